Context: an optimization exercise on an open-source flow, tuned for small area, a short achievable clock period and few clock cycles per item. The choices shown serve that exercise and are no tape-out recipe. The RTL was checked by simulation tests, not by an equivalence proof against the original design. The runs stand in the order in which they began. Some may have run side by side, so a run need not build on the results above it, and the first need not be the original design. The series may have gaps, and a smaller design here may also do less where the tests do not look.

--- flow/run.sh ---
#!/bin/bash
# synth_recipe.tcl (not shown) runs the flow's synth.tcl, then flattens the netlist and writes it again
# the make line also repeats each setting of config.mk as NAME=value (left out here)
make -C /OpenROAD-flow-scripts/flow DESIGN_CONFIG=/design/flow/config.mk WORK_HOME=/design/flow/orfs CLKGATE_MAP_FILE= SYNTH_SCRIPT=/design/flow/synth_recipe.tcl finish
--- flow/config.mk ---
export PLATFORM = sky130hd
export DESIGN_NAME = photon_perm
export DESIGN_NICKNAME = photon_perm
export VERILOG_FILES = /design/flow/design.v
export SDC_FILE = /design/flow/constraint.sdc
export NUM_CORES = 4
export LEC_CHECK = 0
export CAP_MARGIN = 20
export CORE_MARGIN = 2
export CORE_UTILIZATION = 40
export PLACE_DENSITY = 0.6
export SLEW_MARGIN = 20
--- flow/constraint.sdc ---
create_clock -name core_clock -period 5.0 [get_ports {clk}]
set_input_delay 1.0000 -clock core_clock [delete_from_list [all_inputs] [get_ports {clk}]]
set_output_delay 1.0000 -clock core_clock [all_outputs]
set_load 0.01 [all_outputs]
--- flow/design.v ---
module photon_round (
    input  wire [3:0]   rnd,
    input  wire [255:0] s_in,
    output wire [255:0] s_out
);
    function [3:0] gmul;
        input [3:0] a;
        input [3:0] b;
        reg   [3:0] x;
        integer k;
        begin
            gmul = 4'd0;
            x = a;
            for (k = 0; k < 4; k = k + 1) begin
                if (b[k])
                    gmul = gmul ^ x;
                x = {x[2:0], 1'b0} ^ (x[3] ? 4'h3 : 4'h0);
            end
        end
    endfunction
    localparam [63:0] SBOX = 64'h2174_8FE3_DA09_B65C;       
    localparam [63:0] RCR  = 64'h0000_A529_C6BD_E731;       
    localparam [31:0] IC   = 32'h8CEF_7310;                 
    localparam [255:0] MIX = {
        32'h32A5_AD1F,    
        32'hE113_A22C,    
        32'h69C4_F5E9,    
        32'hDE5E_D9CF,    
        32'hEFDC_1561,    
        32'h9D49_DD44,    
        32'h2577_D89C,    
        32'h6582_B242     
    };
    function [3:0] sbox;
        input [3:0] x;
        begin
            sbox = SBOX[{x, 2'b00} +: 4];
        end
    endfunction
    function [3:0] mix_row;
        input [2:0]  i;
        input [31:0] col;      
        integer k;
        begin
            mix_row = 4'd0;
            for (k = 0; k < 8; k = k + 1)
                mix_row = mix_row ^ gmul(MIX[32*i + 4*k +: 4], col[4*k +: 4]);
        end
    endfunction
    wire [255:0] sc;     
    wire [255:0] sr;     
    genvar i, j;
    generate
        for (i = 0; i < 8; i = i + 1) begin : g_row
            for (j = 0; j < 8; j = j + 1) begin : g_col
                if (j == 0) begin : g_ac
                    assign sc[4*(8*i+j) +: 4] = sbox(s_in[4*(8*i+j) +: 4] ^ RCR[{rnd, 2'b00} +: 4] ^ IC[4*i +: 4]);
                end else begin : g_nac
                    assign sc[4*(8*i+j) +: 4] = sbox(s_in[4*(8*i+j) +: 4]);
                end
                assign sr[4*(8*i+j) +: 4] = sc[4*(8*i + ((j + i) % 8)) +: 4];
            end
        end
        for (j = 0; j < 8; j = j + 1) begin : g_mix
            wire [31:0] col;
            for (i = 0; i < 8; i = i + 1) begin : g_in
                assign col[4*i +: 4] = sr[4*(8*i+j) +: 4];
            end
            for (i = 0; i < 8; i = i + 1) begin : g_out
                assign s_out[4*(8*i+j) +: 4] = mix_row(i, col);
            end
        end
    endgenerate
endmodule
module photon_perm (
    input  wire         clk,
    input  wire         rst,         
    input  wire         in_valid,
    output wire         in_ready,
    input  wire [255:0] in_state,
    output wire         out_valid,
    input  wire         out_ready,
    output wire [255:0] out_state
);
    localparam [1:0] S_IDLE = 2'd0,
                     S_RUN  = 2'd1,
                     S_DONE = 2'd2;
    reg [1:0]   fsm;
    reg [3:0]   rnd;
    reg [255:0] state;
    wire [255:0] round_out;
    photon_round u_round (
        .rnd   (rnd),
        .s_in  (state),
        .s_out (round_out)
    );
    always @(posedge clk) begin
        if (rst) begin
            fsm <= S_IDLE;
            rnd <= 4'd0;
        end else begin
            case (fsm)
                S_IDLE: begin
                    if (in_valid) begin
                        state <= in_state;
                        rnd   <= 4'd0;
                        fsm   <= S_RUN;
                    end
                end
                S_RUN: begin
                    state <= round_out;
                    rnd   <= rnd + 4'd1;
                    if (rnd == 4'd11)
                        fsm <= S_DONE;
                end
                S_DONE: begin
                    if (out_ready)
                        fsm <= S_IDLE;
                end
                default: fsm <= S_IDLE;
            endcase
        end
    end
    assign in_ready  = (fsm == S_IDLE);
    assign out_valid = (fsm == S_DONE);
    assign out_state = state;
endmodule
==> results of run 1 <==
cell type report:
class,instances,area [um^2]
clock buffer,52,1150
clock inverter,26,228
fill,9531,50800
inverter,207,777
multi-input combinational,3616,31100
sequential,262,7810
tap,1298,1620
timing repair buffer,705,6660
cell usage in the layout (no fill, tap or decap), types with 4 or more instances in the layout:
master              n
xnor2_1          1417
clkdlybuf4s50_1   517
xor2_1            407
o21ai_0           319
nand2_1           310
ha_1              263
edfxtp_1          256
inv_1             207
buf_4             182
nor2_1            164
a21oi_1           115
xnor3_1           108
a211oi_1           91
mux2i_1            81
mux4_2             63
o21ai_1            59
clkbuf_16          45
a21o_1             38
a31oi_1            26
xor3_1             20
or2_2              18
nand2b_1           12
clkinv_1           11
xnor2_2            10
nor2b_1             7
xor2_2              7
clkinv_2            7
clkbuf_1            7
mux2_2              6
o211ai_1            6
o2111ai_1           6
dfxtp_1             6
buf_12              6
nor3b_1             5
nor3_1              5
nand3b_1            4
bufinv_16           4
kinds of logic (layout without fill, tap and decap cells):
| kind of cell | count (synthesis) | count (layout) |
|---|---|---|
| AOI/OAI and AO/OA | 690 | 690 |
| and+or+nand+nor | 537 | 537 |
| xor gates and xnor gates | 1972 | 1972 |
| DFF | 262 | 262 |
| muxes | 154 | 154 |
| buffers and inverters | 419 | 990 |
| adders and majority gates | 263 | 263 |
final timing paths:
kind	from	endpoint	slack (ps)
max	rnd[1]$_SDFFE_PP0P_	state[46]$_DFFE_PP_	390
min	rnd[0]$_SDFFE_PP0P_	rnd[0]$_SDFFE_PP0P_	620
max reg2reg	rnd[1]$_SDFFE_PP0P_	state[46]$_DFFE_PP_	390
min reg2reg	rnd[0]$_SDFFE_PP0P_	rnd[0]$_SDFFE_PP0P_	620
flip-flops by register name, indices dropped and copies added, names as in the netlist:
| register | cells |
|---|---|
| state | 256 |
| rnd | 4 |
| fsm | 2 |
per-layer routing:
metal | track usage | wire length [um]
met1 | 0.428 | 70700
met2 | 0.481 | 72400
met3 | 0.0790 | 17200
met4 | 0.0934 | 5610
met5 | 0 | 29
metrics by stage:
stage | utilization | cell area (um^2) | TNS, ps
after global placement | 0.479 | 48000 | 0
final | 0.493 | 49400 | 0
after detailed placement | 0.479 | 48000 | 0
after global routing | 0.493 | 49400 | 0
after floorplan | - | 40500 | -78750
after CTS | 0.493 | 49400 | 0
tightest hold or removal path, stage by stage (launching register included):
cell     delay [ps]
dfxtp_1         380
a21oi_1         150
nor2_1           50
==> results.py, run 1 <==
metrics = {
    "yosys": {
        "synth-simple-area-share": 0.0538,
        "ys_warn_count": 2,
        "yosysTopAreaCell": "xnor2_1",
        "synth_cell_type_count": 66,
        "synth_edf_count": 256,
        "muxShareOfSynthArea": 0.0583,
        "synth_most_common_cell": "xnor2_1",
        "synthArstFlopShare": 0,
        "synth_comb_area_leader": "XOR/XNOR gates",
        "synth_xor_area_frac": 0.475,
        "synthTopCellsByArea": "xnor2_1, edfxtp_1, xor2_1",
        "ys.flop_type": "edfxtp_1",
        "synth_common_cells": "xnor2_1, xor2_1, o21ai_0",
        "syn_nets": 4820,
        "yosys_register_bits": 262,
        "synth_compound_area_frac": 0.0992,
        "mappedNetlistArea_um2": 40500,
        "synth_top_area_frac": 0.307,
        "yosysSeqAreaShare": 0.193,
        "synth-adder-area-share": 0.0813,
        "syn_inst": 4297,
        "avgSynthCellArea_um2": 9.42,
    },
    "worst_setup_path": {
        "slowest_delay_ps": 570,
        "cp.arrival_ps": 4960,
        "crit_type": "reg2reg",
        "critical_path.max_fanout": 8,
        "crit_chain": "inv_1 -> ha_1 -> nor3b_1 -> o32ai_4 -> xor2_1 -> inv_1 -> ha_1 -> and2_1 -> o31ai_2 -> xnor3_1 -> xnor2_1 -> xnor2_1 -> buf_4 -> o21ai_1",
        "cpMaxStageDelayCell": "o31ai_2",
        "crit_family": "XOR/XNOR gates",
        "start_kind": "flop",
        "cp_num_cells": 14,
        "cp-end-kind": "flop",
        "crit_required_ps": 5360,
        "r2r_cells": 14,
        "cp_num_buf_inv": 3,
    },
    "layout": {
        "final_cells": 6166,
        "final_layout_size_suffix_gt1_frac": 0.0762,
        "syn2layout_area_growth_pct": 21.9,
        "diodes": 0,
        "nNetsFinal": 5357,
    },
    "clock_network": {
        "cts_buffer_depth": 3,
        "cts-resized-gates": 0,
        "clock_sinks": 262,
        "h-tree-depth": 2,
        "clk_transition_reported_paths_ps": 60,
        "cts_setup_buffers": 0,
        "cts_tree": "built",
        "clockRootBuffer": "clkbuf_16",
        "insertion_delay_ps": 630,
        "cts_buffers": 42,
        "holdBufCountCts": 0,
    },
    "run": {
        "drv_cap": 0,
    },
    "placement": {
        "place_ws_ps": 515,
        "portBuffers": 517,
        "globalplace.congestion": 1.06,
        "dp_cells": 6088,
        "dpl.hpwl_um": 138000,
    },
    "drt": {
        "via_per_inst": 5.39,
        "drt_iter0_drc": 3555,
        "route.detailed.drc": 0,
        "wl_per_cell_um": 26.9,
        "drt_pass1_iterations": 5,
        "wl_um": 166000,
        "vias": 33200,
        "ant_nets": 0,
    },
    "sta": {
        "whs_ps": 619,
        "maxSlewViolCount": 0,
        "fin_ws_ps": 394,
        "worstMarginPinSlew_ps": 928,
        "period_needed_ps": 4610,
        "grt_setup_unrepaired": "no",
        "finalSetupViolCount": 0,
        "finalCritPeriodShare": 0.921,
        "slew_headroom": 0.377,
        "hold_viol": 0,
        "worst_clock_skew_ps": 34.7,
        "fmax_ghz": 0.217,
    },
    "global_route": {
        "gr-total-overflow": 0,
        "grt_max_degree": 130,
        "track_usage": 0.312,
        "grt_pass1_wl_um": 231000,
        "antenna_found_initial": 14,
        "grt_pass1_vias": 31500,
    },
    "floorplanning": {
        "io_pins": 518,
        "die_w_um": 322,
        "initial_core_util": 0.404,
        "fp.dieArea_um2": 104000,
        "die_y_um": 322,
        "rows": 116,
        "core_area_um2": 100000,
    },
    "status": {
        "status": "complete, no violations",
    },
    "min_path": {
        "whs_path_depth": 2,
        "min_path_type": "reg2reg",
    },
}
Testbench counts, summed over its fixed seeds: cycles 7,168, items 512.
Power of run 1 is not shown: default switching activity piles up to over one toggle a cycle in this logic, so the estimate is an artifact.
==> inputs of run 2 (changes only) <==
==> flow/design.v (replaced) <==
module photon_mix (
    input  wire [31:0] x,    
    output wire [31:0] y
);
    wire t32 = x[12] ^ x[19];
    wire t33 = x[18] ^ x[23];
    wire t34 = x[17] ^ x[22];
    wire t35 = x[28] ^ x[29];
    wire t36 = x[1] ^ x[13];
    wire t37 = x[0] ^ x[21];
    wire t38 = x[8] ^ x[25];
    wire t39 = x[15] ^ x[31];
    wire t40 = x[7] ^ x[24];
    wire t41 = x[6] ^ x[30];
    wire t42 = x[9] ^ x[26];
    wire t43 = x[16] ^ x[20];
    wire t44 = x[5] ^ x[14];
    wire t45 = x[4] ^ x[11];
    wire t46 = x[3] ^ x[27];
    wire t47 = x[2] ^ t33;
    wire t48 = t36 ^ t38;
    wire t49 = t34 ^ t42;
    wire t50 = t32 ^ t35;
    wire t51 = t37 ^ t40;
    wire t52 = x[10] ^ t39;
    wire t53 = x[2] ^ x[30];
    wire t54 = x[14] ^ x[16];
    wire t55 = x[22] ^ t41;
    wire t56 = x[10] ^ t45;
    wire t57 = x[20] ^ t44;
    wire t58 = x[11] ^ t39;
    wire t59 = x[21] ^ x[28];
    wire t60 = x[12] ^ x[24];
    wire t61 = x[27] ^ x[29];
    wire t62 = x[7] ^ x[15];
    wire t63 = x[5] ^ x[16];
    wire t64 = x[3] ^ x[21];
    wire t65 = x[0] ^ x[1];
    wire t66 = x[18] ^ t44;
    wire t67 = x[26] ^ t34;
    wire t68 = t37 ^ t46;
    wire t69 = x[4] ^ t36;
    wire t70 = x[10] ^ t61;
    wire t71 = x[6] ^ t43;
    wire t72 = t35 ^ t49;
    wire t73 = x[12] ^ t51;
    wire t74 = t46 ^ t50;
    wire t75 = x[24] ^ t58;
    wire t76 = t32 ^ t47;
    wire t77 = x[19] ^ x[29];
    wire t78 = x[17] ^ x[19];
    wire t79 = x[8] ^ x[31];
    wire t80 = x[9] ^ x[23];
    wire t81 = x[20] ^ x[23];
    wire t82 = t41 ^ t64;
    wire t83 = t33 ^ t37;
    wire t84 = t40 ^ t43;
    wire t85 = t35 ^ t78;
    wire t86 = t38 ^ t54;
    wire t87 = t33 ^ t45;
    wire t88 = x[17] ^ t45;
    wire t89 = x[11] ^ t62;
    wire t90 = x[26] ^ t32;
    wire t91 = t42 ^ t43;
    wire t92 = x[18] ^ t41;
    wire t93 = x[14] ^ t65;
    wire t94 = t32 ^ t81;
    wire t95 = t51 ^ t63;
    wire t96 = t55 ^ t89;
    wire t97 = x[25] ^ t71;
    wire t98 = t48 ^ t55;
    wire t99 = t48 ^ t50;
    wire t100 = x[5] ^ t56;
    wire t101 = t67 ^ t70;
    wire t102 = x[28] ^ t68;
    wire t103 = t53 ^ t66;
    wire t104 = x[13] ^ t57;
    wire t105 = t75 ^ t82;
    wire t106 = x[13] ^ t72;
    wire t107 = x[7] ^ x[8];
    wire t108 = x[0] ^ x[3];
    wire t109 = x[5] ^ x[25];
    wire t110 = x[0] ^ x[2];
    wire t111 = x[4] ^ x[17];
    wire t112 = x[1] ^ x[18];
    wire t113 = x[2] ^ x[10];
    wire t114 = x[22] ^ x[24];
    wire t115 = x[0] ^ x[15];
    wire t116 = x[13] ^ x[22];
    wire t117 = x[12] ^ x[30];
    wire t118 = x[20] ^ x[31];
    wire t119 = x[23] ^ x[25];
    wire t120 = x[8] ^ x[9];
    wire t121 = x[6] ^ x[24];
    wire t122 = x[23] ^ x[27];
    wire t123 = x[26] ^ x[27];
    wire t124 = t54 ^ t62;
    wire t125 = x[30] ^ t32;
    wire t126 = t35 ^ t38;
    wire t127 = x[15] ^ t77;
    wire t128 = x[9] ^ t63;
    wire t129 = t59 ^ t60;
    wire t130 = t60 ^ t65;
    wire t131 = x[4] ^ t40;
    wire t132 = t39 ^ t40;
    wire t133 = x[31] ^ t114;
    wire t134 = t36 ^ t80;
    wire t135 = t34 ^ t119;
    wire t136 = t60 ^ t113;
    wire t137 = t46 ^ t112;
    wire t138 = t79 ^ t116;
    wire t139 = t33 ^ t41;
    wire t140 = t36 ^ t77;
    wire t141 = x[30] ^ t42;
    wire t142 = x[29] ^ t80;
    wire t143 = t39 ^ t53;
    wire t144 = x[16] ^ t120;
    wire t145 = x[11] ^ t43;
    wire t146 = x[27] ^ t34;
    wire t147 = t38 ^ t118;
    wire t148 = t111 ^ t123;
    wire t149 = t79 ^ t108;
    wire t150 = x[25] ^ t117;
    wire t151 = t57 ^ t70;
    wire t152 = t34 ^ t87;
    wire t153 = t47 ^ t148;
    wire t154 = t50 ^ t83;
    wire t155 = t67 ^ t87;
    wire t156 = t49 ^ t110;
    wire t157 = t59 ^ t137;
    wire t158 = t53 ^ t140;
    wire t159 = t49 ^ t107;
    wire t160 = x[28] ^ t130;
    wire t161 = t94 ^ t143;
    wire t162 = t88 ^ t142;
    wire t163 = t85 ^ t121;
    wire t164 = t64 ^ t124;
    wire t165 = t69 ^ t133;
    wire t166 = t59 ^ t141;
    wire t167 = t85 ^ t109;
    wire t168 = t44 ^ t91;
    wire t169 = t48 ^ t57;
    wire t170 = t69 ^ t122;
    wire t171 = x[13] ^ t90;
    wire t172 = t93 ^ t139;
    wire t173 = t83 ^ t127;
    wire t174 = t48 ^ t68;
    wire t175 = t47 ^ t150;
    wire t176 = t48 ^ t129;
    wire t177 = t51 ^ t145;
    wire t178 = t86 ^ t136;
    wire t179 = t94 ^ t131;
    wire t180 = t47 ^ t144;
    wire t181 = t52 ^ t69;
    wire t182 = t84 ^ t126;
    wire t183 = t46 ^ t47;
    wire t184 = t58 ^ t84;
    wire t185 = t71 ^ t138;
    wire t186 = t56 ^ t134;
    wire t187 = t52 ^ t66;
    wire t188 = t52 ^ t135;
    wire t189 = t49 ^ t52;
    wire t190 = t92 ^ t147;
    wire t191 = t86 ^ t90;
    wire t192 = t41 ^ t104;
    wire t193 = t95 ^ t153;
    wire t194 = t104 ^ t154;
    wire t195 = t93 ^ t159;
    wire t196 = x[6] ^ t178;
    wire t197 = t74 ^ t92;
    wire t198 = t149 ^ t179;
    wire t199 = t100 ^ t166;
    wire t200 = t102 ^ t191;
    wire t201 = t52 ^ t74;
    wire t202 = t101 ^ t177;
    wire t203 = t102 ^ t181;
    wire t204 = t88 ^ t164;
    wire t205 = t103 ^ t115;
    wire t206 = t98 ^ t187;
    wire t207 = t72 ^ t170;
    wire t208 = t125 ^ t152;
    wire t209 = t98 ^ t173;
    wire t210 = t73 ^ t101;
    wire t211 = t91 ^ t167;
    wire t212 = t96 ^ t183;
    wire t213 = t75 ^ t146;
    wire t214 = t56 ^ t103;
    wire t215 = t76 ^ t168;
    wire t216 = t97 ^ t157;
    wire t217 = t74 ^ t185;
    wire t218 = t73 ^ t162;
    wire t219 = t128 ^ t176;
    wire t220 = t97 ^ t155;
    wire t221 = t163 ^ t186;
    wire t222 = t158 ^ t184;
    wire t223 = t151 ^ t175;
    wire t224 = t95 ^ t188;
    wire t225 = t156 ^ t169;
    wire t226 = t174 ^ t208;
    wire t227 = t160 ^ t220;
    wire t228 = t76 ^ t202;
    wire t229 = t132 ^ t207;
    wire t230 = t194 ^ t213;
    wire t231 = t182 ^ t214;
    wire t232 = t99 ^ t204;
    wire t233 = t105 ^ t211;
    wire t234 = t189 ^ t216;
    wire t235 = t100 ^ t217;
    wire t236 = t161 ^ t195;
    wire t237 = t73 ^ t206;
    wire t238 = t180 ^ t203;
    wire t239 = t54 ^ t209;
    wire t240 = t192 ^ t218;
    wire t241 = t99 ^ t193;
    wire t242 = t106 ^ t205;
    wire t243 = t106 ^ t196;
    wire t244 = t165 ^ t215;
    wire t245 = t76 ^ t199;
    wire t246 = t190 ^ t210;
    wire t247 = t105 ^ t171;
    wire t248 = t172 ^ t201;
    wire t249 = t96 ^ t200;
    wire t250 = t197 ^ t225;
    assign y[0] = t247;
    assign y[1] = t249;
    assign y[2] = t229;
    assign y[3] = t223;
    assign y[4] = t244;
    assign y[5] = t234;
    assign y[6] = t228;
    assign y[7] = t226;
    assign y[8] = t243;
    assign y[9] = t212;
    assign y[10] = t198;
    assign y[11] = t219;
    assign y[12] = t246;
    assign y[13] = t221;
    assign y[14] = t231;
    assign y[15] = t233;
    assign y[16] = t250;
    assign y[17] = t224;
    assign y[18] = t227;
    assign y[19] = t241;
    assign y[20] = t237;
    assign y[21] = t245;
    assign y[22] = t235;
    assign y[23] = t240;
    assign y[24] = t222;
    assign y[25] = t232;
    assign y[26] = t242;
    assign y[27] = t248;
    assign y[28] = t238;
    assign y[29] = t230;
    assign y[30] = t239;
    assign y[31] = t236;
endmodule
module photon_round (
    input  wire [255:0] s_in,    
    input  wire [31:0]  k,       
    output wire [255:0] s_out
);
    localparam [63:0] SBOX = 64'h2174_8FE3_DA09_B65C;
    function [3:0] sbox;
        input [3:0] x;
        begin
            sbox = SBOX[{x, 2'b00} +: 4];
        end
    endfunction
    wire [255:0] sc, sr;
    genvar i, j;
    generate
        for (i = 0; i < 8; i = i + 1) begin : g_row
            for (j = 0; j < 8; j = j + 1) begin : g_col
                assign sc[4*(8*i+j) +: 4] = sbox(s_in[4*(8*i+j) +: 4]);
                assign sr[4*(8*i+j) +: 4] = sc[4*(8*i + ((j + i) % 8)) +: 4];
            end
        end
        for (j = 0; j < 8; j = j + 1) begin : g_mix
            wire [31:0] col, mc;
            for (i = 0; i < 8; i = i + 1) begin : g_in
                assign col[4*i +: 4] = sr[4*(8*i+j) +: 4];
                if (j == 0) begin : g_k
                    assign s_out[4*(8*i+j) +: 4] = mc[4*i +: 4] ^ k[4*i +: 4];
                end else begin : g_nk
                    assign s_out[4*(8*i+j) +: 4] = mc[4*i +: 4];
                end
            end
            photon_mix u_mix (.x(col), .y(mc));
        end
    endgenerate
endmodule
module photon_perm (
    input  wire         clk,
    input  wire         rst,         
    input  wire         in_valid,
    output wire         in_ready,
    input  wire [255:0] in_state,
    output wire         out_valid,
    input  wire         out_ready,
    output wire [255:0] out_state
);
    localparam [63:0] RCR = 64'h0000_A529_C6BD_E731;    
    localparam [31:0] IC  = 32'h8CEF_7310;              
    reg         busy;        
    reg         done;        
    reg [3:0]   rnd;         
    reg [255:0] state;
    wire [255:0] round_out;
    reg  [31:0]  k_next;     
    wire [255:0] in_ac;      
    integer r;
    always @* begin
        for (r = 0; r < 8; r = r + 1)
            k_next[4*r +: 4] = (rnd == 4'd11) ? 4'd0
                             : (RCR[{rnd + 4'd1, 2'b00} +: 4] ^ IC[4*r +: 4]);
    end
    genvar i, j;
    generate
        for (i = 0; i < 8; i = i + 1) begin : g_row
            for (j = 0; j < 8; j = j + 1) begin : g_col
                if (j == 0) begin : g_ac
                    assign in_ac[4*(8*i+j) +: 4] = in_state[4*(8*i+j) +: 4] ^ RCR[3:0] ^ IC[4*i +: 4];
                end else begin : g_nac
                    assign in_ac[4*(8*i+j) +: 4] = in_state[4*(8*i+j) +: 4];
                end
            end
        end
    endgenerate
    photon_round u_round (
        .s_in  (state),
        .k     (k_next),
        .s_out (round_out)
    );
    assign in_ready  = !busy && (!done || out_ready);
    assign out_valid = done;
    assign out_state = state;
    wire take = in_valid && in_ready;
    always @(posedge clk) begin
        if (busy)
            state <= round_out;
        else if (!done || out_ready)
            state <= in_ac;
    end
    always @(posedge clk) begin
        if (rst) begin
            busy <= 1'b0;
            done <= 1'b0;
            rnd  <= 4'd0;
        end else if (busy) begin
            rnd <= rnd + 4'd1;
            if (rnd == 4'd11) begin
                busy <= 1'b0;
                done <= 1'b1;
            end
        end else begin
            if (out_ready)
                done <= 1'b0;
            if (take) begin
                busy <= 1'b1;
                rnd  <= 4'd0;
            end
        end
    end
endmodule
==> run 2 against run 1 <==
Effect of this change:
- critical path depth down 5
- cell area down 2.9%
- highest routed layer unchanged
- clock skew down 5.5 ps
- register-to-register slack better by 400 ps
- via count down 10%
- first-iteration DRC count down 23%
- hold slack worse by 76 ps
- die area down 0.22%
- largest cell class unchanged
==> results.py, run 2 <==
metrics = {
    "clock_network": {
        "holdBufCountCts": 0,
        "clk_transition_reported_paths_ps": 60,
        "h-tree-depth": 2,
        "cts_tree": "built",
        "clock_sinks": 262,
        "cts_setup_buffers": 0,
        "cts_buffers": 38,
        "cts_buffer_depth": 3,
        "cts-resized-gates": 0,
        "clockRootBuffer": "clkbuf_16",
        "insertion_delay_ps": 610,
    },
    "worst_setup_path": {
        "cp_num_cells": 9,
        "crit_family": "XOR/XNOR gates",
        "crit_chain": "inv_1 -> ha_1 -> mux2i_1 -> o21ai_1 -> xnor3_1 -> xnor2_1 -> xnor3_1 -> xnor2_1 -> mux2_2",
        "crit_required_ps": 5450,
        "critical_path.max_fanout": 6,
        "cp.arrival_ps": 4660,
        "slowest_delay_ps": 630,
        "crit_type": "reg2reg",
        "start_kind": "flop",
        "r2r_cells": 9,
        "cp-end-kind": "flop",
        "cp_num_buf_inv": 1,
        "cpMaxStageDelayCell": "o21ai_1",
    },
    "status": {
        "status": "complete, no violations",
    },
    "layout": {
        "fin_util": 0.479,
        "final_layout_size_suffix_gt1_frac": 0.102,
        "syn2layout_area_growth_pct": 18.7,
        "top_regs": "state x256, rnd x4",
        "final_common_cell": "xnor2_1",
        "largest_reg_flops": 256,
        "top_register": "state",
        "n_fill_cell": 9400,
        "multi_input_area_um2": 30900,
        "final_cell_mix": "xnor2_1, clkdlybuf4s50_1, ha_1",
        "nNetsFinal": 4876,
        "seqCellArea_um2": 7810,
    },
    "yosys": {
        "yosysSeqAreaShare": 0.193,
        "synthTopCellsByArea": "xnor2_1, edfxtp_1, ha_1",
        "ys_warn_count": 2,
        "yosys_register_bits": 262,
        "syn_inst": 3849,
        "ys.flop_type": "edfxtp_1",
        "avgSynthCellArea_um2": 10.5,
        "synthArstFlopShare": 0,
        "mappedNetlistArea_um2": 40400,
        "synth_top_area_frac": 0.261,
        "syn_nets": 4453,
        "yosysTopAreaCell": "xnor2_1",
        "synth_common_cells": "xnor2_1, ha_1, xor2_1",
        "synth_cell_type_count": 58,
        "synth_edf_count": 256,
        "synth_most_common_cell": "xnor2_1",
    },
    "drt": {
        "ant_nets": 0,
        "via_per_inst": 5.32,
        "drt_iter0_drc": 2752,
        "wl_per_cell_um": 26.7,
        "wl_um": 149000,
        "route.detailed.drc": 0,
        "vias": 29800,
        "drt_pass1_iterations": 5,
    },
    "global_route": {
        "track_usage": 0.282,
        "grt_max_degree": 126,
        "grt_pass1_wl_um": 209000,
        "gr-total-overflow": 0,
        "grt_pass1_vias": 28700,
        "antenna_found_initial": 13,
    },
    "placement": {
        "globalplace.congestion": 1.02,
        "portBuffers": 517,
        "dpl.hpwl_um": 123000,
    },
    "floorplanning": {
        "core_area_um2": 100000,
        "io_pins": 518,
        "die_y_um": 322,
        "die_w_um": 322,
        "rows": 116,
        "fp.dieArea_um2": 104000,
        "initial_core_util": 0.403,
    },
    "sta": {
        "finalSetupViolCount": 0,
        "maxSlewViolCount": 0,
        "slew_headroom": 0.320,
        "hold_viol": 0,
        "grt_setup_unrepaired": "no",
        "worst_clock_skew_ps": 29.2,
        "finalCritPeriodShare": 0.841,
        "period_needed_ps": 4210,
        "fmax_ghz": 0.238,
        "tns_ps": 0,
        "worstMarginPinSlew_ps": 1020,
    },
    "run": {
        "drv_cap": 0,
    },
    "min_path": {
        "min_path_type": "reg2reg",
        "whs_path_depth": 2,
    },
}
==> run 2: cell types whose count changed in the layout (fill, tap and decap cells not counted), sizes merged, moves of 44 or more <==
| cell | previous run | this run |
|---|---|---|
| nand2 | 310 | 34 |
| o21ai | 379 | 124 |
| xnor2 | 1429 | 1236 |
| buf | 188 | 50 |
| mux2 | 6 | 118 |
| nor2 | 165 | 269 |
| a21oi | 116 | 208 |
| ha | 263 | 344 |
| xor2 | 415 | 344 |
| mux4 | 63 | 107 |
==> run 2: path summary, 6_finish.rpt <==
| check | from | endpoint | slack [ps] |
|---|---|---|---|
| hold reg to reg | done$_SDFFE_PP0P_ | done$_SDFFE_PP0P_ | 540 |
| hold / removal | done$_SDFFE_PP0P_ | done$_SDFFE_PP0P_ | 540 |
| setup / recovery | state[149]$_DFFE_PP_ | state[132]$_DFFE_PP_ | 790 |
| setup reg to reg | state[149]$_DFFE_PP_ | state[132]$_DFFE_PP_ | 790 |
==> run 2: logic make-up after synthesis <==
| family | Yosys count | share of synthesized area |
|---|---|---|
| buffers and inverters | 405 | 0.0412 |
| XOR/XNOR | 1731 | 0.440 |
| AND/OR/NAND/NOR | 348 | 0.0351 |
| multiplexers | 324 | 0.118 |
| flip-flops | 262 | 0.193 |
| adder cells (fa/ha/maj) | 344 | 0.107 |
| AO/OA/AOI/OAI | 435 | 0.0656 |
==> run 2: layout make-up <==
| class | instances | area share |
|---|---|---|
| multi-input cells | 3182 | 0.645 |
| flip-flops and latches | 262 | 0.163 |
| repair buffers | 567 | 0.117 |
| well taps | 1298 | 0.0339 |
| clock buffers | 52 | 0.0222 |
| inverters | 221 | 0.0175 |
| clock inverters | 14 | 0.00193 |
| diodes | 2 | 0.000104 |
==> run 2: routing by layer <==
metal,share of wire,vias up,track usage
li1,-,13700,-
met5,0.000087,-,0
met3,0.080,212,0.0500
met2,0.46,1170,0.456
met4,0.043,2,0.103
met1,0.42,14700,0.376
==> run 2: metrics by stage <==
step	area, um^2	hold slack [ps]	worst slack [ps]	cells
floorplan	40400	533	-4160	3849
global placement	46800	549	811	5530
detailed placement	46800	552	769	5530
CTS	47900	562	758	5596
global route	47900	573	679	5597
finish	48000	544	793	5598
==> run 2: worst reg2reg max path, stage by stage (launching register included) <==
cell      delay (ps)
edfxtp_1         490
inv_1            140
ha_1             350
mux2i_1           80
o21ai_1          630
xnor3_1          610
xnor2_1          430
xnor3_1          410
xnor2_1          540
mux2_2           380
Testbench counts for the RTL of run 2, summed over its fixed seeds: cycles 6,664, items 512.
Power of run 2 is left out for the same reason.
==> inputs of run 3 (changes only) <==
--- a/flow/design.v
+++ b/flow/design.v
@@ -254,36 +254,37 @@
     assign y[30] = t239;
     assign y[31] = t236;
 endmodule
-module photon_round (
-    input  wire [255:0] s_in,    
-    input  wire [31:0]  k,       
+module photon_sbsr (
+    input  wire [255:0] s_in,
     output wire [255:0] s_out
 );
-    localparam [63:0] SBOX = 64'h2174_8FE3_DA09_B65C;
+    localparam [63:0] SBOX = 64'h2174_8FE3_DA09_B65C;       
     function [3:0] sbox;
         input [3:0] x;
         begin
             sbox = SBOX[{x, 2'b00} +: 4];
         end
     endfunction
-    wire [255:0] sc, sr;
     genvar i, j;
     generate
         for (i = 0; i < 8; i = i + 1) begin : g_row
             for (j = 0; j < 8; j = j + 1) begin : g_col
-                assign sc[4*(8*i+j) +: 4] = sbox(s_in[4*(8*i+j) +: 4]);
-                assign sr[4*(8*i+j) +: 4] = sc[4*(8*i + ((j + i) % 8)) +: 4];
+                assign s_out[4*(8*i+j) +: 4] = sbox(s_in[4*(8*i + ((j + i) % 8)) +: 4]);
             end
         end
+    endgenerate
+endmodule
+module photon_mc (
+    input  wire [255:0] s_in,
+    output wire [255:0] s_out
+);
+    genvar i, j;
+    generate
         for (j = 0; j < 8; j = j + 1) begin : g_mix
             wire [31:0] col, mc;
-            for (i = 0; i < 8; i = i + 1) begin : g_in
-                assign col[4*i +: 4] = sr[4*(8*i+j) +: 4];
-                if (j == 0) begin : g_k
-                    assign s_out[4*(8*i+j) +: 4] = mc[4*i +: 4] ^ k[4*i +: 4];
-                end else begin : g_nk
-                    assign s_out[4*(8*i+j) +: 4] = mc[4*i +: 4];
-                end
+            for (i = 0; i < 8; i = i + 1) begin : g_io
+                assign col[4*i +: 4] = s_in[4*(8*i+j) +: 4];
+                assign s_out[4*(8*i+j) +: 4] = mc[4*i +: 4];
             end
             photon_mix u_mix (.x(col), .y(mc));
         end
@@ -301,64 +302,54 @@
 );
     localparam [63:0] RCR = 64'h0000_A529_C6BD_E731;    
     localparam [31:0] IC  = 32'h8CEF_7310;              
-    reg         busy;        
-    reg         done;        
-    reg [3:0]   rnd;         
-    reg [255:0] state;
-    wire [255:0] round_out;
-    reg  [31:0]  k_next;     
-    wire [255:0] in_ac;      
-    integer r;
-    always @* begin
-        for (r = 0; r < 8; r = r + 1)
-            k_next[4*r +: 4] = (rnd == 4'd11) ? 4'd0
-                             : (RCR[{rnd + 4'd1, 2'b00} +: 4] ^ IC[4*r +: 4]);
-    end
+    reg [255:0] a, b;
+    reg         va, vb;      
+    reg [3:0]   ra, rb;      
+    reg         bdone;       
+    wire cont = vb && !bdone;               
+    wire en   = !bdone || out_ready;        
+    assign in_ready  = !vb || (bdone && out_ready);
+    assign out_valid = bdone;
+    assign out_state = b;
+    wire take = in_valid && in_ready;
+    wire [3:0] rn = cont ? rb + 4'd1 : 4'd0;
+    wire [3:0] rc = RCR[{rn, 2'b00} +: 4];
+    wire [31:0] k;
+    wire [255:0] x = cont ? b : in_state;
+    wire [255:0] x_ac;
     genvar i, j;
     generate
         for (i = 0; i < 8; i = i + 1) begin : g_row
+            assign k[4*i +: 4] = rc ^ IC[4*i +: 4];
             for (j = 0; j < 8; j = j + 1) begin : g_col
                 if (j == 0) begin : g_ac
-                    assign in_ac[4*(8*i+j) +: 4] = in_state[4*(8*i+j) +: 4] ^ RCR[3:0] ^ IC[4*i +: 4];
+                    assign x_ac[4*(8*i+j) +: 4] = x[4*(8*i+j) +: 4] ^ k[4*i +: 4];
                 end else begin : g_nac
-                    assign in_ac[4*(8*i+j) +: 4] = in_state[4*(8*i+j) +: 4];
+                    assign x_ac[4*(8*i+j) +: 4] = x[4*(8*i+j) +: 4];
                 end
             end
         end
     endgenerate
-    photon_round u_round (
-        .s_in  (state),
-        .k     (k_next),
-        .s_out (round_out)
-    );
-    assign in_ready  = !busy && (!done || out_ready);
-    assign out_valid = done;
-    assign out_state = state;
-    wire take = in_valid && in_ready;
+    wire [255:0] a_d, b_d;
+    photon_sbsr u_sbsr (.s_in(x_ac), .s_out(a_d));
+    photon_mc   u_mc   (.s_in(a),    .s_out(b_d));
     always @(posedge clk) begin
-        if (busy)
-            state <= round_out;
-        else if (!done || out_ready)
-            state <= in_ac;
+        if (en) begin
+            a <= a_d;
+            b <= b_d;
+            ra <= rn;
+            rb <= ra;
+        end
     end
     always @(posedge clk) begin
         if (rst) begin
-            busy <= 1'b0;
-            done <= 1'b0;
-            rnd  <= 4'd0;
-        end else if (busy) begin
-            rnd <= rnd + 4'd1;
-            if (rnd == 4'd11) begin
-                busy <= 1'b0;
-                done <= 1'b1;
-            end
-        end else begin
-            if (out_ready)
-                done <= 1'b0;
-            if (take) begin
-                busy <= 1'b1;
-                rnd  <= 4'd0;
-            end
+            va    <= 1'b0;
+            vb    <= 1'b0;
+            bdone <= 1'b0;
+        end else if (en) begin
+            va    <= cont || take;
+            vb    <= va;
+            bdone <= va && (ra == 4'd11);
         end
     end
 endmodule
--- a/flow/config.mk
+++ b/flow/config.mk
@@ -5,8 +5,10 @@
 export SDC_FILE = /design/flow/constraint.sdc
 export NUM_CORES = 4
 export LEC_CHECK = 0
+export ABC_CLOCK_PERIOD_IN_PS = 2500
 export CAP_MARGIN = 20
 export CORE_MARGIN = 2
 export CORE_UTILIZATION = 40
 export PLACE_DENSITY = 0.6
+export SETUP_SLACK_MARGIN = 2.3
 export SLEW_MARGIN = 20
==> run 3 against run 2 <==
Effect of this change:
- via count increased by 17%
- still clean
- area after synthesis up 13%
- global-route usage fell by 0.44 points
==> results.py, run 3 <==
metrics = {
    "yosys": {
        "synth_common_cells": "xnor2_1, nand2_1, edfxtp_1",
        "ys.flop_type": "edfxtp_1",
        "syn_inst": 4479,
        "synth_top_area_frac": 0.343,
        "synthTopCellsByArea": "edfxtp_1, xnor2_1, ha_1",
        "yosysTopAreaCell": "edfxtp_1",
        "synth_most_common_cell": "xnor2_1",
        "yosysSeqAreaShare": 0.344,
        "mappedNetlistArea_um2": 45600,
        "synth_cell_type_count": 67,
        "syn_nets": 5037,
        "synth_edf_count": 520,
        "yosys_register_bits": 523,
        "ys_warn_count": 2,
        "synthArstFlopShare": 0,
        "avgSynthCellArea_um2": 10.2,
    },
    "sta": {
        "fmax_ghz": 0.334,
        "finalSetupViolCount": 0,
        "hold_viol": 0,
        "worst_clock_skew_ps": 24.5,
        "period_needed_ps": 2990,
        "maxSlewViolCount": 0,
        "worstMarginPinSlew_ps": 1100,
        "finalCritPeriodShare": 0.599,
        "slew_headroom": 0.245,
        "grt_setup_unrepaired": "yes",
    },
    "clock_network": {
        "h-tree-depth": 3,
        "cts_buffers": 67,
        "cts_buffer_depth": 3,
        "holdBufCountCts": 0,
        "cts_tree": "built",
        "clock_sinks": 523,
        "clockRootBuffer": "clkbuf_16",
        "insertion_delay_ps": 650,
        "clk_transition_reported_paths_ps": 60,
    },
    "drt": {
        "wl_um": 168000,
        "wl_per_cell_um": 25.2,
        "vias": 34800,
        "drt_pass1_iterations": 6,
        "ant_nets": 0,
        "dr_wl_met3_um": 11700,
        "route.detailed.drc": 0,
        "drt_iter0_drc": 3052,
        "met1_length_um": 72500,
        "wl_met2_um": 77200,
        "via_per_inst": 5.21,
        "highest_layer": "met5",
    },
    "run": {
        "drv_cap": 0,
    },
    "layout": {
        "nNetsFinal": 5680,
        "fin_util": 0.518,
        "n_fill_cell": 9998,
        "final_cell_mix": "xnor2_1, nand2_1, edfxtp_1",
        "top_regs": "a x256, b x256",
        "final_common_cell": "xnor2_1",
        "final_layout_size_suffix_gt1_frac": 0.125,
        "syn2layout_area_growth_pct": 28.3,
    },
    "worst_setup_path": {
        "crit_type": "reg2reg",
        "cp-end-kind": "flop",
        "r2r-end": "a[89]$_DFFE_PP_",
        "r2r_cells": 12,
        "critical_path.max_fanout": 8,
        "start_kind": "flop",
        "rr_startpoint": "rb[0]$_DFFE_PP_",
        "cp.arrival_ps": 3390,
        "crit_required_ps": 5390,
        "regToRegSetupSlack_ps": 2010,
    },
    "global_route": {
        "grt_pass1_vias": 33500,
        "track_usage": 0.278,
        "gr-total-overflow": 0,
        "antenna_found_initial": 12,
        "grt_pass1_wl_um": 234000,
        "grt_max_degree": 97,
    },
    "floorplanning": {
        "io_pins": 518,
        "fp.dieArea_um2": 117000,
        "die_w_um": 342,
        "die_y_um": 342,
        "rows": 123,
        "initial_core_util": 0.404,
        "core_area_um2": 113000,
    },
    "placement": {
        "globalplace.congestion": 0.969,
        "dpl.hpwl_um": 129000,
        "portBuffers": 517,
    },
    "min_path": {
        "whs_path_depth": 0,
        "holdPathEnd": "rb[0]$_DFFE_PP_",
        "hold_start": "ra[0]$_DFFE_PP_",
        "min_path_type": "reg2reg",
    },
    "status": {
        "status": "complete, no violations",
    },
}
[run 3: timing repair]
action	CTS	global route
setup buffers	142	42
endpoints found under the setup margin	373	238
gates cloned	7	4
gates resized for setup	276	144
pin swaps	40	41
[run 3: logic make-up after synthesis]
group / Yosys count / share of synthesized area
xor gates and xnor gates: 1831 / 0.353
muxes: 238 / 0.0548
buffers and inverters: 302 / 0.0266
AOI/OAI and AO/OA: 575 / 0.0768
and+or+nand+nor: 712 / 0.0632
DFF: 523 / 0.344
adders and majority gates: 298 / 0.0818
[run 3: per-stage QoR]
step	instance area (um^2)	TNS [ps]	setup WS (ps)	instances	hold WS [ps]
3_3_place_gp	52600	0	1420	6358	444
3_5_place_dp	52600	0	1330	6358	440
5_1_grt	58500	0	1890	6677	460
4_1_cts	57300	0	2080	6631	455
2_1_floorplan	45900	-113440	-278	4479	418
6_report	58500	0	2010	6679	454
[run 3: layer usage]
metal | global-route usage | up-vias
met5 | 0 | -
met1 | 0.378 | 16900
met3 | 0.0381 | 252
met2 | 0.452 | 1358
li1 | - | 16300
met4 | 0.0955 | 4
[run 3: critical path, stage by stage, from the launching register on]
cell	delay (ps)
edfxtp_1	500
buf_6	170
and3_4	160
mux2i_4	210
buf_6	160
buf_8	130
buf_6	130
and4_4	150
a211oi_4	360
inv_2	100
ha_4	170
mux2_2	250
mux2_2	250
[run 3: cell type report]
class / count / area (um^2) / area share
multi-input cells: 3657 / 30800 / 0.527
flip-flops and latches: 523 / 15700 / 0.268
clock buffers: 76 / 1760 / 0.0301
repair buffers: 742 / 7360 / 0.126
well taps: 1500 / 1880 / 0.0321
diodes: 2 / 5.00 / 0.0000856
clock inverters: 48 / 490 / 0.00839
repair inverters: 1 / 6.26 / 0.000107
inverters: 130 / 495 / 0.00847
[run 3: worst max-delay path by stage]
stage | startpoint | end | slack, ps | cells past startpoint
2_1_floorplan | out_ready | vb$_SDFFE_PP0P_ | -280 | 3
3_3_place_gp | rb[2]$_DFFE_PP_ | a[62]$_DFFE_PP_ | 1420 | 8
3_5_place_dp | rb[2]$_DFFE_PP_ | a[62]$_DFFE_PP_ | 1330 | 8
4_1_cts | rb[0]$_DFFE_PP_ | a[62]$_DFFE_PP_ | 2080 | 9
5_1_grt | rb[0]$_DFFE_PP_ | a[2]$_DFFE_PP_ | 1890 | 13
6_report | rb[0]$_DFFE_PP_ | a[89]$_DFFE_PP_ | 2010 | 12
Testbench counts for the RTL of run 3, summed over its fixed seeds: cycles 6,160, items 512.
Power of run 3 is not shown: the default activity estimate is doubtful for this run.
==> inputs of run 4 (changes only) <==
--- a/flow/config.mk
+++ b/flow/config.mk
@@ -10,5 +10,4 @@
 export CORE_MARGIN = 2
 export CORE_UTILIZATION = 40
 export PLACE_DENSITY = 0.6
-export SETUP_SLACK_MARGIN = 2.3
 export SLEW_MARGIN = 20
==> run 4 against run 3 <==
Effect of this change:
- core utilization fell by 3.5 points
- clock skew increased by 2.4 ps
- cell area is 6.8% lower
- worst setup slack got worse by 930 ps
==> results.py, run 4 <==
metrics = {
    "status": {
        "status": "complete, no violations",
    },
    "sta": {
        "period_needed_ps": 3930,
        "worst_clock_skew_ps": 26.9,
        "worstMarginPinSlew_ps": 1140,
        "grt_setup_unrepaired": "no",
        "fin_ws_ps": 1070,
        "hold_viol": 0,
        "fmax_ghz": 0.255,
        "slew_headroom": 0.221,
        "finalSetupViolCount": 0,
        "finalCritPeriodShare": 0.785,
        "maxSlewViolCount": 0,
    },
    "placement": {
        "dp_cells": 6366,
        "dpl-instance-area_um2": 52300,
        "portBuffers": 517,
        "globalplace.congestion": 0.988,
        "place_ws_ps": 1110,
        "dpl.hpwl_um": 131000,
    },
    "drt": {
        "route.detailed.drc": 0,
        "wl_um": 161000,
        "via_per_inst": 5.21,
        "wl_per_cell_um": 24.8,
        "drt_pass1_iterations": 7,
        "ant_nets": 0,
        "drt_iter0_drc": 3078,
        "vias": 33800,
    },
    "clock_network": {
        "clock_sinks": 523,
        "h-tree-depth": 3,
        "insertion_delay_ps": 640,
        "clk_transition_reported_paths_ps": 60,
        "cts_buffers": 67,
        "cts_buffer_depth": 3,
        "cts-resized-gates": 0,
        "cts_setup_buffers": 0,
        "holdBufCountCts": 0,
        "clockRootBuffer": "clkbuf_16",
        "cts_tree": "built",
    },
    "yosys": {
        "syn_nets": 5037,
        "ys_warn_count": 2,
        "synth_common_cells": "xnor2_1, nand2_1, edfxtp_1",
        "synth_edf_count": 520,
        "synthTopCellsByArea": "edfxtp_1, xnor2_1, ha_1",
        "synth_top_area_frac": 0.343,
        "yosys_register_bits": 523,
        "synth_most_common_cell": "xnor2_1",
        "muxShareOfSynthArea": 0.0548,
        "yosysSeqAreaShare": 0.344,
        "synth_comb_area_leader": "XOR/XNOR gates",
        "synth_xor_area_frac": 0.353,
        "synthArstFlopShare": 0,
        "yosysTopAreaCell": "edfxtp_1",
        "mappedNetlistArea_um2": 45600,
        "synth_compound_area_frac": 0.0768,
        "synth-simple-area-share": 0.0632,
        "synth-adder-area-share": 0.0818,
        "synth_cell_type_count": 67,
        "syn_inst": 4479,
        "ys.flop_type": "edfxtp_1",
        "avgSynthCellArea_um2": 10.2,
    },
    "layout": {
        "final_common_cell": "xnor2_1",
        "nNetsFinal": 5493,
        "fin_util": 0.483,
        "final_cell_mix": "xnor2_1, nand2_1, edfxtp_1",
        "fin_area_um2": 54500,
        "final_cells": 6485,
        "top_regs": "a x256, b x256",
        "syn2layout_area_growth_pct": 19.6,
        "final_layout_size_suffix_gt1_frac": 0.0373,
    },
    "global_route": {
        "busiest_layer": "met2",
        "gr-total-overflow": 0,
        "grt_pass1_vias": 32600,
        "antenna_found_initial": 15,
        "groute.layer.met3.usage": 0.0488,
        "globalRouteMet1Util": 0.358,
        "gr-usage-met2": 0.441,
        "grt_max_degree": 116,
        "track_usage": 0.269,
        "grt_pass1_wl_um": 227000,
    },
    "worst_setup_path": {
        "crit_family": "simple AND/OR/NAND/NOR gates",
        "slowest_delay_ps": 660,
        "start_kind": "flop",
        "crit_required_ps": 5380,
        "crit_type": "reg2reg",
        "critical_path.max_fanout": 8,
        "cpMaxStageDelayCell": "nor3b_1",
        "crit_chain": "nor3b_1 -> inv_1 -> ha_1 -> nor3_1 -> o31ai_2 -> buf_4 -> xnor2_1 -> ha_1 -> nor2_1 -> a211oi_1 -> a31o_2",
        "cp_num_buf_inv": 2,
        "cp-end-kind": "flop",
        "cp_common_cell": "ha_1",
        "cp.arrival_ps": 4310,
    },
    "floorplanning": {
        "die_y_um": 342,
        "io_pins": 518,
        "initial_core_util": 0.404,
        "rows": 123,
        "core_area_um2": 113000,
        "fp.dieArea_um2": 117000,
        "die_w_um": 342,
    },
    "min_path": {
        "min_path_type": "reg2reg",
    },
    "run": {
        "drv_cap": 0,
    },
}
## run 4: cell counts after synthesis
Identical to the previous run, type by type.
## run 4: per-layer routing
| metal | wire length [um] | up-vias | part of all wire |
|---|---|---|---|
| li1 | - | 15900 | - |
| met5 | 80 | - | 0.00050 |
| met2 | 74800 | 1266 | 0.46 |
| met4 | 5040 | 14 | 0.031 |
| met1 | 68400 | 16400 | 0.43 |
| met3 | 12600 | 214 | 0.078 |
## run 4: worst paths after layout
kind	start	endpoint	cells after the start	slack [ps]
setup / recovery	vb$_SDFFE_PP0P_	a[0]$_DFFE_PP_	11	1070
hold / removal	ra[0]$_DFFE_PP_	rb[0]$_DFFE_PP_	0	450
hold reg to reg	ra[0]$_DFFE_PP_	rb[0]$_DFFE_PP_	0	450
setup reg to reg	vb$_SDFFE_PP0P_	a[0]$_DFFE_PP_	11	1070
## run 4: final cells by class
class	count	area, um^2
clock buffer	81	1810
clock inverter	35	347
tap	1500	1880
timing repair buffer	559	5590
multi-input combinational	3654	28700
inverter	130	490
fill	10400	58300
sequential	523	15700
antenna	3	7.51
## run 4: kinds of logic (layout without fill, tap and decap cells)
kind of cell / count (synthesis) / in the layout
flops: 523 / 523
buf+inv: 302 / 805
xor+xnor: 1831 / 1831
mux: 238 / 238
compound gates: 575 / 575
fa+ha+maj: 298 / 298
simple gates: 712 / 712
other cells: 0 / 3
## run 4: worst register-to-register path: cells and delay by family, from the launching register on
| family | cells | cell delay [ps] |
|---|---|---|
| and+or+nand+nor | 3 | 1200 |
| adders and majority gates | 2 | 680 |
| AOI/OAI and AO/OA | 3 | 530 |
| DFF | 1 | 500 |
| buffers and inverters | 2 | 430 |
| xor gates and xnor gates | 1 | 360 |
## run 4: per-stage QoR
stage	setup TNS, ps	hold WS [ps]
detailed placement	0	436
global placement	0	435
finish	0	452
floorplan	-113520	418
CTS	0	452
global route	0	458
Power of run 4 is not shown: default switching activity piles up to over one toggle a cycle in this logic, so the estimate is an artifact.
==> inputs of run 5 (changes only) <==
==> flow/flow/run.sh (new file) <==
#!/bin/bash
# Own layout flow: the standard flow (standard.sh) with a different
# technology mapping in synthesis (flow/synth.tcl: the same synthesis script,
# but no adder extraction and ABC run with flow/abc.script) and smaller port
# buffers. Each tool's output goes to its own log in the work folder.
set -euo pipefail
W=$PWD
EXTRA=()
[ -f flow/extra.txt ] && mapfile -t EXTRA < <(grep -v '^#' flow/extra.txt | grep .)
bash standard.sh \
  SYNTH_SCRIPT=$W/flow/synth.tcl \
  BENCHV_ABC_SCRIPT=$W/flow/abc.script \
  "${EXTRA[@]}" \
  finish > $W/flow_make.log 2>&1
mkdir -p $W/flow_logs
cp -r $W/orfs/logs/* $W/flow_logs/ 2>/dev/null || true
test -f $W/out/final.def
==> flow/flow/abc.script (new file) <==
&get -n
&st
&dch
&nf
&st
&syn2
&if -g -K 6
&synch2
&nf
&st
&syn2
&if -g -K 6
&synch2
&nf
&st
&syn2
&if -g -K 6
&synch2
&nf
&st
&syn2
&if -g -K 6
&synch2
&nf
&st
&syn2
&if -g -K 6
&synch2
&nf
&put
buffer -c
topo
stime -c
upsize -c
dnsize -c
==> flow/flow/extra.txt (new file) <==
# extra make variables, one per line
BUFFER_PORTS_ARGS=-buffer_cell sky130_fd_sc_hd__buf_2
==> flow/flow/synth.tcl (new file) <==
# The standard flow's synthesis (synth_recipe.tcl) with two changes to the technology
# mapping only: no half/full-adder extraction, and ABC run with our script.
proc synth {args} { yosys synth -nofsm -noshare {*}$args }
proc extract_fa {args} { puts "extract_fa skipped" }
proc abc {args} {
  set i [lsearch -exact $args -script]
  if { $i >= 0 && [info exists ::env(BENCHV_ABC_SCRIPT)] } {
    lset args [expr {$i + 1}] $::env(BENCHV_ABC_SCRIPT)
  }
  set j [lsearch -exact $args -D]
  if { $j >= 0 && [info exists ::env(BENCHV_ABC_D)] } {
    lset args [expr {$j + 1}] $::env(BENCHV_ABC_D)
  }
  puts "abc $args"
  yosys abc {*}$args
}
source $::env(SCRIPTS_DIR)/synth.tcl
# left out here: clear keep_hierarchy, flatten, clean up, hide names made inside functions, write 1_2_yosys.v
==> flow/standard.sh (new file) <==
#!/bin/bash
# synth_recipe.tcl (not shown) runs the flow's synth.tcl, then flattens the netlist and writes it again
# the make line also repeats each setting of config.mk as NAME=value (left out here)
make -C /OpenROAD-flow-scripts/flow DESIGN_CONFIG=/design/flow/config.mk WORK_HOME=/design/flow/orfs CLKGATE_MAP_FILE= SYNTH_SCRIPT=/design/flow/synth_recipe.tcl "${@:-finish}"
--- a/flow/config.mk
+++ b/flow/config.mk
@@ -5,7 +5,6 @@
 export SDC_FILE = /design/flow/constraint.sdc
 export NUM_CORES = 4
 export LEC_CHECK = 0
-export ABC_CLOCK_PERIOD_IN_PS = 2500
 export CAP_MARGIN = 20
 export CORE_MARGIN = 2
 export CORE_UTILIZATION = 40
removed: flow/run.sh
==> run 5 against run 4 <==
Effect of this change:
- hold slack better by 1.2 ps
- global-route usage up 0.30 points
- die area down 7.2%
- area after synthesis down 7.3%
- still clean
- cell count down 9.7%
- clock skew down 1.8 ps
- non-clock buffer count down 16
- sequential share of layout area up 3.6 points
==> results.py, run 5 <==
metrics = {
    "worst_setup_path": {
        "crit_family": "compound AO/OA/AOI/OAI gates",
        "slowest_delay_ps": 790,
        "cpMaxStageDelayCell": "a311oi_2",
        "cp-end-kind": "flop",
        "start_kind": "flop",
        "crit_type": "reg2reg",
        "critical_path.max_fanout": 33,
        "cp_num_buf_inv": 1,
        "cp.arrival_ps": 3780,
        "crit_required_ps": 5300,
        "crit_chain": "nand2b_4 -> buf_4 -> mux2i_1 -> xor2_1 -> a211oi_1 -> a311oi_2",
    },
    "drt": {
        "drt_iter0_drc": 2601,
        "wl_um": 151000,
        "wl_per_cell_um": 25.7,
        "drt_pass1_iterations": 6,
        "route.detailed.drc": 0,
        "via_per_inst": 5.25,
        "ant_nets": 0,
        "vias": 30700,
    },
    "clock_network": {
        "holdBufCountCts": 0,
        "cts_tree": "built",
        "clockRootBuffer": "clkbuf_16",
        "h-tree-depth": 3,
        "insertion_delay_ps": 630,
        "clk_transition_reported_paths_ps": 60,
        "cts_buffers": 68,
        "cts_buffer_depth": 3,
        "cts_setup_buffers": 0,
        "clock_sinks": 523,
        "cts-resized-gates": 0,
    },
    "sta": {
        "hold_viol": 0,
        "fmax_ghz": 0.287,
        "worstMarginPinSlew_ps": 1120,
        "grt_setup_unrepaired": "no",
        "worst_clock_skew_ps": 25.1,
        "finalSetupViolCount": 0,
        "fin_ws_ps": 1510,
        "tns_ps": 0,
        "slew_headroom": 0.233,
        "finalCritPeriodShare": 0.697,
        "period_needed_ps": 3490,
        "maxSlewViolCount": 0,
    },
    "yosys": {
        "yosysTopAreaCell": "edfxtp_1",
        "synthArstFlopShare": 0,
        "synth_top_area_frac": 0.370,
        "synth_xor_area_frac": 0.405,
        "synth-simple-area-share": 0.0699,
        "synth_comb_area_leader": "XOR/XNOR gates",
        "synth_compound_area_frac": 0.0559,
        "yosysSeqAreaShare": 0.371,
        "avgSynthCellArea_um2": 10.7,
        "syn_nets": 4207,
        "mappedNetlistArea_um2": 42200,
        "synth_edf_count": 520,
        "synth_most_common_cell": "xnor2_1",
        "synthTopCellsByArea": "edfxtp_1, xnor2_1, xor2_1",
        "synth-adder-area-share": 0,
        "syn_inst": 3947,
        "synth_common_cells": "xnor2_1, edfxtp_1, xor2_1",
        "yosys_register_bits": 523,
        "ys.flop_type": "edfxtp_1",
        "ys_warn_count": 2,
        "synth_cell_type_count": 64,
        "muxShareOfSynthArea": 0.0803,
    },
    "placement": {
        "dpl-instance-area_um2": 46200,
        "dpl.hpwl_um": 122000,
        "globalplace.congestion": 0.999,
        "place_ws_ps": 1640,
        "portBuffers": 517,
    },
    "layout": {
        "nNetsFinal": 4665,
        "final_cell_mix": "xnor2_1, edfxtp_1, buf_2",
        "final_common_cell": "xnor2_1",
        "top_regs": "a x256, b x256",
        "fin_area_um2": 48500,
        "n_fill_cell": 9891,
        "final_layout_size_suffix_gt1_frac": 0.181,
        "syn2layout_area_growth_pct": 14.7,
    },
    "floorplanning": {
        "io_pins": 518,
        "die_w_um": 329,
        "die_y_um": 329,
        "core_area_um2": 105000,
        "fp.dieArea_um2": 108000,
        "initial_core_util": 0.402,
        "rows": 119,
    },
    "global_route": {
        "grt_max_degree": 113,
        "grt_pass1_wl_um": 210000,
        "gr-total-overflow": 0,
        "track_usage": 0.272,
        "grt_pass1_vias": 29100,
        "antenna_found_initial": 20,
    },
    "min_path": {
        "min_path_type": "reg2reg",
    },
    "run": {
        "drv_cap": 0,
    },
    "status": {
        "status": "complete, no violations",
    },
}
-- run 5: path summary, 6_finish.rpt --
check	endpoint	depth (start not counted)	startpoint	slack, ps
min reg2reg	rb[3]$_DFFE_PP_	0	ra[3]$_DFFE_PP_	450
max	a[146]$_DFFE_PP_	6	bdone$_SDFFE_PP0P_	1510
max reg2reg	a[146]$_DFFE_PP_	6	bdone$_SDFFE_PP0P_	1510
min	rb[3]$_DFFE_PP_	0	ra[3]$_DFFE_PP_	450
-- run 5: area by class of cell --
type	instances	area [um^2]	share of cell area
Antenna cell	10	25.0	0.000516
Clock buffer	80	1850	0.0382
Clock inverter	41	394	0.00813
Inverter	9	33.8	0.000697
Multi-Input combinational cell	3260	25800	0.533
Sequential cell	523	15700	0.323
Tap cell	1391	1740	0.0359
Timing Repair Buffer	543	2900	0.0598
-- run 5: worst register-to-register path, delay by kind of cell (launching register included) --
kind                      cells  cell delay, ps
xor gates and xnor gates      1             330
DFF                           1             470
buffers and inverters         1             460
AOI/OAI and AO/OA             2             890
and+or+nand+nor               1             640
muxes                         1             350
-- run 5: cells by family after synthesis --
| family | after synthesis |
|---|---|
| AOI/OAI and AO/OA | 379 |
| xor gates and xnor gates | 1894 |
| muxes | 323 |
| and+or+nand+nor | 664 |
| DFF | 523 |
| buffers and inverters | 164 |
-- run 5: metrics by stage --
step | hold slack, ps | std cells | utilization
2_1_floorplan | 418 | 3947 | -
3_3_place_gp | 433 | 5726 | 0.440
3_5_place_dp | 438 | 5726 | 0.440
4_1_cts | 451 | 5847 | 0.461
5_1_grt | 464 | 5853 | 0.462
6_report | 453 | 5857 | 0.462
-- run 5: layer usage --
layer  track usage  wire, um
met4         0.121      6610
met1         0.372     64700
met5             0        71
met2         0.420     67500
met3        0.0476     11900
Power of run 5 is left out for the same reason.
==> inputs of run 6 (changes only) <==
--- a/flow/design.v
+++ b/flow/design.v
@@ -312,8 +312,9 @@
     assign out_valid = bdone;
     assign out_state = b;
     wire take = in_valid && in_ready;
-    wire [3:0] rn = cont ? rb + 4'd1 : 4'd0;
-    wire [3:0] rc = RCR[{rn, 2'b00} +: 4];
+    reg  [3:0]  rc;
+    wire [3:0]  rn = cont ? rb + 4'd1 : 4'd0;
+    wire        cont_n = va && (ra != 4'd11);
     wire [31:0] k;
     wire [255:0] x = cont ? b : in_state;
     wire [255:0] x_ac;
@@ -343,6 +344,7 @@
     end
     always @(posedge clk) begin
         if (rst) begin
+            rc    <= RCR[3:0];
             va    <= 1'b0;
             vb    <= 1'b0;
             bdone <= 1'b0;
@@ -350,6 +352,7 @@
             va    <= cont || take;
             vb    <= va;
             bdone <= va && (ra == 4'd11);
+            rc    <= cont_n ? RCR[{ra + 4'd1, 2'b00} +: 4] : RCR[3:0];
         end
     end
 endmodule
--- a/flow/config.mk
+++ b/flow/config.mk
@@ -9,4 +9,5 @@
 export CORE_MARGIN = 2
 export CORE_UTILIZATION = 40
 export PLACE_DENSITY = 0.6
+export SETUP_SLACK_MARGIN = 1.8
 export SLEW_MARGIN = 20
==> run 6 against run 5 <==
Effect of this change:
- still clean on timing, DRC and antenna
- sequential cell count rose by 4
- clock-buffer cell count increased by 7
- hold slack improved by 92 ps
- die area grew 1.4%
- non-clock buffer count shrank 10
- critical path depth did not move
- clock skew fell by 3.0 ps
- via count rose by 2.4%
- register-to-register slack improved by 440 ps
- cell count is 1.5% higher
- first-iteration DRC count up 8.3%
- largest cell class unchanged
==> results.py, run 6 <==
metrics = {
    "status": {
        "status": "complete, no violations",
    },
    "worst_setup_path": {
        "crit_chain": "nor2b_4 -> buf_12 -> buf_4 -> mux2i_1 -> xor2_1 -> a221oi_1",
        "critical_path.max_fanout": 59,
        "crit_type": "reg2reg",
        "regToRegSetupSlack_ps": 1950,
        "cp_num_buf_inv": 2,
        "crit_family": "buffers and inverters",
        "r2r_cells": 6,
        "start_kind": "flop",
        "r2r-end": "a[111]$_DFFE_PP_",
        "cp.arrival_ps": 3390,
        "cpMaxStageDelayCell": "buf_4",
        "crit_required_ps": 5340,
        "rr_startpoint": "vb$_SDFFE_PP0P_",
        "cp-end-kind": "flop",
        "slowest_delay_ps": 600,
    },
    "clock_network": {
        "clock_sinks": 527,
        "holdBufCountCts": 0,
        "cts_tree": "built",
        "cts_buffers": 68,
        "cts_buffer_depth": 3,
        "insertion_delay_ps": 630,
        "clockRootBuffer": "clkbuf_16",
        "clk_transition_reported_paths_ps": 60,
        "h-tree-depth": 3,
    },
    "sta": {
        "maxSlewViolCount": 0,
        "grt_setup_unrepaired": "yes",
        "finalSetupViolCount": 0,
        "slew_headroom": 0.314,
        "worstMarginPinSlew_ps": 1000,
        "worst_clock_skew_ps": 22.0,
        "finalCritPeriodShare": 0.610,
        "period_needed_ps": 3050,
        "fmax_ghz": 0.328,
        "hold_viol": 0,
    },
    "placement": {
        "portBuffers": 517,
        "dp_cells": 5818,
        "globalplace.congestion": 0.993,
        "dpl.hpwl_um": 123000,
    },
    "layout": {
        "final_common_cell": "xnor2_1",
        "final_layout_size_suffix_gt1_frac": 0.177,
        "final_cells": 5946,
        "top_regs": "a x256, b x256",
        "final_cell_mix": "xnor2_1, edfxtp_1, buf_2",
        "nNetsFinal": 4745,
        "syn2layout_area_growth_pct": 14.2,
    },
    "yosys": {
        "synth_most_common_cell": "xnor2_1",
        "yosysSeqAreaShare": 0.368,
        "synth-simple-area-share": 0.0699,
        "syn_nets": 4318,
        "ys_warn_count": 2,
        "ys.flop_type": "edfxtp_1",
        "avgSynthCellArea_um2": 10.6,
        "syn_inst": 4058,
        "synthTopCellsByArea": "edfxtp_1, xnor2_1, xor2_1",
        "synth-adder-area-share": 0,
        "mappedNetlistArea_um2": 42800,
        "synth_compound_area_frac": 0.0600,
        "synthArstFlopShare": 0,
        "synth_comb_area_leader": "XOR/XNOR gates",
        "yosysTopAreaCell": "edfxtp_1",
        "synth_top_area_frac": 0.365,
        "synth_edf_count": 520,
        "synth_cell_type_count": 58,
        "synth_common_cells": "xnor2_1, edfxtp_1, xor2_1",
        "muxShareOfSynthArea": 0.0753,
        "synth_xor_area_frac": 0.407,
        "yosys_register_bits": 527,
    },
    "global_route": {
        "antenna_found_initial": 20,
        "grt_pass1_wl_um": 215000,
        "grt_max_degree": 148,
        "gr-total-overflow": 0,
        "grt_pass1_vias": 30100,
        "track_usage": 0.271,
    },
    "drt": {
        "via_per_inst": 5.29,
        "route.detailed.drc": 0,
        "drt_iter0_drc": 2816,
        "vias": 31500,
        "ant_nets": 0,
        "drt_pass1_iterations": 5,
        "wl_um": 153000,
        "wl_per_cell_um": 25.7,
    },
    "min_path": {
        "whs_path_depth": 2,
        "min_path_type": "reg2reg",
        "holdPathEnd": "vb$_SDFFE_PP0P_",
        "hold_start": "vb$_SDFFE_PP0P_",
    },
    "floorplanning": {
        "core_area_um2": 107000,
        "io_pins": 518,
        "die_w_um": 331,
        "fp.dieArea_um2": 110000,
        "rows": 120,
        "die_y_um": 331,
        "initial_core_util": 0.402,
    },
    "run": {
        "drv_cap": 0,
    },
}
==> run 6: cell types whose count changed after synthesis, sizes merged, moves of 13 or more <==
cell | before | now
a21oi | 140 | 74
xor2 | 422 | 409
o21ai | 84 | 153
a221oi | 32 | 17
nor2 | 211 | 187
xnor2 | 1470 | 1520
nand2 | 252 | 319
nand3 | 40 | 90
nor3 | 49 | 31
o211ai | 10 | 56
clkbuf | 74 | 93
==> run 6: cell families (layout without fill, tap and decap cells) <==
group / after synthesis / count (layout)
and+or+nand+nor: 704 / 704
buffers and inverters: 181 / 660
DFF: 527 / 527
xor gates and xnor gates: 1931 / 1931
muxes: 307 / 307
AOI/OAI and AO/OA: 408 / 408
other: 0 / 6
==> run 6: worst register-to-register path: cells and delay by family, from the launching register on <==
kind | cells | cell delay, ps
and+or+nand+nor | 1 | 280
AOI/OAI and AO/OA | 1 | 110
DFF | 1 | 430
buffers and inverters | 2 | 1090
xor gates and xnor gates | 1 | 270
muxes | 1 | 590
==> run 6: cell type report <==
| type | instances | area, um^2 |
|---|---|---|
| multi-input combinational | 3350 | 26300 |
| clock inverter | 35 | 404 |
| fill | 10100 | 57700 |
| timing repair buffer | 533 | 2790 |
| clock buffer | 87 | 1910 |
| tap | 1403 | 1760 |
| sequential | 527 | 15800 |
| inverter | 5 | 22.5 |
| antenna | 6 | 15.0 |
==> run 6: how the worst max path moves through the flow <==
stage | to | from | slack, ps | depth (start not counted)
6_report | a[111]$_DFFE_PP_ | vb$_SDFFE_PP0P_ | 1950 | 6
5_1_grt | a[109]$_DFFE_PP_ | vb$_SDFFE_PP0P_ | 1790 | 7
4_1_cts | a[134]$_DFFE_PP_ | bdone$_SDFFE_PP0P_ | 1820 | 7
3_5_place_dp | a[134]$_DFFE_PP_ | bdone$_SDFFE_PP0P_ | 1830 | 7
3_3_place_gp | a[134]$_DFFE_PP_ | bdone$_SDFFE_PP0P_ | 1940 | 7
2_1_floorplan | a[0]$_DFFE_PP_ | out_ready | -4520 | 3
==> run 6: repair_timing <==
| action | 4_1_cts | 5_1_grt |
|---|---|---|
| resized for setup | 0 | 8 |
| setup buffers | 0 | 0 |
| setup endpoints to repair | 0 | 25 |
==> run 6: metrics by stage <==
stage	utilization	area (um^2)	setup TNS, ps	hold slack, ps	setup WS (ps)
after detailed placement	0.437	46500	0	523	1830
after global placement	0.437	46500	0	518	1940
final	0.459	48900	0	545	1950
after CTS	0.458	48900	0	535	1820
after floorplan	-	42800	-2371220	424	-4520
after global routing	0.459	48900	0	563	1790
==> run 6: metal layers <==
layer | share of wire | global-route usage | vias to the layer above
met5 | 0.00058 | 0 | -
met4 | 0.043 | 0.114 | 12
met3 | 0.065 | 0.0409 | 257
met2 | 0.46 | 0.437 | 1210
met1 | 0.43 | 0.363 | 15400
li1 | - | - | 14600
Testbench counts for the RTL of run 6, summed over its fixed seeds: cycles 6,160, items 512.
Power of run 6 is left out for the same reason.
==> inputs of run 7 (changes only) <==
--- a/flow/config.mk
+++ b/flow/config.mk
@@ -9,5 +9,5 @@
 export CORE_MARGIN = 2
 export CORE_UTILIZATION = 40
 export PLACE_DENSITY = 0.6
-export SETUP_SLACK_MARGIN = 1.8
+export SETUP_SLACK_MARGIN = 2.4
 export SLEW_MARGIN = 20
==> run 7 against run 6 <==
Effect of this change:
- synthesized cell count did not move
- maximum frequency increased by 14%
- sequential share of layout area shrank 1.0 points
- die area unchanged
==> results.py, run 7 <==
metrics = {
    "status": {
        "status": "complete, no violations",
    },
    "yosys": {
        "syn_inst": 4058,
        "synth_top_area_frac": 0.365,
        "synthArstFlopShare": 0,
        "synth_edf_count": 520,
        "yosys_register_bits": 527,
        "synth_common_cells": "xnor2_1, edfxtp_1, xor2_1",
        "yosysTopAreaCell": "edfxtp_1",
        "mappedNetlistArea_um2": 42800,
        "synthTopCellsByArea": "edfxtp_1, xnor2_1, xor2_1",
        "avgSynthCellArea_um2": 10.6,
        "syn_nets": 4318,
        "yosysSeqAreaShare": 0.368,
        "ys.flop_type": "edfxtp_1",
        "ys_warn_count": 2,
        "synth_most_common_cell": "xnor2_1",
        "synth_cell_type_count": 58,
    },
    "worst_setup_path": {
        "cp-end-kind": "flop",
        "cp_common_cell": "buf_16",
        "cpMaxStageDelayCell": "dfxtp_4",
        "start_kind": "flop",
        "rr_startpoint": "vb$_SDFFE_PP0P_",
        "crit_family": "buffers and inverters",
        "cp.arrival_ps": 3040,
        "crit_type": "reg2reg",
        "crit_chain": "nor2b_4 -> buf_4 -> buf_16 -> buf_16 -> buf_16 -> mux2i_2 -> nand2_1 -> mux2_2 -> nor2_1 -> a31oi_1",
        "crit_required_ps": 5370,
        "slowest_delay_ps": 410,
        "critPathLaunch": "vb$_SDFFE_PP0P_",
        "cp_num_buf_inv": 4,
        "critical_path.max_fanout": 16,
    },
    "layout": {
        "fin_area_um2": 50500,
        "top_regs": "a x256, b x256",
        "nNetsFinal": 4779,
        "final_layout_size_suffix_gt1_frac": 0.210,
        "final_common_cell": "xnor2_1",
        "syn2layout_area_growth_pct": 17.9,
        "final_cell_mix": "xnor2_1, edfxtp_1, buf_2",
    },
    "clock_network": {
        "h-tree-depth": 3,
        "cts_buffer_depth": 3,
        "clk_transition_reported_paths_ps": 60,
        "clockRootBuffer": "clkbuf_16",
        "cts_tree": "built",
        "clock_sinks": 527,
        "cts_buffers": 68,
        "holdBufCountCts": 0,
        "insertion_delay_ps": 630,
    },
    "floorplanning": {
        "die_w_um": 331,
        "initial_core_util": 0.402,
        "core_area_um2": 107000,
        "io_pins": 518,
        "die_y_um": 331,
        "fp.dieArea_um2": 110000,
        "rows": 120,
    },
    "placement": {
        "dpl-instance-area_um2": 46500,
        "dpl.hpwl_um": 123000,
        "globalplace.congestion": 0.993,
        "portBuffers": 517,
    },
    "run": {
        "drv_cap": 0,
    },
    "global_route": {
        "gr-total-overflow": 0,
        "track_usage": 0.277,
        "antenna_found_initial": 18,
        "grt_max_degree": 148,
        "grt_pass1_wl_um": 219000,
        "grt_pass1_vias": 30400,
    },
    "sta": {
        "maxSlewViolCount": 0,
        "finalCritPeriodShare": 0.534,
        "period_needed_ps": 2670,
        "tns_ps": 0,
        "finalSetupViolCount": 0,
        "worst_clock_skew_ps": 30.0,
        "fmax_ghz": 0.375,
        "slew_headroom": 0.339,
        "hold_viol": 0,
        "worstMarginPinSlew_ps": 984,
        "grt_setup_unrepaired": "yes",
    },
    "drt": {
        "vias": 31800,
        "ant_nets": 0,
        "wl_um": 158000,
        "wl_per_cell_um": 26.3,
        "route.detailed.drc": 0,
        "via_per_inst": 5.32,
        "drt_iter0_drc": 2902,
        "drt_pass1_iterations": 5,
    },
    "min_path": {
        "hold_start": "vb$_SDFFE_PP0P_",
        "min_path_type": "reg2reg",
    },
}
[run 7: timing repair]
item,CTS,global route
endpoints found under the setup margin,229,505
pin swaps,0,1
gates resized for setup,85,113
setup buffers,16,9
gates cloned,5,4
[run 7: worst paths after layout]
check                      to  slack, ps  depth (start not counted)
min           vb$_SDFFE_PP0P_        550                          2
max          a[134]$_DFFE_PP_       2330                         10
max reg2reg  a[134]$_DFFE_PP_       2330                         10
min reg2reg   vb$_SDFFE_PP0P_        550                          2
[run 7: kinds of logic after synthesis]
group           share of synthesized area
flops                               0.368
compound gates                     0.0600
xor+xnor                            0.407
mux                                0.0753
simple gates                       0.0699
buf+inv                            0.0200
[run 7: metal layers]
layer  global-route usage  routed length, um  share of wire
met5                    0                 98        0.00062
met4                0.120               6820          0.043
met3               0.0389              10300          0.065
met2                0.445              72800           0.46
met1                0.372              67500           0.43
[run 7: worst reg2reg max path, cell delays in order, from the launching register on]
cell and delay (ps):
dfxtp_4 410, nor2b_4 230, buf_4 160, buf_16 230, buf_16 240, buf_16 190, mux2i_2 380, nand2_1 150
mux2_2 280, nor2_1 90, a31oi_1 50
[run 7: through the flow]
stage / setup WS (ps) / std cells / utilization / hold WS, ps
finish: 2330 / 5980 / 0.474 / 546
CTS: 2340 / 5961 / 0.465 / 542
global placement: 1940 / 5818 / 0.437 / 518
floorplan: -4520 / 4058 / - / 424
detailed placement: 1830 / 5818 / 0.437 / 523
global route: 2270 / 5977 / 0.474 / 562
[run 7: final cells by class]
class	instances	area, um^2
Sequential cell	527	15800
Tap cell	1403	1760
Timing Repair Buffer	565	3320
Antenna cell	6	15.0
Inverter	5	22.5
Clock buffer	87	1910
Fill cell	9943	56100
Clock inverter	35	404
Multi-Input combinational cell	3352	27300
Power of run 7 is left out for the same reason.
==> inputs of run 8 (changes only) <==
==> flow/design.v (replaced) <==
module photon_mix (
    input  wire [31:0] x,    
    output wire [31:0] y
);
    wire t32 = x[12] ^ x[19];
    wire t33 = x[0] ^ x[18];
    wire t34 = x[17] ^ x[29];
    wire t35 = x[1] ^ x[13];
    wire t36 = x[16] ^ x[28];
    wire t37 = x[15] ^ x[31];
    wire t38 = x[8] ^ x[25];
    wire t39 = x[22] ^ x[26];
    wire t40 = x[4] ^ x[23];
    wire t41 = x[7] ^ x[24];
    wire t42 = x[6] ^ x[30];
    wire t43 = x[11] ^ x[21];
    wire t44 = x[3] ^ x[27];
    wire t45 = x[2] ^ x[5];
    wire t46 = x[9] ^ x[14];
    wire t47 = x[20] ^ t32;
    wire t48 = t35 ^ t38;
    wire t49 = x[10] ^ x[21];
    wire t50 = t34 ^ t39;
    wire t51 = t33 ^ t42;
    wire t52 = t32 ^ t43;
    wire t53 = x[20] ^ x[25];
    wire t54 = x[10] ^ x[29];
    wire t55 = x[12] ^ x[24];
    wire t56 = x[9] ^ x[28];
    wire t57 = x[5] ^ x[22];
    wire t58 = x[14] ^ x[23];
    wire t59 = x[1] ^ x[17];
    wire t60 = x[18] ^ t45;
    wire t61 = x[2] ^ x[23];
    wire t62 = x[7] ^ x[15];
    wire t63 = x[6] ^ x[11];
    wire t64 = x[9] ^ t36;
    wire t65 = x[27] ^ t41;
    wire t66 = t37 ^ t49;
    wire t67 = t40 ^ t56;
    wire t68 = t33 ^ t40;
    wire t69 = x[20] ^ t41;
    wire t70 = t36 ^ t38;
    wire t71 = x[3] ^ x[24];
    wire t72 = x[13] ^ t46;
    wire t73 = t39 ^ t59;
    wire t74 = t34 ^ t43;
    wire t75 = x[21] ^ t48;
    wire t76 = x[31] ^ t47;
    wire t77 = x[30] ^ t60;
    wire t78 = x[16] ^ x[19];
    wire t79 = x[4] ^ x[14];
    wire t80 = x[0] ^ x[8];
    wire t81 = t35 ^ t37;
    wire t82 = t50 ^ t65;
    wire t83 = x[26] ^ t42;
    wire t84 = x[18] ^ t44;
    wire t85 = x[28] ^ t58;
    wire t86 = t36 ^ t63;
    wire t87 = x[29] ^ t78;
    wire t88 = t44 ^ t54;
    wire t89 = x[28] ^ t45;
    wire t90 = t42 ^ t62;
    wire t91 = x[13] ^ t57;
    wire t92 = t34 ^ t36;
    wire t93 = t41 ^ t57;
    wire t94 = x[24] ^ t35;
    wire t95 = t37 ^ t71;
    wire t96 = t53 ^ t64;
    wire t97 = x[12] ^ x[14];
    wire t98 = t44 ^ t68;
    wire t99 = t83 ^ t95;
    wire t100 = x[5] ^ t74;
    wire t101 = x[16] ^ x[23];
    wire t102 = t50 ^ t89;
    wire t103 = t48 ^ t52;
    wire t104 = t37 ^ t85;
    wire t105 = t48 ^ t51;
    wire t106 = t33 ^ t47;
    wire t107 = t46 ^ t47;
    wire t108 = t66 ^ t93;
    wire t109 = x[10] ^ t67;
    wire t110 = x[11] ^ t69;
    wire t111 = t40 ^ t76;
    wire t112 = t54 ^ t77;
    wire t113 = x[12] ^ x[27];
    wire t114 = x[7] ^ x[30];
    wire t115 = x[17] ^ x[25];
    wire t116 = x[0] ^ x[12];
    wire t117 = x[2] ^ x[8];
    wire t118 = x[22] ^ x[30];
    wire t119 = x[11] ^ x[22];
    wire t120 = x[12] ^ x[31];
    wire t121 = x[2] ^ x[10];
    wire t122 = x[24] ^ x[27];
    wire t123 = x[4] ^ x[8];
    wire t124 = x[15] ^ x[30];
    wire t125 = x[10] ^ x[16];
    wire t126 = x[15] ^ x[22];
    wire t127 = x[2] ^ x[30];
    wire t128 = x[0] ^ x[14];
    wire t129 = x[6] ^ t121;
    wire t130 = x[3] ^ t62;
    wire t131 = x[5] ^ t55;
    wire t132 = t43 ^ t61;
    wire t133 = t39 ^ t44;
    wire t134 = x[20] ^ t120;
    wire t135 = t58 ^ t126;
    wire t136 = t53 ^ t55;
    wire t137 = t40 ^ t116;
    wire t138 = t35 ^ t117;
    wire t139 = t101 ^ t115;
    wire t140 = t61 ^ t114;
    wire t141 = t61 ^ t119;
    wire t142 = x[19] ^ t63;
    wire t143 = t37 ^ t80;
    wire t144 = t41 ^ t80;
    wire t145 = x[1] ^ t32;
    wire t146 = t53 ^ t113;
    wire t147 = t39 ^ t46;
    wire t148 = t32 ^ t45;
    wire t149 = t38 ^ t49;
    wire t150 = x[17] ^ t118;
    wire t151 = t33 ^ t124;
    wire t152 = t70 ^ t129;
    wire t153 = t51 ^ t87;
    wire t154 = t68 ^ t73;
    wire t155 = t94 ^ t147;
    wire t156 = t64 ^ t66;
    wire t157 = t34 ^ t142;
    wire t158 = x[0] ^ t139;
    wire t159 = t74 ^ t91;
    wire t160 = t51 ^ t134;
    wire t161 = t52 ^ t133;
    wire t162 = t91 ^ t123;
    wire t163 = t70 ^ t79;
    wire t164 = t69 ^ t72;
    wire t165 = t92 ^ t148;
    wire t166 = t73 ^ t140;
    wire t167 = t81 ^ t87;
    wire t168 = t86 ^ t88;
    wire t169 = x[26] ^ t52;
    wire t170 = t73 ^ t84;
    wire t171 = x[16] ^ t60;
    wire t172 = t72 ^ t151;
    wire t173 = t79 ^ t130;
    wire t174 = t51 ^ t145;
    wire t175 = t84 ^ t141;
    wire t176 = x[13] ^ t52;
    wire t177 = t55 ^ t72;
    wire t178 = t70 ^ t128;
    wire t179 = t42 ^ t137;
    wire t180 = t125 ^ t132;
    wire t181 = x[26] ^ t68;
    wire t182 = t86 ^ t136;
    wire t183 = t67 ^ t81;
    wire t184 = x[3] ^ t144;
    wire t185 = t64 ^ t131;
    wire t186 = x[6] ^ t66;
    wire t187 = t58 ^ t146;
    wire t188 = t102 ^ t172;
    wire t189 = t92 ^ t103;
    wire t190 = t98 ^ t156;
    wire t191 = t104 ^ t122;
    wire t192 = t82 ^ t106;
    wire t193 = t94 ^ t157;
    wire t194 = t135 ^ t153;
    wire t195 = x[19] ^ t96;
    wire t196 = t44 ^ t105;
    wire t197 = t154 ^ t182;
    wire t198 = t99 ^ t100;
    wire t199 = t98 ^ t103;
    wire t200 = t165 ^ t181;
    wire t201 = t161 ^ t178;
    wire t202 = t75 ^ t185;
    wire t203 = t97 ^ t105;
    wire t204 = t104 ^ t174;
    wire t205 = t107 ^ t166;
    wire t206 = t149 ^ t160;
    wire t207 = t110 ^ t127;
    wire t208 = t76 ^ t162;
    wire t209 = t50 ^ t152;
    wire t210 = t102 ^ t107;
    wire t211 = t100 ^ t179;
    wire t212 = t82 ^ t183;
    wire t213 = t155 ^ t171;
    wire t214 = t77 ^ t109;
    wire t215 = t110 ^ t163;
    wire t216 = t170 ^ t186;
    wire t217 = t65 ^ t75;
    wire t218 = t108 ^ t158;
    wire t219 = t90 ^ t175;
    wire t220 = t106 ^ t159;
    wire t221 = t99 ^ t176;
    wire t222 = t167 ^ t207;
    wire t223 = t200 ^ t217;
    wire t224 = t196 ^ t210;
    wire t225 = t164 ^ t211;
    wire t226 = t111 ^ t213;
    wire t227 = t143 ^ t205;
    wire t228 = t108 ^ t203;
    wire t229 = t82 ^ t206;
    wire t230 = t111 ^ t184;
    wire t231 = t191 ^ t220;
    wire t232 = t112 ^ t187;
    wire t233 = t169 ^ t214;
    wire t234 = t195 ^ t198;
    wire t235 = t177 ^ t209;
    wire t236 = t168 ^ t208;
    wire t237 = t109 ^ t193;
    wire t238 = t173 ^ t189;
    wire t239 = t112 ^ t215;
    wire t240 = t180 ^ t192;
    wire t241 = t88 ^ t204;
    wire t242 = t90 ^ t201;
    wire t243 = t138 ^ t190;
    wire t244 = t96 ^ t216;
    wire t245 = t75 ^ t194;
    wire t246 = t150 ^ t199;
    assign y[0] = t221;
    assign y[1] = t242;
    assign y[2] = t212;
    assign y[3] = t232;
    assign y[4] = t226;
    assign y[5] = t244;
    assign y[6] = t240;
    assign y[7] = t246;
    assign y[8] = t235;
    assign y[9] = t219;
    assign y[10] = t230;
    assign y[11] = t202;
    assign y[12] = t229;
    assign y[13] = t237;
    assign y[14] = t239;
    assign y[15] = t234;
    assign y[16] = t224;
    assign y[17] = t218;
    assign y[18] = t197;
    assign y[19] = t223;
    assign y[20] = t228;
    assign y[21] = t233;
    assign y[22] = t236;
    assign y[23] = t225;
    assign y[24] = t222;
    assign y[25] = t238;
    assign y[26] = t188;
    assign y[27] = t241;
    assign y[28] = t243;
    assign y[29] = t231;
    assign y[30] = t245;
    assign y[31] = t227;
endmodule
module photon_sbsr (
    input  wire [255:0] s_in,
    output wire [255:0] s_out
);
    localparam [63:0] SBOX = 64'h2174_8FE3_DA09_B65C;       
    function [3:0] sbox;
        input [3:0] x;
        begin
            sbox = SBOX[{x, 2'b00} +: 4];
        end
    endfunction
    genvar i, j;
    generate
        for (i = 0; i < 8; i = i + 1) begin : g_row
            for (j = 0; j < 8; j = j + 1) begin : g_col
                assign s_out[4*(8*i+j) +: 4] = sbox(s_in[4*(8*i + ((j + i) % 8)) +: 4]);
            end
        end
    endgenerate
endmodule
module photon_mc (
    input  wire [255:0] s_in,
    output wire [255:0] s_out
);
    genvar i, j;
    generate
        for (j = 0; j < 8; j = j + 1) begin : g_mix
            wire [31:0] col, mc;
            for (i = 0; i < 8; i = i + 1) begin : g_io
                assign col[4*i +: 4] = s_in[4*(8*i+j) +: 4];
                assign s_out[4*(8*i+j) +: 4] = mc[4*i +: 4];
            end
            photon_mix u_mix (.x(col), .y(mc));
        end
    endgenerate
endmodule
module photon_perm (
    input  wire         clk,
    input  wire         rst,         
    input  wire         in_valid,
    output wire         in_ready,
    input  wire [255:0] in_state,
    output wire         out_valid,
    input  wire         out_ready,
    output wire [255:0] out_state
);
    localparam [63:0] RCR = 64'h0000_A529_C6BD_E731;    
    localparam [31:0] IC  = 32'h8CEF_7310;              
    reg [255:0] a, b;
    reg         va, vb;      
    reg [3:0]   ra, rb;      
    reg         bdone;       
    reg  cont;                              
    wire en   = !bdone || out_ready;        
    assign in_ready  = !vb || (bdone && out_ready);
    assign out_valid = bdone;
    assign out_state = b;
    wire take = in_valid && in_ready;
    reg  [3:0]  rc;
    wire [3:0]  rn = cont ? rb + 4'd1 : 4'd0;
    wire        cont_n = va && (ra != 4'd11);
    wire [31:0] k;
    wire [255:0] x = cont ? b : in_state;
    wire [255:0] x_ac;
    genvar i, j;
    generate
        for (i = 0; i < 8; i = i + 1) begin : g_row
            assign k[4*i +: 4] = rc ^ IC[4*i +: 4];
            for (j = 0; j < 8; j = j + 1) begin : g_col
                if (j == 0) begin : g_ac
                    assign x_ac[4*(8*i+j) +: 4] = x[4*(8*i+j) +: 4] ^ k[4*i +: 4];
                end else begin : g_nac
                    assign x_ac[4*(8*i+j) +: 4] = x[4*(8*i+j) +: 4];
                end
            end
        end
    endgenerate
    wire [255:0] a_d, b_d;
    photon_sbsr u_sbsr (.s_in(x_ac), .s_out(a_d));
    photon_mc   u_mc   (.s_in(a),    .s_out(b_d));
    always @(posedge clk) begin
        if (en) begin
            a <= a_d;
            b <= b_d;
            ra <= rn;
            rb <= ra;
        end
    end
    always @(posedge clk) begin
        if (rst) begin
            rc    <= RCR[3:0];
            va    <= 1'b0;
            vb    <= 1'b0;
            bdone <= 1'b0;
            cont  <= 1'b0;
        end else if (en) begin
            cont  <= cont_n;
            va    <= cont || take;
            vb    <= va;
            bdone <= va && (ra == 4'd11);
            rc    <= cont_n ? RCR[{ra + 4'd1, 2'b00} +: 4] : RCR[3:0];
        end
    end
endmodule
--- a/flow/config.mk
+++ b/flow/config.mk
@@ -9,5 +9,5 @@
 export CORE_MARGIN = 2
 export CORE_UTILIZATION = 40
 export PLACE_DENSITY = 0.6
-export SETUP_SLACK_MARGIN = 2.4
+export SETUP_SLACK_MARGIN = 2.7
 export SLEW_MARGIN = 20
==> run 8 against run 7 <==
Effect of this change:
- non-clock buffer count rose by 160
- cell area rose by 4.6%
- clock-buffer cell count fell by 6
- wire length fell by 2.3%
- sequential cell count rose by 1
- synthesized cell count fell by 3.0%
- die area fell by 1.2%
- critical path depth fell by 9
==> results.py, run 8 <==
metrics = {
    "yosys": {
        "yosysSeqAreaShare": 0.373,
        "synth_compound_area_frac": 0.0571,
        "ys_warn_count": 2,
        "avgSynthCellArea_um2": 10.7,
        "synth_most_common_cell": "xnor2_1",
        "yosys_register_bits": 528,
        "syn_nets": 4195,
        "synth_edf_count": 520,
        "synth_comb_area_leader": "XOR/XNOR gates",
        "ys.flop_type": "edfxtp_1",
        "synth_top_area_frac": 0.369,
        "synth_cell_type_count": 60,
        "synth_xor_area_frac": 0.403,
        "muxShareOfSynthArea": 0.0906,
        "synth_common_cells": "xnor2_1, edfxtp_1, xor2_1",
        "yosysTopAreaCell": "edfxtp_1",
        "syn_inst": 3935,
        "mappedNetlistArea_um2": 42300,
        "synthArstFlopShare": 0,
        "synth-adder-area-share": 0,
        "synth-simple-area-share": 0.0580,
        "synthTopCellsByArea": "edfxtp_1, xnor2_1, xor2_1",
    },
    "sta": {
        "grt_setup_unrepaired": "yes",
        "finalCritPeriodShare": 0.477,
        "period_needed_ps": 2390,
        "worstMarginPinSlew_ps": 1070,
        "finalSetupViolCount": 0,
        "slew_headroom": 0.288,
        "maxSlewViolCount": 0,
        "worst_clock_skew_ps": 28.6,
        "hold_viol": 0,
        "fmax_ghz": 0.419,
    },
    "floorplanning": {
        "rows": 119,
        "die_w_um": 329,
        "core_area_um2": 105000,
        "initial_core_util": 0.402,
        "fp.dieArea_um2": 108000,
        "die_y_um": 329,
        "io_pins": 518,
    },
    "status": {
        "status": "complete, no violations",
    },
    "worst_setup_path": {
        "cpMaxStageDelayCell": "edfxtp_1",
        "cp-end-kind": "primary output",
        "critPathLaunch": "b[108]$_DFFE_PP_",
        "r2r_cells": 7,
        "cp_num_buf_inv": 1,
        "r2r-end": "a[157]$_DFFE_PP_",
        "crit_family": "flip-flops",
        "crit_type": "reg2out",
        "slowest_delay_ps": 540,
        "start_kind": "flop",
        "cp_num_cells": 1,
        "rr_startpoint": "cont$_SDFFE_PP0P_",
        "critical_path.max_fanout": 2,
        "crit_required_ps": 4000,
        "regToRegSetupSlack_ps": 2640,
        "crit_chain": "buf_2",
        "cp.arrival_ps": 1390,
    },
    "drt": {
        "wl_per_cell_um": 25.7,
        "via_per_inst": 5.27,
        "drt_pass1_iterations": 5,
        "ant_nets": 0,
        "vias": 31600,
        "route.detailed.drc": 0,
        "wl_um": 154000,
        "drt_iter0_drc": 2591,
    },
    "layout": {
        "final_common_cell": "xnor2_1",
        "n_fill_cell": 9596,
        "nNetsFinal": 4816,
        "final_cell_mix": "xnor2_1, edfxtp_1, buf_2",
        "fin_area_um2": 52800,
        "top_regs": "a x256, b x256",
        "syn2layout_area_growth_pct": 24.9,
        "final_layout_size_suffix_gt1_frac": 0.272,
        "final_cells": 6001,
    },
    "clock_network": {
        "cts_buffer_depth": 3,
        "cts_tree": "built",
        "cts_buffers": 67,
        "clock_sinks": 528,
        "holdBufCountCts": 0,
        "h-tree-depth": 3,
        "insertion_delay_ps": 630,
        "clk_transition_reported_paths_ps": 60,
        "clockRootBuffer": "clkbuf_16",
    },
    "global_route": {
        "track_usage": 0.272,
        "grt_max_degree": 159,
        "gr-total-overflow": 0,
        "antenna_found_initial": 19,
        "grt_pass1_vias": 29700,
        "grt_pass1_wl_um": 211000,
    },
    "min_path": {
        "whs_path_depth": 2,
        "min_path_type": "reg2reg",
        "hold_start": "vb$_SDFFE_PP0P_",
        "holdPathEnd": "vb$_SDFFE_PP0P_",
    },
    "placement": {
        "globalplace.congestion": 0.975,
        "portBuffers": 517,
        "dpl.hpwl_um": 118000,
        "dpl-instance-area_um2": 46200,
        "dp_cells": 5692,
    },
    "run": {
        "drv_cap": 0,
    },
}
-- run 8: cell count changes in the layout (fill, tap and decap cells not counted), sizes merged, moves of 21 or more --
cell,before,now
nand2,319,186
nor3,31,52
o211ai,56,18
nand3,90,52
nor2,187,152
buf,560,721
xor2,409,379
a21oi,74,140
o21ai,153,109
mux2,57,129
-- run 8: what timing repair did --
| item | in CTS | in global routing |
|---|---|---|
| setup buffers | 108 | 72 |
| hold endpoints to repair | 0 | 0 |
| setup endpoints to repair | 992 | 560 |
| resized for setup | 234 | 153 |
| pin swaps | 7 | 5 |
| gates cloned | 2 | 4 |
-- run 8: cell type report --
class,count,area [um^2],area share
multi-input combinational,3221,28300,0.536
sequential,528,15800,0.299
timing repair buffer,725,4710,0.0891
clock buffer,81,1830,0.0347
tap,1391,1740,0.0330
clock inverter,35,393,0.00744
inverter,13,52.6,0.000995
antenna,7,17.5,0.000332
-- run 8: per-stage QoR --
stage / worst slack, ps / TNS [ps] / util / hold WS, ps
after floorplan: -4500 / -2350590 / - / 431
after global placement: 1550 / 0 / 0.439 / 450
after detailed placement: 1460 / 0 / 0.439 / 454
after CTS: 2570 / 0 / 0.486 / 474
after global routing: 2550 / 0 / 0.502 / 510
final: 2610 / 0 / 0.502 / 474
-- run 8: kinds of logic after synthesis --
group	count (synthesis)
xor gates and xnor gates	1912
DFF	528
and+or+nand+nor	544
buffers and inverters	186
muxes	364
AOI/OAI and AO/OA	401
-- run 8: metal layers --
layer | routed length (um) | up-vias | track usage
met5 | 59 | - | 0
met4 | 5820 | 10 | 0.102
met3 | 11200 | 224 | 0.0408
met2 | 71800 | 1245 | 0.442
met1 | 65100 | 15500 | 0.368
li1 | - | 14700 | -
-- run 8: worst max path at each step --
stage,end,slack (ps)
after CTS,out_state[103],2570
after global routing,out_state[44],2550
after global placement,b[59]$_DFFE_PP_,1550
final,out_state[108],2610
after floorplan,a[0]$_DFFE_PP_,-4500
after detailed placement,a[214]$_DFFE_PP_,1460
Testbench counts for the RTL of run 8, summed over its fixed seeds: cycles 6,160, items 512.
Power of run 8 is left out for the same reason.
==> inputs of run 9 (changes only) <==
==> flow/flow/abc.script (replaced) <==
&get -n
&st
&dch
&nf -p
&put
topo
stime -c
==> run 9 against run 8 <==
Effect of this change:
- core utilization rose by 2.8 points
- clock-buffer cell count down 1
- clock skew increased by 11 ps
- non-clock buffer count is 43 higher
- sequential cell count unchanged
- area after synthesis down 4.2%
- critical path depth up 4
- via count shrank 2.0%
- first-iteration DRC count is 13% higher
- synthesized cell count shrank 6.3%
- highest routed layer unchanged
==> results.py, run 9 <==
metrics = {
    "clock_network": {
        "clock_sinks": 528,
        "h-tree-depth": 3,
        "holdBufCountCts": 0,
        "insertion_delay_ps": 640,
        "clockRootBuffer": "clkbuf_16",
        "cts_tree": "built",
        "cts_buffers": 67,
        "cts_buffer_depth": 3,
        "clk_transition_reported_paths_ps": 70,
    },
    "layout": {
        "final_cells": 5939,
        "final_layout_size_suffix_gt1_frac": 0.283,
        "top_regs": "a x256, b x256",
        "syn2layout_area_growth_pct": 31.4,
        "nNetsFinal": 4786,
        "final_cell_mix": "xnor2_1, edfxtp_1, buf_2",
        "final_common_cell": "xnor2_1",
    },
    "drt": {
        "vias": 31000,
        "via_per_inst": 5.22,
        "wl_um": 152000,
        "drt_iter0_drc": 2933,
        "route.detailed.drc": 0,
        "ant_nets": 0,
        "drt_pass1_iterations": 6,
        "wl_per_cell_um": 25.6,
    },
    "worst_setup_path": {
        "cp-end-kind": "flop",
        "start_kind": "flop",
        "cpMaxStageDelayCell": "edfxtp_1",
        "regToRegSetupSlack_ps": 2630,
        "crit_type": "reg2reg",
        "slowest_delay_ps": 640,
        "crit_chain": "xor2_2 -> xnor2_2 -> xor2_2 -> xnor2_1 -> xor2_1",
        "rr_startpoint": "a[174]$_DFFE_PP_",
        "r2r-end": "b[46]$_DFFE_PP_",
        "cp.arrival_ps": 2720,
        "critical_path.max_fanout": 5,
        "cp_common_cell": "xor2_2",
        "r2r_cells": 5,
        "crit_required_ps": 5350,
    },
    "sta": {
        "fmax_ghz": 0.421,
        "finalSetupViolCount": 0,
        "slew_headroom": 0.377,
        "worst_clock_skew_ps": 39.4,
        "tns_ps": 0,
        "grt_setup_unrepaired": "yes",
        "maxSlewViolCount": 0,
        "hold_viol": 0,
        "finalCritPeriodShare": 0.475,
        "period_needed_ps": 2370,
        "worstMarginPinSlew_ps": 934,
        "whs_ps": 519,
    },
    "floorplanning": {
        "die_w_um": 322,
        "rows": 116,
        "io_pins": 518,
        "initial_core_util": 0.404,
        "fp.dieArea_um2": 104000,
        "core_area_um2": 100000,
        "die_y_um": 322,
    },
    "placement": {
        "dpl.hpwl_um": 117000,
        "globalplace.congestion": 1.01,
        "portBuffers": 517,
        "dp_cells": 5585,
    },
    "global_route": {
        "gr-total-overflow": 0,
        "grt_pass1_wl_um": 207000,
        "grt_max_degree": 154,
        "track_usage": 0.280,
        "grt_pass1_vias": 29000,
        "antenna_found_initial": 11,
    },
    "yosys": {
        "syn_nets": 3948,
        "synth_common_cells": "xnor2_1, xor2_1, edfxtp_1",
        "synthTopCellsByArea": "edfxtp_1, xnor2_1, xor2_1",
        "yosysSeqAreaShare": 0.389,
        "syn_inst": 3688,
        "synth-adder-area-share": 0,
        "muxShareOfSynthArea": 0.0820,
        "yosysTopAreaCell": "edfxtp_1",
        "ys_warn_count": 2,
        "synth_xor_area_frac": 0.413,
        "synthArstFlopShare": 0,
        "synth_cell_type_count": 37,
        "synth-simple-area-share": 0.0550,
        "synth_compound_area_frac": 0.0592,
        "synth_top_area_frac": 0.386,
        "yosys_register_bits": 528,
        "synth_comb_area_leader": "XOR/XNOR gates",
        "mappedNetlistArea_um2": 40500,
        "ys.flop_type": "edfxtp_1",
        "synth_most_common_cell": "xnor2_1",
        "synth_edf_count": 520,
        "avgSynthCellArea_um2": 11.0,
    },
    "min_path": {
        "whs_path_depth": 2,
        "holdPathEnd": "vb$_SDFFE_PP0P_",
        "hold_start": "vb$_SDFFE_PP0P_",
        "min_path_type": "reg2reg",
    },
    "status": {
        "status": "complete, no violations",
    },
    "run": {
        "drv_cap": 0,
    },
}
## run 9: through the flow
stage                     worst slack, ps  instance area (um^2)  utilization
after floorplan                       523                 40600            -
after global placement               1470                 45200        0.450
after detailed placement             1540                 45200        0.450
after CTS                            2580                 50200        0.501
after global routing                 2590                 53200        0.531
final                                2630                 53200        0.531
## run 9: kinds of logic (layout without fill, tap and decap cells)
logic type | count (synthesis) | count (layout)
mux | 324 | 324
compound gates | 405 | 405
flops | 528 | 528
other cells | 0 | 6
simple gates | 505 | 505
buf+inv | 18 | 906
xor+xnor | 1908 | 1908
## run 9: how the worst max path moves through the flow
stage / start / to / slack, ps / depth (start not counted)
after floorplan: cont$_SDFFE_PP0P_ / a[38]$_DFFE_PP_ / 520 / 4
after global placement: cont$_SDFFE_PP0P_ / a[62]$_DFFE_PP_ / 1470 / 5
after detailed placement: cont$_SDFFE_PP0P_ / a[60]$_DFFE_PP_ / 1540 / 6
after CTS: b[47]$_DFFE_PP_ / out_state[47] / 2580 / 1
after global routing: a[74]$_DFFE_PP_ / b[170]$_DFFE_PP_ / 2590 / 5
final: a[174]$_DFFE_PP_ / b[46]$_DFFE_PP_ / 2630 / 5
## run 9: what timing repair did
action | CTS | global route
gates resized for setup | 309 | 293
pin swaps | 7 | 18
endpoints found under the setup margin | 515 | 487
cloned | 2 | 7
setup buffers | 99 | 121
## run 9: layer usage
metal,global-route usage,part of all wire,up-vias
met5,0,0.00020,-
met4,0.132,0.053,6
met3,0.0432,0.073,283
met2,0.434,0.45,1311
met1,0.383,0.42,15100
li1,-,-,14300
## run 9: area by class of cell
| type | count | area (um^2) |
|---|---|---|
| fillers | 8748 | 47100 |
| clock inverters | 39 | 370 |
| clock buffers | 80 | 1770 |
| repair inverters | 1 | 11.3 |
| well taps | 1357 | 1700 |
| inverters | 18 | 93.8 |
| flip-flops and latches | 528 | 15800 |
| multi-input cells | 3142 | 28400 |
| repair buffers | 768 | 5140 |
| diodes | 6 | 15.0 |
## run 9: worst max-delay path, delay by kind of cell, from the launching register on
family	cells	cell delay, ps
xor gates and xnor gates	5	1460
DFF	1	640
Power of run 9 is left out for the same reason.
==> inputs of run 10 (changes only) <==
==> flow/flow/abc.script (replaced) <==
&get -n
&st
&dch
&nf
&st
&syn2
&if -g -K 6
&synch2
&nf
&st
&syn2
&if -g -K 6
&synch2
&nf
&st
&syn2
&if -g -K 6
&synch2
&nf
&st
&syn2
&if -g -K 6
&synch2
&nf
&st
&syn2
&if -g -K 6
&synch2
&nf
&put
buffer -c
topo
stime -c
upsize -c
dnsize -c
==> flow/flow/extra.txt (replaced) <==
# extra make variables, one per line
BUFFER_PORTS_ARGS=-buffer_cell sky130_fd_sc_hd__buf_1
--- a/flow/config.mk
+++ b/flow/config.mk
@@ -7,7 +7,7 @@
 export LEC_CHECK = 0
 export CAP_MARGIN = 20
 export CORE_MARGIN = 2
-export CORE_UTILIZATION = 40
-export PLACE_DENSITY = 0.6
+export CORE_UTILIZATION = 65
+export PLACE_DENSITY = 0.75
 export SETUP_SLACK_MARGIN = 2.7
 export SLEW_MARGIN = 20
==> run 10 against run 9 <==
Effect of this change:
- clock skew fell by 9.3 ps
- critical endpoint is now b[168]$_DFFE_PP_
- sequential share of layout area is 1.9 points higher
- highest routed layer unchanged
- largest cell class unchanged
- sequential cell count unchanged
==> results.py, run 10 <==
metrics = {
    "drt": {
        "vias": 32300,
        "route.detailed.drc": 0,
        "wl_per_cell_um": 25.2,
        "via_per_inst": 5.97,
        "drt_pass1_iterations": 6,
        "drt_iter0_drc": 3421,
        "wl_um": 136000,
        "ant_nets": 0,
    },
    "floorplanning": {
        "rows": 93,
        "fp.dieArea_um2": 67100,
        "initial_core_util": 0.657,
        "io_pins": 518,
        "core_area_um2": 64300,
        "die_y_um": 259,
        "die_w_um": 259,
    },
    "placement": {
        "globalplace.congestion": 1.03,
        "portBuffers": 517,
        "place_ws_ps": 1520,
        "dpl.hpwl_um": 103000,
    },
    "yosys": {
        "yosysTopAreaCell": "edfxtp_1",
        "synth_cell_type_count": 60,
        "synth_common_cells": "xnor2_1, edfxtp_1, xor2_1",
        "synth_most_common_cell": "xnor2_1",
        "yosysSeqAreaShare": 0.373,
        "syn_inst": 3935,
        "mappedNetlistArea_um2": 42300,
        "ys_warn_count": 2,
        "synthArstFlopShare": 0,
        "ys.flop_type": "edfxtp_1",
        "syn_nets": 4195,
        "avgSynthCellArea_um2": 10.7,
        "synth_edf_count": 520,
        "synthTopCellsByArea": "edfxtp_1, xnor2_1, xor2_1",
        "synth_top_area_frac": 0.369,
        "yosys_register_bits": 528,
    },
    "worst_setup_path": {
        "start_kind": "flop",
        "cp_common_cell": "xor2_1",
        "cp_num_buf_inv": 0,
        "crit_required_ps": 5410,
        "crit_type": "reg2reg",
        "critical_path.max_fanout": 4,
        "crit_chain": "xor2_1 -> xor2_1 -> xnor2_1 -> xor2_1 -> xnor2_1",
        "cp-end-kind": "flop",
        "crit_family": "XOR/XNOR gates",
        "cpMaxStageDelayCell": "edfxtp_1",
        "cp.arrival_ps": 2800,
        "slowest_delay_ps": 570,
    },
    "layout": {
        "n_fill_cell": 4378,
        "top_regs": "a x256, b x256",
        "final_cell_mix": "xnor2_1, edfxtp_1, buf_1",
        "final_layout_size_suffix_gt1_frac": 0.138,
        "final_common_cell": "xnor2_1",
        "nNetsFinal": 4765,
        "fin_util": 0.777,
        "syn2layout_area_growth_pct": 18.2,
    },
    "status": {
        "status": "complete, no violations",
    },
    "sta": {
        "worstMarginPinSlew_ps": 1190,
        "worst_clock_skew_ps": 30.1,
        "finalSetupViolCount": 0,
        "maxSlewViolCount": 0,
        "fin_ws_ps": 2610,
        "fmax_ghz": 0.419,
        "finalCritPeriodShare": 0.477,
        "hold_viol": 0,
        "tns_ps": 0,
        "slew_headroom": 0.205,
        "grt_setup_unrepaired": "yes",
        "period_needed_ps": 2390,
    },
    "global_route": {
        "globalRouteMet1Util": 0.526,
        "groute.layer.met3.usage": 0.0716,
        "track_usage": 0.389,
        "gr-total-overflow": 0,
        "antenna_found_initial": 5,
        "grt_max_degree": 189,
        "gr-usage-met2": 0.610,
        "grt_pass1_vias": 29700,
        "busiest_layer": "met2",
        "grt_pass1_wl_um": 192000,
    },
    "clock_network": {
        "clk_transition_reported_paths_ps": 70,
        "cts_tree": "built",
        "cts_buffers": 57,
        "clock_sinks": 528,
        "insertion_delay_ps": 650,
        "holdBufCountCts": 0,
        "h-tree-depth": 2,
        "clockRootBuffer": "clkbuf_16",
        "cts_buffer_depth": 3,
    },
    "run": {
        "drv_cap": 0,
    },
    "min_path": {
        "min_path_type": "reg2reg",
    },
}
[run 10: changes by cell type after synthesis, sizes merged, moves of 28 or more]
| cell | before | now |
|---|---|---|
| xnor2 | 1374 | 1521 |
| nand3 | 17 | 52 |
| clkbuf | 0 | 122 |
| mux2i | 261 | 233 |
| xor2 | 534 | 379 |
| nand2b | 60 | 17 |
| mux2 | 63 | 129 |
| buf | 0 | 51 |
| o21ai | 155 | 109 |
| nor3 | 21 | 52 |
| a221oi | 0 | 34 |
| a21oi | 103 | 140 |
| nor2 | 184 | 152 |
[run 10: worst reg2reg max path, delay by kind of cell (launching register included)]
kind / cells / cell delay, ps
flops: 1 / 570
xor+xnor: 5 / 1600
[run 10: final timing paths]
path,start,slack (ps),endpoint,cells past startpoint
min reg2reg,vb$_SDFFE_PP0P_,520,vb$_SDFFE_PP0P_,2
min,vb$_SDFFE_PP0P_,520,vb$_SDFFE_PP0P_,2
max reg2reg,a[107]$_DFFE_PP_,2610,b[168]$_DFFE_PP_,5
max,a[107]$_DFFE_PP_,2610,b[168]$_DFFE_PP_,5
[run 10: per-stage QoR]
stage	cell area, um^2	hold slack (ps)	cells
after detailed placement	44800	463	5153
after global routing	50000	548	5409
after global placement	44800	459	5153
after CTS	48600	495	5353
after floorplan	42300	431	3935
final	50000	521	5410
[run 10: area by class of cell]
type / count / area, um^2 / area share
multi-input cells: 3221 / 27600 / 0.551
flip-flops and latches: 528 / 15800 / 0.316
repair buffers: 683 / 3470 / 0.0695
clock buffers: 70 / 1560 / 0.0312
well taps: 855 / 1070 / 0.0214
clock inverters: 37 / 469 / 0.00939
inverters: 13 / 52.6 / 0.00105
repair inverters: 1 / 5.00 / 0.000100
diodes: 2 / 5.00 / 0.000100
[run 10: routing by layer]
| metal | vias up | share of wire |
|---|---|---|
| met1 | 15700 | 0.39 |
| li1 | 14600 | - |
| met5 | - | 0.00029 |
| met3 | 313 | 0.10 |
| met4 | 6 | 0.053 |
| met2 | 1744 | 0.46 |
[run 10: repair_timing]
action / CTS / global route
setup endpoints to repair: 958 / 540
resized for setup: 133 / 150
setup buffers: 91 / 54
cloned: 2 / 1
pin swaps: 4 / 9
[run 10: logic make-up (layout without fill, tap and decap cells)]
family | count (synthesis) | after routing | synth area share
muxes | 364 | 364 | 0.0906
buffers and inverters | 186 | 804 | 0.0180
other | 0 | 2 | 0
AOI/OAI and AO/OA | 401 | 401 | 0.0571
xor gates and xnor gates | 1912 | 1912 | 0.403
and+or+nand+nor | 544 | 544 | 0.0580
DFF | 528 | 528 | 0.373
Power of run 10 is left out for the same reason.
==> inputs of run 11 (changes only) <==
==> flow/design.v (replaced) <==
module photon_mix (
    input  wire [31:0] x,    
    output wire [31:0] y     
);
    wire t32 = x[7] ^ x[25];
    wire t33 = x[11] ^ x[30];
    wire t34 = x[2] ^ x[9];
    wire t35 = x[20] ^ x[31];
    wire t36 = x[19] ^ x[23];
    wire t37 = x[3] ^ x[22];
    wire t38 = x[18] ^ x[24];
    wire t39 = x[8] ^ x[13];
    wire t40 = x[4] ^ x[29];
    wire t41 = x[6] ^ x[21];
    wire t42 = x[1] ^ x[5];
    wire t43 = x[0] ^ x[16];
    wire t44 = x[17] ^ x[26];
    wire t45 = x[12] ^ x[28];
    wire t46 = t33 ^ t34;
    wire t47 = t32 ^ t35;
    wire t48 = x[10] ^ x[27];
    wire t49 = x[15] ^ t40;
    wire t50 = t41 ^ t44;
    wire t51 = t36 ^ t43;
    wire t52 = x[14] ^ t39;
    wire t53 = x[8] ^ t42;
    wire t54 = x[15] ^ t33;
    wire t55 = x[30] ^ t38;
    wire t56 = x[0] ^ x[20];
    wire t57 = x[18] ^ x[27];
    wire t58 = t40 ^ t45;
    wire t59 = t36 ^ t45;
    wire t60 = x[4] ^ t38;
    wire t61 = x[21] ^ t48;
    wire t62 = x[26] ^ t37;
    wire t63 = x[2] ^ t47;
    wire t64 = x[17] ^ t46;
    wire t65 = x[3] ^ x[14];
    wire t66 = x[5] ^ x[11];
    wire t67 = x[13] ^ x[25];
    wire t68 = x[1] ^ x[31];
    wire t69 = x[16] ^ x[31];
    wire t70 = x[29] ^ t32;
    wire t71 = t34 ^ t39;
    wire t72 = x[7] ^ t37;
    wire t73 = t36 ^ t71;
    wire t74 = x[12] ^ t51;
    wire t75 = t46 ^ t62;
    wire t76 = t41 ^ t55;
    wire t77 = x[19] ^ t52;
    wire t78 = t50 ^ t67;
    wire t79 = x[5] ^ x[13];
    wire t80 = x[5] ^ x[25];
    wire t81 = x[11] ^ x[14];
    wire t82 = x[3] ^ x[23];
    wire t83 = x[7] ^ x[22];
    wire t84 = x[9] ^ x[17];
    wire t85 = x[10] ^ x[16];
    wire t86 = x[24] ^ t42;
    wire t87 = x[10] ^ t68;
    wire t88 = t37 ^ t79;
    wire t89 = t32 ^ t44;
    wire t90 = t34 ^ t35;
    wire t91 = x[15] ^ t56;
    wire t92 = t37 ^ t48;
    wire t93 = x[6] ^ t48;
    wire t94 = x[27] ^ t42;
    wire t95 = x[0] ^ t83;
    wire t96 = t49 ^ t72;
    wire t97 = x[29] ^ t50;
    wire t98 = t59 ^ t65;
    wire t99 = t58 ^ t86;
    wire t100 = t53 ^ t70;
    wire t101 = t54 ^ t57;
    wire t102 = t38 ^ t53;
    wire t103 = t43 ^ t52;
    wire t104 = t47 ^ t51;
    wire t105 = x[29] ^ t47;
    wire t106 = t61 ^ t69;
    wire t107 = x[21] ^ t60;
    wire t108 = t49 ^ t82;
    wire t109 = x[15] ^ t60;
    wire t110 = t49 ^ t73;
    wire t111 = t54 ^ t74;
    wire t112 = x[1] ^ x[16];
    wire t113 = x[2] ^ x[20];
    wire t114 = x[22] ^ x[26];
    wire t115 = x[9] ^ x[24];
    wire t116 = x[6] ^ x[27];
    wire t117 = x[8] ^ x[10];
    wire t118 = x[12] ^ x[23];
    wire t119 = x[14] ^ x[23];
    wire t120 = x[8] ^ x[28];
    wire t121 = x[20] ^ x[28];
    wire t122 = x[2] ^ x[30];
    wire t123 = x[12] ^ x[25];
    wire t124 = x[4] ^ t80;
    wire t125 = x[20] ^ t84;
    wire t126 = x[3] ^ t38;
    wire t127 = t113 ^ t117;
    wire t128 = t35 ^ t44;
    wire t129 = x[12] ^ t32;
    wire t130 = t41 ^ t114;
    wire t131 = t43 ^ t119;
    wire t132 = x[18] ^ t39;
    wire t133 = t65 ^ t66;
    wire t134 = t68 ^ t120;
    wire t135 = x[24] ^ t39;
    wire t136 = t42 ^ t123;
    wire t137 = x[27] ^ t37;
    wire t138 = x[19] ^ t56;
    wire t139 = t57 ^ t66;
    wire t140 = x[6] ^ t56;
    wire t141 = t35 ^ t81;
    wire t142 = t42 ^ t121;
    wire t143 = t116 ^ t118;
    wire t144 = t80 ^ t122;
    wire t145 = t33 ^ t45;
    wire t146 = t59 ^ t88;
    wire t147 = t84 ^ t129;
    wire t148 = t51 ^ t88;
    wire t149 = t47 ^ t58;
    wire t150 = t61 ^ t91;
    wire t151 = t50 ^ t66;
    wire t152 = t59 ^ t115;
    wire t153 = t46 ^ t94;
    wire t154 = t49 ^ t92;
    wire t155 = t62 ^ t91;
    wire t156 = t93 ^ t132;
    wire t157 = t130 ^ t136;
    wire t158 = t58 ^ t133;
    wire t159 = x[28] ^ t89;
    wire t160 = t87 ^ t135;
    wire t161 = t55 ^ t143;
    wire t162 = t90 ^ t112;
    wire t163 = t72 ^ t141;
    wire t164 = t124 ^ t128;
    wire t165 = t137 ^ t145;
    wire t166 = t52 ^ t125;
    wire t167 = t46 ^ t85;
    wire t168 = x[9] ^ t70;
    wire t169 = x[19] ^ t93;
    wire t170 = t57 ^ t140;
    wire t171 = t95 ^ t139;
    wire t172 = t53 ^ t95;
    wire t173 = t44 ^ t92;
    wire t174 = t55 ^ t87;
    wire t175 = t131 ^ t142;
    wire t176 = t85 ^ t90;
    wire t177 = t89 ^ t127;
    wire t178 = t63 ^ t151;
    wire t179 = t74 ^ t102;
    wire t180 = t75 ^ t104;
    wire t181 = t76 ^ t166;
    wire t182 = t78 ^ t126;
    wire t183 = t64 ^ t170;
    wire t184 = x[14] ^ t107;
    wire t185 = t101 ^ t168;
    wire t186 = t64 ^ t104;
    wire t187 = t73 ^ t105;
    wire t188 = t76 ^ t176;
    wire t189 = t77 ^ t144;
    wire t190 = t152 ^ t155;
    wire t191 = t63 ^ t102;
    wire t192 = t41 ^ t171;
    wire t193 = t64 ^ t169;
    wire t194 = t77 ^ t173;
    wire t195 = t64 ^ t106;
    wire t196 = t100 ^ t167;
    wire t197 = t61 ^ t147;
    wire t198 = t81 ^ t106;
    wire t199 = t99 ^ t138;
    wire t200 = t78 ^ t101;
    wire t201 = t103 ^ t105;
    wire t202 = t69 ^ t157;
    wire t203 = t159 ^ t174;
    wire t204 = t63 ^ t165;
    wire t205 = t43 ^ t108;
    wire t206 = t76 ^ t94;
    wire t207 = t109 ^ t134;
    wire t208 = t103 ^ t107;
    wire t209 = t97 ^ t160;
    wire t210 = t161 ^ t172;
    wire t211 = t97 ^ t163;
    wire t212 = t154 ^ t162;
    wire t213 = t158 ^ t177;
    wire t214 = t187 ^ t206;
    wire t215 = t63 ^ t194;
    wire t216 = t75 ^ t207;
    wire t217 = t78 ^ t212;
    wire t218 = t108 ^ t197;
    wire t219 = t100 ^ t190;
    wire t220 = t149 ^ t193;
    wire t221 = t179 ^ t211;
    wire t222 = t110 ^ t192;
    wire t223 = t175 ^ t200;
    wire t224 = t99 ^ t198;
    wire t225 = t110 ^ t203;
    wire t226 = t148 ^ t185;
    wire t227 = t98 ^ t196;
    wire t228 = t77 ^ t202;
    wire t229 = t96 ^ t195;
    wire t230 = t109 ^ t178;
    wire t231 = t146 ^ t188;
    wire t232 = t98 ^ t183;
    wire t233 = t184 ^ t186;
    wire t234 = t153 ^ t182;
    wire t235 = t156 ^ t180;
    wire t236 = t111 ^ t209;
    wire t237 = t75 ^ t199;
    wire t238 = t191 ^ t205;
    wire t239 = t111 ^ t164;
    wire t240 = t150 ^ t189;
    wire t241 = t54 ^ t201;
    wire t242 = t204 ^ t208;
    wire t243 = t96 ^ t181;
    assign y[0] = t233;
    assign y[1] = t219;
    assign y[2] = t210;
    assign y[3] = t231;
    assign y[4] = t238;
    assign y[5] = t225;
    assign y[6] = t224;
    assign y[7] = t243;
    assign y[8] = t229;
    assign y[9] = t226;
    assign y[10] = t221;
    assign y[11] = t223;
    assign y[12] = t227;
    assign y[13] = t236;
    assign y[14] = t215;
    assign y[15] = t222;
    assign y[16] = t230;
    assign y[17] = t217;
    assign y[18] = t232;
    assign y[19] = t241;
    assign y[20] = t235;
    assign y[21] = t213;
    assign y[22] = t240;
    assign y[23] = t216;
    assign y[24] = t237;
    assign y[25] = t214;
    assign y[26] = t228;
    assign y[27] = t218;
    assign y[28] = t220;
    assign y[29] = t234;
    assign y[30] = t242;
    assign y[31] = t239;
endmodule
module photon_sbsr (
    input  wire [255:0] s_in,
    output wire [255:0] s_out
);
    localparam [511:0] T = {
        64'hFEBA7C213809654D,    
        64'hFEBA7C213809654D,    
        64'hFEBA7C213809654D,    
        64'h59F3B4DC1E0276A8,    
        64'hFEBA7C213809654D,    
        64'hFE5463D1C9087BA2,    
        64'hBF379A541206DC8E,    
        64'hDF57C9624103EA8B     
    };
    genvar i, j;
    generate
        for (i = 0; i < 8; i = i + 1) begin : g_row
            for (j = 0; j < 8; j = j + 1) begin : g_col
                wire [3:0] x = s_in[4*(8*i + ((j + i) % 8)) +: 4];
                assign s_out[4*(8*i+j) +: 4] = T[64*i + 4*x +: 4];
            end
        end
    endgenerate
endmodule
module photon_mc (
    input  wire [255:0] s_in,
    output wire [255:0] s_out
);
    genvar i, j;
    generate
        for (j = 0; j < 8; j = j + 1) begin : g_mix
            wire [31:0] col, mc;
            for (i = 0; i < 8; i = i + 1) begin : g_io
                assign col[4*i +: 4] = s_in[4*(8*i+j) +: 4];
                assign s_out[4*(8*i+j) +: 4] = mc[4*i +: 4];
            end
            photon_mix u_mix (.x(col), .y(mc));
        end
    endgenerate
endmodule
module photon_perm (
    input  wire         clk,
    input  wire         rst,         
    input  wire         in_valid,
    output wire         in_ready,
    input  wire [255:0] in_state,
    output wire         out_valid,
    input  wire         out_ready,
    output wire [255:0] out_state
);
    localparam [63:0] RCR = 64'h0000_A529_C6BD_E731;    
    localparam [31:0] IC  = 32'h8CEF_7310;              
    reg [255:0] a, b;
    reg         va, vb;      
    reg [3:0]   ra, rb;      
    reg         bdone;       
    reg  cont;                              
    wire en   = !bdone || out_ready;        
    assign in_ready  = !vb || (bdone && out_ready);
    assign out_valid = bdone;
    assign out_state = b;
    wire take = in_valid && in_ready;
    reg  [3:0]  rc;
    wire [3:0]  rn = cont ? rb + 4'd1 : 4'd0;
    wire        cont_n = va && (ra != 4'd11);
    wire [31:0] k;
    wire [255:0] x = cont ? b : in_state;
    wire [255:0] x_ac;
    genvar i, j;
    generate
        for (i = 0; i < 8; i = i + 1) begin : g_row
            assign k[4*i +: 4] = rc ^ IC[4*i +: 4];
            for (j = 0; j < 8; j = j + 1) begin : g_col
                if (j == 0) begin : g_ac
                    assign x_ac[4*(8*i+j) +: 4] = x[4*(8*i+j) +: 4] ^ k[4*i +: 4];
                end else begin : g_nac
                    assign x_ac[4*(8*i+j) +: 4] = x[4*(8*i+j) +: 4];
                end
            end
        end
    endgenerate
    wire [255:0] a_d, b_d;
    photon_sbsr u_sbsr (.s_in(x_ac), .s_out(a_d));
    photon_mc   u_mc   (.s_in(a),    .s_out(b_d));
    always @(posedge clk) begin
        if (en) begin
            a <= a_d;
            b <= b_d;
            ra <= rn;
            rb <= ra;
        end
    end
    always @(posedge clk) begin
        if (rst) begin
            rc    <= RCR[3:0];
            va    <= 1'b0;
            vb    <= 1'b0;
            bdone <= 1'b0;
            cont  <= 1'b0;
        end else if (en) begin
            cont  <= cont_n;
            va    <= cont || take;
            vb    <= va;
            bdone <= va && (ra == 4'd11);
            rc    <= cont_n ? RCR[{ra + 4'd1, 2'b00} +: 4] : RCR[3:0];
        end
    end
endmodule
==> flow/flow/abc.script (replaced) <==
&get -n
&st
&dch
&nf -p
&put
topo
stime -c
--- a/flow/config.mk
+++ b/flow/config.mk
@@ -9,5 +9,5 @@
 export CORE_MARGIN = 2
 export CORE_UTILIZATION = 65
 export PLACE_DENSITY = 0.75
-export SETUP_SLACK_MARGIN = 2.7
+export SETUP_SLACK_MARGIN = 2.6
 export SLEW_MARGIN = 20
==> run 11 against run 10 <==
Effect of this change:
- register-to-register slack lost 80 ps
- critical path depth is the same
- die area shrank 10%
- non-clock buffer count shrank 145
- largest cell class unchanged
==> results.py, run 11 <==
metrics = {
    "yosys": {
        "synthTopCellsByArea": "edfxtp_1, xnor2_1, xor2_1",
        "synth_edf_count": 520,
        "yosys_register_bits": 528,
        "yosysSeqAreaShare": 0.415,
        "synth_common_cells": "xnor2_1, xor2_1, edfxtp_1",
        "synthArstFlopShare": 0,
        "avgSynthCellArea_um2": 11.5,
        "synth_most_common_cell": "xnor2_1",
        "yosysTopAreaCell": "edfxtp_1",
        "syn_nets": 3566,
        "mappedNetlistArea_um2": 38000,
        "ys.flop_type": "edfxtp_1",
        "syn_inst": 3306,
        "synth_top_area_frac": 0.411,
        "ys_warn_count": 1,
        "synth_cell_type_count": 41,
    },
    "sta": {
        "grt_setup_unrepaired": "yes",
        "hold_viol": 0,
        "period_needed_ps": 2470,
        "slew_headroom": 0.337,
        "maxSlewViolCount": 0,
        "finalSetupViolCount": 0,
        "finalCritPeriodShare": 0.494,
        "worst_clock_skew_ps": 29.4,
        "fmax_ghz": 0.405,
        "worstMarginPinSlew_ps": 967,
        "tns_ps": 0,
    },
    "global_route": {
        "grt_pass1_wl_um": 185000,
        "gr-total-overflow": 0,
        "grt_max_degree": 166,
        "grt_pass1_vias": 28500,
        "globalRouteMet1Util": 0.556,
        "busiest_layer": "met2",
        "gr-usage-met2": 0.659,
        "antenna_found_initial": 7,
        "track_usage": 0.424,
        "groute.layer.met3.usage": 0.0750,
    },
    "drt": {
        "vias": 28800,
        "ant_nets": 0,
        "via_per_inst": 6.11,
        "route.detailed.drc": 0,
        "drt_pass1_iterations": 6,
        "drt_iter0_drc": 3639,
        "wl_um": 131000,
        "wl_per_cell_um": 27.8,
    },
    "worst_setup_path": {
        "crit_type": "reg2reg",
        "cp.arrival_ps": 2840,
        "start_kind": "flop",
        "crit_required_ps": 5370,
        "critical_path.max_fanout": 5,
        "cp-end-kind": "flop",
    },
    "layout": {
        "final_cell_mix": "xnor2_1, edfxtp_1, buf_1",
        "syn2layout_area_growth_pct": 17.5,
        "n_fill_cell": 3738,
        "nNetsFinal": 4162,
        "multi_input_area_um2": 23700,
        "top_regs": "a x256, b x256",
        "seqCellArea_um2": 15800,
        "final_layout_size_suffix_gt1_frac": 0.0913,
        "final_common_cell": "xnor2_1",
        "fin_util": 0.774,
    },
    "clock_network": {
        "h-tree-depth": 2,
        "cts_tree": "built",
        "cts_buffer_depth": 3,
        "holdBufCountCts": 0,
        "insertion_delay_ps": 640,
        "clk_transition_reported_paths_ps": 60,
        "clock_sinks": 528,
        "cts_buffers": 55,
        "clockRootBuffer": "clkbuf_16",
    },
    "floorplanning": {
        "die_y_um": 246,
        "fp.dieArea_um2": 60400,
        "die_w_um": 246,
        "rows": 88,
        "io_pins": 518,
        "initial_core_util": 0.658,
        "core_area_um2": 57700,
    },
    "placement": {
        "globalplace.congestion": 1.07,
        "portBuffers": 517,
        "dpl.hpwl_um": 101000,
    },
    "min_path": {
        "min_path_type": "reg2reg",
    },
    "run": {
        "drv_cap": 0,
    },
    "status": {
        "status": "complete, no violations",
    },
}
run 11: metrics by stage:
step                std cells  instance area (um^2)  setup slack (ps)  hold slack [ps]
global route             4712                 44600              2520              534
finish                   4713                 44600              2530              514
floorplan                3306                 38200               981              443
CTS                      4705                 43900              2530              492
detailed placement       4599                 41300              1970              473
global placement         4599                 41300              2050              458
run 11: repair_timing:
item,in CTS,in global routing
cloned,1,1
gates resized for setup,103,93
setup buffers,7,2
endpoints found under the setup margin,300,268
pin swaps,1,1
run 11: cell type report:
cell class              instances  area share
clock buffers                  65      0.0326
repair inverters                1    0.000252
inverters                      22     0.00244
multi-input cells            2756       0.532
diodes                          5    0.000280
flip-flops and latches        528       0.353
clock inverters                33     0.00695
repair buffers                538      0.0510
well taps                     765      0.0214
run 11: path summary, 6_finish.rpt:
| check | start | to | slack [ps] | depth (start not counted) |
|---|---|---|---|---|
| setup / recovery | a[11]$_DFFE_PP_ | b[168]$_DFFE_PP_ | 2530 | 5 |
| hold / removal | vb$_SDFFE_PP0P_ | vb$_SDFFE_PP0P_ | 510 | 2 |
| setup reg to reg | a[11]$_DFFE_PP_ | b[168]$_DFFE_PP_ | 2530 | 5 |
| hold reg to reg | vb$_SDFFE_PP0P_ | vb$_SDFFE_PP0P_ | 510 | 2 |
run 11: kinds of logic (layout without fill, tap and decap cells):
group,count (synthesis),after routing,share of synthesized area
and+or+nand+nor,370,370,0.0429
other,0,5,0
buffers and inverters,22,659,0.00217
DFF,528,528,0.415
AOI/OAI and AO/OA,339,339,0.0512
muxes,277,277,0.0768
xor gates and xnor gates,1770,1770,0.412
run 11: worst max-delay path, stage by stage (launching register included):
cell and delay (ps):
edfxtp_1 520, xor2_1 610, xnor2_1 290, xor2_2 460, xnor2_1 180, xnor2_1 150
run 11: routing by layer:
layer,up-vias,part of all wire
li1,12400,-
met1,13900,0.37
met2,2051,0.45
met3,407,0.11
met4,2,0.068
met5,-,0.000099
Testbench counts for the RTL of run 11, summed over its fixed seeds: cycles 6,160, items 512.
Power of run 11 is not shown: the default activity estimate is doubtful for this run.
==> inputs of run 12 (changes only) <==
==> flow/flow/abc.script (replaced) <==
&get -n
&st
&dch
&nf
&st
&syn2
&if -g -K 6
&synch2
&nf
&st
&syn2
&if -g -K 6
&synch2
&nf
&st
&syn2
&if -g -K 6
&synch2
&nf
&st
&syn2
&if -g -K 6
&synch2
&nf
&st
&syn2
&if -g -K 6
&synch2
&nf
&put
buffer -c
topo
stime -c
upsize -c
dnsize -c
==> run 12 against run 11 <==
Effect of this change:
- still clean on timing, DRC and antenna
- worst setup slack worse by 44 ps
- sequential cell count unchanged
- critical path depth down 1
- via count up 3.6%
- critical path type unchanged
==> results.py, run 12 <==
metrics = {
    "drt": {
        "via_per_inst": 6.28,
        "route.detailed.drc": 0,
        "vias": 29800,
        "ant_nets": 0,
        "wl_um": 144000,
        "drt_pass1_iterations": 7,
        "wl_per_cell_um": 30.4,
        "drt_iter0_drc": 4033,
    },
    "floorplanning": {
        "die_y_um": 260,
        "die_w_um": 260,
        "fp.dieArea_um2": 67700,
        "core_area_um2": 64700,
        "initial_core_util": 0.660,
        "io_pins": 518,
        "rows": 93,
    },
    "sta": {
        "worst_clock_skew_ps": 35.8,
        "finalSetupViolCount": 0,
        "whs_ps": 479,
        "finalCritPeriodShare": 0.502,
        "worstMarginPinSlew_ps": 1040,
        "grt_setup_unrepaired": "yes",
        "slew_headroom": 0.306,
        "period_needed_ps": 2510,
        "maxSlewViolCount": 0,
        "fmax_ghz": 0.398,
        "tns_ps": 0,
        "hold_viol": 0,
    },
    "clock_network": {
        "cts_buffer_depth": 3,
        "insertion_delay_ps": 650,
        "clk_transition_reported_paths_ps": 60,
        "h-tree-depth": 2,
        "cts_tree": "built",
        "clock_sinks": 528,
        "cts_buffers": 59,
        "holdBufCountCts": 0,
        "clockRootBuffer": "clkbuf_16",
    },
    "global_route": {
        "gr-total-overflow": 0,
        "grt_pass1_vias": 29400,
        "grt_pass1_wl_um": 200000,
        "antenna_found_initial": 8,
        "track_usage": 0.414,
        "grt_max_degree": 191,
    },
    "worst_setup_path": {
        "cp-end-kind": "flop",
        "critical_path.max_fanout": 5,
        "crit_required_ps": 5360,
        "cp.arrival_ps": 2870,
        "start_kind": "flop",
        "r2r_cells": 4,
        "crit_type": "reg2reg",
    },
    "yosys": {
        "synth_edf_count": 520,
        "synth_most_common_cell": "xnor2_1",
        "synth_common_cells": "xnor2_1, edfxtp_1, xor2_1",
        "ys.flop_type": "edfxtp_1",
        "mappedNetlistArea_um2": 42700,
        "avgSynthCellArea_um2": 12.7,
        "syn_inst": 3366,
        "yosysSeqAreaShare": 0.370,
        "ys_warn_count": 1,
        "yosysTopAreaCell": "edfxtp_1",
        "synth_cell_type_count": 57,
        "synthTopCellsByArea": "edfxtp_1, xnor2_1, xnor3_1",
        "yosys_register_bits": 528,
        "synth_top_area_frac": 0.366,
        "syn_nets": 3626,
        "synthArstFlopShare": 0,
    },
    "run": {
        "drv_cap": 0,
    },
    "layout": {
        "n_fill_cell": 4178,
        "final_layout_size_suffix_gt1_frac": 0.119,
        "top_regs": "a x256, b x256",
        "syn2layout_area_growth_pct": 14.2,
        "nNetsFinal": 4100,
        "final_common_cell": "xnor2_1",
        "final_cell_mix": "xnor2_1, edfxtp_1, buf_1",
    },
    "min_path": {
        "whs_path_depth": 2,
        "min_path_type": "reg2reg",
    },
    "placement": {
        "dpl.hpwl_um": 110000,
        "globalplace.congestion": 1.05,
        "portBuffers": 517,
    },
    "status": {
        "status": "complete, no violations",
    },
}
-- run 12: cell count changes after synthesis, moves of 77 or more --
cell | previous run | this run
xnor2_1 | 1187 | 980
mux2_1 | 116 | 0
mux2_2 | 0 | 127
xnor3_1 | 10 | 266
clkbuf_1 | 0 | 99
xor2_1 | 573 | 309
buf_2 | 0 | 77
-- run 12: path summary, 6_finish.rpt --
check,start,end,slack (ps)
worst min register to register,vb$_SDFFE_PP0P_,vb$_SDFFE_PP0P_,480
worst max-delay path,a[176]$_DFFE_PP_,b[146]$_DFFE_PP_,2490
worst max register to register,a[176]$_DFFE_PP_,b[146]$_DFFE_PP_,2490
worst min-delay path,vb$_SDFFE_PP0P_,vb$_SDFFE_PP0P_,480
-- run 12: cell type report --
type / instances / area [um^2] / share of cell area
antenna: 4 / 10.0 / 0.000205
clock buffer: 72 / 1570 / 0.0322
clock inverter: 38 / 397 / 0.00814
inverter: 6 / 48.8 / 0.00100
multi-input combinational: 2639 / 27000 / 0.554
sequential: 528 / 15800 / 0.324
tap: 855 / 1070 / 0.0219
timing repair buffer: 605 / 2870 / 0.0590
timing repair inverter: 1 / 11.3 / 0.000231
-- run 12: metrics by stage --
| step | instances | cell area [um^2] | setup slack, ps | utilization |
|---|---|---|---|---|
| after floorplan | 3366 | 42700 | 2310 | - |
| after global placement | 4558 | 45000 | 1800 | 0.696 |
| after detailed placement | 4558 | 45000 | 1710 | 0.696 |
| after CTS | 4706 | 48000 | 2530 | 0.742 |
| after global routing | 4748 | 48700 | 2560 | 0.753 |
| final | 4748 | 48700 | 2490 | 0.753 |
-- run 12: cells by family after synthesis --
group / count (synthesis) / synth area share
flip-flops: 528 / 0.370
AO/OA/AOI/OAI: 330 / 0.0447
adder cells (fa/ha/maj): 12 / 0.00282
XOR/XNOR: 1650 / 0.451
buffers and inverters: 199 / 0.0206
AND/OR/NAND/NOR: 332 / 0.0334
multiplexers: 315 / 0.0776
-- run 12: per-layer routing --
layer,track usage,wire length [um]
met1,0.531,52000
met2,0.655,66200
met3,0.0876,15700
met4,0.239,10200
met5,0.0185,224
-- run 12: what timing repair did --
action / CTS / global route
gates resized for setup: 81 / 52
pin swaps: 4 / 5
gates cloned: 1 / 3
endpoints found under the setup margin: 210 / 299
setup buffers: 37 / 35
-- run 12: worst max-delay path, stage by stage, from the launching register on --
cell and delay, ps:
edfxtp_1 590, xnor2_1 500, xnor3_1 500, xnor2_1 190
xnor2_1 450
Power of run 12 is not shown: the default activity estimate is doubtful for this run.
==> inputs of run 13 (changes only) <==
--- a/flow/design.v
+++ b/flow/design.v
@@ -304,6 +304,7 @@
     reg [3:0]   ra, rb;      
     reg         bdone;       
     reg  cont;                              
+    reg  take_in;                           
     wire en   = !bdone || out_ready;        
     assign in_ready  = !vb || (bdone && out_ready);
     assign out_valid = bdone;
@@ -313,7 +314,7 @@
     wire [3:0]  rn = cont ? rb + 4'd1 : 4'd0;
     wire        cont_n = va && (ra != 4'd11);
     wire [31:0] k;
-    wire [255:0] x = cont ? b : in_state;
+    wire [255:0] x = (b & {256{cont}}) | (in_state & {256{take_in}});
     wire [255:0] x_ac;
     genvar i, j;
     generate
@@ -346,8 +347,10 @@
             vb    <= 1'b0;
             bdone <= 1'b0;
             cont  <= 1'b0;
+            take_in <= 1'b1;
         end else if (en) begin
             cont  <= cont_n;
+            take_in <= !cont_n;
             va    <= cont || take;
             vb    <= va;
             bdone <= va && (ra == 4'd11);
==> flow/flow/abc.script (replaced) <==
&get -n
&st
&dch
&nf -p
&put
topo
stime -c
==> run 13 against run 12 <==
Effect of this change:
- hold slack gained 42 ps
- die area decreased by 12%
- first-iteration DRC count grew 4.5%
- critical path type unchanged
- sequential share of layout area is 3.3 points higher
- wire length down 6.2%
- still clean
- core utilization rose by 1.8 points
- global-route usage up 1.9 points
- maximum frequency increased by 0.49%
- critical endpoint is now a[249]$_DFFE_PP_
- via count grew 2.7%
==> results.py, run 13 <==
metrics = {
    "yosys": {
        "synth_edf_count": 520,
        "syn_inst": 3359,
        "synthTopCellsByArea": "edfxtp_1, xnor2_1, xor2_1",
        "synth_top_area_frac": 0.417,
        "yosysTopAreaCell": "edfxtp_1",
        "avgSynthCellArea_um2": 11.2,
        "mappedNetlistArea_um2": 37500,
        "synthArstFlopShare": 0,
        "yosysSeqAreaShare": 0.422,
        "ys_warn_count": 1,
        "syn_nets": 3619,
        "yosys_register_bits": 529,
        "synth_common_cells": "xnor2_1, xor2_1, edfxtp_1",
        "synth_cell_type_count": 40,
        "synth_most_common_cell": "xnor2_1",
        "ys.flop_type": "edfxtp_1",
    },
    "worst_setup_path": {
        "crit_required_ps": 5290,
        "start_kind": "flop",
        "critical_path.max_fanout": 13,
        "cp-end-kind": "flop",
        "cp.arrival_ps": 2790,
        "crit_type": "reg2reg",
    },
    "global_route": {
        "grt_pass1_vias": 29000,
        "grt_pass1_wl_um": 189000,
        "track_usage": 0.433,
        "gr-total-overflow": 0,
        "antenna_found_initial": 9,
        "grt_max_degree": 180,
    },
    "drt": {
        "drt_iter0_drc": 4216,
        "wl_per_cell_um": 28.2,
        "ant_nets": 0,
        "drt_pass1_iterations": 6,
        "wl_um": 135000,
        "route.detailed.drc": 0,
        "via_per_inst": 6.39,
        "vias": 30600,
    },
    "clock_network": {
        "cts_tree": "built",
        "holdBufCountCts": 0,
        "clock_sinks": 529,
        "insertion_delay_ps": 640,
        "h-tree-depth": 2,
        "cts_buffer_depth": 3,
        "clockRootBuffer": "clkbuf_16",
        "clk_transition_reported_paths_ps": 70,
        "cts_buffers": 57,
    },
    "layout": {
        "nNetsFinal": 4234,
        "final_cells": 4790,
        "final_common_cell": "xnor2_1",
        "fin_util": 0.771,
        "syn2layout_area_growth_pct": 18.1,
        "final_cell_mix": "xnor2_1, xor2_1, edfxtp_1",
        "final_layout_size_suffix_gt1_frac": 0.0742,
        "top_regs": "a x256, b x256",
    },
    "status": {
        "status": "complete, no violations",
    },
    "sta": {
        "finalSetupViolCount": 0,
        "grt_setup_unrepaired": "yes",
        "maxSlewViolCount": 0,
        "period_needed_ps": 2500,
        "fmax_ghz": 0.400,
        "finalCritPeriodShare": 0.500,
        "hold_viol": 0,
        "worstMarginPinSlew_ps": 1110,
        "worst_clock_skew_ps": 23.1,
        "tns_ps": 0,
        "fin_ws_ps": 2500,
        "slew_headroom": 0.255,
    },
    "placement": {
        "place_ws_ps": 1940,
        "dpl.hpwl_um": 103000,
        "dp_cells": 4658,
        "portBuffers": 517,
        "globalplace.congestion": 1.12,
    },
    "min_path": {
        "min_path_type": "reg2reg",
    },
    "floorplanning": {
        "io_pins": 518,
        "die_y_um": 244,
        "rows": 88,
        "fp.dieArea_um2": 59600,
        "initial_core_util": 0.653,
        "die_w_um": 244,
        "core_area_um2": 57400,
    },
    "run": {
        "drv_cap": 0,
    },
}
==> run 13: layout make-up <==
type,instances,area (um^2)
multi-input combinational,2818,23000
sequential,529,15800
fill,3739,13100
timing repair buffer,555,2420
clock buffer,65,1460
tap,765,957
clock inverter,38,536
inverter,12,71.3
antenna,7,17.5
timing repair inverter,1,11.3
==> run 13: kinds of logic (layout without fill, tap and decap cells) <==
logic type | Yosys count | in the layout | synth area share
other cells | 0 | 7 | 0
xor+xnor | 1776 | 1776 | 0.416
flops | 529 | 529 | 0.422
compound gates | 629 | 629 | 0.113
buf+inv | 12 | 671 | 0.00120
simple gates | 401 | 401 | 0.0457
mux | 11 | 11 | 0.00307
fa+ha+maj | 1 | 1 | 0.000267
==> run 13: worst max-delay path, cell delays in order, from the launching register on <==
cell	delay, ps
dfxtp_4	660
buf_6	270
a22o_1	280
nor2_1	70
o21ai_0	870
==> run 13: per-stage QoR <==
step                hold WS, ps  instance area (um^2)
floorplan                   431                 37600
global placement            453                 40700
detailed placement          460                 40700
CTS                         469                 43400
global route                535                 44200
finish                      521                 44200
==> run 13: final timing paths <==
| kind | from | end | slack [ps] | cells after the start |
|---|---|---|---|---|
| setup / recovery | cont$_SDFFE_PP0P_ | a[249]$_DFFE_PP_ | 2500 | 4 |
| hold / removal | vb$_SDFFE_PP0P_ | vb$_SDFFE_PP0P_ | 520 | 2 |
| setup reg to reg | cont$_SDFFE_PP0P_ | a[249]$_DFFE_PP_ | 2500 | 4 |
| hold reg to reg | vb$_SDFFE_PP0P_ | vb$_SDFFE_PP0P_ | 520 | 2 |
==> run 13: metal layers <==
layer,up-vias,share of wire,GRT usage
met5,-,0.000096,0
met4,2,0.070,0.236
met3,536,0.12,0.0845
met2,2424,0.45,0.692
met1,14700,0.36,0.558
li1,12900,-,-
==> run 13: repair_timing <==
item / 4_1_cts / 5_1_grt
gates resized for setup: 80 / 92
setup endpoints to repair: 308 / 259
setup buffers: 9 / 11
pin swaps: 0 / 0
cloned: 0 / 2
hold endpoints to repair: 0 / 0
Testbench counts for the RTL of run 13, summed over its fixed seeds: cycles 6,160, items 512.
Power of run 13 is not shown: the default activity estimate is doubtful for this run.
==> inputs of run 14 (changes only) <==
--- a/flow/config.mk
+++ b/flow/config.mk
@@ -8,6 +8,8 @@
 export CAP_MARGIN = 20
 export CORE_MARGIN = 2
 export CORE_UTILIZATION = 65
+export CTS_CLUSTER_DIAMETER = 80
+export CTS_CLUSTER_SIZE = 30
 export PLACE_DENSITY = 0.75
 export SETUP_SLACK_MARGIN = 2.6
 export SLEW_MARGIN = 20
==> run 14 against run 13 <==
Effect of this change:
- worst setup slack gained 66 ps
- cell area shrank 1.7%
- non-clock buffer count shrank 4
- critical path type unchanged
- via count shrank 1.2%
- clock skew grew 11 ps
- area after synthesis is the same
- synthesized cell count is the same
- clock-buffer cell count shrank 30
- maximum frequency grew 2.7%
- hold slack lost 15 ps
- still clean
- sequential cell count is the same
==> results.py, run 14 <==
metrics = {
    "status": {
        "status": "complete, no violations",
    },
    "run": {
        "drv_cap": 0,
    },
    "worst_setup_path": {
        "slowest_delay_ps": 580,
        "start_kind": "flop",
        "crit_family": "XOR/XNOR gates",
        "cp_num_cells": 5,
        "crit_chain": "xor2_2 -> xnor2_1 -> xor2_1 -> xnor2_1 -> xnor2_1",
        "cp_common_cell": "xnor2_1",
        "cp_num_buf_inv": 0,
        "cp.arrival_ps": 2790,
        "r2r_cells": 5,
        "crit_type": "reg2reg",
        "cp-end-kind": "flop",
        "crit_required_ps": 5360,
        "critical_path.max_fanout": 5,
        "cpMaxStageDelayCell": "edfxtp_1",
    },
    "yosys": {
        "yosys_register_bits": 529,
        "ys_warn_count": 1,
        "ys.flop_type": "edfxtp_1",
        "synth_cell_type_count": 40,
        "yosysTopAreaCell": "edfxtp_1",
        "synth_common_cells": "xnor2_1, xor2_1, edfxtp_1",
        "synth_edf_count": 520,
        "syn_nets": 3619,
        "synthTopCellsByArea": "edfxtp_1, xnor2_1, xor2_1",
        "synth_most_common_cell": "xnor2_1",
        "mappedNetlistArea_um2": 37500,
        "yosysSeqAreaShare": 0.422,
        "avgSynthCellArea_um2": 11.2,
        "synth_top_area_frac": 0.417,
        "synthArstFlopShare": 0,
        "syn_inst": 3359,
    },
    "sta": {
        "worst_clock_skew_ps": 34.1,
        "finalSetupViolCount": 0,
        "finalCritPeriodShare": 0.487,
        "worstMarginPinSlew_ps": 970,
        "grt_setup_unrepaired": "no",
        "tns_ps": 0,
        "slew_headroom": 0.352,
        "fmax_ghz": 0.411,
        "hold_viol": 0,
        "maxSlewViolCount": 0,
        "period_needed_ps": 2430,
    },
    "floorplanning": {
        "initial_core_util": 0.653,
        "core_area_um2": 57400,
        "die_y_um": 244,
        "rows": 88,
        "die_w_um": 244,
        "io_pins": 518,
        "fp.dieArea_um2": 59600,
    },
    "global_route": {
        "grt_pass1_wl_um": 186000,
        "antenna_found_initial": 10,
        "gr-total-overflow": 0,
        "track_usage": 0.427,
        "grt_pass1_vias": 28700,
        "grt_max_degree": 180,
    },
    "layout": {
        "top_regs": "a x256, b x256",
        "syn2layout_area_growth_pct": 16.1,
        "final_layout_size_suffix_gt1_frac": 0.0662,
        "nNetsFinal": 4207,
        "n_fill_cell": 3826,
        "multi_input_area_um2": 23000,
        "final_common_cell": "xnor2_1",
        "seqCellArea_um2": 15800,
        "final_cell_mix": "xnor2_1, xor2_1, edfxtp_1",
    },
    "clock_network": {
        "clock_sinks": 529,
        "cts_buffers": 34,
        "insertion_delay_ps": 590,
        "cts_buffer_depth": 3,
        "h-tree-depth": 2,
        "clk_transition_reported_paths_ps": 110,
        "holdBufCountCts": 0,
        "clockRootBuffer": "clkbuf_16",
        "cts_tree": "built",
    },
    "placement": {
        "globalplace.congestion": 1.12,
        "portBuffers": 517,
        "dpl.hpwl_um": 103000,
    },
    "drt": {
        "wl_per_cell_um": 28.1,
        "ant_nets": 0,
        "drt_pass1_iterations": 9,
        "vias": 30300,
        "wl_um": 134000,
        "drt_iter0_drc": 3830,
        "route.detailed.drc": 0,
        "via_per_inst": 6.38,
    },
    "min_path": {
        "min_path_type": "reg2reg",
        "whs_path_depth": 2,
    },
}
==> run 14: cell counts after synthesis <==
No cell type changed its count.
==> run 14: final timing paths <==
kind                                 startpoint                to  slack (ps)
worst max-delay path            a[37]$_DFFE_PP_  b[100]$_DFFE_PP_        2570
worst min register to register  vb$_SDFFE_PP0P_   vb$_SDFFE_PP0P_         510
worst min-delay path            vb$_SDFFE_PP0P_   vb$_SDFFE_PP0P_         510
worst max register to register  a[37]$_DFFE_PP_  b[100]$_DFFE_PP_        2570
==> run 14: cell families (layout without fill, tap and decap cells) <==
logic type      count (synthesis)  count (layout)  share of synthesized area
flops                         529             529                      0.422
xor+xnor                     1776            1776                      0.416
mux                            11              11                    0.00307
simple gates                  401             401                     0.0457
compound gates                629             629                      0.113
fa+ha+maj                       1               1                   0.000267
buf+inv                        12             624                    0.00120
other cells                     0               9                          0
==> run 14: area by class of cell <==
type,count,share of cell area
repair buffers,551,0.0551
repair inverters,1,0.000259
diodes,9,0.000518
clock inverters,25,0.00837
well taps,765,0.0220
flip-flops and latches,529,0.363
inverters,12,0.00164
clock buffers,35,0.0201
multi-input cells,2818,0.529
==> run 14: routing by layer <==
metal,share of wire,track usage,wire [um],vias to the layer above
li1,-,-,-,12900
met3,0.12,0.0851,15900,490
met4,0.072,0.251,9680,4
met1,0.36,0.552,47900,14600
met5,0.00020,0,27,-
met2,0.45,0.669,60100,2336
==> run 14: worst reg2reg max path, stage by stage (launching register included) <==
cell      delay, ps
edfxtp_1        580
xor2_2          310
xnor2_1         490
xor2_1          360
xnor2_1         140
xnor2_1         340
==> run 14: repair_timing <==
action | CTS | global route
endpoints found under the setup margin | 310 | 365
setup buffers | 5 | 11
gates resized for setup | 78 | 92
cloned | 0 | 2
==> run 14: metrics by stage <==
| step | hold slack [ps] | std cells | util | cell area (um^2) | worst slack (ps) |
|---|---|---|---|---|---|
| after floorplan | 431 | 3359 | - | 37600 | 1900 |
| after global placement | 453 | 4658 | 0.710 | 40700 | 1850 |
| after detailed placement | 460 | 4658 | 0.710 | 40700 | 1940 |
| after CTS | 475 | 4723 | 0.743 | 42600 | 2570 |
| after global routing | 516 | 4742 | 0.758 | 43500 | 2550 |
| final | 506 | 4745 | 0.758 | 43500 | 2570 |
Power of run 14 is not shown: the default activity estimate is doubtful for this run.
==> inputs of run 15 (changes only) <==
--- a/flow/config.mk
+++ b/flow/config.mk
@@ -11,5 +11,5 @@
 export CTS_CLUSTER_DIAMETER = 80
 export CTS_CLUSTER_SIZE = 30
 export PLACE_DENSITY = 0.75
-export SETUP_SLACK_MARGIN = 2.6
+export SETUP_SLACK_MARGIN = 2.4
 export SLEW_MARGIN = 20
==> run 15 against run 14 <==
Effect of this change:
- sequential cell count unchanged
- sequential share of layout area increased by 0.98 points
- maximum frequency decreased by 7.7%
- via count decreased by 2.2%
- first-iteration DRC count decreased by 8.5%
- synthesized cell count unchanged
- area after synthesis unchanged
- global-route usage decreased by 0.78 points
- die area unchanged
- hold slack got worse by 32 ps
- critical path type unchanged
- critical endpoint is now b[109]$_DFFE_PP_
==> results.py, run 15 <==
metrics = {
    "clock_network": {
        "cts_buffer_depth": 3,
        "cts_tree": "built",
        "holdBufCountCts": 0,
        "clock_sinks": 529,
        "insertion_delay_ps": 600,
        "cts_setup_buffers": 0,
        "clk_transition_reported_paths_ps": 100,
        "cts_buffers": 35,
        "clockRootBuffer": "clkbuf_16",
        "h-tree-depth": 2,
    },
    "yosys": {
        "ys.flop_type": "edfxtp_1",
        "mappedNetlistArea_um2": 37500,
        "yosysSeqAreaShare": 0.422,
        "synth_edf_count": 520,
        "synth_top_area_frac": 0.417,
        "avgSynthCellArea_um2": 11.2,
        "ys_warn_count": 1,
        "synthArstFlopShare": 0,
        "synth_most_common_cell": "xnor2_1",
        "synthTopCellsByArea": "edfxtp_1, xnor2_1, xor2_1",
        "yosysTopAreaCell": "edfxtp_1",
        "synth_common_cells": "xnor2_1, xor2_1, edfxtp_1",
        "synth_cell_type_count": 40,
        "syn_nets": 3619,
        "yosys_register_bits": 529,
        "syn_inst": 3359,
    },
    "sta": {
        "finalCritPeriodShare": 0.528,
        "hold_viol": 0,
        "maxSlewViolCount": 0,
        "period_needed_ps": 2640,
        "finalSetupViolCount": 0,
        "worst_clock_skew_ps": 31.3,
        "worstMarginPinSlew_ps": 1090,
        "fmax_ghz": 0.379,
        "slew_headroom": 0.263,
        "tns_ps": 0,
        "grt_setup_unrepaired": "yes",
    },
    "global_route": {
        "grt_max_degree": 180,
        "antenna_found_initial": 8,
        "grt_pass1_wl_um": 183000,
        "gr-total-overflow": 0,
        "grt_pass1_vias": 28200,
        "track_usage": 0.419,
    },
    "floorplanning": {
        "core_area_um2": 57400,
        "initial_core_util": 0.653,
        "fp.dieArea_um2": 59600,
        "die_y_um": 244,
        "die_w_um": 244,
        "rows": 88,
        "io_pins": 518,
    },
    "drt": {
        "via_per_inst": 6.27,
        "drt_iter0_drc": 3504,
        "route.detailed.drc": 0,
        "wl_per_cell_um": 27.3,
        "vias": 29600,
        "wl_um": 129000,
        "ant_nets": 0,
        "drt_pass1_iterations": 8,
    },
    "layout": {
        "n_fill_cell": 4099,
        "nNetsFinal": 4183,
        "final_layout_size_suffix_gt1_frac": 0.0362,
        "syn2layout_area_growth_pct": 13.0,
        "fin_area_um2": 42300,
        "final_cell_mix": "xnor2_1, xor2_1, edfxtp_1",
        "final_common_cell": "xnor2_1",
        "top_regs": "a x256, b x256",
    },
    "worst_setup_path": {
        "crit_type": "reg2reg",
        "cp-end-kind": "flop",
        "regToRegSetupSlack_ps": 2360,
        "critical_path.max_fanout": 4,
        "r2r-end": "b[109]$_DFFE_PP_",
        "cp.arrival_ps": 3010,
        "crit_required_ps": 5380,
        "rr_startpoint": "a[46]$_DFFE_PP_",
        "start_kind": "flop",
        "r2r_cells": 5,
    },
    "placement": {
        "dpl-instance-area_um2": 40600,
        "dpl.hpwl_um": 102000,
        "globalplace.congestion": 1.07,
        "portBuffers": 517,
    },
    "run": {
        "drv_cap": 0,
    },
    "status": {
        "status": "complete, no violations",
    },
    "min_path": {
        "hold_start": "vb$_SDFFE_PP0P_",
        "min_path_type": "reg2reg",
        "holdPathEnd": "vb$_SDFFE_PP0P_",
        "whs_path_depth": 2,
    },
}
-- run 15: cell counts after synthesis --
No cell type changed its count.
-- run 15: logic make-up after synthesis --
logic type | synth area share
xor+xnor | 0.416
compound gates | 0.113
flops | 0.422
simple gates | 0.0457
buf+inv | 0.00120
mux | 0.00307
fa+ha+maj | 0.000267
-- run 15: worst max-delay path by stage --
stage / start / endpoint / slack (ps) / cells past startpoint
global placement: out_ready / a[112]$_DFFE_PP_ / 1940 / 4
detailed placement: out_ready / a[112]$_DFFE_PP_ / 1920 / 4
global route: cont$_SDFFE_PP0P_ / a[200]$_DFFE_PP_ / 2280 / 6
CTS: cont$_SDFFE_PP0P_ / a[231]$_DFFE_PP_ / 2270 / 6
finish: a[46]$_DFFE_PP_ / b[109]$_DFFE_PP_ / 2360 / 5
floorplan: cont$_SDFFE_PP0P_ / a[228]$_DFFE_PP_ / 1900 / 5
-- run 15: layout make-up --
| cell class | count | area, um^2 | area share |
|---|---|---|---|
| flip-flops and latches | 529 | 15800 | 0.373 |
| multi-input cells | 2818 | 22100 | 0.523 |
| clock inverters | 25 | 332 | 0.00783 |
| inverters | 12 | 71.3 | 0.00168 |
| diodes | 6 | 15.0 | 0.000355 |
| repair buffers | 527 | 2100 | 0.0497 |
| well taps | 765 | 957 | 0.0226 |
| clock buffers | 38 | 930 | 0.0220 |
-- run 15: stage by stage --
step	hold WS, ps	util	std cells	worst slack (ps)
2_1_floorplan	431	-	3359	1900
3_3_place_gp	451	0.709	4651	1940
4_1_cts	472	0.732	4714	2270
5_1_grt	481	0.738	4715	2280
6_report	474	0.738	4720	2360
3_5_place_dp	456	0.709	4651	1920
-- run 15: critical path: stages, from the launching register on --
cell      delay, ps
edfxtp_1        540
xnor2_1         560
xor2_1          560
xnor2_1         210
xor2_1          210
xnor2_1         320
-- run 15: repair_timing --
action                     in CTS  in global routing
hold endpoints to repair        0                  0
resized for setup              13                 50
setup endpoints to repair      23                226
cloned                          0                  0
-- run 15: metal layers --
metal  share of wire  global-route usage  vias to the layer above
li1                -                   -                    12900
met3            0.11              0.0697                      397
met4           0.061               0.221                        4
met2            0.46               0.673                     2135
met1            0.37               0.547                    14200
met5         0.00021                   0                        -
Power of run 15 is not shown: the default activity estimate is doubtful for this run.
==> inputs of run 16 (changes only) <==
==> flow/flow/abc.script (replaced) <==
&get -n
&st
&dch
&nf -p
&put
buffer -c
topo
stime -c
upsize -c
dnsize -c
--- a/flow/config.mk
+++ b/flow/config.mk
@@ -11,5 +11,5 @@
 export CTS_CLUSTER_DIAMETER = 80
 export CTS_CLUSTER_SIZE = 30
 export PLACE_DENSITY = 0.75
-export SETUP_SLACK_MARGIN = 2.4
+export SETUP_SLACK_MARGIN = 2.6
 export SLEW_MARGIN = 20
==> run 16 against run 15 <==
Effect of this change:
- critical path depth is 4 lower
- maximum frequency is 8.0% higher
- clock skew is 3.0 ps higher
==> results.py, run 16 <==
metrics = {
    "yosys": {
        "mappedNetlistArea_um2": 39100,
        "syn_inst": 3479,
        "yosysTopAreaCell": "edfxtp_1",
        "synth_most_common_cell": "xnor2_1",
        "yosys_register_bits": 529,
        "synth_cell_type_count": 47,
        "ys.flop_type": "edfxtp_1",
        "synth_top_area_frac": 0.399,
        "synth_edf_count": 520,
        "yosysSeqAreaShare": 0.403,
        "syn_nets": 3739,
        "synthTopCellsByArea": "edfxtp_1, xnor2_1, xor2_1",
        "synthArstFlopShare": 0,
        "ys_warn_count": 1,
        "synth_common_cells": "xnor2_1, xor2_1, edfxtp_1",
        "avgSynthCellArea_um2": 11.3,
    },
    "global_route": {
        "track_usage": 0.421,
        "antenna_found_initial": 11,
        "gr-total-overflow": 0,
        "grt_max_degree": 118,
        "grt_pass1_wl_um": 192000,
        "grt_pass1_vias": 29000,
    },
    "placement": {
        "globalplace.congestion": 1.11,
        "dpl.hpwl_um": 106000,
        "portBuffers": 517,
        "dp_cells": 4659,
    },
    "worst_setup_path": {
        "cp-end-kind": "primary output",
        "rr_startpoint": "a[142]$_DFFE_PP_",
        "slowest_delay_ps": 600,
        "cp_num_buf_inv": 1,
        "crit_family": "flip-flops",
        "crit_type": "reg2out",
        "r2r_cells": 5,
        "r2r-end": "b[47]$_DFFE_PP_",
        "start_kind": "flop",
        "critical_path.max_fanout": 2,
        "cpMaxStageDelayCell": "edfxtp_1",
        "regToRegSetupSlack_ps": 2560,
        "crit_required_ps": 4000,
        "crit_chain": "buf_1",
        "cp.arrival_ps": 1440,
    },
    "run": {
        "drv_cap": 0,
    },
    "layout": {
        "nNetsFinal": 4218,
        "final_layout_size_suffix_gt1_frac": 0.0824,
        "final_common_cell": "xnor2_1",
        "top_regs": "a x256, b x256",
        "final_cell_mix": "xnor2_1, edfxtp_1, buf_1",
        "final_cells": 4763,
        "syn2layout_area_growth_pct": 12.4,
        "fin_util": 0.743,
    },
    "min_path": {
        "min_path_type": "reg2reg",
        "whs_path_depth": 2,
        "hold_start": "va$_SDFFE_PP0P_",
        "holdPathEnd": "bdone$_SDFFE_PP0P_",
    },
    "clock_network": {
        "cts_tree": "built",
        "cts_buffer_depth": 3,
        "clk_transition_reported_paths_ps": 110,
        "clockRootBuffer": "clkbuf_16",
        "h-tree-depth": 1,
        "holdBufCountCts": 0,
        "cts_buffers": 30,
        "clock_sinks": 529,
        "insertion_delay_ps": 670,
    },
    "sta": {
        "grt_setup_unrepaired": "yes",
        "fmax_ghz": 0.409,
        "period_needed_ps": 2440,
        "worst_clock_skew_ps": 34.2,
        "finalCritPeriodShare": 0.489,
        "worstMarginPinSlew_ps": 850,
        "finalSetupViolCount": 0,
        "hold_viol": 0,
        "maxSlewViolCount": 0,
        "slew_headroom": 0.433,
    },
    "floorplanning": {
        "initial_core_util": 0.661,
        "die_w_um": 249,
        "die_y_um": 249,
        "rows": 89,
        "core_area_um2": 59200,
        "io_pins": 518,
        "fp.dieArea_um2": 62200,
    },
    "status": {
        "status": "complete, no violations",
    },
    "drt": {
        "met1_length_um": 49100,
        "wl_met2_um": 61800,
        "wl_um": 135000,
        "wl_per_cell_um": 28.4,
        "highest_layer": "met5",
        "vias": 30000,
        "via_per_inst": 6.30,
        "dr_wl_met3_um": 14600,
        "route.detailed.drc": 0,
        "drt_iter0_drc": 3955,
        "ant_nets": 0,
        "drt_pass1_iterations": 6,
    },
}
run 16: cell count changes after synthesis, sizes merged:
cell     before  now
buf           0   86
or4bb         0    1
clkinv       12    0
inv           0   12
clkbuf        0   34
nand4bb       1    0
run 16: per-stage QoR:
step                setup TNS, ps  hold slack (ps)  area, um^2  setup slack (ps)
floorplan                -2388440              424       39200             -4520
global placement                0              452       41700              1680
CTS                             0              511       43400              2570
global route                    0              554       44000              2550
detailed placement              0              493       41700              1580
finish                          0              531       44000              2560
run 16: repair_timing:
action	CTS	global route
resized for setup	35	49
setup buffers	23	15
endpoints found under the setup margin	478	71
pin swaps	0	2
cloned	2	0
run 16: per-layer routing:
metal	GRT usage	vias up
met1	0.547	14600
met5	0	-
met3	0.0750	461
met2	0.665	2093
li1	-	12900
met4	0.251	6
run 16: cell type report:
type | instances | area [um^2]
antenna | 8 | 20.0
clock buffer | 31 | 754
tap | 773 | 967
multi-input combinational | 2818 | 23400
fill | 4074 | 15200
timing repair buffer | 567 | 2610
sequential | 529 | 15800
clock inverter | 25 | 400
inverter | 12 | 48.8
run 16: kinds of logic (layout without fill, tap and decap cells):
logic type                 Yosys count  after routing  synth area share
xor gates and xnor gates          1776           1776             0.427
AOI/OAI and AO/OA                  629            629             0.108
DFF                                529            529             0.403
and+or+nand+nor                    401            401            0.0437
buffers and inverters              132            635            0.0144
muxes                               11             11           0.00294
adders and majority gates            1              1          0.000256
other                                0              8                 0
run 16: worst min-delay path, stage by stage, from the launching register on:
cell      delay (ps)
dfxtp_1          360
nand2b_1          90
a21oi_1           50
run 16: how the worst max path moves through the flow:
| stage | from | end | slack [ps] | cells past startpoint |
|---|---|---|---|---|
| 2_1_floorplan | out_ready | a[0]$_DFFE_PP_ | -4520 | 3 |
| 3_3_place_gp | out_ready | b[22]$_DFFE_PP_ | 1680 | 5 |
| 3_5_place_dp | out_ready | b[22]$_DFFE_PP_ | 1580 | 5 |
| 4_1_cts | b[101]$_DFFE_PP_ | out_state[101] | 2570 | 1 |
| 5_1_grt | a[228]$_DFFE_PP_ | b[196]$_DFFE_PP_ | 2550 | 5 |
| 6_report | b[101]$_DFFE_PP_ | out_state[101] | 2560 | 1 |
Power of run 16 is not shown: the default activity estimate is doubtful for this run.
==> inputs of run 17 (changes only) <==
==> flow/flow/abc.script (replaced) <==
&get -n
&st
&dch
&nf -p
&put
topo
stime -c
--- a/flow/config.mk
+++ b/flow/config.mk
@@ -11,5 +11,5 @@
 export CTS_CLUSTER_DIAMETER = 80
 export CTS_CLUSTER_SIZE = 30
 export PLACE_DENSITY = 0.75
-export SETUP_SLACK_MARGIN = 2.6
+export SETUP_SLACK_MARGIN = 2.7
 export SLEW_MARGIN = 20
==> run 17 against run 16 <==
Effect of this change:
- via count grew 3.0%
- register-to-register slack gained 50 ps
- worst setup slack gained 47 ps
- die area shrank 4.2%
- wire length grew 0.94%
- cell count grew 1.3%
- clock skew grew 0.92 ps
- core utilization grew 4.1 points
- area after synthesis shrank 4.3%
==> results.py, run 17 <==
metrics = {
    "status": {
        "status": "complete, no violations",
    },
    "worst_setup_path": {
        "r2r-end": "a[1]$_DFFE_PP_",
        "rr_startpoint": "cont$_SDFFE_PP0P_",
        "crit_family": "flip-flops",
        "crit_required_ps": 5290,
        "crit_chain": "buf_4 -> buf_16 -> a22oi_1 -> xnor2_1 -> nand2_1 -> a21oi_1 -> a31oi_1",
        "r2r_cells": 7,
        "cp-end-kind": "flop",
        "critical_path.max_fanout": 20,
        "regToRegSetupSlack_ps": 2600,
        "cpMaxStageDelayCell": "dfxtp_4",
        "slowest_delay_ps": 610,
        "cp_num_buf_inv": 2,
        "cp.arrival_ps": 2690,
        "crit_type": "reg2reg",
        "start_kind": "flop",
    },
    "yosys": {
        "synth_most_common_cell": "xnor2_1",
        "avgSynthCellArea_um2": 11.2,
        "synthTopCellsByArea": "edfxtp_1, xnor2_1, xor2_1",
        "syn_inst": 3359,
        "synth_cell_type_count": 40,
        "synth_top_area_frac": 0.417,
        "ys.flop_type": "edfxtp_1",
        "ys_warn_count": 1,
        "yosys_register_bits": 529,
        "yosysTopAreaCell": "edfxtp_1",
        "synth_common_cells": "xnor2_1, xor2_1, edfxtp_1",
        "synthArstFlopShare": 0,
        "yosysSeqAreaShare": 0.422,
        "syn_nets": 3619,
        "synth_edf_count": 520,
        "mappedNetlistArea_um2": 37500,
    },
    "global_route": {
        "antenna_found_initial": 13,
        "groute.layer.met3.usage": 0.0885,
        "grt_max_degree": 93,
        "globalRouteMet1Util": 0.563,
        "grt_pass1_vias": 29200,
        "gr-usage-met2": 0.686,
        "grt_pass1_wl_um": 190000,
        "busiest_layer": "met2",
        "track_usage": 0.437,
        "gr-total-overflow": 0,
    },
    "clock_network": {
        "cts_buffer_depth": 3,
        "cts_tree": "built",
        "clock_sinks": 529,
        "clk_transition_reported_paths_ps": 110,
        "cts_buffers": 34,
        "insertion_delay_ps": 600,
        "clockRootBuffer": "clkbuf_16",
        "h-tree-depth": 2,
    },
    "layout": {
        "syn2layout_area_growth_pct": 19.9,
        "final_common_cell": "xnor2_1",
        "final_layout_size_suffix_gt1_frac": 0.106,
        "final_cell_mix": "xnor2_1, edfxtp_1, buf_1",
        "n_fill_cell": 3649,
        "top_regs": "a x256, b x256",
        "nNetsFinal": 4287,
    },
    "sta": {
        "tns_ps": 0,
        "slew_headroom": 0.381,
        "finalSetupViolCount": 0,
        "worstMarginPinSlew_ps": 918,
        "period_needed_ps": 2400,
        "hold_viol": 0,
        "finalCritPeriodShare": 0.479,
        "fmax_ghz": 0.417,
        "grt_setup_unrepaired": "yes",
        "maxSlewViolCount": 0,
        "fin_ws_ps": 2600,
        "worst_clock_skew_ps": 35.2,
    },
    "floorplanning": {
        "core_area_um2": 57400,
        "die_y_um": 244,
        "io_pins": 518,
        "die_w_um": 244,
        "initial_core_util": 0.653,
        "rows": 88,
        "fp.dieArea_um2": 59600,
    },
    "min_path": {
        "whs_path_depth": 2,
        "min_path_type": "reg2reg",
        "hold_start": "vb$_SDFFE_PP0P_",
        "holdPathEnd": "vb$_SDFFE_PP0P_",
    },
    "placement": {
        "portBuffers": 517,
        "dpl.hpwl_um": 103000,
        "globalplace.congestion": 1.12,
        "place_ws_ps": 1940,
    },
    "drt": {
        "vias": 30900,
        "via_per_inst": 6.41,
        "wl_per_cell_um": 28.3,
        "route.detailed.drc": 0,
        "ant_nets": 0,
        "drt_iter0_drc": 3986,
        "drt_pass1_iterations": 8,
        "wl_um": 137000,
    },
    "run": {
        "drv_cap": 0,
    },
}
-- run 17: how the worst max path moves through the flow --
stage	startpoint	to	slack (ps)	depth (start not counted)
2_1_floorplan	cont$_SDFFE_PP0P_	a[228]$_DFFE_PP_	1900	5
3_3_place_gp	cont$_SDFFE_PP0P_	a[53]$_DFFE_PP_	1850	5
3_5_place_dp	out_ready	a[184]$_DFFE_PP_	1940	4
4_1_cts	cont$_SDFFE_PP0P_	a[134]$_DFFE_PP_	2650	5
5_1_grt	cont$_SDFFE_PP0P_	a[1]$_DFFE_PP_	2560	6
6_report	cont$_SDFFE_PP0P_	a[1]$_DFFE_PP_	2600	7
-- run 17: through the flow --
stage | area [um^2] | hold WS, ps | std cells | util
5_1_grt | 44900 | 571 | 4823 | 0.783
3_5_place_dp | 40700 | 460 | 4658 | 0.710
6_report | 44900 | 545 | 4825 | 0.783
4_1_cts | 43700 | 487 | 4774 | 0.762
2_1_floorplan | 37600 | 431 | 3359 | -
3_3_place_gp | 40700 | 453 | 4658 | 0.710
-- run 17: routing by layer --
layer,up-vias,routed length (um)
li1,13000,-
met1,14800,47700
met2,2491,62100
met3,567,16500
met4,8,10300
met5,-,48
-- run 17: logic make-up (layout without fill, tap and decap cells) --
| family | Yosys count | count (layout) | synth area share |
|---|---|---|---|
| adder cells (fa/ha/maj) | 1 | 1 | 0.000267 |
| buffers and inverters | 12 | 704 | 0.00120 |
| XOR/XNOR | 1776 | 1776 | 0.416 |
| AND/OR/NAND/NOR | 401 | 401 | 0.0457 |
| multiplexers | 11 | 11 | 0.00307 |
| flip-flops | 529 | 529 | 0.422 |
| other | 0 | 9 | 0 |
| AO/OA/AOI/OAI | 629 | 629 | 0.113 |
-- run 17: cell type report --
class	count	area [um^2]	area share
multi-input cells	2818	23800	0.529
flip-flops and latches	529	15800	0.352
repair buffers	631	3040	0.0677
well taps	765	957	0.0213
clock buffers	35	876	0.0195
clock inverters	25	364	0.00810
inverters	12	71.3	0.00159
diodes	9	22.5	0.000501
repair inverters	1	16.3	0.000362
-- run 17: timing repair --
item	in CTS	in global routing
cloned	2	0
endpoints found under the setup margin	490	186
hold endpoints to repair	0	0
pin swaps	4	4
gates resized for setup	173	116
hold buffers	0	0
setup buffers	54	42
-- run 17: worst min-delay path, stage by stage, from the launching register on --
cell and delay, ps:
dfxtp_1 360, nand2_1 70, a21oi_1 70
Power of run 17 is not shown: the default activity estimate is doubtful for this run.
==> inputs of run 18 (changes only) <==
--- a/flow/config.mk
+++ b/flow/config.mk
@@ -7,9 +7,9 @@
 export LEC_CHECK = 0
 export CAP_MARGIN = 20
 export CORE_MARGIN = 2
-export CORE_UTILIZATION = 65
+export CORE_UTILIZATION = 72
 export CTS_CLUSTER_DIAMETER = 80
 export CTS_CLUSTER_SIZE = 30
-export PLACE_DENSITY = 0.75
-export SETUP_SLACK_MARGIN = 2.7
+export PLACE_DENSITY = 0.8
+export SETUP_SLACK_MARGIN = 2.6
 export SLEW_MARGIN = 20
==> run 18 against run 17 <==
Effect of this change:
- clock skew down 7.7 ps
- still clean on timing, DRC and antenna
- core utilization up 5.5 points
- clock-buffer cell count down 3
- largest cell class unchanged
- maximum frequency down 6.9%
- wire length down 4.2%
==> results.py, run 18 <==
metrics = {
    "status": {
        "status": "complete, no violations",
    },
    "yosys": {
        "synthTopCellsByArea": "edfxtp_1, xnor2_1, xor2_1",
        "synth_cell_type_count": 40,
        "synthArstFlopShare": 0,
        "synth_most_common_cell": "xnor2_1",
        "yosysSeqAreaShare": 0.422,
        "yosys_register_bits": 529,
        "synth_edf_count": 520,
        "ys.flop_type": "edfxtp_1",
        "ys_warn_count": 1,
        "syn_nets": 3619,
        "synth_top_area_frac": 0.417,
        "mappedNetlistArea_um2": 37500,
        "syn_inst": 3359,
        "avgSynthCellArea_um2": 11.2,
        "yosysTopAreaCell": "edfxtp_1",
        "synth_common_cells": "xnor2_1, xor2_1, edfxtp_1",
    },
    "sta": {
        "worstMarginPinSlew_ps": 1020,
        "finalSetupViolCount": 0,
        "grt_setup_unrepaired": "yes",
        "slew_headroom": 0.315,
        "worst_clock_skew_ps": 27.5,
        "maxSlewViolCount": 0,
        "period_needed_ps": 2570,
        "tns_ps": 0,
        "hold_viol": 0,
        "finalCritPeriodShare": 0.515,
        "fin_ws_ps": 2430,
        "fmax_ghz": 0.388,
    },
    "min_path": {
        "holdPathEnd": "vb$_SDFFE_PP0P_",
        "whs_path_depth": 2,
        "hold_start": "vb$_SDFFE_PP0P_",
        "min_path_type": "reg2reg",
    },
    "drt": {
        "route.detailed.drc": 0,
        "drt_pass1_iterations": 7,
        "via_per_inst": 6.59,
        "vias": 30700,
        "drt_iter0_drc": 4532,
        "wl_per_cell_um": 28.2,
        "wl_um": 131000,
        "ant_nets": 0,
    },
    "clock_network": {
        "cts_tree": "built",
        "cts_buffers": 29,
        "clockRootBuffer": "clkbuf_16",
        "clock_sinks": 529,
        "cts_buffer_depth": 3,
        "h-tree-depth": 1,
        "clk_transition_reported_paths_ps": 120,
        "insertion_delay_ps": 650,
    },
    "layout": {
        "final_cell_mix": "xnor2_1, xor2_1, edfxtp_1",
        "top_regs": "a x256, b x256",
        "syn2layout_area_growth_pct": 15.0,
        "n_fill_cell": 2902,
        "nNetsFinal": 4195,
        "final_layout_size_suffix_gt1_frac": 0.0652,
        "final_common_cell": "xnor2_1",
    },
    "worst_setup_path": {
        "start_kind": "input pin",
        "r2r_cells": 3,
        "r2r-end": "b[12]$_DFFE_PP_",
        "rr_startpoint": "bdone$_SDFFE_PP0P_",
        "crit_required_ps": 5270,
        "cp-end-kind": "flop",
        "cp.arrival_ps": 2840,
        "regToRegSetupSlack_ps": 2430,
        "crit_type": "in2reg",
        "critical_path.max_fanout": 170,
    },
    "floorplanning": {
        "die_w_um": 232,
        "initial_core_util": 0.729,
        "rows": 83,
        "io_pins": 518,
        "core_area_um2": 51400,
        "fp.dieArea_um2": 53900,
        "die_y_um": 232,
    },
    "global_route": {
        "track_usage": 0.470,
        "grt_pass1_vias": 29100,
        "gr-total-overflow": 0,
        "antenna_found_initial": 18,
        "grt_pass1_wl_um": 185000,
        "grt_max_degree": 171,
    },
    "placement": {
        "globalplace.congestion": 1.14,
        "dpl.hpwl_um": 98800,
        "place_ws_ps": 1890,
        "portBuffers": 517,
    },
    "run": {
        "drv_cap": 0,
    },
}
[run 18: kinds of logic (layout without fill, tap and decap cells)]
group / after synthesis / count (layout) / synth area share
other: 0 / 16 / 0
adders and majority gates: 1 / 1 / 0.000267
buffers and inverters: 12 / 611 / 0.00120
muxes: 11 / 11 / 0.00307
AOI/OAI and AO/OA: 629 / 629 / 0.113
and+or+nand+nor: 401 / 401 / 0.0457
DFF: 529 / 529 / 0.422
xor gates and xnor gates: 1776 / 1776 / 0.416
[run 18: repair_timing]
| action | in CTS | in global routing |
|---|---|---|
| setup buffers | 6 | 7 |
| hold endpoints to repair | 0 | 0 |
| pin swaps | 0 | 1 |
| gates resized for setup | 84 | 87 |
| gates cloned | 3 | 0 |
| setup endpoints to repair | 237 | 204 |
| hold buffers | 0 | 0 |
[run 18: how the worst max path moves through the flow]
stage / from / endpoint / slack, ps / cells past startpoint
6_report: out_ready / b[12]$_DFFE_PP_ / 2430 / 4
2_1_floorplan: cont$_SDFFE_PP0P_ / a[228]$_DFFE_PP_ / 1900 / 5
3_3_place_gp: cont$_SDFFE_PP0P_ / a[53]$_DFFE_PP_ / 2030 / 5
3_5_place_dp: cont$_SDFFE_PP0P_ / a[231]$_DFFE_PP_ / 1890 / 6
5_1_grt: a[168]$_DFFE_PP_ / b[201]$_DFFE_PP_ / 2490 / 5
4_1_cts: a[2]$_DFFE_PP_ / b[192]$_DFFE_PP_ / 2570 / 5
[run 18: worst max-delay path, cell delays in order]
cell       delay [ps]
buf_2             130
nor2b_4           340
clkinv_16         330
buf_12            520
[run 18: area by class of cell]
class                   count  area [um^2]  area share
well taps                 680          851      0.0197
repair buffers            545         2380      0.0552
clock buffers              32          737      0.0171
flip-flops and latches    529        15800       0.367
diodes                     16         40.0    0.000929
inverters                  12         71.3     0.00165
multi-input cells        2818        22900       0.532
clock inverters            22          304     0.00706
[run 18: metrics by stage]
step / hold slack [ps] / std cells / utilization / area [um^2]
after floorplan: 431 / 3359 / - / 37600
after global placement: 448 / 4568 / 0.789 / 40600
after detailed placement: 493 / 4568 / 0.789 / 40600
after CTS: 508 / 4631 / 0.824 / 42300
after global routing: 549 / 4644 / 0.838 / 43100
final: 521 / 4654 / 0.838 / 43100
[run 18: layer usage]
metal / up-vias / wire, um / global-route usage / share of wire
met3: 566 / 17500 / 0.112 / 0.13
met5: - / 63 / 0 / 0.00048
met1: 14600 / 44700 / 0.598 / 0.34
met4: 10 / 10900 / 0.312 / 0.083
li1: 12900 / - / - / -
met2: 2590 / 57800 / 0.718 / 0.44
Power of run 18 is not shown: the default activity estimate is doubtful for this run.
==> inputs of run 19 (changes only) <==
==> flow/config.mk (replaced) <==
export PLATFORM = sky130hd
export DESIGN_NAME = photon_perm
export DESIGN_NICKNAME = photon_perm
export VERILOG_FILES = /design/flow/design.v
export SDC_FILE = /design/flow/constraint.sdc
export NUM_CORES = 4
export LEC_CHECK = 0
export CAP_MARGIN = 5
export CORE_MARGIN = 2
export CORE_UTILIZATION = 65
export CTS_CLUSTER_DIAMETER = 80
export CTS_CLUSTER_SIZE = 30
export PLACE_DENSITY = 0.75
export SETUP_SLACK_MARGIN = 2.6
export SLEW_MARGIN = 5
==> run 19 against run 18 <==
Effect of this change:
- non-clock buffer count up 5
- first-iteration DRC count down 7.8%
- worst setup slack better by 140 ps
- synthesized cell count unchanged
- clock-buffer cell count up 3
- sequential cell count unchanged
- cell area up 0.89%
- largest cell class unchanged
==> results.py, run 19 <==
metrics = {
    "global_route": {
        "gr-total-overflow": 0,
        "antenna_found_initial": 10,
        "grt_max_degree": 180,
        "track_usage": 0.427,
        "grt_pass1_vias": 28700,
        "grt_pass1_wl_um": 186000,
    },
    "yosys": {
        "yosysSeqAreaShare": 0.422,
        "synth_most_common_cell": "xnor2_1",
        "yosys_register_bits": 529,
        "synth_edf_count": 520,
        "syn_inst": 3359,
        "mappedNetlistArea_um2": 37500,
        "syn_nets": 3619,
        "synth_common_cells": "xnor2_1, xor2_1, edfxtp_1",
        "synthArstFlopShare": 0,
        "avgSynthCellArea_um2": 11.2,
        "synth_cell_type_count": 40,
        "synthTopCellsByArea": "edfxtp_1, xnor2_1, xor2_1",
        "ys_warn_count": 1,
        "ys.flop_type": "edfxtp_1",
        "synth_top_area_frac": 0.417,
        "yosysTopAreaCell": "edfxtp_1",
    },
    "placement": {
        "dp_cells": 4658,
        "globalplace.congestion": 1.12,
        "place_ws_ps": 1740,
        "dpl.hpwl_um": 103000,
        "portBuffers": 517,
    },
    "clock_network": {
        "cts_tree": "built",
        "insertion_delay_ps": 590,
        "h-tree-depth": 2,
        "cts_buffers": 34,
        "clk_transition_reported_paths_ps": 110,
        "clock_sinks": 529,
        "clockRootBuffer": "clkbuf_16",
        "cts_buffer_depth": 3,
        "holdBufCountCts": 0,
    },
    "layout": {
        "syn2layout_area_growth_pct": 16.0,
        "final_cell_mix": "xnor2_1, xor2_1, edfxtp_1",
        "nNetsFinal": 4206,
        "top_regs": "a x256, b x256",
        "final_layout_size_suffix_gt1_frac": 0.0657,
        "final_cells": 4743,
        "final_common_cell": "xnor2_1",
    },
    "sta": {
        "fin_ws_ps": 2570,
        "worstMarginPinSlew_ps": 1000,
        "tns_ps": 0,
        "maxSlewViolCount": 0,
        "grt_setup_unrepaired": "no",
        "hold_viol": 0,
        "finalCritPeriodShare": 0.487,
        "slew_headroom": 0.330,
        "worst_clock_skew_ps": 35.6,
        "period_needed_ps": 2430,
        "finalSetupViolCount": 0,
        "fmax_ghz": 0.411,
    },
    "drt": {
        "ant_nets": 0,
        "highest_layer": "met5",
        "drt_pass1_iterations": 8,
        "route.detailed.drc": 0,
        "via_per_inst": 6.38,
        "met1_length_um": 47900,
        "dr_wl_met3_um": 15800,
        "wl_um": 134000,
        "drt_iter0_drc": 4178,
        "wl_per_cell_um": 28.2,
        "vias": 30200,
        "wl_met2_um": 60100,
    },
    "worst_setup_path": {
        "crit_type": "reg2reg",
        "critical_path.max_fanout": 5,
        "cpMaxStageDelayCell": "edfxtp_1",
        "cp.arrival_ps": 2800,
        "cp_common_cell": "xnor2_1",
        "r2r-end": "b[46]$_DFFE_PP_",
        "crit_family": "XOR/XNOR gates",
        "crit_chain": "xor2_2 -> xnor2_1 -> xnor2_1 -> xnor2_1 -> xor2_1",
        "slowest_delay_ps": 600,
        "cp-end-kind": "flop",
        "regToRegSetupSlack_ps": 2570,
        "r2r_cells": 5,
        "start_kind": "flop",
        "crit_required_ps": 5370,
        "cp_num_buf_inv": 0,
        "rr_startpoint": "a[207]$_DFFE_PP_",
    },
    "floorplanning": {
        "fp.dieArea_um2": 59600,
        "core_area_um2": 57400,
        "initial_core_util": 0.653,
        "rows": 88,
        "io_pins": 518,
        "die_y_um": 244,
        "die_w_um": 244,
    },
    "min_path": {
        "holdPathEnd": "vb$_SDFFE_PP0P_",
        "whs_path_depth": 2,
        "hold_start": "vb$_SDFFE_PP0P_",
        "min_path_type": "reg2reg",
    },
    "run": {
        "drv_cap": 0,
    },
    "status": {
        "status": "complete, no violations",
    },
}
run 19: changes by cell type in the layout (fill, tap and decap cells not counted), sizes merged:
cell,before,now
diode,16,8
bufbuf,3,0
clkinv,19,25
bufinv,0,5
buf,541,548
clkbuf,33,37
clkinvlp,1,0
inv,14,8
run 19: worst max path at each step:
stage | end | cells past startpoint | startpoint
6_report | b[46]$_DFFE_PP_ | 5 | a[207]$_DFFE_PP_
5_1_grt | b[108]$_DFFE_PP_ | 4 | out_ready
4_1_cts | b[75]$_DFFE_PP_ | 5 | a[42]$_DFFE_PP_
3_5_place_dp | a[53]$_DFFE_PP_ | 5 | cont$_SDFFE_PP0P_
3_3_place_gp | a[53]$_DFFE_PP_ | 5 | cont$_SDFFE_PP0P_
2_1_floorplan | a[228]$_DFFE_PP_ | 5 | cont$_SDFFE_PP0P_
run 19: kinds of logic after synthesis:
logic type | Yosys count | share of synthesized area
AOI/OAI and AO/OA | 629 | 0.113
xor gates and xnor gates | 1776 | 0.416
adders and majority gates | 1 | 0.000267
buffers and inverters | 12 | 0.00120
DFF | 529 | 0.422
muxes | 11 | 0.00307
and+or+nand+nor | 401 | 0.0457
run 19: routing by layer:
metal | global-route usage | vias up
met3 | 0.0851 | 503
met2 | 0.669 | 2329
met5 | 0 | -
li1 | - | 12900
met4 | 0.251 | 4
met1 | 0.552 | 14500
run 19: area by class of cell:
type / instances / area, um^2
tap: 765 / 957
clock buffer: 35 / 876
timing repair inverter: 1 / 11.3
timing repair buffer: 550 / 2390
multi-input combinational: 2818 / 23000
inverter: 12 / 71.3
clock inverter: 25 / 364
antenna: 8 / 20.0
sequential: 529 / 15800
fill: 3824 / 13900
run 19: per-stage QoR:
step,area (um^2),hold slack (ps),util
after global routing,43500,516,0.758
final,43500,495,0.758
after floorplan,37600,431,-
after global placement,40700,453,0.710
after detailed placement,40700,460,0.710
after CTS,42600,475,0.743
run 19: timing repair:
action,4_1_cts,5_1_grt
setup buffers,5,10
setup endpoints to repair,310,363
resized for setup,80,90
gates cloned,0,2
run 19: worst min-delay path, stage by stage, from the launching register on:
cell	delay [ps]
dfxtp_1	340
nand2_1	60
a21oi_1	50
Power of run 19 is not shown: the default activity estimate is doubtful for this run.

## separate check: timing with driven ports
Ports are ideal in the flow. The routed layouts listed here were re-timed in OpenROAD. Step 1, drivers: a clkbuf_16 drives clk and a buf_2 each remaining input, both assumed. Step 2 also shifts input and output timing later by t, the mid clock arrival at the registers, as if the neighbouring blocks saw the same clock. Slacks: ideal / step 1 / step 2; pairs: ideal / step 1.
run | t, ns | setup slack, ns | hold WS [ns] | clock arrival spread, ns | worst data-port slew with drivers (ns)
run 1 | 0.681 | 0.394 / 0.394 / 0.394 | 0.619 / 0.619 / 0.619 | 0.035 / 0.034 | 0.11
run 2 | 0.669 | 0.793 / 0.793 / 0.793 | 0.544 / 0.544 / 0.544 | 0.030 / 0.029 | 0.11
run 3 | 0.712 | 2.006 / 2.006 / 1.750 | 0.454 / 0.454 / 0.454 | 0.026 / 0.026 | 0.16
run 4 | 0.698 | 1.073 / 1.073 / 1.073 | 0.452 / 0.452 / 0.452 | 0.029 / 0.028 | 0.16
run 5 | 0.694 | 1.515 / 1.515 / 1.515 | 0.453 / 0.453 / 0.453 | 0.027 / 0.027 | 0.20
run 6 | 0.693 | 1.951 / 1.951 / 1.781 | 0.545 / 0.545 / 0.545 | 0.022 / 0.022 | 0.17
run 7 | 0.699 | 2.331 / 2.331 / 1.978 | 0.546 / 0.546 / 0.546 | 0.032 / 0.031 | 0.16
run 8 | 0.685 | 2.614 / 2.543 / 2.010 | 0.474 / 0.474 / 0.474 | 0.031 / 0.032 | 0.22
run 9 | 0.685 | 2.626 / 2.561 / 2.017 | 0.519 / 0.519 / 0.519 | 0.040 / 0.039 | 0.12
run 10 | 0.701 | 2.614 / 2.577 / 2.044 | 0.521 / 0.521 / 0.521 | 0.032 / 0.032 | 0.12
run 11 | 0.688 | 2.532 / 2.511 / 2.070 | 0.514 / 0.514 / 0.514 | 0.030 / 0.030 | 0.11
run 12 | 0.705 | 2.488 / 2.488 / 2.047 | 0.479 / 0.479 / 0.479 | 0.036 / 0.036 | 0.11
run 13 | 0.695 | 2.500 / 2.500 / 2.216 | 0.521 / 0.521 / 0.521 | 0.025 / 0.025 | 0.16
run 14 | 0.641 | 2.567 / 2.533 / 2.034 | 0.506 / 0.506 / 0.506 | 0.039 / 0.040 | 0.15
run 15 | 0.655 | 2.362 / 2.362 / 1.752 | 0.474 / 0.474 / 0.474 | 0.035 / 0.035 | 0.10
run 16 | 0.718 | 2.557 / 2.491 / 2.042 | 0.531 / 0.531 / 0.531 | 0.035 / 0.035 | 0.11
run 17 | 0.646 | 2.604 / 2.604 / 2.114 | 0.545 / 0.545 / 0.545 | 0.038 / 0.038 | 0.15
run 18 | 0.702 | 2.426 / 2.430 / 1.753 | 0.521 / 0.521 / 0.521 | 0.029 / 0.029 | 0.11
run 19 | 0.644 | 2.567 / 2.545 / 1.968 | 0.495 / 0.495 / 0.495 | 0.042 / 0.042 | 0.15
After both steps setup and hold are still met in every run listed. The setup slack of run 18, which loses most, moves by +0.004 ns with the drivers and by -0.673 ns with both steps.
